Context: an optimization exercise on an open-source flow, tuned for small area, a short achievable clock period and few clock cycles. The choices shown serve that exercise and are no tape-out recipe.
At most, simulation tests tie the RTL to the original design; equivalence was not proved.
Order is by start time. A run may have started before the one above it ended, and the first run may already hold edits.
Not every run is shown, and edits may drop behaviour that the tests do not exercise.
Function not checked in runs 2 to 9, 18 and 19: the RTL went through the layout flow alone.
Power and IR drop assume default switching activity.

--- design.v ---
module bayer_conv #(
    parameter MAXW = 64
) (
    input  wire        clk,
    input  wire        rst,
    input  wire        start,
    input  wire [15:0] cfg_fmt,
    input  wire [6:0]  cfg_width,
    input  wire [15:0] cfg_height,
    input  wire [31:0] cfg_gain_r,
    input  wire [31:0] cfg_gain_g,
    input  wire [31:0] cfg_gain_b,
    output wire        busy,
    input  wire        s_valid,
    input  wire [9:0]  s_data,
    output wire        s_ready,
    output reg         m_valid,
    input  wire        m_ready,
    output reg  [23:0] m_rgb888,
    output reg  [15:0] m_rgb565
);
    localparam S_IDLE = 2'd0;
    localparam S_RUN  = 2'd1;    
    localparam S_TAIL = 2'd2;    
    localparam S_DONE = 2'd3;    
    reg [1:0]  state;
    reg [7:0]  fmt_cols;         
    reg        depth10;
    reg [6:0]  width;
    reg [15:0] height;
    reg [31:0] gain_r, gain_g, gain_b;
    reg [6:0]  in_x;             
    reg [15:0] in_y;             
    reg [7:0]  tail_cnt;         
    reg [22:0] out_cnt;          
    wire advance  = !m_valid || m_ready;
    wire take     = (state == S_RUN) && s_valid && advance;
    wire last_in  = (in_x == width - 7'd1) && (in_y == height - 16'd1);
    wire tail_go  = (state == S_TAIL) && advance;
    assign s_ready = (state == S_RUN) && advance;
    assign busy    = (state != S_IDLE);
    reg [9:0] lb0 [0:MAXW-1];
    reg [9:0] lb1 [0:MAXW-1];
    wire [9:0] up2 = lb0[in_x[5:0]];
    wire [9:0] up1 = lb1[in_x[5:0]];
    always @(posedge clk) begin
        if (take) begin
            lb0[in_x[5:0]] <= up1;
            lb1[in_x[5:0]] <= s_data;
        end
    end
    reg [9:0] w00, w01, w02;
    reg [9:0] w10, w11, w12;
    reg [9:0] w20, w21, w22;
    always @(posedge clk) begin
        if (take) begin
            w00 <= w01;  w01 <= w02;  w02 <= up2;
            w10 <= w11;  w11 <= w12;  w12 <= up1;
            w20 <= w21;  w21 <= w22;  w22 <= s_data;
        end
    end
    reg        tok_valid;
    reg        tok_interior;
    reg [1:0]  tok_colour;
    reg [7:0]  lead_cnt;         
    wire [1:0] ctr_q = {~in_y[0], ~in_x[0]};    
    wire [1:0] ctr_colour = fmt_cols[ctr_q*2 +: 2];
    always @(posedge clk) begin
        if (rst) begin
            state     <= S_IDLE;
            tok_valid <= 1'b0;
            m_valid   <= 1'b0;
        end else begin
            case (state)
                S_IDLE: begin
                    if (start) begin
                        fmt_cols <= cfg_fmt[11:4];
                        depth10  <= (cfg_fmt[3:0] == 4'd9);
                        width    <= cfg_width;
                        height   <= cfg_height;
                        gain_r   <= cfg_gain_r;
                        gain_g   <= cfg_gain_g;
                        gain_b   <= cfg_gain_b;
                        in_x     <= 7'd0;
                        in_y     <= 16'd0;
                        lead_cnt <= {1'b0, cfg_width} + 8'd1;
                        tail_cnt <= {1'b0, cfg_width} + 8'd1;
                        out_cnt  <= cfg_width * cfg_height;
                        state    <= S_RUN;
                    end
                end
                S_RUN: begin
                    if (take) begin
                        if (in_x == width - 7'd1) begin
                            in_x <= 7'd0;
                            in_y <= in_y + 16'd1;
                        end else begin
                            in_x <= in_x + 7'd1;
                        end
                        if (last_in)
                            state <= S_TAIL;
                    end
                end
                S_TAIL: begin
                    if (advance) begin
                        if (tail_cnt == lead_cnt + 8'd1)
                            state <= S_DONE;
                        tail_cnt <= tail_cnt - 8'd1;
                    end
                end
                S_DONE: begin
                    if (m_valid && m_ready && out_cnt == 23'd1)
                        state <= S_IDLE;
                end
            endcase
            if (advance) begin
                if (take && lead_cnt == 8'd0) begin
                    tok_valid    <= 1'b1;
                    tok_interior <= (in_x >= 7'd2) && (in_y >= 16'd2);
                    tok_colour   <= ctr_colour;
                end else if (tail_go && tail_cnt != lead_cnt) begin
                    tok_valid    <= 1'b1;
                    tok_interior <= 1'b0;
                end else begin
                    tok_valid    <= 1'b0;
                end
                if (take && lead_cnt != 8'd0)
                    lead_cnt <= lead_cnt - 8'd1;
            end
            if (advance) begin
                m_valid <= tok_valid;
                if (tok_valid) begin
                    m_rgb888 <= {r8, g8, b8};
                    m_rgb565 <= {r5, g6, b5};
                end
            end
            if (m_valid && m_ready)
                out_cnt <= out_cnt - 23'd1;
        end
    end
    wire [11:0] orth = w01 + w10 + w12 + w21;
    wire [11:0] diag = w00 + w02 + w20 + w22;
    wire [10:0] hor  = w10 + w12;
    wire [10:0] ver  = w01 + w21;
    reg [9:0] raw_r, raw_g, raw_b;
    always @(*) begin
        case (tok_colour)
            2'd0:    begin raw_r = w11;        raw_g = orth[11:2]; raw_b = diag[11:2]; end
            2'd3:    begin raw_r = diag[11:2]; raw_g = orth[11:2]; raw_b = w11;        end
            2'd1:    begin raw_r = hor[10:1];  raw_g = w11;        raw_b = ver[10:1];  end
            default: begin raw_r = ver[10:1];  raw_g = w11;        raw_b = hor[10:1];  end
        endcase
        if (!tok_interior) begin
            raw_r = 10'd0;
            raw_g = 10'd0;
            raw_b = 10'd0;
        end
    end
    wire [41:0] prod_r = raw_r * gain_r;
    wire [41:0] prod_g = raw_g * gain_g;
    wire [41:0] prod_b = raw_b * gain_b;
    wire [41:0] sr8 = depth10 ? (prod_r >> 18) : (prod_r >> 16);
    wire [41:0] sg8 = depth10 ? (prod_g >> 18) : (prod_g >> 16);
    wire [41:0] sb8 = depth10 ? (prod_b >> 18) : (prod_b >> 16);
    wire [41:0] sr5 = depth10 ? (prod_r >> 21) : (prod_r >> 19);
    wire [41:0] sg6 = depth10 ? (prod_g >> 20) : (prod_g >> 18);
    wire [41:0] sb5 = depth10 ? (prod_b >> 21) : (prod_b >> 19);
    wire [7:0] r8 = (sr8 > 42'd255) ? 8'd255 : sr8[7:0];
    wire [7:0] g8 = (sg8 > 42'd255) ? 8'd255 : sg8[7:0];
    wire [7:0] b8 = (sb8 > 42'd255) ? 8'd255 : sb8[7:0];
    wire [4:0] r5 = (sr5 > 42'd31)  ? 5'd31  : sr5[4:0];
    wire [5:0] g6 = (sg6 > 42'd63)  ? 6'd63  : sg6[5:0];
    wire [4:0] b5 = (sb5 > 42'd31)  ? 5'd31  : sb5[4:0];
endmodule
--- run.sh ---
#!/bin/bash
# synth_recipe.tcl (not shown) runs the flow's synth.tcl, then flattens the netlist and writes it again
# the make line also repeats each setting of config.mk as NAME=value (left out here)
make -C /OpenROAD-flow-scripts/flow DESIGN_CONFIG=/design/flow/config.mk WORK_HOME=/design/flow/orfs CLKGATE_MAP_FILE= SYNTH_SCRIPT=/design/flow/synth_recipe.tcl finish
--- config.mk ---
export PLATFORM = sky130hd
export DESIGN_NAME = bayer_conv
export DESIGN_NICKNAME = bayer_conv
export VERILOG_FILES = /design/flow/design.v
export SDC_FILE = /design/flow/constraint.sdc
export NUM_CORES = 4
export LEC_CHECK = 0
export CAP_MARGIN = 20
export CORE_MARGIN = 2
export CORE_UTILIZATION = 40
export SLEW_MARGIN = 20
--- constraint.sdc ---
create_clock -name core_clock -period 12.0 [get_ports {clk}]
set_input_delay 2.4000 -clock core_clock [delete_from_list [all_inputs] [get_ports {clk}]]
set_output_delay 2.4000 -clock core_clock [all_outputs]
set_load 0.01 [all_outputs]
==> results of run 1 <==
worst max-delay path: cells and delay by family (launching register included):
family	cells	cell delay (ns)
buf+inv	7	0.66
compound gates	14	3.66
xor+xnor	1	0.32
fa+ha+maj	9	3.81
flops	1	0.38
mux	1	0.19
simple gates	6	1.62
layer usage:
metal / vias up / wire, um
li1: 26400 / -
met2: 2000 / 123000
met5: - / 7
met1: 31000 / 104000
met3: 387 / 15400
met4: 2 / 6670
logic make-up (layout without fill, tap and decap cells):
group / count (synthesis) / in the layout / share of synthesized area [%]
and+or+nand+nor: 1915 / 1915 / 9.87
DFF: 1613 / 1613 / 49.7
buffers and inverters: 1376 / 1608 / 5.33
adders and majority gates: 1143 / 1143 / 21.0
AOI/OAI and AO/OA: 992 / 992 / 7.13
muxes: 247 / 247 / 5.28
xor gates and xnor gates: 189 / 189 / 1.70
other: 0 / 4 / 0
path summary, 6_finish.rpt:
path,from,endpoint,slack [ns],cells past startpoint
worst min-delay path,w02[4]$_DFFE_PP_,w01[4]$_DFFE_PP_,0.45,0
worst max register to register,w02[2]$_DFFE_PP_,m_rgb565[11]$_SDFFCE_PN1P_,0.96,38
worst max-delay path,w02[2]$_DFFE_PP_,m_rgb565[11]$_SDFFCE_PN1P_,0.96,38
worst min register to register,w02[4]$_DFFE_PP_,w01[4]$_DFFE_PP_,0.45,0
registers in the layout, indices dropped and copies added (netlist names), 10 cells and up, named ones only:
| register | cells |
|---|---|
| w12 | 10 |
| gain_b | 32 |
| lb0 | 640 |
| w10 | 10 |
| w21 | 10 |
| in_y | 16 |
| out_cnt | 23 |
| gain_g | 32 |
| w20 | 10 |
| lb1 | 640 |
| w11 | 10 |
| w00 | 10 |
| gain_r | 32 |
| height | 16 |
| w01 | 10 |
| m_rgb888 | 24 |
| w02 | 10 |
| w22 | 10 |
| m_rgb565 | 16 |
cells in the final DEF (no fill, tap or decap), types with 33 or more instances in the layout:
| master | n |
|---|---|
| a221oi_1 | 82 |
| nand2_1 | 725 |
| clkinv_2 | 33 |
| nor2_4 | 36 |
| o21ai_0 | 113 |
| fa_1 | 822 |
| mux4_2 | 207 |
| buf_4 | 126 |
| xnor2_1 | 123 |
| clkbuf_16 | 170 |
| and3_1 | 155 |
| clkdlybuf4s50_1 | 178 |
| inv_1 | 978 |
| xor2_1 | 66 |
| edfxtp_1 | 1603 |
| nor2_1 | 162 |
| a22oi_1 | 191 |
| nand4_1 | 59 |
| nand3_1 | 85 |
| a21oi_1 | 170 |
| a22o_1 | 59 |
| a31oi_1 | 54 |
| nor3_1 | 47 |
| and2_1 | 423 |
| nor2_2 | 34 |
| ha_1 | 321 |
| a21o_1 | 69 |
| clkbuf_1 | 39 |
through the flow:
step	setup slack [ns]	util (%)
2_1_floorplan	2.64	-
3_3_place_gp	1.16	42.5
3_5_place_dp	0.980	42.5
4_1_cts	0.944	44.8
5_1_grt	0.267	44.8
6_report	0.957	44.8
synthesized netlist by cell type, types with 9 or more instances:
cell type	n	area share, %
edfxtp_1	1603	49
inv_1	978	3.8
fa_1	822	17
nand2_1	725	2.8
and2_1	424	2.7
ha_1	321	4.1
clkbuf_1	276	1.1
nor2_1	232	0.89
mux4_2	212	4.9
a22oi_1	191	1.5
a21oi_1	184	0.95
and3_1	158	1.0
xnor2_1	123	1.1
o21ai_0	115	0.59
buf_1	111	0.43
nand3_1	85	0.44
a221oi_1	83	0.75
a21o_1	69	0.53
xor2_1	66	0.59
a22o_1	59	0.53
nand4_1	59	0.38
a31oi_1	54	0.35
nor3_1	48	0.25
a211oi_1	32	0.25
nand2b_1	29	0.19
nor2b_1	29	0.19
mux2i_1	27	0.28
o211ai_1	26	0.20
o21bai_1	25	0.19
nor4_1	23	0.15
o21a_1	19	0.15
nor3b_1	15	0.12
o31ai_1	15	0.12
or3_1	14	0.090
nand4bb_1	13	0.15
o21ai_1	13	0.067
o2111ai_1	12	0.11
or2_2	12	0.077
dfxtp_1	10	0.21
a222oi_1	9	0.093
or4_1	9	0.069
area by class of cell:
class	instances	area, sq um	area share (%)
well taps	3202	4010	3.68
flip-flops and latches	1613	48300	44.5
clock buffers	209	4400	4.05
inverters	979	3680	3.38
diodes	4	10.0	0.00921
multi-input cells	4486	44300	40.8
clock inverters	103	1130	1.04
repair buffers	317	2840	2.61
==> reports/qor.txt, run 1 <==
Synth Warn # - 1
DRC violations left - 0
Final instance area - 109000 sq um
RSZ-0062 raised after global routing - no
Die footprint - 247000 sq um
Synth-to-layout area growth - 11.7%
Gpl congestion - 0.878
Total grt overflow - 0
Total setup buffers inserted after CTS - 0
Fin nets - 8860
Worst hold-check path type - reg2reg
Pin count of the biggest net entering global routing - 121
Final setup viols - 0
Post-Syn Instances - 7475
Hold slack - 0.445 ns
Max Freq - 90.6 MHz
I/O Pins - 193
Gates resized, CTS repair - 0
TritonCTS clock tree - done
Slowest cell on crit path - and3_1
Final period util - 92.0%
Setup crit end kind - flop
Vias in the first global route - 63600
Skew final - 0.0623 ns
Yosys reg bits - 1613
Initial core utilization - 40.1%
DRT iter0 DRCs - 4939
Met1 usage in global routing - 27.0%
WP data arrival - 11.52 ns
Clk slew on worst S/H paths - 0.06 ns
Post-synth EDFFs - 1603
Pins over their slew limit - 0
Synth unique cells - 88
Initial antenna violation count - 6
DR WL/cell - 22.8 um
Vias/cell - 5.49
CP Data Required Time - 12.48 ns
Final ANT Viol Nets - 0
DP Area - 103000 sq um
Post-synth ARST share - 0%
CTS Sinks - 1613
Row count - 181
Final hold vios - 0
Die Width - 497 um
Synth Flop Type - edfxtp_1
Worst path max stage delay - 0.74 ns
WS Path Type - reg2reg
Fin cells - 10900
Worst slew pin tran - 1.10 ns
Syn_area_per_cell - 13.0 sq um
Core ar. - 243000 sq um
Clock Tree Buf Depth - 3
Router iterations before antenna repair - 6
Clock Tree Root - clkbuf_16
GR Util All Layers - 20.2%
Final wirelength - 249 mm
Fin crit period - 11.04 ns
Max_cap viols - 0
Setup TNS - 0 ns
Placed Cells incl. Taps - 10600
Share of cells above drive strength 1 - 9.42%
Gr busiest metal - met2
Post-synthesis sequential area ratio - 49.7%
Cts hold-fix bufs - 0
CP Max Fanout - 20
Outcome - no timing/DRC/antenna violations
Critical path startpoint category - flop
Global Route met2 Usage - 34.4%
CP most frequent cell - fa_1
Num CTS Buffers - 170
Clk latency of the worst-skew pair - 0.84 ns
Mapped cell area - 97300 sq um
# port buffers - 188
H-tree levels - 4
Fill cell count - 21600
Vias - 59900
Die Y - 497 um
Syn Nets - 8768
First-pass GRT wire length - 385 mm
Met3 usage in global routing - 2.80%
Post-DP HPWL - 164 mm
Worst slew margin - 26.8%
Testbench counts, summed over its fixed seeds: cycles 44,304.
Power of run 1 is left out: the tool's default activity adds up to more than one toggle a clock period on the data nets, which glitch-free logic cannot reach.
==> inputs of run 2 (changes only) <==
==> design.v (replaced) <==
module bayer_conv #(
    parameter MAXW = 64
) (
    input  wire        clk,
    input  wire        rst,
    input  wire        start,
    input  wire [15:0] cfg_fmt,
    input  wire [6:0]  cfg_width,
    input  wire [15:0] cfg_height,
    input  wire [31:0] cfg_gain_r,
    input  wire [31:0] cfg_gain_g,
    input  wire [31:0] cfg_gain_b,
    output reg         busy,
    input  wire        s_valid,
    input  wire [9:0]  s_data,
    output reg         s_ready,
    output reg         m_valid,
    input  wire        m_ready,
    output wire [23:0] m_rgb888,
    output wire [15:0] m_rgb565
);
    localparam S_IDLE = 2'd0;
    localparam S_RUN  = 2'd1;    
    localparam S_PAD  = 2'd2;    
    localparam S_WAIT = 2'd3;    
    reg [1:0]  state;
    reg [7:0]  fmt_cols;         
    reg [5:0]  wm1;              
    reg [15:0] rows_left;        
    reg        ylast;            
    reg        yge1, yge2;       
    reg        ypar;             
    reg        pad_end;          
    reg [5:0]  xcnt;             
    reg [25:0] gr, gg, gb;
    reg        gr_big, gg_big, gb_big;
    reg        adv;              
    reg        sv;               
    wire take  = s_valid && s_ready;
    wire gen   = (state == S_PAD) && adv;
    wire item  = take || gen;
    wire xlast = (xcnt == wm1);
    reg        iv;
    reg [9:0]  idata;
    reg [5:0]  ix;
    reg        itok, iint, ilast;
    reg [1:0]  icol;
    wire       xge1 = (xcnt != 6'd0);
    wire       xge2 = (xcnt[5:1] != 5'd0);
    wire [1:0] cq   = {~ypar, ~xcnt[0]};
    wire [1:0] ccol = fmt_cols[cq*2 +: 2];
    always @(posedge clk) begin
        if (item) begin
            idata <= s_data;
            ix    <= xcnt;
            itok  <= yge2 || (yge1 && xge1) || pad_end;
            iint  <= (state == S_RUN) && yge2 && xge2;
            icol  <= ccol;
            ilast <= pad_end;
        end
    end
    reg [9:0] lb0 [0:MAXW-1];
    reg [9:0] lb1 [0:MAXW-1];
    wire [9:0] up2 = lb0[ix];
    wire [9:0] up1 = lb1[ix];
    wire shift = adv && iv;
    always @(posedge clk) begin
        if (shift) begin
            lb0[ix] <= up1;
            lb1[ix] <= idata;
        end
    end
    reg [9:0]  m0, m1, m2;
    reg [10:0] v0, v1, v2;
    reg        wt, wint, wlast;
    reg [1:0]  wcol;
    always @(posedge clk) begin
        if (shift) begin
            m0 <= m1;  m1 <= m2;  m2 <= up1;
            v0 <= v1;  v1 <= v2;  v2 <= up2 + idata;
            wint  <= iint;
            wcol  <= icol;
            wlast <= ilast;
        end
    end
    wire [10:0] hs  = m0 + m2;
    wire [11:0] os  = v1 + hs;
    wire [11:0] ds  = v0 + v2;
    reg [9:0] raw_r, raw_g, raw_b;
    always @(*) begin
        case (wcol)
            2'd0:    begin raw_r = m1;       raw_g = os[11:2]; raw_b = ds[11:2]; end
            2'd3:    begin raw_r = ds[11:2]; raw_g = os[11:2]; raw_b = m1;       end
            2'd1:    begin raw_r = hs[10:1]; raw_g = m1;       raw_b = v1[10:1]; end
            default: begin raw_r = v1[10:1]; raw_g = m1;       raw_b = hs[10:1]; end
        endcase
        if (!wint) begin
            raw_r = 10'd0;
            raw_g = 10'd0;
            raw_b = 10'd0;
        end
    end
    reg        pv, plast;
    reg [9:0]  pr, pg, pb;
    always @(posedge clk) begin
        if (adv) begin
            pr    <= raw_r;
            pg    <= raw_g;
            pb    <= raw_b;
            plast <= wlast;
        end
    end
    function [7:0] gain8;
        input [9:0]  v;
        input [25:0] g;
        input        big;
        reg   [35:0] p;
        begin
            p = v * g;
            if ((big && v != 10'd0) || p[35:26] != 10'd0)
                gain8 = 8'hff;
            else
                gain8 = p[25:18];
        end
    endfunction
    reg        qv;
    reg [23:0] qpix;
    reg        qlast;
    always @(posedge clk) begin
        if (adv) begin
            qpix  <= {gain8(pr, gr, gr_big), gain8(pg, gg, gg_big), gain8(pb, gb, gb_big)};
            qlast <= plast;
        end
    end
    reg [23:0] hpix, spix;
    reg        hlast, slast;
    wire pop    = m_valid && m_ready;
    wire arrive = adv && qv;
    wire sv_nx  = sv ? !pop : (m_valid && !pop && arrive);
    assign m_rgb888 = hpix;
    assign m_rgb565 = {hpix[23:19], hpix[15:10], hpix[7:3]};
    always @(posedge clk) begin
        if (!m_valid || pop) begin
            if (sv) begin
                hpix  <= spix;
                hlast <= slast;
            end else if (arrive) begin
                hpix  <= qpix;
                hlast <= qlast;
            end
        end
        if (!sv && m_valid && !pop && arrive) begin
            spix  <= qpix;
            slast <= qlast;
        end
    end
    reg [1:0] state_nx;
    always @(*) begin
        state_nx = state;
        case (state)
            S_IDLE: if (start) state_nx = S_RUN;
            S_RUN:  if (take && xlast && ylast) state_nx = S_PAD;
            S_PAD:  if (gen && pad_end) state_nx = S_WAIT;
            S_WAIT: if (pop && hlast) state_nx = S_IDLE;
        endcase
    end
    always @(posedge clk) begin
        if (rst) begin
            state   <= S_IDLE;
            busy    <= 1'b0;
            s_ready <= 1'b0;
            adv     <= 1'b1;
            sv      <= 1'b0;
            m_valid <= 1'b0;
            iv      <= 1'b0;
            pv      <= 1'b0;
            qv      <= 1'b0;
            wt      <= 1'b0;
        end else begin
            state   <= state_nx;
            busy    <= (state_nx != S_IDLE);
            s_ready <= (state_nx == S_RUN) && !sv_nx;
            adv     <= !sv_nx;
            sv      <= sv_nx;
            m_valid <= sv || (m_valid && !pop) || arrive;
            if (adv) begin
                iv <= item;
                wt <= iv && itok;
                pv <= wt;
                qv <= pv;
            end
        end
        if (state == S_IDLE && start) begin
            fmt_cols  <= cfg_fmt[11:4];
            wm1       <= cfg_width[5:0] - 6'd1;
            rows_left <= cfg_height - 16'd1;
            ylast     <= (cfg_height == 16'd1);
            yge1      <= 1'b0;
            yge2      <= 1'b0;
            ypar      <= 1'b0;
            pad_end   <= 1'b0;
            xcnt      <= 6'd0;
            if (cfg_fmt[3:0] == 4'd9) begin
                gr <= cfg_gain_r[25:0];  gr_big <= (cfg_gain_r[31:26] != 6'd0);
                gg <= cfg_gain_g[25:0];  gg_big <= (cfg_gain_g[31:26] != 6'd0);
                gb <= cfg_gain_b[25:0];  gb_big <= (cfg_gain_b[31:26] != 6'd0);
            end else begin
                gr <= {cfg_gain_r[23:0], 2'b00};  gr_big <= (cfg_gain_r[31:24] != 8'd0);
                gg <= {cfg_gain_g[23:0], 2'b00};  gg_big <= (cfg_gain_g[31:24] != 8'd0);
                gb <= {cfg_gain_b[23:0], 2'b00};  gb_big <= (cfg_gain_b[31:24] != 8'd0);
            end
        end else if (item) begin
            if (xlast) begin
                xcnt      <= 6'd0;
                ypar      <= ~ypar;
                yge1      <= 1'b1;
                yge2      <= yge1;
                rows_left <= rows_left - 16'd1;
                ylast     <= (rows_left == 16'd1);
                if (state == S_PAD)
                    pad_end <= 1'b1;
            end else begin
                xcnt <= xcnt + 6'd1;
            end
        end
    end
endmodule
==> run 2 against run 1 <==
Against the previous run:
- synthesized cell count shrank 24%
- sequential cell count is the same
- worst setup slack gained 4.1 ns
- critical path depth shrank 18
- sequential share of layout area grew 4.5 points
- area after synthesis shrank 10%
- via count shrank 21%
- clock-buffer cell count shrank 1
- critical endpoint is now qpix[18]$_SDFFCE_PP1P_
- clock skew shrank 0.024 ns
- utilization grew 0.50 points
- maximum frequency grew 59%
- critical path type unchanged
- register-to-register slack gained 4.1 ns
- highest routed layer unchanged
==> reports/qor.txt, run 2 <==
Syn Nets - 6631
Clock Tree Root - clkbuf_16
Worst path max stage delay - 0.84 ns
PD cells - 151 nW/um^2
Vias/cell - 5.38
Reg-to-Reg Start - pr[3]$_SDFFCE_PN0P_
Fin nets - 6807
Final hold vios - 0
Synth unique cells - 79
Comb pwr share - 21.2%
Core ar. - 217000 sq um
Router iterations before antenna repair - 7
Pin count of the biggest net entering global routing - 110
Clock Tree Buf Depth - 3
CP Max Fanout - 15
Setup WS post-layout - 5.07 ns
Reg2reg setup slack - 5.07 ns
Global Route met2 Usage - 31.9%
First-pass GRT wire length - 316 mm
Most common cell after layout, fill and taps aside - edfxtp_1
P_int - 0.0106 W
Hold slack - 0.409 ns
Cts hold-fix bufs - 0
Vias - 47500
Outcome - no timing/DRC/antenna violations
TritonCTS clock tree - done
Slowest cell on crit path - edfxtp_1
CTS Sinks - 1613
Synth top area cells - edfxtp_1 55%, fa_1 13%, mux4_2 11%
Total grt overflow - 0
Worst setup endpoint - qpix[18]$_SDFFCE_PP1P_
Critical Path Stages - 20
Max_cap viols - 0
Worst slew margin - 25.1%
Row count - 171
Die Width - 471 um
CP startpoint - pr[3]$_SDFFCE_PN0P_
Commonest cells in the netlist - 1586 x edfxtp_1, 569 x fa_1, 549 x inv_1
Ordered list of cells on the worst path - buf_8 -> nand2_1 -> fa_1 -> inv_1 -> fa_1 -> fa_1 -> fa_1 -> inv_1 -> fa_1 -> inv_1 -> ha_1 -> a21oi_1 -> o21ai_0 -> o21bai_1 -> a22o_1 -> or4_1 -> o21a_1 -> xor2_1 -> a21oi_1 -> nand4_1
Crit-path leading delay family - adder cells
Most numerous cell in the Yosys netlist - edfxtp_1
Initial core utilization - 40.2%
Met1 usage in global routing - 25.7%
# port buffers - 187
Synth Flop Type - edfxtp_1
H-tree levels - 4
Peak supply drop - 0.000114 V
Top-area cell type share of the netlist area - 54.7%
I/O Pins - 193
RSZ-0062 raised after global routing - no
CP Data Required Time - 12.46 ns
Post-synth EDFFs - 1586
Mapped cell area - 87100 sq um
Worst hold-check path type - reg2reg
Gpl congestion - 0.841
Flop pwr share - 43.4%
Max Freq - 144 MHz
Commonest cells after routing, fill and taps aside - 1586 x edfxtp_1, 569 x fa_1, 548 x inv_1
Power Total - 0.0148 W
Initial antenna violation count - 8
Switch share - 28.2%
Total setup buffers inserted after CTS - 0
Clk slew on worst S/H paths - 0.06 ns
DP Worst Slack - 4.97 ns
Pins over their slew limit - 0
Worst slew pin tran - 1.12 ns
Setup TNS - 0 ns
Critical path startpoint category - flop
Met3 usage in global routing - 2.76%
NetSw - 0.00418 W
R2R Path End - qpix[18]$_SDFFCE_PP1P_
Proportion of power drawn by the clock network - 35.4%
Die footprint - 222000 sq um
Clk latency of the worst-skew pair - 0.80 ns
Synth-to-layout area growth - 12.9%
Final period util - 57.7%
Gr busiest metal - met2
Syn_area_per_cell - 15.4 sq um
WS Path Type - reg2reg
Share of cells above drive strength 1 - 16.0%
Cell taking the most area after synthesis - edfxtp_1
CP most frequent cell - fa_1
R2R cell count - 20
Gates resized, CTS repair - 0
Post-synth ARST share - 0%
Post-DP HPWL - 132 mm
DR WL/cell - 23.4 um
WP data arrival - 7.38 ns
Fin crit period - 6.93 ns
GR Util All Layers - 18.8%
Final setup viols - 0
Worst path bufs/invs - 4
Post-synthesis sequential area ratio - 55.3%
Final wirelength - 207 mm
Skew final - 0.0385 ns
Setup crit end kind - flop
Die Y - 471 um
Final ANT Viol Nets - 0
Post-Syn Instances - 5654
DRC violations left - 0
Num CTS Buffers - 166
Vias in the first global route - 50500
DRT iter0 DRCs - 3822
Synth Warn # - 1
Yosys reg bits - 1613
LEAKAGE - 35.4 nW
-- run 2: cell count changes in the layout (fill, tap and decap cells not counted), moves of 89 or more --
cell	delta
inv_1	-430
nand2_1	-299
fa_1	-253
mux4_2	+214
a22oi_1	-188
and3_1	-146
mux2_2	+89
-- run 2: logic make-up (layout without fill, tap and decap cells) --
group / after synthesis / after routing / synth area share [%]
other: 0 / 1 / 0
buffers and inverters: 837 / 1152 / 3.68
AO/OA/AOI/OAI: 434 / 434 / 3.25
AND/OR/NAND/NOR: 1308 / 1308 / 7.69
flip-flops: 1613 / 1613 / 55.3
adder cells (fa/ha/maj): 827 / 827 / 16.8
multiplexers: 528 / 528 / 12.3
XOR/XNOR: 107 / 107 / 1.08
-- run 2: power groups by stage --
stage / combinational [W] / sequential, W / clock [W]
after detailed placement: 0.00312 / 0.00655 / 0
after floorplan: 0.00234 / 0.00647 / 0
after CTS: 0.00316 / 0.00643 / 0.00536
after global routing: 0.00356 / 0.00643 / 0.00556
final: 0.00314 / 0.00643 / 0.00525
after global placement: 0.00310 / 0.00655 / 0
-- run 2: metal layers --
layer	vias up	share of wire, %
li1	20800	-
met1	25100	43
met2	1289	50
met3	248	5.4
met4	2	2.1
met5	-	0.0063
-- run 2: through the flow --
step	utilization, %	instances	cell area [sq um]
global route	45.3	8824	98400
finish	45.3	8824	98400
CTS	45.3	8819	98200
global placement	42.7	8507	92600
detailed placement	42.7	8512	92700
floorplan	-	5654	87100
-- run 2: area by class of cell --
| type | instances | area (sq um) |
|---|---|---|
| multi-input combinational | 3204 | 36100 |
| fill | 18900 | 119000 |
| tap | 2854 | 3570 |
| clock inverter | 99 | 1180 |
| antenna | 1 | 2.50 |
| clock buffer | 208 | 4360 |
| timing repair buffer | 295 | 2860 |
| sequential | 1613 | 48200 |
| inverter | 550 | 2060 |
-- run 2: worst min path at each step --
stage,depth (start not counted),slack [ns],startpoint,end
finish,0,0.41,icol[0]$_DFFE_PP_,wcol[0]$_DFFE_PP_
detailed placement,0,0.40,wlast$_DFFE_PP_,plast$_DFFE_PP_
global route,0,0.43,icol[0]$_DFFE_PP_,wcol[0]$_DFFE_PP_
CTS,0,0.41,icol[0]$_DFFE_PP_,wcol[0]$_DFFE_PP_
floorplan,0,0.40,wlast$_DFFE_PP_,plast$_DFFE_PP_
global placement,0,0.40,wlast$_DFFE_PP_,plast$_DFFE_PP_
==> inputs of run 3 (changes only) <==
--- a/design.v
+++ b/design.v
@@ -40,11 +40,14 @@
     wire gen   = (state == S_PAD) && adv;
     wire item  = take || gen;
     wire xlast = (xcnt == wm1);
+    reg [9:0] lb0 [0:MAXW-1];
+    reg [9:0] lb1 [0:MAXW-1];
     reg        iv;
     reg [9:0]  idata;
     reg [5:0]  ix;
     reg        itok, iint, ilast;
     reg [1:0]  icol;
+    reg [9:0]  rd0, rd1;         
     wire       xge1 = (xcnt != 6'd0);
     wire       xge2 = (xcnt[5:1] != 5'd0);
     wire [1:0] cq   = {~ypar, ~xcnt[0]};
@@ -52,6 +55,8 @@
     always @(posedge clk) begin
         if (item) begin
             idata <= s_data;
+            rd0   <= lb0[xcnt];
+            rd1   <= lb1[xcnt];
             ix    <= xcnt;
             itok  <= yge2 || (yge1 && xge1) || pad_end;
             iint  <= (state == S_RUN) && yge2 && xge2;
@@ -59,14 +64,10 @@
             ilast <= pad_end;
         end
     end
-    reg [9:0] lb0 [0:MAXW-1];
-    reg [9:0] lb1 [0:MAXW-1];
-    wire [9:0] up2 = lb0[ix];
-    wire [9:0] up1 = lb1[ix];
     wire shift = adv && iv;
     always @(posedge clk) begin
         if (shift) begin
-            lb0[ix] <= up1;
+            lb0[ix] <= rd1;
             lb1[ix] <= idata;
         end
     end
@@ -76,8 +77,8 @@
     reg [1:0]  wcol;
     always @(posedge clk) begin
         if (shift) begin
-            m0 <= m1;  m1 <= m2;  m2 <= up1;
-            v0 <= v1;  v1 <= v2;  v2 <= up2 + idata;
+            m0 <= m1;  m1 <= m2;  m2 <= rd1;
+            v0 <= v1;  v1 <= v2;  v2 <= rd0 + idata;
             wint  <= iint;
             wcol  <= icol;
             wlast <= ilast;
@@ -110,26 +111,46 @@
             plast <= wlast;
         end
     end
-    function [7:0] gain8;
+    function [42:0] mul1;
         input [9:0]  v;
         input [25:0] g;
         input        big;
-        reg   [35:0] p;
+        reg   [30:0] y, x;
         begin
-            p = v * g;
-            if ((big && v != 10'd0) || p[35:26] != 10'd0)
-                gain8 = 8'hff;
+            y = v[9:5] * g;
+            x = v[4:0] * g;
+            mul1 = {(big && v != 10'd0) || y[30:21] != 10'd0 || x[30:26] != 5'd0,
+                    y[20:0], x[25:5]};
+        end
+    endfunction
+    function [7:0] mul2;
+        input [42:0] a;
+        reg   [21:0] z;
+        begin
+            z = a[41:21] + a[20:0];
+            if (a[42] || z[21])
+                mul2 = 8'hff;
             else
-                gain8 = p[25:18];
+                mul2 = z[20:13];
         end
     endfunction
+    reg        mv, mlast;
+    reg [42:0] mr, mg, mb;
+    always @(posedge clk) begin
+        if (adv) begin
+            mr    <= mul1(pr, gr, gr_big);
+            mg    <= mul1(pg, gg, gg_big);
+            mb    <= mul1(pb, gb, gb_big);
+            mlast <= plast;
+        end
+    end
     reg        qv;
     reg [23:0] qpix;
     reg        qlast;
     always @(posedge clk) begin
         if (adv) begin
-            qpix  <= {gain8(pr, gr, gr_big), gain8(pg, gg, gg_big), gain8(pb, gb, gb_big)};
-            qlast <= plast;
+            qpix  <= {mul2(mr), mul2(mg), mul2(mb)};
+            qlast <= mlast;
         end
     end
     reg [23:0] hpix, spix;
@@ -175,6 +196,7 @@
             iv      <= 1'b0;
             pv      <= 1'b0;
             qv      <= 1'b0;
+            mv      <= 1'b0;
             wt      <= 1'b0;
         end else begin
             state   <= state_nx;
@@ -187,7 +209,8 @@
                 iv <= item;
                 wt <= iv && itok;
                 pv <= wt;
-                qv <= pv;
+                mv <= pv;
+                qv <= mv;
             end
         end
         if (state == S_IDLE && start) begin
==> run 3 against run 2 <==
Against the previous run:
- highest routed layer is now met4
- clock skew rose by 0.047 ns
- global-route usage decreased by 0.90 points
- via count rose by 8.3%
==> reports/qor.txt, run 3 <==
Share of cells above drive strength 1 - 14.8%
Max Freq - 162 MHz
Synth unique cells - 95
Final wirelength - 211 mm
Synth Flop Type - edfxtp_1
Post-Syn Instances - 6230
Clk slew on worst S/H paths - 0.06 ns
CP Data Required Time - 12.60 ns
Flop pwr share - 47.4%
CP most frequent cell - fa_1
Worst hold-check path type - reg2reg
DRT iter0 DRCs - 3783
Total setup buffers inserted after CTS - 0
Router iterations before antenna repair - 6
Most common cell after layout, fill and taps aside - edfxtp_1
Worst slew pin tran - 1.11 ns
Worst slew margin - 25.8%
Placed Cells incl. Taps - 9258
GR Util All Layers - 17.9%
Clock Tree Buf Depth - 3
I/O Pins - 193
DRC violations left - 0
WP data arrival - 6.78 ns
Switch share - 25.5%
CTS Sinks - 1758
Die Y - 487 um
Fin crit period - 6.18 ns
Vias - 51400
Post-synthesis sequential area ratio - 56.4%
Synth top area cells - edfxtp_1 56%, mux4_2 10%, fa_1 9.3%
Post-synth ARST share - 0%
First-pass GRT wire length - 324 mm
Most numerous cell in the Yosys netlist - edfxtp_1
Comb pwr share - 15.0%
Hold path start - iint$_DFFE_PN_
Setup TNS - 0 ns
# port buffers - 187
Ordered list of cells on the worst path - and2_1 -> fa_1 -> fa_1 -> inv_1 -> fa_1 -> inv_1 -> ha_1 -> nor3_1 -> nor2_1 -> a221o_2 -> a2111oi_4 -> nor3_2 -> a31oi_1 -> mux2_1 -> a2111oi_0 -> nor4_1 -> nand4_1
Worst path bufs/invs - 2
Critical path startpoint category - flop
Num CTS Buffers - 185
Vias/cell - 5.35
TritonCTS clock tree - done
Pins over their slew limit - 0
Skew final - 0.0855 ns
Proportion of power drawn by the clock network - 37.6%
Setup crit end kind - flop
Syn Nets - 7150
Total grt overflow - 0
Commonest cells after routing, fill and taps aside - 1736 x edfxtp_1, 558 x and2_1, 555 x inv_1
Fill cell count - 20200
Hold slack - 0.421 ns
Syn_area_per_cell - 15.0 sq um
Fin nets - 7324
Post-DP HPWL - 134 mm
CP Max Fanout - 27
WS Path Type - reg2reg
Die footprint - 237000 sq um
Crit-path leading delay family - compound AO/OA/AOI/OAI gates
CP startpoint - pb[3]$_SDFFCE_PN0P_
Mapped cell area - 93200 sq um
Synth-to-layout area growth - 12.5%
Max_cap viols - 0
Commonest cells in the netlist - 1736 x edfxtp_1, 559 x and2_1, 555 x inv_1
Slowest cell on crit path - edfxtp_1
Gates resized, CTS repair - 0
Die Width - 487 um
Top-area cell type share of the netlist area - 55.9%
Peak supply drop - 0.000140 V
Cts hold-fix bufs - 0
Core ar. - 232000 sq um
Gpl congestion - 0.823
Reg-to-Reg Start - pb[3]$_SDFFCE_PN0P_
Final period util - 51.5%
Initial antenna violation count - 10
PD cells - 143 nW/um^2
Final ANT Viol Nets - 0
LEAKAGE - 37.8 nW
P_int - 0.0112 W
Synth Warn # - 1
Fin cells - 9613
Clock Tree Root - clkbuf_16
Vias in the first global route - 53600
Clk latency of the worst-skew pair - 0.82 ns
Final setup viols - 0
Cell taking the most area after synthesis - edfxtp_1
Yosys reg bits - 1758
Final hold vios - 0
DR WL/cell - 21.9 um
RSZ-0062 raised after global routing - no
Worst path max stage delay - 0.93 ns
Initial core utilization - 40.1%
Pin count of the biggest net entering global routing - 100
Post-synth EDFFs - 1736
NetSw - 0.00384 W
Outcome - no timing/DRC/antenna violations
H-tree levels - 4
Row count - 177
run 3: changes by cell type after synthesis, moves of 28 or more:
cell and delta:
o21ai_0 +28, and2_1 +68, xnor2_1 +64, ha_1 +81
nor2_1 +45, fa_1 -138, a21o_1 +46, a21oi_1 +62
edfxtp_1 +150, xor2_1 +40
run 3: cells by family (layout without fill, tap and decap cells):
group / count (synthesis) / in the layout / synth area share, %
multiplexers: 538 / 538 / 11.6
flip-flops: 1758 / 1758 / 56.4
AO/OA/AOI/OAI: 641 / 641 / 4.49
AND/OR/NAND/NOR: 1495 / 1495 / 8.33
other: 0 / 7 / 0
XOR/XNOR: 211 / 211 / 1.98
adder cells (fa/ha/maj): 770 / 770 / 13.8
buffers and inverters: 817 / 1150 / 3.39
run 3: worst reg2reg max path: cells and delay by family, from the launching register on:
| kind | cells | cell delay (ns) |
|---|---|---|
| flip-flops | 1 | 0.93 |
| buffers and inverters | 2 | 0.09 |
| AO/OA/AOI/OAI | 4 | 1.86 |
| AND/OR/NAND/NOR | 6 | 1.01 |
| adder cells (fa/ha/maj) | 4 | 1.72 |
| multiplexers | 1 | 0.34 |
run 3: routing by layer:
layer  track usage, %  vias to the layer above  wire, um
met1             24.3                    26800     91200
met3             2.35                      208     10100
met5                0                        -         0
met2             31.0                     1181    106000
li1                 -                    23200         -
met4             3.40                        0      3240
run 3: final cells by class:
cell class / instances / area (sq um) / share of cell area (%)
Antenna cell: 7 / 17.5 / 0.0167
Clock buffer: 233 / 4890 / 4.67
Clock inverter: 113 / 1170 / 1.11
Inverter: 555 / 2080 / 1.99
Multi-Input combinational cell: 3655 / 37900 / 36.2
Sequential cell: 1758 / 52600 / 50.2
Tap cell: 3043 / 3810 / 3.63
Timing Repair Buffer: 249 / 2380 / 2.27
run 3: worst paths after layout:
| check | slack, ns | end | cells after the start |
|---|---|---|---|
| worst min-delay path | 0.42 | wint$_DFFE_PP_ | 0 |
| worst min register to register | 0.42 | wint$_DFFE_PP_ | 0 |
| worst max register to register | 5.82 | mb[42]$_DFFE_PP_ | 17 |
| worst max-delay path | 5.82 | mb[42]$_DFFE_PP_ | 17 |
run 3: power by group through the flow:
| stage | clock, W | sequential (W) | combinational (W) |
|---|---|---|---|
| after floorplan | 0 | 0.00718 | 0.00171 |
| after global placement | 0 | 0.00727 | 0.00222 |
| after detailed placement | 0 | 0.00727 | 0.00226 |
| after CTS | 0.00577 | 0.00714 | 0.00228 |
| after global routing | 0.00603 | 0.00716 | 0.00254 |
| final | 0.00566 | 0.00714 | 0.00225 |
run 3: metrics by stage:
step	total power (W)	util (%)	setup WS, ns	area (sq um)
finish	0.0150	45.2	5.82	105000
global route	0.0157	45.2	5.47	105000
CTS	0.0152	45.2	5.83	105000
detailed placement	0.00953	42.5	5.94	98700
global placement	0.00949	42.5	6.02	98700
floorplan	0.00890	-	3.04	93200
==> inputs of run 4 (changes only) <==
--- a/config.mk
+++ b/config.mk
@@ -5,7 +5,9 @@
 export SDC_FILE = /design/flow/constraint.sdc
 export NUM_CORES = 4
 export LEC_CHECK = 0
+export ABC_CLOCK_PERIOD_IN_PS = 3500
 export CAP_MARGIN = 20
 export CORE_MARGIN = 2
 export CORE_UTILIZATION = 40
+export SETUP_SLACK_MARGIN = 5
 export SLEW_MARGIN = 20
==> run 4 against run 3 <==
Against the previous run:
- largest power group unchanged
- die area stayed put
- synthesized cell count stayed put
- register-to-register slack worse by 0.03 ns
- still clean
- first-iteration DRC count is 2.7% lower
- power is 0.18% higher
- area after synthesis stayed put
- worst hold slack better by 0.0033 ns
- clock power hardly changed
- maximum frequency is 0.53% lower
==> reports/qor.txt, run 4 <==
Gates resized, CTS repair - 0
Final wirelength - 211 mm
Hold path start - ilast$_DFFE_PN_
PD cells - 144 nW/um^2
Commonest cells after routing, fill and taps aside - 1736 x edfxtp_1, 558 x and2_1, 555 x inv_1
Die Width - 487 um
H-tree levels - 4
Register Area - 52600 sq um
DRT iter0 DRCs - 3680
Post-synthesis sequential area ratio - 56.4%
Vias in the first global route - 53400
Worst slew pin tran - 1.01 ns
Core ar. - 232000 sq um
Fin nets - 7325
Initial antenna violation count - 5
LEAKAGE - 37.8 nW
Worst path bufs/invs - 1
Vias/cell - 5.34
Post-synth ARST share - 0%
Fin crit period - 6.21 ns
R2R Path End - mb[42]$_DFFE_PP_
RSZ-0062 raised after global routing - no
Synth Warn # - 1
Syn Nets - 7150
Worst slew margin - 32.6%
Outcome - no timing/DRC/antenna violations
R2R cell count - 16
Total grt overflow - 0
Pin count of the biggest net entering global routing - 110
Most common cell after layout, fill and taps aside - edfxtp_1
Die footprint - 237000 sq um
Initial core utilization - 40.1%
Clk latency of the worst-skew pair - 0.82 ns
Gpl congestion - 0.825
Max Freq - 161 MHz
Crit-path leading delay family - compound AO/OA/AOI/OAI gates
Most numerous cell in the Yosys netlist - edfxtp_1
Syn_area_per_cell - 15.0 sq um
Router iterations before antenna repair - 5
Vias - 51300
Row count - 177
CP Data Required Time - 12.63 ns
Synth top area cells - edfxtp_1 56%, mux4_2 10%, fa_1 9.3%
Pins over their slew limit - 0
Final period util - 51.7%
Synth-to-layout area growth - 12.6%
Reg-to-Reg Start - pb[2]$_SDFFCE_PN0P_
Commonest cells in the netlist - 1736 x edfxtp_1, 559 x and2_1, 555 x inv_1
Post-synth EDFFs - 1736
CP most frequent cell - fa_1
Setup TNS - 0 ns
Total setup buffers inserted after CTS - 0
Worst path max stage delay - 0.92 ns
DR WL/cell - 22.0 um
Synth unique cells - 95
Max_cap viols - 0
Final hold vios - 0
GR Util All Layers - 17.9%
Top-area cell type share of the netlist area - 55.9%
Critical path startpoint category - flop
Fill cell count - 20300
# port buffers - 187
Num CTS Buffers - 185
Cell taking the most area after synthesis - edfxtp_1
Final ANT Viol Nets - 0
Clk slew on worst S/H paths - 0.06 ns
Clock Tree Root - clkbuf_16
CP Max Fanout - 27
Mapped cell area - 93200 sq um
I/O Pins - 193
Skew final - 0.0590 ns
Ordered list of cells on the worst path - nand2_1 -> fa_1 -> fa_1 -> fa_1 -> inv_1 -> ha_1 -> a21oi_1 -> o211ai_1 -> a221o_2 -> a2111oi_4 -> nor3_2 -> a31oi_1 -> mux2_1 -> a2111oi_0 -> nor4_1 -> nand4_1
Multi-input logic area - 37900 sq um
Setup crit end kind - flop
DP Area - 98700 sq um
WS Path Type - reg2reg
Synth Flop Type - edfxtp_1
Cts hold-fix bufs - 0
Worst hold-check path type - reg2reg
Yosys reg bits - 1758
CTS Sinks - 1758
Hold path cells - 0
DRC violations left - 0
Reg2reg setup slack - 5.79 ns
Post-Syn Instances - 6230
Die Y - 487 um
Slowest cell on crit path - edfxtp_1
Final instance area - 105000 sq um
WHS Endpoint - wlast$_DFFE_PP_
Peak supply drop - 0.000118 V
WP data arrival - 6.84 ns
Share of cells above drive strength 1 - 14.8%
Final setup viols - 0
Hold slack - 0.424 ns
Post-DP HPWL - 134 mm
First-pass GRT wire length - 325 mm
TritonCTS clock tree - done
Clock Tree Buf Depth - 3
==> run 4: layout make-up <==
class                           count  share of cell area [%]
Antenna cell                        4                 0.00954
Clock buffer                      235                    4.71
Clock inverter                    109                    1.09
Inverter                          555                    1.99
Multi-Input combinational cell   3655                    36.1
Sequential cell                  1758                    50.1
Tap cell                         3043                    3.63
Timing Repair Buffer              250                    2.29
==> run 4: worst max-delay path by stage <==
| stage | from | to | depth (start not counted) |
|---|---|---|---|
| finish | pb[2]$_SDFFCE_PN0P_ | mb[42]$_DFFE_PP_ | 16 |
| global placement | pb[3]$_SDFFCE_PN0P_ | mb[42]$_DFFE_PP_ | 17 |
| floorplan | adv$_SDFF_PP1_ | lb0[56][0]$_DFFE_PP_ | 5 |
| detailed placement | pb[3]$_SDFFCE_PN0P_ | mb[42]$_DFFE_PP_ | 16 |
| global route | pb[3]$_SDFFCE_PN0P_ | mb[42]$_DFFE_PP_ | 16 |
| CTS | pb[3]$_SDFFCE_PN0P_ | mb[42]$_DFFE_PP_ | 16 |
==> run 4: cells by family (layout without fill, tap and decap cells) <==
kind of cell	Yosys count	after routing	share of synthesized area (%)
DFF	1758	1758	56.4
and+or+nand+nor	1495	1495	8.33
buffers and inverters	817	1149	3.39
adders and majority gates	770	770	13.8
AOI/OAI and AO/OA	641	641	4.49
muxes	538	538	11.6
xor gates and xnor gates	211	211	1.98
other	0	4	0
==> run 4: power breakdown <==
part           internal (W)  switching [W]  total, W
Clock               0.00322        0.00246   0.00568
Combinational       0.00103        0.00122   0.00225
Sequential          0.00696       0.000177   0.00714
Total                0.0112        0.00385    0.0151
==> run 4: per-layer routing <==
metal / routed length [um] / GRT usage [%] / vias up / part of all wire [%]
met5: 13 / 0 / - / 0.0062
met4: 4010 / 3.79 / 2 / 1.9
met3: 9520 / 2.38 / 251 / 4.5
met2: 106000 / 31.0 / 1097 / 50
met1: 91400 / 24.2 / 26800 / 43
li1: - / - / 23200 / -
==> run 4: metrics by stage <==
stage | std cells | total power [W] | worst slack [ns] | util [%]
floorplan | 6230 | 0.00890 | 5.00 | -
global placement | 9258 | 0.00949 | 6.00 | 42.5
detailed placement | 9258 | 0.00953 | 5.90 | 42.5
CTS | 9602 | 0.0152 | 5.85 | 45.2
global route | 9607 | 0.0158 | 5.48 | 45.2
finish | 9609 | 0.0151 | 5.79 | 45.2
==> inputs of run 5 (changes only) <==
--- a/design.v
+++ b/design.v
@@ -26,6 +26,7 @@
     reg [1:0]  state;
     reg [7:0]  fmt_cols;         
     reg [5:0]  wm1;              
+    reg [5:0]  wm3;              
     reg [15:0] rows_left;        
     reg        ylast;            
     reg        yge1, yge2;       
@@ -40,14 +41,10 @@
     wire gen   = (state == S_PAD) && adv;
     wire item  = take || gen;
     wire xlast = (xcnt == wm1);
-    reg [9:0] lb0 [0:MAXW-1];
-    reg [9:0] lb1 [0:MAXW-1];
     reg        iv;
     reg [9:0]  idata;
-    reg [5:0]  ix;
     reg        itok, iint, ilast;
     reg [1:0]  icol;
-    reg [9:0]  rd0, rd1;         
     wire       xge1 = (xcnt != 6'd0);
     wire       xge2 = (xcnt[5:1] != 5'd0);
     wire [1:0] cq   = {~ypar, ~xcnt[0]};
@@ -55,9 +52,6 @@
     always @(posedge clk) begin
         if (item) begin
             idata <= s_data;
-            rd0   <= lb0[xcnt];
-            rd1   <= lb1[xcnt];
-            ix    <= xcnt;
             itok  <= yge2 || (yge1 && xge1) || pad_end;
             iint  <= (state == S_RUN) && yge2 && xge2;
             icol  <= ccol;
@@ -65,20 +59,58 @@
         end
     end
     wire shift = adv && iv;
-    always @(posedge clk) begin
-        if (shift) begin
-            lb0[ix] <= rd1;
-            lb1[ix] <= idata;
-        end
-    end
+    reg  [9:0] l1s1 [0:0];  reg [9:0] l1s2 [0:1];  reg [9:0] l1s4 [0:3];
+    reg  [9:0] l1s8 [0:7];  reg [9:0] l1s16 [0:15]; reg [9:0] l1s32 [0:31];
+    reg  [9:0] l1f;
+    reg  [9:0] l0s1 [0:0];  reg [9:0] l0s2 [0:1];  reg [9:0] l0s4 [0:3];
+    reg  [9:0] l0s8 [0:7];  reg [9:0] l0s16 [0:15]; reg [9:0] l0s32 [0:31];
+    reg  [9:0] l0f;
     reg [9:0]  m0, m1, m2;
     reg [10:0] v0, v1, v2;
+    wire [9:0] l1y0 = idata;
+    wire [9:0] l1y1 = wm1[0] ? l1s1[0]   : l1y0;
+    wire [9:0] l1y2 = wm1[1] ? l1s2[1]   : l1y1;
+    wire [9:0] l1y3 = wm1[2] ? l1s4[3]   : l1y2;
+    wire [9:0] l1y4 = wm1[3] ? l1s8[7]   : l1y3;
+    wire [9:0] l1y5 = wm1[4] ? l1s16[15] : l1y4;
+    wire [9:0] l1y6 = wm1[5] ? l1s32[31] : l1y5;
+    wire [9:0] l0y0 = m1;
+    wire [9:0] l0y1 = wm3[0] ? l0s1[0]   : l0y0;
+    wire [9:0] l0y2 = wm3[1] ? l0s2[1]   : l0y1;
+    wire [9:0] l0y3 = wm3[2] ? l0s4[3]   : l0y2;
+    wire [9:0] l0y4 = wm3[3] ? l0s8[7]   : l0y3;
+    wire [9:0] l0y5 = wm3[4] ? l0s16[15] : l0y4;
+    wire [9:0] l0y6 = wm3[5] ? l0s32[31] : l0y5;
+    integer k;
+    always @(posedge clk) begin
+        if (shift) begin
+            l1s1[0] <= l1y0;
+            l1s2[0] <= l1y1;
+            l1s4[0] <= l1y2;
+            l1s8[0] <= l1y3;
+            l1s16[0] <= l1y4;
+            l1s32[0] <= l1y5;
+            l1f <= l1y6;
+            l0s1[0] <= l0y0;
+            l0s2[0] <= l0y1;
+            l0s4[0] <= l0y2;
+            l0s8[0] <= l0y3;
+            l0s16[0] <= l0y4;
+            l0s32[0] <= l0y5;
+            l0f <= l0y6;
+            for (k = 1; k < 2; k = k + 1)  begin l1s2[k]  <= l1s2[k-1];  l0s2[k]  <= l0s2[k-1];  end
+            for (k = 1; k < 4; k = k + 1)  begin l1s4[k]  <= l1s4[k-1];  l0s4[k]  <= l0s4[k-1];  end
+            for (k = 1; k < 8; k = k + 1)  begin l1s8[k]  <= l1s8[k-1];  l0s8[k]  <= l0s8[k-1];  end
+            for (k = 1; k < 16; k = k + 1) begin l1s16[k] <= l1s16[k-1]; l0s16[k] <= l0s16[k-1]; end
+            for (k = 1; k < 32; k = k + 1) begin l1s32[k] <= l1s32[k-1]; l0s32[k] <= l0s32[k-1]; end
+            m0 <= m1;  m1 <= m2;  m2 <= l1f;
+            v0 <= v1;  v1 <= v2;  v2 <= l0f + idata;
+        end
+    end
     reg        wt, wint, wlast;
     reg [1:0]  wcol;
     always @(posedge clk) begin
         if (shift) begin
-            m0 <= m1;  m1 <= m2;  m2 <= rd1;
-            v0 <= v1;  v1 <= v2;  v2 <= rd0 + idata;
             wint  <= iint;
             wcol  <= icol;
             wlast <= ilast;
@@ -144,19 +176,11 @@
             mlast <= plast;
         end
     end
-    reg        qv;
-    reg [23:0] qpix;
-    reg        qlast;
-    always @(posedge clk) begin
-        if (adv) begin
-            qpix  <= {mul2(mr), mul2(mg), mul2(mb)};
-            qlast <= mlast;
-        end
-    end
+    wire [23:0] npix = {mul2(mr), mul2(mg), mul2(mb)};
     reg [23:0] hpix, spix;
     reg        hlast, slast;
     wire pop    = m_valid && m_ready;
-    wire arrive = adv && qv;
+    wire arrive = adv && mv;
     wire sv_nx  = sv ? !pop : (m_valid && !pop && arrive);
     assign m_rgb888 = hpix;
     assign m_rgb565 = {hpix[23:19], hpix[15:10], hpix[7:3]};
@@ -166,13 +190,13 @@
                 hpix  <= spix;
                 hlast <= slast;
             end else if (arrive) begin
-                hpix  <= qpix;
-                hlast <= qlast;
+                hpix  <= npix;
+                hlast <= mlast;
             end
         end
         if (!sv && m_valid && !pop && arrive) begin
-            spix  <= qpix;
-            slast <= qlast;
+            spix  <= npix;
+            slast <= mlast;
         end
     end
     reg [1:0] state_nx;
@@ -194,10 +218,9 @@
             sv      <= 1'b0;
             m_valid <= 1'b0;
             iv      <= 1'b0;
+            wt      <= 1'b0;
             pv      <= 1'b0;
-            qv      <= 1'b0;
             mv      <= 1'b0;
-            wt      <= 1'b0;
         end else begin
             state   <= state_nx;
             busy    <= (state_nx != S_IDLE);
@@ -210,12 +233,12 @@
                 wt <= iv && itok;
                 pv <= wt;
                 mv <= pv;
-                qv <= mv;
             end
         end
         if (state == S_IDLE && start) begin
             fmt_cols  <= cfg_fmt[11:4];
             wm1       <= cfg_width[5:0] - 6'd1;
+            wm3       <= cfg_width[5:0] - 6'd3;
             rows_left <= cfg_height - 16'd1;
             ylast     <= (cfg_height == 16'd1);
             yge1      <= 1'b0;
--- a/config.mk
+++ b/config.mk
@@ -5,9 +5,7 @@
 export SDC_FILE = /design/flow/constraint.sdc
 export NUM_CORES = 4
 export LEC_CHECK = 0
-export ABC_CLOCK_PERIOD_IN_PS = 3500
 export CAP_MARGIN = 20
 export CORE_MARGIN = 2
 export CORE_UTILIZATION = 40
-export SETUP_SLACK_MARGIN = 5
 export SLEW_MARGIN = 20
==> run 5 against run 4 <==
Against the previous run:
- cell count decreased by 8.7%
- wire length decreased by 26%
- critical path type unchanged
- largest power group unchanged
- sequential share of layout area increased by 4.4 points
- clock power decreased by 3.7%
- register-to-register slack improved by 0.11 ns
- clock-buffer cell count decreased by 27
- sequential cell count decreased by 57
- synthesized cell count decreased by 8.3%
==> reports/qor.txt, run 5 <==
Outcome - no timing/DRC/antenna violations
Setup WS post-layout - 5.90 ns
DRT iter0 DRCs - 3353
CP most frequent cell - fa_1
Die footprint - 210000 sq um
WS Path Type - reg2reg
Clk slew on worst S/H paths - 0.06 ns
TritonCTS clock tree - done
Cell taking the most area after synthesis - edfxtp_1
WP data arrival - 6.59 ns
Post-DP HPWL - 108 mm
Cts hold-fix bufs - 0
Ordered list of cells on the worst path - nand2_1 -> fa_1 -> fa_1 -> fa_1 -> inv_1 -> ha_1 -> a211oi_1 -> o21ai_0 -> and4_1 -> or3_1 -> o31ai_1 -> mux2i_1 -> a2111oi_0 -> o311ai_0 -> nor4_1 -> nand4_1
Final ANT Viol Nets - 0
Die Width - 458 um
Slowest cell on crit path - edfxtp_1
Commonest cells in the netlist - 1680 x edfxtp_1, 550 x inv_1, 541 x and2_1
Hold slack - 0.392 ns
CP startpoint - pr[7]$_SDFFCE_PN0P_
Router iterations before antenna repair - 6
Top-area cell type share of the netlist area - 61.1%
Post-synthesis sequential area ratio - 61.6%
Synth Flop Type - edfxtp_1
Fin crit period - 6.10 ns
Worst slew margin - 29.1%
Max Freq - 164 MHz
Post-synth ARST share - 0%
Max_cap viols - 0
Synth unique cells - 78
Fin nets - 6863
Clk latency of the worst-skew pair - 0.81 ns
H-tree levels - 4
Fin cells - 8769
Reg-to-Reg Start - pr[7]$_SDFFCE_PN0P_
Mapped cell area - 82500 sq um
Placed Cells incl. Taps - 8451
Worst hold-check path type - reg2reg
Num CTS Buffers - 177
Worst path bufs/invs - 1
Row count - 166
Setup crit end kind - flop
CTS Sinks - 1701
Worst slew pin tran - 1.06 ns
Most common cell after layout, fill and taps aside - edfxtp_1
PD cells - 152 nW/um^2
Post-synth EDFFs - 1680
Gates resized, CTS repair - 0
Initial core utilization - 40.3%
Critical path startpoint category - flop
Peak supply drop - 0.000138 V
CP Data Required Time - 12.50 ns
Final wirelength - 157 mm
Setup TNS - 0 ns
Crit-path leading delay family - adder cells
Vias/cell - 5.01
LEAKAGE - 35.2 nW
Final period util - 50.8%
Synth top area cells - edfxtp_1 61%, fa_1 10%, ha_1 5.2%
Skew final - 0.0698 ns
Initial antenna violation count - 17
Syn Nets - 6634
Yosys reg bits - 1701
Vias in the first global route - 44500
Gpl congestion - 0.862
Final hold vios - 0
Syn_area_per_cell - 14.4 sq um
I/O Pins - 193
Clock Tree Buf Depth - 3
Total setup buffers inserted after CTS - 0
DR WL/cell - 17.9 um
# port buffers - 187
Worst path max stage delay - 0.96 ns
DRC violations left - 0
Final setup viols - 0
First-pass GRT wire length - 250 mm
Core ar. - 205000 sq um
Clock Tree Root - clkbuf_16
Die Y - 458 um
Pins over their slew limit - 0
Post-Syn Instances - 5713
RSZ-0062 raised after global routing - no
GR Util All Layers - 15.0%
DP Worst Slack - 5.92 ns
Pin count of the biggest net entering global routing - 195
Total grt overflow - 0
CP Max Fanout - 27
Synth-to-layout area growth - 13.0%
Synth Warn # - 13
Most numerous cell in the Yosys netlist - edfxtp_1
Hold path start - l0s32[19][9]$_DFFE_PP_
Vias - 43900
Share of cells above drive strength 1 - 8.72%
Commonest cells after routing, fill and taps aside - 1680 x edfxtp_1, 550 x inv_1, 540 x and2_1
## run 5: final timing paths
| check | end | slack, ns | cells after the start |
|---|---|---|---|
| setup / recovery | mr[42]$_DFFE_PP_ | 5.90 | 16 |
| hold / removal | l0s32[20][9]$_DFFE_PP_ | 0.39 | 0 |
| setup reg to reg | mr[42]$_DFFE_PP_ | 5.90 | 16 |
| hold reg to reg | l0s32[20][9]$_DFFE_PP_ | 0.39 | 0 |
## run 5: report_power, final
part           internal [W]  switching [W]
clock               0.00315        0.00232
sequential          0.00683       0.000180
combinational      0.000734       0.000982
total                0.0107        0.00348
## run 5: metrics by stage
| step | total power [W] | instance area [sq um] | util (%) |
|---|---|---|---|
| 2_1_floorplan | 0.00838 | 82600 | - |
| 3_3_place_gp | 0.00881 | 87400 | 42.7 |
| 3_5_place_dp | 0.00885 | 87400 | 42.7 |
| 4_1_cts | 0.0144 | 93300 | 45.6 |
| 5_1_grt | 0.0149 | 93300 | 45.6 |
| 6_report | 0.0142 | 93300 | 45.6 |
## run 5: area by class of cell
| cell class | count | area (sq um) |
|---|---|---|
| Fill cell | 18000 | 111000 |
| Sequential cell | 1701 | 50900 |
| Multi-Input combinational cell | 3292 | 29000 |
| Clock buffer | 208 | 4550 |
| Tap cell | 2688 | 3360 |
| Timing Repair Buffer | 218 | 2160 |
| Inverter | 552 | 2070 |
| Clock inverter | 106 | 1340 |
| Antenna cell | 4 | 10.0 |
## run 5: layer usage
layer	share of wire (%)	wire length, um	track usage (%)	up-vias
li1	-	-	-	20700
met1	49	76500	21.9	22200
met2	45	71200	23.2	811
met3	4.1	6500	2.61	233
met4	1.9	3000	3.69	4
met5	0.015	23	0	-
## run 5: cell families after synthesis
kind of cell    count (synthesis)  synth area share, %
flops                        1701                 61.6
xor+xnor                      192                 2.04
compound gates                673                 5.31
mux                           230                 3.14
simple gates                 1426                 8.93
buf+inv                       720                 3.35
fa+ha+maj                     771                 15.6
## run 5: worst reg2reg max path: cells and delay by family, from the launching register on
family	cells	cell delay (ns)
AO/OA/AOI/OAI	5	1.52
adder cells (fa/ha/maj)	4	1.86
buffers and inverters	1	0.04
flip-flops	1	0.96
multiplexers	1	0.13
AND/OR/NAND/NOR	5	1.28
==> inputs of run 6 (changes only) <==
--- a/design.v
+++ b/design.v
@@ -143,31 +143,74 @@
             plast <= wlast;
         end
     end
-    function [42:0] mul1;
+    function [35:0] booth_pp;    
+        input [9:0]  v;
+        input [25:0] g;
+        input integer i;
+        reg          hi, mid, lo, one, two, neg;
+        reg   [26:0] mag, low;
+        reg   [35:0] row;
+        begin
+            hi  = v[2*i+1];
+            mid = v[2*i];
+            lo  = (i == 0) ? 1'b0 : v[2*i-1];
+            one = mid ^ lo;
+            two = (hi & ~mid & ~lo) | (~hi & mid & lo);
+            neg = hi & ~(mid & lo);
+            mag = ({27{one}} & {1'b0, g}) | ({27{two}} & {g, 1'b0});
+            low = mag ^ {27{neg}};
+            if (i == 0)
+                row = {(neg ? 9'd171 : 9'd172), low};
+            else
+                row = {~neg, low} << (2 * i);
+            booth_pp = row;
+        end
+    endfunction
+    function [37:0] mul1;        
         input [9:0]  v;
         input [25:0] g;
         input        big;
-        reg   [30:0] y, x;
+        reg   [35:0] r0, r1, r2, r3, r4, r5;
+        reg   [35:0] as, ac, bs, bc, cs, cc, s, c;
+        reg   [18:0] lo;
+        reg          n0, n1, n2, n3, n4;
         begin
-            y = v[9:5] * g;
-            x = v[4:0] * g;
-            mul1 = {(big && v != 10'd0) || y[30:21] != 10'd0 || x[30:26] != 5'd0,
-                    y[20:0], x[25:5]};
+            r0 = booth_pp(v, g, 0);
+            r1 = booth_pp(v, g, 1);
+            r2 = booth_pp(v, g, 2);
+            r3 = booth_pp(v, g, 3);
+            r4 = booth_pp(v, g, 4);
+            n0 = v[1];
+            n1 = v[3] & ~(v[2] & v[1]);
+            n2 = v[5] & ~(v[4] & v[3]);
+            n3 = v[7] & ~(v[6] & v[5]);
+            n4 = v[9] & ~(v[8] & v[7]);
+            r5 = {({26{v[9]}} & g), 1'b0, n4, 1'b0, n3, 1'b0, n2, 1'b0, n1, 1'b0, n0};
+            as = r0 ^ r1 ^ r2;
+            ac = ((r0 & r1) | (r0 & r2) | (r1 & r2)) << 1;
+            bs = r3 ^ r4 ^ r5;
+            bc = ((r3 & r4) | (r3 & r5) | (r4 & r5)) << 1;
+            cs = as ^ ac ^ bs;
+            cc = ((as & ac) | (as & bs) | (ac & bs)) << 1;
+            s  = cs ^ cc ^ bc;
+            c  = ((cs & cc) | (cs & bc) | (cc & bc)) << 1;
+            lo = s[17:0] + c[17:0];
+            mul1 = {big && v != 10'd0, lo[18], s[35:18], c[35:18]};
         end
     endfunction
     function [7:0] mul2;
-        input [42:0] a;
-        reg   [21:0] z;
+        input [37:0] a;
+        reg   [17:0] z;
         begin
-            z = a[41:21] + a[20:0];
-            if (a[42] || z[21])
+            z = a[35:18] + a[17:0] + a[36];
+            if (a[37] || z[17:8] != 10'd0)
                 mul2 = 8'hff;
             else
-                mul2 = z[20:13];
+                mul2 = z[7:0];
         end
     endfunction
     reg        mv, mlast;
-    reg [42:0] mr, mg, mb;
+    reg [37:0] mr, mg, mb;
     always @(posedge clk) begin
         if (adv) begin
             mr    <= mul1(pr, gr, gr_big);
==> flow/run.sh (new file) <==
#!/bin/bash
# Standard ORFS layout with a larger setup-repair margin, so that the
# resizer keeps improving paths well inside the clock period, and small
# port buffers.
cp standard.sh standard_sh.log
cp config.mk config_mk.log
export SETUP_SLACK_MARGIN=8.5
export BUFFER_PORTS_ARGS="-buffer_cell sky130_fd_sc_hd__buf_2"
bash standard.sh > standard.log 2>&1
==> standard.sh (new file) <==
#!/bin/bash
# synth_recipe.tcl (not shown) runs the flow's synth.tcl, then flattens the netlist and writes it again
# the make line also repeats each setting of config.mk as NAME=value (left out here)
make -C /OpenROAD-flow-scripts/flow DESIGN_CONFIG=/design/flow/config.mk WORK_HOME=/design/flow/orfs CLKGATE_MAP_FILE= SYNTH_SCRIPT=/design/flow/synth_recipe.tcl "${@:-finish}"
--- a/config.mk
+++ b/config.mk
@@ -8,4 +8,6 @@
 export CAP_MARGIN = 20
 export CORE_MARGIN = 2
 export CORE_UTILIZATION = 40
+export CTS_CLUSTER_DIAMETER = 100
+export CTS_CLUSTER_SIZE = 30
 export SLEW_MARGIN = 20
removed: run.sh
==> run 6 against run 5 <==
Against the previous run:
- clock skew fell by 0.019 ns
- first-iteration DRC count grew 6.8%
- worst hold slack improved by 0.014 ns
- power fell by 2.7%
==> reports/qor.txt, run 6 <==
Post-DP HPWL - 96.5 mm
Fin nets - 5841
Gpl congestion - 0.835
Post-synthesis adder-cell area fraction - 11.3%
Initial antenna violation count - 2
Syn Nets - 5645
Syn_area_per_cell - 15.4 sq um
Yosys reg bits - 1686
Cell taking the most area after synthesis - edfxtp_1
Router iterations before antenna repair - 6
Fin cells - 7733
Pins over their slew limit - 0
Hold path cells - 0
TritonCTS clock tree - done
Synth Flop Type - edfxtp_1
H-tree levels - 3
Fin crit period - 4.45 ns
RSZ-0062 raised after global routing - yes
Post-synthesis simple-gate area fraction - 3.89%
Synth unique cells - 81
Post-synth EDFFs - 1665
Post-synth ARST share - 0%
Die Y - 442 um
Die Width - 442 um
Clk slew on worst S/H paths - 0.11 ns
Clk latency of the worst-skew pair - 0.73 ns
Total grt overflow - 0
Flop pwr share - 51.0%
Final period util - 37.1%
Post-synthesis sequential area ratio - 65.6%
Post-synthesis xor/xnor area fraction - 5.79%
Final wirelength - 154 mm
Synth top area cells - edfxtp_1 65%, fa_1 8.2%, xnor2_1 3.9%
DRC violations left - 0
Synth-to-layout area growth - 11.8%
Initial core utilization - 40.3%
Die footprint - 196000 sq um
R2R cell count - 17
Largest family of logic cells by synthesized area - adder cells
Top-area cell type share of the netlist area - 65.0%
Setup crit end kind - flop
First-pass GRT wire length - 234 mm
Setup TNS - 0 ns
Skew final - 0.0505 ns
Proportion of power drawn by the clock network - 21.6%
LEAKAGE - 30.2 nW
Worst slew pin tran - 1.10 ns
PD cells - 161 nW/um^2
Commonest cells after routing, fill and taps aside - 1665 x edfxtp_1, 381 x inv_1, 314 x xnor2_1
Post-synthesis mux area share - 3.02%
Vias in the first global route - 39900
CP Data Required Time - 12.47 ns
Worst hold-check path type - reg2reg
DR WL/cell - 19.9 um
CTS Sinks - 1686
Pin count of the biggest net entering global routing - 206
Placed Cells incl. Taps - 7453
Comb pwr share - 27.4%
Worst slew margin - 26.4%
Final ANT Viol Nets - 0
Compound-gate portion of the synthesized area - 6.90%
Max Freq - 225 MHz
Mapped cell area - 76900 sq um
Share of cells above drive strength 1 - 17.7%
Clock Tree Root - clkbuf_16
Num CTS Buffers - 72
I/O Pins - 193
CP Max Fanout - 4
Row count - 160
Power Total - 0.0138 W
Commonest cells in the netlist - 1665 x edfxtp_1, 395 x inv_1, 341 x xnor2_1
Final hold vios - 0
Outcome - no timing/DRC/antenna violations
Most common cell after layout, fill and taps aside - edfxtp_1
Peak supply drop - 0.000104 V
WP data arrival - 4.93 ns
Synth Warn # - 13
Clock Tree Buf Depth - 3
Post-Syn Instances - 4988
Switch share - 29.9%
Vias/cell - 5.18
Final setup viols - 0
Most numerous cell in the Yosys netlist - edfxtp_1
Max_cap viols - 0
P_int - 0.00968 W
Core ar. - 191000 sq um
# port buffers - 187
WS Path Type - reg2reg
DRT iter0 DRCs - 3580
GR Util All Layers - 15.2%
Vias - 40000
Critical path startpoint category - flop
NetSw - 0.00413 W
==> run 6: cell types whose count changed in the layout (fill, tap and decap cells not counted), sizes merged, moves of 184 or more <==
cell,change
a22oi,+298
xnor2,+222
nand2,-184
and2,-478
buf,+354
clkdlybuf4s50,-187
==> run 6: timing repair <==
| action | 4_1_cts | 5_1_grt |
|---|---|---|
| endpoints found under the setup margin | 251 | 433 |
| gates cloned | 24 | 7 |
| gates resized for setup | 225 | 191 |
| setup buffers | 86 | 48 |
| hold buffers | 0 | 0 |
| pin swaps | 70 | 83 |
==> run 6: cell families (layout without fill, tap and decap cells) <==
kind of cell / Yosys count / after routing
DFF: 1686 / 1686
AOI/OAI and AO/OA: 760 / 760
buffers and inverters: 696 / 927
and+or+nand+nor: 625 / 626
xor gates and xnor gates: 508 / 508
adders and majority gates: 507 / 507
muxes: 206 / 206
other: 0 / 2
==> run 6: power groups by stage <==
stage / Clock [W] / Sequential (W) / Combinational, W
after floorplan: 0 / 0.00711 / 0.00260
final: 0.00299 / 0.00705 / 0.00378
after global routing: 0.00331 / 0.00708 / 0.00429
after detailed placement: 0 / 0.00718 / 0.00342
after CTS: 0.00313 / 0.00705 / 0.00361
after global placement: 0 / 0.00717 / 0.00336
==> run 6: cell type report <==
| cell class | instances | area (sq um) |
|---|---|---|
| Fill cell | 16500 | 105000 |
| Multi-Input combinational cell | 2607 | 25100 |
| Tap cell | 2511 | 3140 |
| Sequential cell | 1686 | 50400 |
| Clock inverter | 20 | 314 |
| Inverter | 410 | 1640 |
| Clock buffer | 90 | 1920 |
| Antenna cell | 2 | 5.00 |
| Timing Repair inverter | 7 | 52.6 |
| Timing Repair Buffer | 400 | 3390 |
==> run 6: per-stage QoR <==
stage | setup WS (ns) | hold WS [ns] | cell area [sq um] | utilization (%)
6_report | 7.55 | 0.406 | 86000 | 45.1
2_1_floorplan | 0.640 | 0.400 | 76900 | -
4_1_cts | 7.57 | 0.401 | 84600 | 44.4
3_5_place_dp | 6.45 | 0.405 | 80300 | 42.1
3_3_place_gp | 6.46 | 0.400 | 80300 | 42.1
5_1_grt | 7.34 | 0.422 | 85900 | 45.1
==> run 6: worst paths after layout <==
path | from | end | slack (ns)
setup / recovery | pb[3]$_SDFFCE_PN0P_ | mb[36]$_DFFE_PP_ | 7.55
hold / removal | l1s32[22][3]$_DFFE_PP_ | l1s32[23][3]$_DFFE_PP_ | 0.41
setup reg to reg | pb[3]$_SDFFCE_PN0P_ | mb[36]$_DFFE_PP_ | 7.55
hold reg to reg | l1s32[22][3]$_DFFE_PP_ | l1s32[23][3]$_DFFE_PP_ | 0.41
==> run 6: per-layer routing <==
metal | GRT usage (%) | vias to the layer above | part of all wire [%]
li1 | - | 18400 | -
met1 | 21.5 | 20400 | 46
met2 | 24.3 | 967 | 47
met3 | 2.07 | 200 | 4.5
met4 | 4.81 | 2 | 3.0
met5 | 0 | - | 0.013
==> run 6: critical path, cell delays in order, from the launching register on <==
cell,delay [ns]
edfxtp_1,0.52
buf_6,0.19
o21ai_4,0.18
buf_6,0.16
a22oi_2,0.09
xnor2_2,0.18
fa_1,0.56
fa_1,0.44
ha_1,0.30
ha_1,0.30
and4b_1,0.19
a31o_2,0.21
a21o_1,0.16
a211o_1,0.26
o211ai_1,0.09
nand2_1,0.12
a21boi_4,0.18
o21bai_1,0.08
==> inputs of run 7 (changes only) <==
--- a/design.v
+++ b/design.v
@@ -65,8 +65,8 @@
     reg  [9:0] l0s1 [0:0];  reg [9:0] l0s2 [0:1];  reg [9:0] l0s4 [0:3];
     reg  [9:0] l0s8 [0:7];  reg [9:0] l0s16 [0:15]; reg [9:0] l0s32 [0:31];
     reg  [9:0] l0f;
-    reg [9:0]  m0, m1, m2;
-    reg [10:0] v0, v1, v2;
+    reg [9:0]  wma, wmb;         
+    reg [10:0] wva, wvb;         
     wire [9:0] l1y0 = idata;
     wire [9:0] l1y1 = wm1[0] ? l1s1[0]   : l1y0;
     wire [9:0] l1y2 = wm1[1] ? l1s2[1]   : l1y1;
@@ -74,7 +74,7 @@
     wire [9:0] l1y4 = wm1[3] ? l1s8[7]   : l1y3;
     wire [9:0] l1y5 = wm1[4] ? l1s16[15] : l1y4;
     wire [9:0] l1y6 = wm1[5] ? l1s32[31] : l1y5;
-    wire [9:0] l0y0 = m1;
+    wire [9:0] l0y0 = wmb;
     wire [9:0] l0y1 = wm3[0] ? l0s1[0]   : l0y0;
     wire [9:0] l0y2 = wm3[1] ? l0s2[1]   : l0y1;
     wire [9:0] l0y3 = wm3[2] ? l0s4[3]   : l0y2;
@@ -103,31 +103,23 @@
             for (k = 1; k < 8; k = k + 1)  begin l1s8[k]  <= l1s8[k-1];  l0s8[k]  <= l0s8[k-1];  end
             for (k = 1; k < 16; k = k + 1) begin l1s16[k] <= l1s16[k-1]; l0s16[k] <= l0s16[k-1]; end
             for (k = 1; k < 32; k = k + 1) begin l1s32[k] <= l1s32[k-1]; l0s32[k] <= l0s32[k-1]; end
-            m0 <= m1;  m1 <= m2;  m2 <= l1f;
-            v0 <= v1;  v1 <= v2;  v2 <= l0f + idata;
+            wma <= l1f;  wmb <= wma;
+            wva <= vn;   wvb <= wva;
         end
     end
-    reg        wt, wint, wlast;
-    reg [1:0]  wcol;
-    always @(posedge clk) begin
-        if (shift) begin
-            wint  <= iint;
-            wcol  <= icol;
-            wlast <= ilast;
-        end
-    end
-    wire [10:0] hs  = m0 + m2;
-    wire [11:0] os  = v1 + hs;
-    wire [11:0] ds  = v0 + v2;
+    wire [10:0] vn  = l0f + idata;
+    wire [10:0] hs  = wmb + l1f;
+    wire [11:0] os  = wva + hs;
+    wire [11:0] ds  = wvb + vn;
     reg [9:0] raw_r, raw_g, raw_b;
     always @(*) begin
-        case (wcol)
-            2'd0:    begin raw_r = m1;       raw_g = os[11:2]; raw_b = ds[11:2]; end
-            2'd3:    begin raw_r = ds[11:2]; raw_g = os[11:2]; raw_b = m1;       end
-            2'd1:    begin raw_r = hs[10:1]; raw_g = m1;       raw_b = v1[10:1]; end
-            default: begin raw_r = v1[10:1]; raw_g = m1;       raw_b = hs[10:1]; end
+        case (icol)
+            2'd0:    begin raw_r = wma;       raw_g = os[11:2]; raw_b = ds[11:2]; end
+            2'd3:    begin raw_r = ds[11:2]; raw_g = os[11:2]; raw_b = wma;       end
+            2'd1:    begin raw_r = hs[10:1]; raw_g = wma;       raw_b = wva[10:1]; end
+            default: begin raw_r = wva[10:1]; raw_g = wma;       raw_b = hs[10:1]; end
         endcase
-        if (!wint) begin
+        if (!iint) begin
             raw_r = 10'd0;
             raw_g = 10'd0;
             raw_b = 10'd0;
@@ -136,11 +128,11 @@
     reg        pv, plast;
     reg [9:0]  pr, pg, pb;
     always @(posedge clk) begin
-        if (adv) begin
+        if (shift) begin
             pr    <= raw_r;
             pg    <= raw_g;
             pb    <= raw_b;
-            plast <= wlast;
+            plast <= ilast;
         end
     end
     function [35:0] booth_pp;    
@@ -166,13 +158,13 @@
             booth_pp = row;
         end
     endfunction
-    function [37:0] mul1;        
+    function [42:0] mul1;        
         input [9:0]  v;
         input [25:0] g;
         input        big;
         reg   [35:0] r0, r1, r2, r3, r4, r5;
         reg   [35:0] as, ac, bs, bc, cs, cc, s, c;
-        reg   [18:0] lo;
+        reg   [6:0]  l0, l1, l2;
         reg          n0, n1, n2, n3, n4;
         begin
             r0 = booth_pp(v, g, 0);
@@ -194,23 +186,29 @@
             cc = ((as & ac) | (as & bs) | (ac & bs)) << 1;
             s  = cs ^ cc ^ bc;
             c  = ((cs & cc) | (cs & bc) | (cc & bc)) << 1;
-            lo = s[17:0] + c[17:0];
-            mul1 = {big && v != 10'd0, lo[18], s[35:18], c[35:18]};
+            l0 = s[5:0] + c[5:0];
+            l1 = s[11:6] + c[11:6];
+            l2 = s[17:12] + c[17:12];
+            mul1 = {big && v != 10'd0, l2[6], l1[6], l0[6],
+                    &(s[17:12] ^ c[17:12]), &(s[11:6] ^ c[11:6]), &(s[5:0] ^ c[5:0]),
+                    s[35:18], c[35:18]};
         end
     endfunction
     function [7:0] mul2;
-        input [37:0] a;
+        input [42:0] a;
         reg   [17:0] z;
+        reg          cin;
         begin
-            z = a[35:18] + a[17:0] + a[36];
-            if (a[37] || z[17:8] != 10'd0)
+            cin = a[41] | (a[38] & a[40]) | (a[38] & a[37] & a[39]);
+            z = a[35:18] + a[17:0] + cin;
+            if (a[42] || z[17:8] != 10'd0)
                 mul2 = 8'hff;
             else
                 mul2 = z[7:0];
         end
     endfunction
     reg        mv, mlast;
-    reg [37:0] mr, mg, mb;
+    reg [42:0] mr, mg, mb;
     always @(posedge clk) begin
         if (adv) begin
             mr    <= mul1(pr, gr, gr_big);
@@ -261,7 +259,6 @@
             sv      <= 1'b0;
             m_valid <= 1'b0;
             iv      <= 1'b0;
-            wt      <= 1'b0;
             pv      <= 1'b0;
             mv      <= 1'b0;
         end else begin
@@ -273,8 +270,7 @@
             m_valid <= sv || (m_valid && !pop) || arrive;
             if (adv) begin
                 iv <= item;
-                wt <= iv && itok;
-                pv <= wt;
+                pv <= iv && itok;
                 mv <= pv;
             end
         end
==> run 7 against run 6 <==
Against the previous run:
- still clean on timing, DRC and antenna
- non-clock buffer count up 71
- global-route usage rose by 0.28 points
- die area rose by 0.35%
- cell count is 1.9% higher
- critical path type unchanged
- highest routed layer is now met4
==> reports/qor.txt, run 7 <==
Num CTS Buffers - 76
Initial antenna violation count - 9
Vias - 41000
Hold path cells - 0
Syn Nets - 5712
Initial core utilization - 40.2%
Cts hold-fix bufs - 0
Fin cells - 7879
DR WL/cell - 19.9 um
GR Util All Layers - 15.5%
Final period util - 34.5%
Clk slew on worst S/H paths - 0.11 ns
Outcome - no timing/DRC/antenna violations
NetSw - 0.00411 W
Post-synth ARST share - 0%
Hold path start - l0s32[13][2]$_DFFE_PP_
Fin crit period - 4.14 ns
Router iterations before antenna repair - 6
Worst hold-check path type - reg2reg
Clk latency of the worst-skew pair - 0.75 ns
Die footprint - 196000 sq um
Cell taking the most area after synthesis - edfxtp_1
DRC violations left - 0
Critical path startpoint category - flop
Syn_area_per_cell - 15.3 sq um
Final hold vios - 0
Share of cells above drive strength 1 - 20.9%
Post-synthesis sequential area ratio - 65.2%
LEAKAGE - 31.1 nW
Peak supply drop - 0.000113 V
Final wirelength - 157 mm
Post-Syn Instances - 5054
Final setup viols - 0
CP Data Required Time - 12.46 ns
Fin nets - 5967
Final ANT Viol Nets - 0
Pin count of the biggest net entering global routing - 210
Clock Tree Buf Depth - 3
Mapped cell area - 77200 sq um
Proportion of power drawn by the clock network - 22.6%
Yosys reg bits - 1682
CP Max Fanout - 8
Clock Tree Root - clkbuf_16
Setup TNS - 0 ns
PD cells - 156 nW/um^2
Reg2reg setup slack - 7.86 ns
WS Path Type - reg2reg
Skew final - 0.0486 ns
Most common cell after layout, fill and taps aside - edfxtp_1
R2R Path End - mr[41]$_DFFE_PP_
Placed Cells incl. Taps - 7536
Commonest cells after routing, fill and taps aside - 1662 x edfxtp_1, 388 x inv_1, 285 x fa_1
WHS Endpoint - l0s32[14][2]$_DFFE_PP_
Final instance area - 88100 sq um
Vias in the first global route - 40400
Core ar. - 192000 sq um
Post-DP HPWL - 97.1 mm
Synth unique cells - 81
RSZ-0062 raised after global routing - yes
TritonCTS clock tree - done
Comb pwr share - 26.4%
I/O Pins - 193
Synth-to-layout area growth - 14.1%
Worst slew pin tran - 1.13 ns
Row count - 161
Die Y - 443 um
Top-area cell type share of the netlist area - 64.7%
Commonest cells in the netlist - 1662 x edfxtp_1, 411 x inv_1, 314 x fa_1
Worst slew margin - 24.7%
Pins over their slew limit - 0
# port buffers - 187
Fill cell count - 16600
Max Freq - 242 MHz
DRT iter0 DRCs - 3569
Die Width - 443 um
Most numerous cell in the Yosys netlist - edfxtp_1
H-tree levels - 3
P_int - 0.00964 W
Total grt overflow - 0
Core Util, Final - 45.8%
Switch share - 29.9%
DP Area - 80700 sq um
WP data arrival - 4.60 ns
Synth top area cells - edfxtp_1 65%, fa_1 8.1%, xor2_1 3.3%
First-pass GRT wire length - 239 mm
Reg-to-Reg Start - pr[2]$_SDFFCE_PN0P_
CTS Sinks - 1682
Max_cap viols - 0
Post-synth EDFFs - 1662
Synth Flop Type - edfxtp_1
Vias/cell - 5.21
Setup crit end kind - flop
Flop pwr share - 51.0%
R2R cell count - 17
Gpl congestion - 0.828
Synth Warn # - 13
run 7: changes by cell type after synthesis, moves of 15 or more:
cell      previous run  this run
xnor2_1            341       204
mux2_2             176       194
a21oi_1            103       123
mux2_1              15         0
nor3_1              33        57
clkbuf_1           221       247
nand3_1             21        40
nand2_1            234       211
inv_1              395       411
xor2_1             167       293
a31oi_1             31        16
run 7: per-layer routing:
layer	track usage, %	vias to the layer above	wire [um]
met4	5.19	0	5480
met5	0	-	0
met1	22.0	21000	70700
met3	2.10	207	7170
li1	-	18800	-
met2	24.5	999	73800
run 7: timing repair:
action / in CTS / in global routing
setup buffers: 123 / 59
setup endpoints to repair: 601 / 288
gates resized for setup: 362 / 237
hold endpoints to repair: 0 / 0
pin swaps: 152 / 190
cloned: 29 / 10
run 7: critical path, stage by stage, from the launching register on:
cell      delay (ns)
edfxtp_1        0.47
buf_6           0.16
ha_4            0.23
buf_12          0.15
buf_4           0.15
a22oi_1         0.21
xnor2_1         0.12
fa_1            0.51
inv_1           0.05
fa_1            0.49
inv_1           0.05
fa_1            0.54
ha_4            0.22
a21o_1          0.17
a21oi_2         0.11
nor2b_1         0.05
o21ai_1         0.11
nand2b_1        0.06
run 7: power groups by stage:
| stage | combinational [W] | clock [W] | sequential (W) |
|---|---|---|---|
| floorplan | 0.00240 | 0 | 0.00708 |
| global placement | 0.00310 | 0 | 0.00713 |
| detailed placement | 0.00318 | 0 | 0.00714 |
| CTS | 0.00345 | 0.00324 | 0.00701 |
| global route | 0.00411 | 0.00340 | 0.00705 |
| finish | 0.00364 | 0.00311 | 0.00701 |
run 7: worst max path at each step:
| stage | cells past startpoint | start | to | slack (ns) |
|---|---|---|---|---|
| 3_3_place_gp | 15 | pg[1]$_SDFFCE_PN0P_ | mg[41]$_DFFE_PP_ | 6.81 |
| 5_1_grt | 16 | pr[5]$_SDFFCE_PN0P_ | mr[41]$_DFFE_PP_ | 7.68 |
| 3_5_place_dp | 15 | pg[1]$_SDFFCE_PN0P_ | mg[41]$_DFFE_PP_ | 6.78 |
| 4_1_cts | 18 | pr[3]$_SDFFCE_PN0P_ | mr[41]$_DFFE_PP_ | 7.80 |
| 6_report | 17 | pr[2]$_SDFFCE_PN0P_ | mr[41]$_DFFE_PP_ | 7.86 |
| 2_1_floorplan | 2 | adv$_SDFF_PP1_ | l0f[0]$_DFFE_PP_ | 0.69 |
run 7: area by class of cell:
class	count	area [sq um]	area share, %
Antenna cell	6	15.0	0.0170
Clock buffer	86	1960	2.23
Clock inverter	30	488	0.554
Inverter	416	1580	1.79
Multi-Input combinational cell	2661	26100	29.6
Sequential cell	1682	50300	57.1
Tap cell	2526	3160	3.59
Timing Repair Buffer	471	4450	5.05
Timing Repair inverter	1	7.51	0.00852
run 7: per-stage QoR:
stage / worst slack [ns] / total power, W / hold WS (ns)
4_1_cts: 7.80 / 0.0137 / 0.404
2_1_floorplan: 0.691 / 0.00948 / 0.400
3_3_place_gp: 6.81 / 0.0102 / 0.401
6_report: 7.86 / 0.0137 / 0.402
5_1_grt: 7.68 / 0.0146 / 0.412
3_5_place_dp: 6.78 / 0.0103 / 0.405
run 7: cells by family (layout without fill, tap and decap cells):
| kind of cell | after synthesis | in the layout | synth area share [%] |
|---|---|---|---|
| flip-flops | 1682 | 1682 | 65.2 |
| AO/OA/AOI/OAI | 764 | 764 | 6.91 |
| buffers and inverters | 712 | 1004 | 3.55 |
| AND/OR/NAND/NOR | 679 | 680 | 4.31 |
| adder cells (fa/ha/maj) | 508 | 508 | 11.3 |
| XOR/XNOR | 497 | 497 | 5.64 |
| multiplexers | 212 | 212 | 3.10 |
| other | 0 | 6 | 0 |
==> inputs of run 8 (changes only) <==
--- a/design.v
+++ b/design.v
@@ -126,29 +126,43 @@
         end
     end
     reg        pv, plast;
-    reg [9:0]  pr, pg, pb;
+    reg [16:0] pr, pg, pb;       
     always @(posedge clk) begin
         if (shift) begin
-            pr    <= raw_r;
-            pg    <= raw_g;
-            pb    <= raw_b;
+            pr    <= booth_enc(raw_r);
+            pg    <= booth_enc(raw_g);
+            pb    <= booth_enc(raw_b);
             plast <= ilast;
         end
     end
+    function [16:0] booth_enc;
+        input [9:0] v;
+        integer     i;
+        reg         hi, mid, lo;
+        begin
+            booth_enc[16] = (v != 10'd0);
+            booth_enc[15] = v[9];
+            for (i = 0; i < 5; i = i + 1) begin
+                hi  = v[2*i+1];
+                mid = v[2*i];
+                lo  = (i == 0) ? 1'b0 : v[2*i-1];
+                booth_enc[3*i+2] = mid ^ lo;
+                booth_enc[3*i+1] = (hi & ~mid & ~lo) | (~hi & mid & lo);
+                booth_enc[3*i]   = hi & ~(mid & lo);
+            end
+        end
+    endfunction
     function [35:0] booth_pp;    
-        input [9:0]  v;
+        input [16:0] d;
         input [25:0] g;
         input integer i;
-        reg          hi, mid, lo, one, two, neg;
+        reg          one, two, neg;
         reg   [26:0] mag, low;
         reg   [35:0] row;
         begin
-            hi  = v[2*i+1];
-            mid = v[2*i];
-            lo  = (i == 0) ? 1'b0 : v[2*i-1];
-            one = mid ^ lo;
-            two = (hi & ~mid & ~lo) | (~hi & mid & lo);
-            neg = hi & ~(mid & lo);
+            one = d[3*i+2];
+            two = d[3*i+1];
+            neg = d[3*i];
             mag = ({27{one}} & {1'b0, g}) | ({27{two}} & {g, 1'b0});
             low = mag ^ {27{neg}};
             if (i == 0)
@@ -158,26 +172,30 @@
             booth_pp = row;
         end
     endfunction
+    function gen6;
+        input [5:0] a, b;
+        reg   [5:0] g, p;
+        begin
+            g = a & b;
+            p = a ^ b;
+            gen6 = g[5] | (p[5] & g[4]) | (p[5] & p[4] & g[3]) |
+                   (p[5] & p[4] & p[3] & g[2]) | (p[5] & p[4] & p[3] & p[2] & g[1]) |
+                   (p[5] & p[4] & p[3] & p[2] & p[1] & g[0]);
+        end
+    endfunction
     function [42:0] mul1;        
-        input [9:0]  v;
+        input [16:0] d;
         input [25:0] g;
         input        big;
         reg   [35:0] r0, r1, r2, r3, r4, r5;
         reg   [35:0] as, ac, bs, bc, cs, cc, s, c;
-        reg   [6:0]  l0, l1, l2;
-        reg          n0, n1, n2, n3, n4;
         begin
-            r0 = booth_pp(v, g, 0);
-            r1 = booth_pp(v, g, 1);
-            r2 = booth_pp(v, g, 2);
-            r3 = booth_pp(v, g, 3);
-            r4 = booth_pp(v, g, 4);
-            n0 = v[1];
-            n1 = v[3] & ~(v[2] & v[1]);
-            n2 = v[5] & ~(v[4] & v[3]);
-            n3 = v[7] & ~(v[6] & v[5]);
-            n4 = v[9] & ~(v[8] & v[7]);
-            r5 = {({26{v[9]}} & g), 1'b0, n4, 1'b0, n3, 1'b0, n2, 1'b0, n1, 1'b0, n0};
+            r0 = booth_pp(d, g, 0);
+            r1 = booth_pp(d, g, 1);
+            r2 = booth_pp(d, g, 2);
+            r3 = booth_pp(d, g, 3);
+            r4 = booth_pp(d, g, 4);
+            r5 = {({26{d[15]}} & g), 1'b0, d[12], 1'b0, d[9], 1'b0, d[6], 1'b0, d[3], 1'b0, d[0]};
             as = r0 ^ r1 ^ r2;
             ac = ((r0 & r1) | (r0 & r2) | (r1 & r2)) << 1;
             bs = r3 ^ r4 ^ r5;
@@ -186,10 +204,8 @@
             cc = ((as & ac) | (as & bs) | (ac & bs)) << 1;
             s  = cs ^ cc ^ bc;
             c  = ((cs & cc) | (cs & bc) | (cc & bc)) << 1;
-            l0 = s[5:0] + c[5:0];
-            l1 = s[11:6] + c[11:6];
-            l2 = s[17:12] + c[17:12];
-            mul1 = {big && v != 10'd0, l2[6], l1[6], l0[6],
+            mul1 = {big && d[16],
+                    gen6(s[17:12], c[17:12]), gen6(s[11:6], c[11:6]), gen6(s[5:0], c[5:0]),
                     &(s[17:12] ^ c[17:12]), &(s[11:6] ^ c[11:6]), &(s[5:0] ^ c[5:0]),
                     s[35:18], c[35:18]};
         end
==> run 8 against run 7 <==
Against the previous run:
- largest cell class unchanged
- largest power group unchanged
- synthesized cell count is 0.22% lower
- register-to-register slack worse by 0.14 ns
- first-iteration DRC count increased by 12%
- still clean on timing, DRC and antenna
- non-clock buffer count is 114 higher
- clock skew down 0.0011 ns
- area after synthesis increased by 1.0%
- cell count up 1.4%
- combinational power is about 10% higher
- sequential power increased by 1%
- critical endpoint is now pb[16]$_DFFE_PP_
- global-route usage increased by 0.097 points
- power increased by 3.4%
==> reports/qor.txt, run 8 <==
Outcome - no timing/DRC/antenna violations
Worst path max stage delay - 0.50 ns
First-pass GRT wire length - 242 mm
Pins over their slew limit - 0
Core ar. - 194000 sq um
DRT iter0 DRCs - 4010
Fin crit period - 4.28 ns
Num CTS Buffers - 75
Syn Nets - 5705
Row count - 162
CP Max Fanout - 3
Post-Syn Instances - 5043
Post-synth ARST share - 0%
R2R cell count - 19
Setup crit end kind - flop
Compound-gate portion of the synthesized area - 7.15%
Top-area cell type share of the netlist area - 64.8%
Die Width - 445 um
H-tree levels - 3
Core Util, Final - 46.1%
Syn_area_per_cell - 15.5 sq um
TritonCTS clock tree - done
Clk latency of the worst-skew pair - 0.75 ns
Worst hold-check path type - reg2reg
Post-synthesis xor/xnor area fraction - 5.65%
WP data arrival - 4.75 ns
Cell taking the most area after synthesis - edfxtp_1
Post-DP HPWL - 98.3 mm
Yosys reg bits - 1703
Max Freq - 234 MHz
LEAKAGE - 31.7 nW
CP most frequent cell - xnor2_2
WS Path Type - reg2reg
Clock Tree Root - clkbuf_16
Total grt overflow - 0
DRC violations left - 0
Ordered list of cells on the worst path - ha_1 -> nor2b_2 -> o21ai_2 -> a21boi_2 -> o21a_1 -> o21ai_1 -> nand2b_1 -> a21oi_2 -> xnor2_2 -> buf_6 -> ha_4 -> a21oi_4 -> nand2_2 -> o31ai_4 -> xnor2_2 -> a21oi_1 -> nand3b_1 -> nand4b_1 -> or4_1
Post-synthesis mux area share - 3.14%
Skew final - 0.0475 ns
Most numerous cell in the Yosys netlist - edfxtp_1
Post-synthesis adder-cell area fraction - 11.2%
Initial core utilization - 40.1%
Die Y - 445 um
Fin cells - 7992
Setup WS post-layout - 7.72 ns
Peak supply drop - 0.0000969 V
Max_cap viols - 0
Final wirelength - 159 mm
Power Total - 0.0142 W
Post-synthesis simple-gate area fraction - 3.90%
Share of cells above drive strength 1 - 22.9%
RSZ-0062 raised after global routing - yes
Commonest cells in the netlist - 1683 x edfxtp_1, 456 x xnor2_1, 414 x inv_1
Crit-path leading delay family - compound AO/OA/AOI/OAI gates
Slowest cell on crit path - or4_1
Clk slew on worst S/H paths - 0.10 ns
DP Worst Slack - 6.93 ns
Critical path startpoint category - flop
Worst slew margin - 25.2%
Mapped cell area - 77900 sq um
Synth-to-layout area growth - 15.0%
# port buffers - 187
Synth Warn # - 13
Placed Cells incl. Taps - 7525
Die footprint - 198000 sq um
Initial antenna violation count - 9
Largest family of logic cells by synthesized area - adder cells
Cts hold-fix bufs - 0
Pin count of the biggest net entering global routing - 199
Fin nets - 6072
Setup TNS - 0 ns
Most common cell after layout, fill and taps aside - edfxtp_1
Final period util - 35.7%
Vias in the first global route - 41200
PD cells - 159 nW/um^2
Router iterations before antenna repair - 6
Worst path bufs/invs - 1
Worst slew pin tran - 1.12 ns
Reg2reg setup slack - 7.72 ns
Clock Tree Buf Depth - 3
CP Data Required Time - 12.47 ns
Post-synth EDFFs - 1683
Synth unique cells - 75
Final setup viols - 0
Synth top area cells - edfxtp_1 65%, fa_1 8.1%, xnor2_1 5.1%
Critical Path Stages - 19
Vias - 41700
Vias/cell - 5.21
DR WL/cell - 19.9 um
Gpl congestion - 0.871
Synth Flop Type - edfxtp_1
Final ANT Viol Nets - 0
GR Util All Layers - 15.6%
Post-synthesis sequential area ratio - 65.4%
Hold path cells - 0
Final hold vios - 0
CTS Sinks - 1703
Commonest cells after routing, fill and taps aside - 1683 x edfxtp_1, 414 x xnor2_1, 395 x inv_1
I/O Pins - 193
## run 8: cell count changes after synthesis, sizes merged, moves of 18 or more
| cell | previous run | this run |
|---|---|---|
| edfxtp | 1662 | 1683 |
| nand2 | 211 | 159 |
| nand2b | 42 | 23 |
| and2 | 69 | 88 |
| a22oi | 301 | 375 |
| xnor2 | 204 | 456 |
| nor2 | 151 | 133 |
| nor3 | 57 | 39 |
| xor2 | 293 | 47 |
| o31ai | 68 | 9 |
## run 8: area by class of cell
cell class	instances	area (sq um)
fillers	16500	105000
flip-flops and latches	1703	50900
multi-input cells	2623	26400
repair buffers	585	5040
well taps	2542	3180
clock buffers	86	1940
inverters	422	1620
clock inverters	25	467
diodes	6	15.0
## run 8: layer usage
| metal | vias to the layer above | global-route usage, % | share of wire, % |
|---|---|---|---|
| met2 | 1057 | 25.1 | 48 |
| met4 | 0 | 5.74 | 3.7 |
| met3 | 290 | 2.12 | 4.4 |
| li1 | 19000 | - | - |
| met5 | - | 0 | 0 |
| met1 | 21300 | 21.5 | 44 |
## run 8: worst paths after layout
| path | startpoint | to |
|---|---|---|
| setup / recovery | idata[2]$_DFFE_PN_ | pb[16]$_DFFE_PP_ |
| hold / removal | l0s32[1][1]$_DFFE_PP_ | l0s32[2][1]$_DFFE_PP_ |
| setup reg to reg | idata[2]$_DFFE_PN_ | pb[16]$_DFFE_PP_ |
| hold reg to reg | l0s32[1][1]$_DFFE_PP_ | l0s32[2][1]$_DFFE_PP_ |
## run 8: timing repair
| item | 4_1_cts | 5_1_grt |
|---|---|---|
| pin swaps | 169 | 179 |
| gates cloned | 12 | 4 |
| resized for setup | 376 | 184 |
| setup endpoints to repair | 468 | 724 |
| setup buffers | 278 | 54 |
## run 8: kinds of logic (layout without fill, tap and decap cells)
| group | count (synthesis) | count (layout) |
|---|---|---|
| buffers and inverters | 719 | 1118 |
| adders and majority gates | 512 | 512 |
| DFF | 1703 | 1703 |
| muxes | 217 | 217 |
| AOI/OAI and AO/OA | 790 | 790 |
| xor gates and xnor gates | 503 | 503 |
| other | 0 | 6 |
| and+or+nand+nor | 599 | 601 |
## run 8: per-stage QoR
| stage | instance area (sq um) | hold WS (ns) |
|---|---|---|
| after floorplan | 77900 | 0.400 |
| after global placement | 81400 | 0.400 |
| after detailed placement | 81400 | 0.405 |
| after CTS | 88100 | 0.409 |
| after global routing | 89600 | 0.404 |
| final | 89600 | 0.406 |
## run 8: power breakdown
group | switching, W | total, W | internal [W]
clock | 0.00186 | 0.00312 | 0.00126
sequential | 0.000169 | 0.00709 | 0.00692
combinational | 0.00228 | 0.00401 | 0.00173
==> inputs of run 9 (changes only) <==
--- a/design.v
+++ b/design.v
@@ -26,7 +26,7 @@
     reg [1:0]  state;
     reg [7:0]  fmt_cols;         
     reg [5:0]  wm1;              
-    reg [5:0]  wm3;              
+    reg [5:0]  l0sel;            
     reg [15:0] rows_left;        
     reg        ylast;            
     reg        yge1, yge2;       
@@ -63,7 +63,7 @@
     reg  [9:0] l1s8 [0:7];  reg [9:0] l1s16 [0:15]; reg [9:0] l1s32 [0:31];
     reg  [9:0] l1f;
     reg  [9:0] l0s1 [0:0];  reg [9:0] l0s2 [0:1];  reg [9:0] l0s4 [0:3];
-    reg  [9:0] l0s8 [0:7];  reg [9:0] l0s16 [0:15]; reg [9:0] l0s32 [0:31];
+    reg  [9:0] l0s8 [0:7];  reg [9:0] l0s16 [0:15]; reg [9:0] l0s30 [0:29];
     reg  [9:0] l0f;
     reg [9:0]  wma, wmb;         
     reg [10:0] wva, wvb;         
@@ -75,12 +75,12 @@
     wire [9:0] l1y5 = wm1[4] ? l1s16[15] : l1y4;
     wire [9:0] l1y6 = wm1[5] ? l1s32[31] : l1y5;
     wire [9:0] l0y0 = wmb;
-    wire [9:0] l0y1 = wm3[0] ? l0s1[0]   : l0y0;
-    wire [9:0] l0y2 = wm3[1] ? l0s2[1]   : l0y1;
-    wire [9:0] l0y3 = wm3[2] ? l0s4[3]   : l0y2;
-    wire [9:0] l0y4 = wm3[3] ? l0s8[7]   : l0y3;
-    wire [9:0] l0y5 = wm3[4] ? l0s16[15] : l0y4;
-    wire [9:0] l0y6 = wm3[5] ? l0s32[31] : l0y5;
+    wire [9:0] l0y1 = l0sel[0] ? l0s1[0]   : l0y0;
+    wire [9:0] l0y2 = l0sel[1] ? l0s2[1]   : l0y1;
+    wire [9:0] l0y3 = l0sel[2] ? l0s4[3]   : l0y2;
+    wire [9:0] l0y4 = l0sel[3] ? l0s8[7]   : l0y3;
+    wire [9:0] l0y5 = l0sel[4] ? l0s16[15] : l0y4;
+    wire [9:0] l0y6 = l0sel[5] ? l0s30[29] : l0y5;
     integer k;
     always @(posedge clk) begin
         if (shift) begin
@@ -96,13 +96,14 @@
             l0s4[0] <= l0y2;
             l0s8[0] <= l0y3;
             l0s16[0] <= l0y4;
-            l0s32[0] <= l0y5;
+            l0s30[0] <= l0y5;
             l0f <= l0y6;
             for (k = 1; k < 2; k = k + 1)  begin l1s2[k]  <= l1s2[k-1];  l0s2[k]  <= l0s2[k-1];  end
             for (k = 1; k < 4; k = k + 1)  begin l1s4[k]  <= l1s4[k-1];  l0s4[k]  <= l0s4[k-1];  end
             for (k = 1; k < 8; k = k + 1)  begin l1s8[k]  <= l1s8[k-1];  l0s8[k]  <= l0s8[k-1];  end
             for (k = 1; k < 16; k = k + 1) begin l1s16[k] <= l1s16[k-1]; l0s16[k] <= l0s16[k-1]; end
-            for (k = 1; k < 32; k = k + 1) begin l1s32[k] <= l1s32[k-1]; l0s32[k] <= l0s32[k-1]; end
+            for (k = 1; k < 32; k = k + 1) l1s32[k] <= l1s32[k-1];
+            for (k = 1; k < 30; k = k + 1) l0s30[k] <= l0s30[k-1];
             wma <= l1f;  wmb <= wma;
             wva <= vn;   wvb <= wva;
         end
@@ -256,6 +257,7 @@
             slast <= mlast;
         end
     end
+    wire [5:0] w3 = cfg_width[5:0] - 6'd3;
     reg [1:0] state_nx;
     always @(*) begin
         state_nx = state;
@@ -293,7 +295,7 @@
         if (state == S_IDLE && start) begin
             fmt_cols  <= cfg_fmt[11:4];
             wm1       <= cfg_width[5:0] - 6'd1;
-            wm3       <= cfg_width[5:0] - 6'd3;
+            l0sel     <= (w3 >= 6'd30) ? {1'b1, w3[4:0] - 5'd30} : {1'b0, w3[4:0]};
             rows_left <= cfg_height - 16'd1;
             ylast     <= (cfg_height == 16'd1);
             yge1      <= 1'b0;
==> run 9 against run 8 <==
Against the previous run:
- clock skew grew 0.011 ns
- power shrank 1.2%
- still clean
- largest power group unchanged
- wire length is essentially flat
- critical endpoint is now pg[16]$_DFFE_PP_
==> reports/qor.txt, run 9 <==
Top-area cell type share of the netlist area - 64.6%
Crit-path leading delay family - simple AND/OR/NAND/NOR gates
Max Freq - 234 MHz
Comb pwr share - 28.4%
CP startpoint - wmb[4]$_DFFE_PP_
Max reg flops - 320
Outcome - no timing/DRC/antenna violations
Critical path startpoint category - flop
Final hold vios - 0
Vias/cell - 5.24
Commonest cells after routing, fill and taps aside - 1663 x edfxtp_1, 424 x xnor2_1, 386 x inv_1
Reg2reg setup slack - 7.73 ns
Cell taking the most area after synthesis - edfxtp_1
Final wirelength - 159 mm
Ordered list of cells on the worst path - ha_2 -> nand3_1 -> o2111ai_1 -> nand2_1 -> o311ai_2 -> ha_1 -> nand3_2 -> nand2_1 -> a41o_1 -> o21ai_2 -> a221oi_4 -> or4_1 -> or4_1
Row count - 161
R2R cell count - 13
Slowest cell on crit path - or4_1
Multi-input logic area - 26500 sq um
Worst path max stage delay - 0.54 ns
CP Data Required Time - 12.45 ns
Synth unique cells - 79
Core ar. - 192000 sq um
DRC violations left - 0
Switch share - 30.5%
Synth Flop Type - edfxtp_1
Num CTS Buffers - 74
DR WL/cell - 20.1 um
Worst slew pin tran - 1.10 ns
Fill cell count - 16400
PD cells - 159 nW/um^2
Clk slew on worst S/H paths - 0.11 ns
First-pass GRT wire length - 241 mm
Final period util - 35.6%
Reg-to-Reg Start - wmb[4]$_DFFE_PP_
Post-Syn Instances - 5024
RSZ-0062 raised after global routing - yes
Post-DP HPWL - 98.0 mm
NetSw - 0.00428 W
Hold path start - l0s16[3][0]$_DFFE_PP_
Peak supply drop - 0.000100 V
Synth-to-layout area growth - 14.5%
Largest Register - l1s32
Synth top area cells - edfxtp_1 65%, fa_1 8.1%, xnor2_1 5.2%
LEAKAGE - 31.2 nW
Worst path bufs/invs - 0
DRT iter0 DRCs - 3710
Skew final - 0.0584 ns
Pin count of the biggest net entering global routing - 191
Final instance area - 88600 sq um
Initial core utilization - 40.2%
Post-synth ARST share - 0%
CP Max Fanout - 5
Final ANT Viol Nets - 0
Setup TNS - 0 ns
Fin nets - 6004
WHS Endpoint - l0s16[4][0]$_DFFE_PP_
Register Area - 50300 sq um
# port buffers - 187
Yosys reg bits - 1683
Die footprint - 197000 sq um
H-tree levels - 3
Vias - 41400
Post-synth EDFFs - 1663
Critical Path Stages - 13
GR Util All Layers - 15.6%
P_int - 0.00977 W
Max_cap viols - 0
Flop pwr share - 50.0%
Post-synthesis sequential area ratio - 65.1%
I/O Pins - 193
Synth Warn # - 13
Syn Nets - 5688
Commonest cells in the netlist - 1663 x edfxtp_1, 459 x xnor2_1, 399 x inv_1
Cts hold-fix bufs - 0
Most numerous cell in the Yosys netlist - edfxtp_1
TritonCTS clock tree - done
Pins over their slew limit - 0
R2R Path End - pg[16]$_DFFE_PP_
Worst hold-check path type - reg2reg
Share of cells above drive strength 1 - 22.2%
Mapped cell area - 77300 sq um
Worst slew margin - 26.8%
Fin crit period - 4.27 ns
Gpl congestion - 0.868
Die Y - 444 um
Total grt overflow - 0
Power Total - 0.0140 W
Die Width - 444 um
Vias in the first global route - 40500
Router iterations before antenna repair - 8
DP Area - 80900 sq um
Clock Tree Buf Depth - 3
CTS Sinks - 1683
Clk latency of the worst-skew pair - 0.73 ns
Clock Tree Root - clkbuf_16
Syn_area_per_cell - 15.4 sq um
Final setup viols - 0
Initial antenna violation count - 5
Most common cell after layout, fill and taps aside - edfxtp_1
Setup crit end kind - flop
WS Path Type - reg2reg
Hold path cells - 0
Proportion of power drawn by the clock network - 21.6%
WP data arrival - 4.73 ns
==> run 9: changes by cell type in the layout (fill, tap and decap cells not counted), sizes merged, moves of 10 or more <==
cell / delta
inv: -15
clkbuf: -10
or3: +13
edfxtp: -20
a21oi: -11
buf: -50
or2: +10
==> run 9: repair_timing <==
item	4_1_cts	5_1_grt
pin swaps	198	184
setup buffers	201	64
endpoints found under the setup margin	567	234
gates cloned	19	1
resized for setup	338	230
==> run 9: per-layer routing <==
metal  routed length, um  up-vias  track usage (%)
li1                    -    18900                -
met1               71400    21200             22.0
met2               75400     1070             25.3
met3                7230      244             1.82
met4                4790        0             5.02
met5                   0        -                0
==> run 9: logic make-up (layout without fill, tap and decap cells) <==
kind of cell / after synthesis / in the layout / share of synthesized area (%)
buf+inv: 704 / 1044 / 3.51
xor+xnor: 513 / 513 / 5.81
flops: 1683 / 1683 / 65.1
mux: 211 / 211 / 3.08
other cells: 0 / 6 / 0
compound gates: 773 / 773 / 7.04
simple gates: 626 / 629 / 4.12
fa+ha+maj: 514 / 514 / 11.4
==> run 9: power groups by stage <==
stage / logic [W] / clock network (W) / registers (W)
after floorplan: 0.00252 / 0 / 0.00711
after global placement: 0.00329 / 0 / 0.00717
after detailed placement: 0.00335 / 0 / 0.00718
after CTS: 0.00373 / 0.00318 / 0.00702
after global routing: 0.00446 / 0.00335 / 0.00705
final: 0.00399 / 0.00304 / 0.00702
==> run 9: final cells by class <==
class	instances	area share, %
diodes	6	0.0170
clock inverters	25	0.509
inverters	406	1.74
multi-input cells	2640	29.9
flip-flops and latches	1683	56.8
well taps	2526	3.57
clock buffers	78	2.11
repair buffers	535	5.31
==> run 9: worst max-delay path by stage <==
stage | endpoint | slack, ns
floorplan | l0f[0]$_DFFE_PP_ | 0.68
global placement | gr[20]$_DFFE_PP_ | 6.99
detailed placement | gr[2]$_DFFE_PP_ | 6.96
CTS | pg[16]$_DFFE_PP_ | 7.72
global route | pg[16]$_DFFE_PP_ | 7.62
finish | pg[16]$_DFFE_PP_ | 7.73
==> run 9: per-stage QoR <==
stage | setup slack [ns] | util (%) | cells | hold slack (ns)
2_1_floorplan | 0.684 | - | 5024 | 0.400
3_3_place_gp | 6.99 | 42.0 | 7505 | 0.400
3_5_place_dp | 6.96 | 42.0 | 7505 | 0.405
4_1_cts | 7.72 | 45.1 | 7828 | 0.379
5_1_grt | 7.62 | 46.0 | 7896 | 0.395
6_report | 7.73 | 46.0 | 7899 | 0.384
==> run 9: worst reg2reg max path, delay by kind of cell (launching register included) <==
| family | cells | cell delay, ns |
|---|---|---|
| simple gates | 6 | 1.40 |
| compound gates | 5 | 1.30 |
| flops | 1 | 0.50 |
| fa+ha+maj | 2 | 0.83 |
==> inputs of run 10 (changes only) <==
--- a/design.v
+++ b/design.v
@@ -110,8 +110,8 @@
     end
     wire [10:0] vn  = l0f + idata;
     wire [10:0] hs  = wmb + l1f;
-    wire [11:0] os  = wva + hs;
-    wire [11:0] ds  = wvb + vn;
+    wire [11:0] os  = wva + wmb + l1f;
+    wire [11:0] ds  = wvb + l0f + idata;
     reg [9:0] raw_r, raw_g, raw_b;
     always @(*) begin
         case (icol)
@@ -127,7 +127,7 @@
         end
     end
     reg        pv, plast;
-    reg [16:0] pr, pg, pb;       
+    reg [15:0] pr, pg, pb;       
     always @(posedge clk) begin
         if (shift) begin
             pr    <= booth_enc(raw_r);
@@ -136,12 +136,11 @@
             plast <= ilast;
         end
     end
-    function [16:0] booth_enc;
+    function [15:0] booth_enc;
         input [9:0] v;
         integer     i;
         reg         hi, mid, lo;
         begin
-            booth_enc[16] = (v != 10'd0);
             booth_enc[15] = v[9];
             for (i = 0; i < 5; i = i + 1) begin
                 hi  = v[2*i+1];
@@ -154,7 +153,7 @@
         end
     endfunction
     function [35:0] booth_pp;    
-        input [16:0] d;
+        input [15:0] d;
         input [25:0] g;
         input integer i;
         reg          one, two, neg;
@@ -185,7 +184,7 @@
         end
     endfunction
     function [42:0] mul1;        
-        input [16:0] d;
+        input [15:0] d;
         input [25:0] g;
         input        big;
         reg   [35:0] r0, r1, r2, r3, r4, r5;
@@ -205,7 +204,8 @@
             cc = ((as & ac) | (as & bs) | (ac & bs)) << 1;
             s  = cs ^ cc ^ bc;
             c  = ((cs & cc) | (cs & bc) | (cc & bc)) << 1;
-            mul1 = {big && d[16],
+            mul1 = {big && (d[15] || d[14:13] != 2'd0 || d[11:10] != 2'd0 ||
+                            d[8:7] != 2'd0 || d[5:4] != 2'd0 || d[2:1] != 2'd0),
                     gen6(s[17:12], c[17:12]), gen6(s[11:6], c[11:6]), gen6(s[5:0], c[5:0]),
                     &(s[17:12] ^ c[17:12]), &(s[11:6] ^ c[11:6]), &(s[5:0] ^ c[5:0]),
                     s[35:18], c[35:18]};
@@ -213,15 +213,20 @@
     endfunction
     function [7:0] mul2;
         input [42:0] a;
-        reg   [17:0] z;
-        reg          cin;
+        reg   [8:0]  lo;
+        reg   [9:0]  ah, bh, cz;
+        reg          cin, zero;
         begin
-            cin = a[41] | (a[38] & a[40]) | (a[38] & a[37] & a[39]);
-            z = a[35:18] + a[17:0] + cin;
-            if (a[42] || z[17:8] != 10'd0)
+            cin  = a[41] | (a[38] & a[40]) | (a[38] & a[37] & a[39]);
+            lo   = a[25:18] + a[7:0] + cin;
+            ah   = a[35:26];
+            bh   = a[17:8];
+            cz   = {ah[8:0] | bh[8:0], lo[8]};
+            zero = ((ah ^ bh) == cz);
+            if (a[42] || !zero)
                 mul2 = 8'hff;
             else
-                mul2 = z[7:0];
+                mul2 = lo[7:0];
         end
     endfunction
     reg        mv, mlast;
--- a/config.mk
+++ b/config.mk
@@ -7,7 +7,7 @@
 export LEC_CHECK = 0
 export CAP_MARGIN = 20
 export CORE_MARGIN = 2
-export CORE_UTILIZATION = 40
+export CORE_UTILIZATION = 55
 export CTS_CLUSTER_DIAMETER = 100
 export CTS_CLUSTER_SIZE = 30
 export SLEW_MARGIN = 20
==> run 10 against run 9 <==
Against the previous run:
- clock-buffer cell count grew 6
- register-to-register slack better by 0.49 ns
- clock power down 5%
==> reports/qor.txt, run 10 <==
Outcome - no timing/DRC/antenna violations
Largest family of logic cells by synthesized area - adder cells
Post-synthesis sequential area ratio - 65.6%
Worst slew pin tran - 1.14 ns
Cell taking the most area after synthesis - edfxtp_1
Initial core utilization - 55.5%
Worst path max stage delay - 0.53 ns
Die Y - 377 um
Max Freq - 264 MHz
Worst hold-check path type - reg2reg
Top-area cell type share of the netlist area - 65.1%
Crit-path leading delay family - adder cells
Synth Flop Type - edfxtp_1
Vias in the first global route - 38800
Commonest cells in the netlist - 1660 x edfxtp_1, 438 x xnor2_1, 419 x inv_1
Row count - 136
Final wirelength - 149 mm
Ordered list of cells on the worst path - buf_4 -> a22oi_2 -> xor2_1 -> fa_1 -> fa_1 -> fa_1 -> inv_2 -> ha_4 -> a21o_1 -> a21o_1 -> a21oi_1 -> nor2b_1 -> o21ai_1 -> nand2b_1
Max_cap viols - 0
Post-Syn Instances - 4803
Peak supply drop - 0.000131 V
Clk latency of the worst-skew pair - 0.73 ns
Most common cell after layout, fill and taps aside - edfxtp_1
Post-synth EDFFs - 1660
# port buffers - 187
Final hold vios - 0
Setup crit end kind - flop
Initial antenna violation count - 6
Vias - 38800
WS Path Type - reg2reg
Syn_area_per_cell - 15.9 sq um
CTS Sinks - 1680
PD cells - 150 nW/um^2
Worst slew margin - 24.1%
Die Width - 377 um
Clock Tree Buf Depth - 3
WP data arrival - 4.27 ns
Fill cell count - 10300
Vias/cell - 5.64
Gpl congestion - 0.819
Final setup viols - 0
Fin nets - 5739
CP most frequent cell - fa_1
Mapped cell area - 76500 sq um
Router iterations before antenna repair - 5
Worst path bufs/invs - 2
Post-synthesis adder-cell area fraction - 11.9%
Synth Warn # - 13
Synth top area cells - edfxtp_1 65%, fa_1 8.7%, xnor2_1 5.0%
Share of cells above drive strength 1 - 19.2%
Core ar. - 138000 sq um
Yosys reg bits - 1680
Setup TNS - 0 ns
Pin count of the biggest net entering global routing - 210
Clk slew on worst S/H paths - 0.12 ns
TritonCTS clock tree - done
DRT iter0 DRCs - 3221
H-tree levels - 3
Final instance area - 84800 sq um
DR WL/cell - 21.6 um
Syn Nets - 5483
Most numerous cell in the Yosys netlist - edfxtp_1
Slowest cell on crit path - edfxtp_1
DP Area - 79100 sq um
RSZ-0062 raised after global routing - yes
Clock Tree Root - clkbuf_16
Post-synthesis xor/xnor area fraction - 6.06%
LEAKAGE - 30.6 nW
First-pass GRT wire length - 229 mm
DP Worst Slack - 6.70 ns
Max reg flops - 320
Final period util - 31.5%
Pins over their slew limit - 0
Synth-to-layout area growth - 10.8%
Final ANT Viol Nets - 0
Critical path startpoint category - flop
Compound-gate portion of the synthesized area - 5.84%
Largest Register - l1s32
GR Util All Layers - 20.9%
Total grt overflow - 0
Cts hold-fix bufs - 0
Post-synthesis simple-gate area fraction - 3.00%
Setup WS post-layout - 8.22 ns
Post-synth ARST share - 0%
Die footprint - 142000 sq um
Num CTS Buffers - 70
Fin crit period - 3.78 ns
Commonest cells after routing, fill and taps aside - 1660 x edfxtp_1, 419 x xnor2_1, 409 x inv_1
Skew final - 0.0563 ns
CP Max Fanout - 4
Post-DP HPWL - 90.4 mm
DRC violations left - 0
I/O Pins - 193
CP Data Required Time - 12.49 ns
Synth unique cells - 59
Post-synthesis mux area share - 3.77%
## run 10: cell types whose count changed after synthesis, moves of 20 or more
cell and change:
mux2_2 -30, nor2_1 -57, nand2_1 +20, xnor2_1 -21, buf_1 +20, nor3_1 -22, a21oi_1 -26, xor2_1 +38
and2_1 -32, inv_1 +20, fa_1 +20, mux2_4 +56, clkbuf_1 -42
## run 10: report_power, final
part / leakage (nW) / total [W] / internal [W] / switching [W]
clock network: 1.01 / 0.00289 / 0.00114 / 0.00175
logic: 14.0 / 0.00280 / 0.00128 / 0.00152
registers: 15.6 / 0.00699 / 0.00683 / 0.000161
## run 10: cell type report
type | instances | area [sq um] | area share, %
clock buffers | 84 | 1830 | 2.15
multi-input cells | 2409 | 24500 | 28.8
repair buffers | 464 | 4050 | 4.78
flip-flops and latches | 1680 | 50300 | 59.3
inverters | 433 | 1680 | 1.99
well taps | 1794 | 2240 | 2.65
clock inverters | 16 | 268 | 0.316
diodes | 2 | 5.00 | 0.00590
repair inverters | 1 | 8.76 | 0.0103
## run 10: through the flow
| stage | util [%] | power, W | hold slack, ns | instances |
|---|---|---|---|---|
| after global routing | 61.5 | 0.0134 | 0.418 | 6882 |
| after global placement | 57.4 | 0.00958 | 0.401 | 6569 |
| after detailed placement | 57.4 | 0.00962 | 0.405 | 6569 |
| after CTS | 60.6 | 0.0127 | 0.401 | 6825 |
| final | 61.5 | 0.0127 | 0.396 | 6883 |
| after floorplan | - | 0.00898 | 0.400 | 4803 |
## run 10: path summary, 6_finish.rpt
path / to / depth (start not counted) / slack (ns) / start
setup / recovery: mg[41]$_DFFE_PP_ / 14 / 8.22 / pg[13]$_DFFE_PP_
hold reg to reg: l0s30[10][4]$_DFFE_PP_ / 0 / 0.40 / l0s30[9][4]$_DFFE_PP_
setup reg to reg: mg[41]$_DFFE_PP_ / 14 / 8.22 / pg[13]$_DFFE_PP_
hold / removal: l0s30[10][4]$_DFFE_PP_ / 0 / 0.40 / l0s30[9][4]$_DFFE_PP_
## run 10: repair_timing
item / 4_1_cts / 5_1_grt
setup buffers: 142 / 51
endpoints found under the setup margin: 1245 / 842
gates cloned: 14 / 5
pin swaps: 50 / 126
gates resized for setup: 209 / 165
## run 10: kinds of logic after synthesis
kind of cell               Yosys count
and+or+nand+nor                    470
adders and majority gates          530
DFF                               1680
muxes                              237
AOI/OAI and AO/OA                  640
xor gates and xnor gates           530
buffers and inverters              716
## run 10: routing by layer
| metal | GRT usage [%] | wire [um] | vias to the layer above |
|---|---|---|---|
| li1 | - | - | 17700 |
| met5 | 0 | 0 | - |
| met4 | 4.36 | 2700 | 0 |
| met2 | 32.6 | 68900 | 933 |
| met1 | 32.0 | 69900 | 20000 |
| met3 | 2.61 | 7320 | 149 |
Testbench counts for the RTL of run 10, summed over its fixed seeds: cycles 44,432.
==> inputs of run 11 (changes only) <==
--- a/config.mk
+++ b/config.mk
@@ -7,7 +7,7 @@
 export LEC_CHECK = 0
 export CAP_MARGIN = 20
 export CORE_MARGIN = 2
-export CORE_UTILIZATION = 55
+export CORE_UTILIZATION = 40
 export CTS_CLUSTER_DIAMETER = 100
 export CTS_CLUSTER_SIZE = 30
 export SLEW_MARGIN = 20
==> run 11 against run 10 <==
Against the previous run:
- still clean
- synthesized cell count unchanged
- sequential share of layout area down 0.70 points
- sequential cell count unchanged
- clock-buffer cell count down 2
- largest cell class unchanged
- power down 0.44%
- combinational power down 2%
- wire length up 1.1%
- clock skew up 0.022 ns
- via count up 0.14%
- first-iteration DRC count up 4.8%
- clock power about the same
==> reports/qor.txt, run 11 <==
Outcome - no timing/DRC/antenna violations
Post-synth EDFFs - 1660
Hold slack - 0.388 ns
Yosys reg bits - 1680
Synth-to-layout area growth - 12.1%
Gpl congestion - 0.859
Syn Nets - 5483
Max reg flops - 320
Die Width - 441 um
RSZ-0062 raised after global routing - yes
Pin count of the biggest net entering global routing - 220
# port buffers - 187
Commonest cells in the netlist - 1660 x edfxtp_1, 438 x xnor2_1, 419 x inv_1
Row count - 160
Placed Cells incl. Taps - 7279
CP Data Required Time - 9.60 ns
WP data arrival - 1.46 ns
Ordered list of cells on the worst path - buf_2
Worst path bufs/invs - 1
Commonest cells after routing, fill and taps aside - 1660 x edfxtp_1, 414 x xnor2_1, 398 x inv_1
Fill cell count - 16500
Vias in the first global route - 39100
Total grt overflow - 0
Skew final - 0.0783 ns
Largest Register - l1s32
Fin crit period - 3.86 ns
Peak supply drop - 0.0000988 V
Post-DP HPWL - 93.8 mm
DR WL/cell - 19.7 um
H-tree levels - 3
First-pass GRT wire length - 230 mm
TritonCTS clock tree - done
Top-area cell type share of the netlist area - 65.1%
Crit-path leading delay family - flip-flops
Num CTS Buffers - 70
Fin nets - 5765
Max Freq - 259 MHz
Synth unique cells - 59
I/O Pins - 193
Post-Syn Instances - 4803
Core ar. - 190000 sq um
Cell taking the most area after synthesis - edfxtp_1
CTS Sinks - 1680
Max_cap viols - 0
Worst slew pin tran - 1.05 ns
Clock Tree Buf Depth - 3
Mapped cell area - 76500 sq um
Fin cells - 7625
Synth Flop Type - edfxtp_1
Most common cell after layout, fill and taps aside - edfxtp_1
CP Max Fanout - 1
Synth top area cells - edfxtp_1 65%, fa_1 8.7%, xnor2_1 5.0%
Pins over their slew limit - 0
Vias/cell - 5.10
Critical path startpoint category - flop
Vias - 38900
Final hold vios - 0
Clk slew on worst S/H paths - 0.11 ns
Die Y - 441 um
Clock Tree Root - clkbuf_16
Post-synth ARST share - 0%
Die footprint - 195000 sq um
GR Util All Layers - 15.2%
Router iterations before antenna repair - 6
Share of cells above drive strength 1 - 20.1%
DRC violations left - 0
Final ANT Viol Nets - 0
DRT iter0 DRCs - 3376
Final period util - 32.2%
LEAKAGE - 30.6 nW
Worst slew margin - 29.9%
Initial core utilization - 40.2%
Slowest cell on crit path - edfxtp_1
Clk latency of the worst-skew pair - 0.74 ns
Worst path max stage delay - 0.54 ns
Synth Warn # - 13
WS Path Type - reg2out
Setup TNS - 0 ns
Cts hold-fix bufs - 0
Final setup viols - 0
Initial antenna violation count - 16
PD cells - 147 nW/um^2
Worst hold-check path type - reg2reg
Post-synthesis sequential area ratio - 65.6%
Syn_area_per_cell - 15.9 sq um
Most numerous cell in the Yosys netlist - edfxtp_1
Setup crit end kind - output pin
Final wirelength - 150 mm
run 11: cell counts after synthesis:
Identical to the previous run, type by type.
run 11: power by group:
group | switching (W) | internal, W | leakage (nW)
Sequential | 0.000160 | 0.00683 | 15.6
Clock | 0.00175 | 0.00115 | 1.02
Combinational | 0.00147 | 0.00127 | 14.0
run 11: metal layers:
metal,track usage [%],up-vias,share of wire (%)
li1,-,17800,-
met5,0,-,0.0033
met1,21.2,20000,45
met2,25.1,897,48
met3,2.05,250,4.3
met4,4.25,2,2.7
run 11: area by class of cell:
class / count / area [sq um] / share of cell area (%)
well taps: 2511 / 3140 / 3.66
inverters: 433 / 1680 / 1.96
clock inverters: 18 / 267 / 0.311
repair inverters: 1 / 8.76 / 0.0102
diodes: 1 / 2.50 / 0.00292
repair buffers: 492 / 4180 / 4.87
clock buffers: 82 / 1840 / 2.14
flip-flops and latches: 1680 / 50300 / 58.6
multi-input cells: 2407 / 24400 / 28.5
run 11: stage by stage:
stage	power, W	setup slack (ns)	area (sq um)	utilization [%]
5_1_grt	0.0134	8.03	85800	45.1
2_1_floorplan	0.00898	0.697	76600	-
3_5_place_dp	0.00959	7.03	79900	42.0
3_3_place_gp	0.00953	7.10	79900	42.0
4_1_cts	0.0127	7.99	84400	44.4
6_report	0.0126	8.14	85800	45.1
run 11: final timing paths:
kind	start	cells past startpoint	slack (ns)	endpoint
worst max-delay path	hpix[18]$_DFFE_PP_	1	8.14	m_rgb888[18]
worst min-delay path	l1s32[23][0]$_DFFE_PP_	0	0.39	l1s32[24][0]$_DFFE_PP_
worst max register to register	pg[14]$_DFFE_PP_	13	8.16	mg[41]$_DFFE_PP_
worst min register to register	l1s32[23][0]$_DFFE_PP_	0	0.39	l1s32[24][0]$_DFFE_PP_
run 11: kinds of logic after synthesis:
group / after synthesis / synth area share [%]
AO/OA/AOI/OAI: 640 / 5.84
multiplexers: 237 / 3.77
adder cells (fa/ha/maj): 530 / 11.9
buffers and inverters: 716 / 3.74
AND/OR/NAND/NOR: 470 / 3.00
XOR/XNOR: 530 / 6.06
flip-flops: 1680 / 65.6
run 11: repair_timing:
action	in CTS	in global routing
pin swaps	79	140
gates resized for setup	191	175
endpoints found under the setup margin	324	346
setup buffers	163	70
gates cloned	7	4
==> inputs of run 12 (changes only) <==
--- a/design.v
+++ b/design.v
@@ -183,7 +183,7 @@
                    (p[5] & p[4] & p[3] & p[2] & p[1] & g[0]);
         end
     endfunction
-    function [42:0] mul1;        
+    function [24:0] mul1;
         input [15:0] d;
         input [25:0] g;
         input        big;
@@ -208,29 +208,26 @@
                             d[8:7] != 2'd0 || d[5:4] != 2'd0 || d[2:1] != 2'd0),
                     gen6(s[17:12], c[17:12]), gen6(s[11:6], c[11:6]), gen6(s[5:0], c[5:0]),
                     &(s[17:12] ^ c[17:12]), &(s[11:6] ^ c[11:6]), &(s[5:0] ^ c[5:0]),
-                    s[35:18], c[35:18]};
+                    ((s[35:27] ^ c[35:27]) == (s[34:26] | c[34:26])), s[26] ^ c[26],
+                    s[25:18], c[25:18]};
         end
     endfunction
     function [7:0] mul2;
-        input [42:0] a;
+        input [24:0] a;
         reg   [8:0]  lo;
-        reg   [9:0]  ah, bh, cz;
         reg          cin, zero;
         begin
-            cin  = a[41] | (a[38] & a[40]) | (a[38] & a[37] & a[39]);
-            lo   = a[25:18] + a[7:0] + cin;
-            ah   = a[35:26];
-            bh   = a[17:8];
-            cz   = {ah[8:0] | bh[8:0], lo[8]};
-            zero = ((ah ^ bh) == cz);
-            if (a[42] || !zero)
+            cin  = a[23] | (a[20] & a[22]) | (a[20] & a[19] & a[21]);
+            lo   = a[15:8] + a[7:0] + cin;
+            zero = a[17] && (a[16] == lo[8]);
+            if (a[24] || !zero)
                 mul2 = 8'hff;
             else
                 mul2 = lo[7:0];
         end
     endfunction
     reg        mv, mlast;
-    reg [42:0] mr, mg, mb;
+    reg [24:0] mr, mg, mb;
     always @(posedge clk) begin
         if (adv) begin
             mr    <= mul1(pr, gr, gr_big);
--- a/config.mk
+++ b/config.mk
@@ -7,7 +7,7 @@
 export LEC_CHECK = 0
 export CAP_MARGIN = 20
 export CORE_MARGIN = 2
-export CORE_UTILIZATION = 40
+export CORE_UTILIZATION = 55
 export CTS_CLUSTER_DIAMETER = 100
 export CTS_CLUSTER_SIZE = 30
 export SLEW_MARGIN = 20
==> run 12 against run 11 <==
Against the previous run:
- non-clock buffer count decreased by 4
- largest power group unchanged
- clock skew decreased by 0.032 ns
- maximum frequency increased by 1.6%
- sequential share of layout area decreased by 0.26 points
- wire length decreased by 4.6%
- via count decreased by 2.8%
==> reports/qor.txt, run 12 <==
Hold slack - 0.395 ns
Post-synthesis sequential area ratio - 65.1%
Post-Syn Instances - 4684
Row count - 135
Outcome - no timing/DRC/antenna violations
Max reg flops - 320
PD cells - 150 nW/um^2
Hold path cells - 0
Final wirelength - 143 mm
Vias in the first global route - 37400
DRC violations left - 0
RSZ-0062 raised after global routing - yes
R2R Path End - mg[17]$_DFFE_PP_
Post-DP HPWL - 89.5 mm
DR WL/cell - 21.2 um
Vias - 37800
I/O Pins - 193
LEAKAGE - 29.8 nW
Fin nets - 5638
R2R cell count - 14
CP Max Fanout - 5
Worst slew pin tran - 0.975 ns
Die Width - 372 um
GR Util All Layers - 20.7%
Core Util, Final - 61.7%
Final period util - 31.7%
Commonest cells after routing, fill and taps aside - 1606 x edfxtp_1, 380 x xnor2_1, 320 x inv_1
H-tree levels - 3
Top-area cell type share of the netlist area - 64.6%
Peak supply drop - 0.000127 V
Vias/cell - 5.59
Fin crit period - 3.80 ns
Final setup viols - 0
# port buffers - 187
Critical path startpoint category - flop
Pin count of the biggest net entering global routing - 208
Core ar. - 135000 sq um
Initial antenna violation count - 9
Register Area - 48600 sq um
Initial core utilization - 55.3%
Yosys reg bits - 1626
Reg-to-Reg Start - pg[8]$_DFFE_PP_
WHS Endpoint - l0s30[25][9]$_DFFE_PP_
Final hold vios - 0
Syn Nets - 5364
Synth-to-layout area growth - 11.7%
Cell taking the most area after synthesis - edfxtp_1
First-pass GRT wire length - 221 mm
Largest Register - l1s32
Reg2reg setup slack - 8.20 ns
Pins over their slew limit - 0
Setup TNS - 0 ns
Num CTS Buffers - 69
Max Freq - 263 MHz
Worst slew margin - 35.0%
Router iterations before antenna repair - 7
Setup crit end kind - flop
Fill cell count - 10100
Mapped cell area - 74700 sq um
Share of cells above drive strength 1 - 20.9%
WP data arrival - 4.31 ns
CTS Sinks - 1626
Post-synth ARST share - 0%
Cts hold-fix bufs - 0
Syn_area_per_cell - 15.9 sq um
Skew final - 0.0464 ns
Multi-input logic area - 24900 sq um
Clk slew on worst S/H paths - 0.11 ns
Most numerous cell in the Yosys netlist - edfxtp_1
Clock Tree Root - clkbuf_16
Worst hold-check path type - reg2reg
Synth Flop Type - edfxtp_1
Final ANT Viol Nets - 0
Synth Warn # - 13
Clock Tree Buf Depth - 3
Total grt overflow - 0
TritonCTS clock tree - done
Post-synth EDFFs - 1606
Commonest cells in the netlist - 1606 x edfxtp_1, 404 x xnor2_1, 373 x a22oi_1
Power Total - 0.0125 W
Die footprint - 139000 sq um
WS Path Type - reg2reg
Synth unique cells - 66
Synth top area cells - edfxtp_1 65%, fa_1 9.0%, xnor2_1 4.7%
CP Data Required Time - 12.51 ns
Gpl congestion - 0.847
Clk latency of the worst-skew pair - 0.72 ns
Hold path start - l0s30[24][9]$_DFFE_PP_
DRT iter0 DRCs - 3032
Die Y - 372 um
Most common cell after layout, fill and taps aside - edfxtp_1
Max_cap viols - 0
-- run 12: cell type report --
class,count,area share (%)
clock buffer,76,2.10
antenna,1,0.00300
timing repair buffer,488,5.06
tap,1781,2.67
sequential,1626,58.3
clock inverter,21,0.451
multi-input combinational,2424,29.8
inverter,349,1.62
-- run 12: critical path: stages, from the launching register on --
cell,delay (ns)
edfxtp_1,0.48
buf_6,0.17
clkbuf_16,0.16
buf_12,0.13
a22oi_2,0.20
xnor2_2,0.09
fa_1,0.51
inv_1,0.06
fa_1,0.48
fa_1,0.49
inv_1,0.06
ha_4,0.27
xor2_2,0.14
nand4_1,0.11
nor3_2,0.25
-- run 12: cells by family after synthesis --
group / after synthesis / share of synthesized area, %
adders and majority gates: 530 / 12.2
and+or+nand+nor: 481 / 3.14
AOI/OAI and AO/OA: 642 / 6.02
muxes: 234 / 3.82
xor gates and xnor gates: 536 / 6.29
buffers and inverters: 635 / 3.36
DFF: 1626 / 65.1
-- run 12: how the worst max path moves through the flow --
stage,start,endpoint
2_1_floorplan,adv$_SDFF_PP1_,l0f[0]$_DFFE_PP_
3_3_place_gp,start,gr[20]$_DFFE_PP_
3_5_place_dp,start,gr[22]$_DFFE_PP_
4_1_cts,pg[8]$_DFFE_PP_,mg[23]$_DFFE_PP_
5_1_grt,pb[2]$_DFFE_PP_,mb[23]$_DFFE_PP_
6_report,pg[8]$_DFFE_PP_,mg[17]$_DFFE_PP_
-- run 12: report_power, final --
group	total, W	leakage [nW]	internal [W]	switching [W]
clock	0.00285	1.02	0.00113	0.00171
combinational	0.00300	13.8	0.00142	0.00158
sequential	0.00668	15.0	0.00653	0.000151
-- run 12: per-layer routing --
layer  part of all wire, %  track usage (%)  up-vias
li1                      -                -    17400
met1                    47             30.9    19400
met2                    46             32.0      810
met3                   4.2             2.56      174
met4                   2.8             6.26        2
met5                0.0091                0        -
-- run 12: stage by stage --
step / setup slack, ns / std cells / area, sq um
3_3_place_gp: 7.12 / 6436 / 77200
6_report: 8.20 / 6766 / 83400
5_1_grt: 8.10 / 6765 / 83400
4_1_cts: 8.21 / 6699 / 82000
2_1_floorplan: 1.11 / 4684 / 74700
3_5_place_dp: 7.11 / 6436 / 77200
-- run 12: timing repair --
action	in CTS	in global routing
setup endpoints to repair	1060	210
setup buffers	154	60
cloned	12	5
hold endpoints to repair	0	0
pin swaps	112	138
gates resized for setup	254	155
Testbench counts for the RTL of run 12, summed over its fixed seeds: cycles 44,432.
==> inputs of run 13 (changes only) <==
--- a/flow/run.sh
+++ b/flow/run.sh
@@ -4,6 +4,6 @@
 # port buffers.
 cp standard.sh standard_sh.log
 cp config.mk config_mk.log
-export SETUP_SLACK_MARGIN=8.5
+export SETUP_SLACK_MARGIN=8.25
 export BUFFER_PORTS_ARGS="-buffer_cell sky130_fd_sc_hd__buf_2"
 bash standard.sh > standard.log 2>&1
==> run 13 against run 12 <==
Against the previous run:
- worst hold slack about the same
- area after synthesis unchanged
- maximum frequency up 0.53%
- utilization down 0.94 points
- still clean
==> reports/qor.txt, run 13 <==
Vias/cell - 5.60
RSZ-0062 raised after global routing - yes
Cell taking the most area after synthesis - edfxtp_1
GR Util All Layers - 20.4%
Vias in the first global route - 36900
WS Path Type - reg2reg
Post-Syn Instances - 4684
Hold path cells - 0
Cts hold-fix bufs - 0
Crit-path leading delay family - adder cells
Post-synthesis simple-gate area fraction - 3.14%
CP most frequent cell - fa_1
Clk slew on worst S/H paths - 0.11 ns
Final ANT Viol Nets - 0
Router iterations before antenna repair - 5
Fin cells - 6712
CP Data Required Time - 12.49 ns
Pin count of the biggest net entering global routing - 208
Post-synthesis xor/xnor area fraction - 6.29%
Commonest cells after routing, fill and taps aside - 1606 x edfxtp_1, 388 x xnor2_1, 332 x a22oi_1
Post-synth EDFFs - 1606
Setup crit end kind - flop
First-pass GRT wire length - 218 mm
Slowest cell on crit path - fa_1
Placed Cells incl. Taps - 6436
Post-DP HPWL - 89.5 mm
Switch share - 27.2%
Worst slew pin tran - 1.02 ns
R2R cell count - 14
Worst path max stage delay - 0.51 ns
Die Y - 372 um
Most numerous cell in the Yosys netlist - edfxtp_1
Share of cells above drive strength 1 - 18.0%
WL met3 - 6.07 mm
Clk latency of the worst-skew pair - 0.72 ns
Num CTS Buffers - 69
Reg2reg setup slack - 8.22 ns
Proportion of power drawn by the clock network - 23.3%
Hold path start - l0s30[24][9]$_DFFE_PP_
Final period util - 31.5%
Worst path bufs/invs - 2
Skew final - 0.0477 ns
H-tree levels - 3
Final hold vios - 0
Final setup viols - 0
Yosys reg bits - 1626
M1 wire length - 66.4 mm
# port buffers - 187
Clock Tree Root - clkbuf_16
Most common cell after layout, fill and taps aside - edfxtp_1
Vias - 37600
Pins over their slew limit - 0
Met2 routed wirelength - 65.3 mm
Ordered list of cells on the worst path - buf_12 -> a22oi_2 -> xor2_1 -> fa_1 -> fa_1 -> fa_1 -> inv_1 -> ha_1 -> a21o_1 -> a21o_1 -> a21oi_1 -> nor2b_1 -> o21ai_1 -> nand2b_1
Comb pwr share - 22.0%
Post-synthesis mux area share - 3.82%
Largest Register - l1s32
Critical path startpoint category - flop
Synth Warn # - 13
Commonest cells in the netlist - 1606 x edfxtp_1, 404 x xnor2_1, 373 x a22oi_1
TritonCTS clock tree - done
DRC violations left - 0
Peak supply drop - 0.000127 V
Post-synth ARST share - 0%
WHS Endpoint - l0s30[25][9]$_DFFE_PP_
Reg-to-Reg Start - pg[14]$_DFFE_PP_
Synth unique cells - 66
Mapped cell area - 74700 sq um
P_int - 0.00889 W
DR WL/cell - 21.1 um
Top Metal Used - met4
Worst slew margin - 31.9%
Final wirelength - 142 mm
LEAKAGE - 29.3 nW
Syn_area_per_cell - 15.9 sq um
Max Freq - 264 MHz
Post-synthesis adder-cell area fraction - 12.2%
Synth top area cells - edfxtp_1 65%, fa_1 9.0%, xnor2_1 4.7%
PD cells - 149 nW/um^2
Clock Tree Buf Depth - 3
Die footprint - 139000 sq um
Initial core utilization - 55.3%
Largest family of logic cells by synthesized area - adder cells
Setup WS post-layout - 8.22 ns
Setup TNS - 0 ns
Post-synthesis sequential area ratio - 65.1%
Worst hold-check path type - reg2reg
Outcome - no timing/DRC/antenna violations
Syn Nets - 5364
CTS Sinks - 1626
Fin crit period - 3.78 ns
Initial antenna violation count - 8
CP Max Fanout - 14
Top-area cell type share of the netlist area - 64.6%
Total grt overflow - 0
Core ar. - 135000 sq um
Gpl congestion - 0.847
DRT iter0 DRCs - 3183
I/O Pins - 193
NetSw - 0.00333 W
Flop pwr share - 54.6%
R2R Path End - mg[23]$_DFFE_PP_
Synth Flop Type - edfxtp_1
Compound-gate portion of the synthesized area - 6.02%
Core Util, Final - 60.8%
Die Width - 372 um
WP data arrival - 4.27 ns
Max_cap viols - 0
DP Worst Slack - 7.11 ns
Max reg flops - 320
Synth-to-layout area growth - 10.0%
Row count - 135
Number of diodes - 0
Fin nets - 5585
## run 13: cell counts after synthesis
Identical to the previous run, type by type.
## run 13: cell families (layout without fill, tap and decap cells)
logic type | Yosys count | in the layout
compound gates | 642 | 642
xor+xnor | 536 | 536
fa+ha+maj | 530 | 530
buf+inv | 635 | 881
flops | 1626 | 1626
mux | 234 | 234
simple gates | 481 | 482
## run 13: layout make-up
class	count	area (sq um)
clock inverters	21	377
fillers	10200	53000
clock buffers	76	1750
inverters	349	1350
repair buffers	435	3590
multi-input cells	2424	24200
flip-flops and latches	1626	48600
well taps	1781	2230
## run 13: routing by layer
metal  vias up  GRT usage (%)
met4         0           6.02
met3       196           2.54
met2       848           31.5
met1     19300           30.5
li1      17300              -
met5         -              0
## run 13: how the worst max path moves through the flow
stage,startpoint,end,depth (start not counted)
final,pg[14]$_DFFE_PP_,mg[23]$_DFFE_PP_,14
after CTS,pg[12]$_DFFE_PP_,mg[23]$_DFFE_PP_,13
after floorplan,adv$_SDFF_PP1_,l0f[0]$_DFFE_PP_,2
after global routing,pg[14]$_DFFE_PP_,mg[23]$_DFFE_PP_,14
after detailed placement,start,gr[22]$_DFFE_PP_,5
after global placement,start,gr[20]$_DFFE_PP_,5
## run 13: power groups by stage
stage	clock network, W	registers (W)	logic (W)
3_3_place_gp	0	0.00682	0.00244
2_1_floorplan	0	0.00677	0.00191
3_5_place_dp	0	0.00683	0.00247
5_1_grt	0.00315	0.00671	0.00310
6_report	0.00285	0.00667	0.00269
4_1_cts	0.00298	0.00669	0.00262
## run 13: stage by stage
stage          area [sq um]  power [W]  hold slack (ns)
2_1_floorplan         74700    0.00868            0.400
3_3_place_gp          77200    0.00926            0.400
3_5_place_dp          77200    0.00930            0.405
4_1_cts               80900     0.0123            0.407
5_1_grt               82200     0.0130            0.421
6_report              82200     0.0122            0.396
## run 13: timing repair
action / in CTS / in global routing
resized for setup: 141 / 104
pin swaps: 36 / 62
setup buffers: 90 / 75
endpoints found under the hold margin: 0 / 0
endpoints found under the setup margin: 623 / 276
gates cloned: 7 / 6
==> inputs of run 14 (changes only) <==
--- a/flow/run.sh
+++ b/flow/run.sh
@@ -4,6 +4,6 @@
 # port buffers.
 cp standard.sh standard_sh.log
 cp config.mk config_mk.log
-export SETUP_SLACK_MARGIN=8.25
+export SETUP_SLACK_MARGIN=8.5
 export BUFFER_PORTS_ARGS="-buffer_cell sky130_fd_sc_hd__buf_2"
 bash standard.sh > standard.log 2>&1
--- a/config.mk
+++ b/config.mk
@@ -9,5 +9,5 @@
 export CORE_MARGIN = 2
 export CORE_UTILIZATION = 55
 export CTS_CLUSTER_DIAMETER = 100
-export CTS_CLUSTER_SIZE = 30
+export CTS_CLUSTER_SIZE = 24
 export SLEW_MARGIN = 20
==> run 14 against run 13 <==
Against the previous run:
- still clean on timing, DRC and antenna
- first-iteration DRC count is 6.7% lower
- worst hold slack worse by 0.0014 ns
- cell count is 1.7% higher
- register-to-register slack hardly changed
- via count is 2.0% higher
- sequential share of layout area is 1.3 points lower
- maximum frequency is 0.20% higher
- die area stayed put
- utilization is 1.4 points higher
- largest power group unchanged
==> reports/qor.txt, run 14 <==
DRC violations left - 0
Vias in the first global route - 38100
Largest Register - l1s32
Initial antenna violation count - 8
Post-synthesis adder-cell area fraction - 12.2%
Reg-to-Reg Start - pr[8]$_DFFE_PP_
Post-synthesis simple-gate area fraction - 3.14%
Final ANT Viol Nets - 0
Yosys reg bits - 1626
Pin count of the biggest net entering global routing - 208
Cts hold-fix bufs - 0
Syn_area_per_cell - 15.9 sq um
Vias/cell - 5.62
DP Area - 77200 sq um
Synth top area cells - edfxtp_1 65%, fa_1 9.0%, xnor2_1 4.7%
Fin nets - 5699
Fin crit period - 3.78 ns
Total grt overflow - 0
CP startpoint - pr[8]$_DFFE_PP_
Most common cell after layout, fill and taps aside - edfxtp_1
Largest family of logic cells by synthesized area - adder cells
Synth Warn # - 13
DRT iter0 DRCs - 2971
Clock Tree Buf Depth - 3
First-pass GRT wire length - 224 mm
Hold path start - l1s32[14][8]$_DFFE_PP_
Ordered list of cells on the worst path - buf_12 -> buf_12 -> a22oi_2 -> xnor2_2 -> fa_1 -> fa_1 -> fa_1 -> ha_4 -> a21o_1 -> a21o_1 -> a21oi_2 -> nor2b_1 -> o21ai_1 -> nand2b_1
CP Max Fanout - 6
Die footprint - 139000 sq um
Hold slack - 0.394 ns
Die Width - 372 um
Row count - 135
Worst hold-check path type - reg2reg
Synth unique cells - 66
Final hold vios - 0
Synth-to-layout area growth - 12.6%
# port buffers - 187
Post-synth EDFFs - 1606
Slowest cell on crit path - fa_1
I/O Pins - 193
Compound-gate portion of the synthesized area - 6.02%
Post-synthesis xor/xnor area fraction - 6.29%
Clock Tree Root - clkbuf_16
RSZ-0062 raised after global routing - yes
Mapped cell area - 74700 sq um
Commonest cells in the netlist - 1606 x edfxtp_1, 404 x xnor2_1, 373 x a22oi_1
Max Freq - 265 MHz
Post-synthesis sequential area ratio - 65.1%
Max_cap viols - 0
TritonCTS clock tree - done
WS Path Type - reg2reg
Peak supply drop - 0.000140 V
Pins over their slew limit - 0
DR WL/cell - 21.3 um
Setup TNS - 0 ns
Max reg flops - 320
Reg2reg setup slack - 8.22 ns
Die Y - 372 um
Core ar. - 135000 sq um
Commonest cells after routing, fill and taps aside - 1606 x edfxtp_1, 377 x xnor2_1, 325 x inv_1
Synth Flop Type - edfxtp_1
Share of cells above drive strength 1 - 21.7%
Post-synth ARST share - 0%
Outcome - no timing/DRC/antenna violations
Post-synthesis mux area share - 3.82%
Cell taking the most area after synthesis - edfxtp_1
PD cells - 150 nW/um^2
Initial core utilization - 55.3%
Final period util - 31.5%
Hold path cells - 0
Final wirelength - 145 mm
H-tree levels - 3
Setup WS post-layout - 8.22 ns
R2R Path End - mr[22]$_DFFE_PP_
Worst slew pin tran - 1.08 ns
Final setup viols - 0
CP Data Required Time - 12.44 ns
Final instance area - 84100 sq um
Clk latency of the worst-skew pair - 0.72 ns
GR Util All Layers - 21.0%
R2R cell count - 14
Most numerous cell in the Yosys netlist - edfxtp_1
Worst slew margin - 28.1%
Clk slew on worst S/H paths - 0.10 ns
LEAKAGE - 30.2 nW
Syn Nets - 5364
Setup crit end kind - flop
CTS Sinks - 1626
Post-Syn Instances - 4684
WP data arrival - 4.22 ns
Worst path max stage delay - 0.58 ns
Critical path startpoint category - flop
CP most frequent cell - fa_1
Num CTS Buffers - 80
Vias - 38400
Number of diodes - 0
Gpl congestion - 0.847
Skew final - 0.0436 ns
DP Worst Slack - 7.11 ns
Router iterations before antenna repair - 5
WHS Endpoint - l1s32[15][8]$_DFFE_PP_
Top-area cell type share of the netlist area - 64.6%
Post-DP HPWL - 89.5 mm
run 14: changes by cell type in the layout (fill, tap and decap cells not counted), sizes merged:
| cell | before | now |
|---|---|---|
| buf | 422 | 528 |
| clkinv | 16 | 11 |
| inv | 352 | 350 |
| clkbuf | 83 | 95 |
| bufinv | 1 | 0 |
| bufbuf | 6 | 7 |
run 14: what timing repair did:
action	in CTS	in global routing
endpoints found under the setup margin	1058	203
endpoints found under the hold margin	0	0
cloned	17	3
resized for setup	248	166
setup buffers	183	78
pin swaps	94	165
run 14: per-layer routing:
| metal | vias to the layer above | track usage, % | routed length, um |
|---|---|---|---|
| met5 | - | 0 | 0 |
| met4 | 0 | 6.73 | 4430 |
| met3 | 234 | 2.61 | 6260 |
| met2 | 938 | 32.8 | 67600 |
| met1 | 19700 | 31.0 | 67000 |
| li1 | 17500 | - | - |
run 14: layout make-up:
type	instances	area (sq um)
Timing Repair Buffer	538	4680
Tap cell	1781	2230
Inverter	349	1350
Clock buffer	92	2070
Sequential cell	1626	48600
Clock inverter	13	259
Fill cell	10000	51100
Multi-Input combinational cell	2424	24800
run 14: cells by family after synthesis:
logic type	after synthesis
simple gates	481
buf+inv	635
fa+ha+maj	530
mux	234
flops	1626
compound gates	642
xor+xnor	536
run 14: report_power, final:
group / leakage, nW / total, W / switching (W) / internal [W]
clock network: 1.12 / 0.00298 / 0.00171 / 0.00127
logic: 14.1 / 0.00298 / 0.00158 / 0.00140
registers: 15.0 / 0.00667 / 0.000144 / 0.00653
run 14: how the worst max path moves through the flow:
stage | to | slack [ns] | depth (start not counted)
floorplan | l0f[0]$_DFFE_PP_ | 1.11 | 2
global placement | gr[20]$_DFFE_PP_ | 7.12 | 5
detailed placement | gr[22]$_DFFE_PP_ | 7.11 | 5
CTS | mr[22]$_DFFE_PP_ | 8.20 | 14
global route | mg[23]$_DFFE_PP_ | 8.06 | 14
finish | mr[22]$_DFFE_PP_ | 8.22 | 14
run 14: stage by stage:
stage | std cells | util (%) | power [W]
after floorplan | 4684 | - | 0.00868
after global placement | 6436 | 57.2 | 0.00926
after detailed placement | 6436 | 57.2 | 0.00930
after CTS | 6741 | 61.1 | 0.0126
after global routing | 6823 | 62.2 | 0.0134
final | 6823 | 62.2 | 0.0126
run 14: critical path, delay by kind of cell, from the launching register on:
family | cells | cell delay [ns]
fa+ha+maj | 4 | 1.74
buf+inv | 2 | 0.30
xor+xnor | 1 | 0.15
simple gates | 2 | 0.11
flops | 1 | 0.45
compound gates | 5 | 0.75
==> inputs of run 15 (changes only) <==
--- a/flow/run.sh
+++ b/flow/run.sh
@@ -4,6 +4,6 @@
 # port buffers.
 cp standard.sh standard_sh.log
 cp config.mk config_mk.log
-export SETUP_SLACK_MARGIN=8.5
+export SETUP_SLACK_MARGIN=8.25
 export BUFFER_PORTS_ARGS="-buffer_cell sky130_fd_sc_hd__buf_2"
 bash standard.sh > standard.log 2>&1
==> run 15 against run 14 <==
Against the previous run:
- largest cell class unchanged
- non-clock buffer count decreased by 91
- synthesized cell count unchanged
- clock-buffer cell count unchanged
- worst hold slack got worse by 0.00076 ns
- die area unchanged
- maximum frequency increased by 0.22%
- cell count decreased by 1.3%
- still clean on timing, DRC and antenna
==> reports/qor.txt, run 15 <==
Outcome - no timing/DRC/antenna violations
Gpl congestion - 0.847
Total grt overflow - 0
DP Area - 77200 sq um
Setup TNS - 0 ns
Die Y - 372 um
Compound-gate portion of the synthesized area - 6.02%
Core ar. - 135000 sq um
H-tree levels - 3
Most common cell after layout, fill and taps aside - edfxtp_1
RSZ-0062 raised after global routing - yes
Syn Nets - 5364
# port buffers - 187
Peak supply drop - 0.000140 V
Syn_area_per_cell - 15.9 sq um
Share of cells above drive strength 1 - 18.2%
Final period util - 31.4%
Critical path startpoint category - flop
Commonest cells in the netlist - 1606 x edfxtp_1, 404 x xnor2_1, 373 x a22oi_1
GR Util All Layers - 20.5%
Fin nets - 5608
Max reg flops - 320
Commonest cells after routing, fill and taps aside - 1606 x edfxtp_1, 390 x xnor2_1, 332 x inv_1
Initial core utilization - 55.3%
Vias - 37700
CP Max Fanout - 4
Max Freq - 265 MHz
WS Path Type - reg2reg
Num CTS Buffers - 80
CP Data Required Time - 12.48 ns
Synth Warn # - 13
Largest family of logic cells by synthesized area - adder cells
Post-synthesis xor/xnor area fraction - 6.29%
Worst path max stage delay - 0.51 ns
Clock Tree Root - clkbuf_16
Final instance area - 82400 sq um
Die Width - 372 um
Worst slew pin tran - 1.03 ns
Initial antenna violation count - 10
Worst slew margin - 31.7%
CP most frequent cell - fa_1
Ordered list of cells on the worst path - buf_4 -> a22oi_2 -> xor2_1 -> fa_1 -> fa_1 -> fa_1 -> inv_1 -> ha_1 -> a21o_1 -> a21o_1 -> a21oi_2 -> nor2b_1 -> o21ai_1 -> nand2b_1
PD cells - 150 nW/um^2
Setup crit end kind - flop
Post-synth ARST share - 0%
Fin crit period - 3.77 ns
Hold slack - 0.394 ns
Skew final - 0.0381 ns
Row count - 135
WP data arrival - 4.25 ns
Vias/cell - 5.60
Yosys reg bits - 1626
DR WL/cell - 21.1 um
Vias in the first global route - 37300
Synth-to-layout area growth - 10.4%
Die footprint - 139000 sq um
Synth top area cells - edfxtp_1 65%, fa_1 9.0%, xnor2_1 4.7%
CTS Sinks - 1626
DRC violations left - 0
Post-synthesis simple-gate area fraction - 3.14%
Mapped cell area - 74700 sq um
Post-synthesis adder-cell area fraction - 12.2%
Pins over their slew limit - 0
Largest Register - l1s32
First-pass GRT wire length - 219 mm
Clk slew on worst S/H paths - 0.10 ns
Post-synth EDFFs - 1606
TritonCTS clock tree - done
Final hold vios - 0
Synth unique cells - 66
Final ANT Viol Nets - 0
Max_cap viols - 0
Clock Tree Buf Depth - 3
Clk latency of the worst-skew pair - 0.72 ns
Final setup viols - 0
Synth Flop Type - edfxtp_1
Router iterations before antenna repair - 7
Final wirelength - 142 mm
Slowest cell on crit path - fa_1
Post-synthesis sequential area ratio - 65.1%
Most numerous cell in the Yosys netlist - edfxtp_1
Worst hold-check path type - reg2reg
DRT iter0 DRCs - 3030
Cell taking the most area after synthesis - edfxtp_1
Fill cell count - 10200
Post-DP HPWL - 89.5 mm
Post-Syn Instances - 4684
Pin count of the biggest net entering global routing - 208
I/O Pins - 193
Post-synthesis mux area share - 3.82%
LEAKAGE - 29.5 nW
Top-area cell type share of the netlist area - 64.6%
==> run 15: path summary, 6_finish.rpt <==
path	start	endpoint	slack, ns	depth (start not counted)
max	gg[5]$_DFFE_PP_	mg[23]$_DFFE_PP_	8.23	14
min reg2reg	l1s32[14][8]$_DFFE_PP_	l1s32[15][8]$_DFFE_PP_	0.39	0
max reg2reg	gg[5]$_DFFE_PP_	mg[23]$_DFFE_PP_	8.23	14
min	l1s32[14][8]$_DFFE_PP_	l1s32[15][8]$_DFFE_PP_	0.39	0
==> run 15: layer usage <==
metal	GRT usage, %	up-vias	wire (um)
met5	0	-	0
met4	6.61	0	4420
met3	2.41	206	5710
met2	32.0	873	66100
met1	30.5	19300	65900
li1	-	17400	-
==> run 15: layout make-up <==
class / count / area, sq um / share of cell area, %
clock buffers: 92 / 2070 / 2.51
multi-input cells: 2424 / 24200 / 29.4
inverters: 349 / 1350 / 1.64
diodes: 1 / 2.50 / 0.00304
clock inverters: 13 / 259 / 0.314
well taps: 1781 / 2230 / 2.70
flip-flops and latches: 1626 / 48600 / 59.0
repair buffers: 447 / 3670 / 4.46
==> run 15: kinds of logic (layout without fill, tap and decap cells) <==
group                      after synthesis  in the layout
DFF                                   1626           1626
AOI/OAI and AO/OA                      642            642
buffers and inverters                  635            901
xor gates and xnor gates               536            536
adders and majority gates              530            530
and+or+nand+nor                        481            482
muxes                                  234            234
other                                    0              1
==> run 15: worst max-delay path: cells and delay by family (launching register included) <==
kind | cells | cell delay [ns]
adders and majority gates | 4 | 1.75
xor gates and xnor gates | 1 | 0.24
DFF | 1 | 0.45
buffers and inverters | 2 | 0.21
AOI/OAI and AO/OA | 5 | 0.78
and+or+nand+nor | 2 | 0.11
==> run 15: per-stage QoR <==
stage	std cells	util [%]	worst slack, ns	total power (W)
final	6733	61.0	8.23	0.0124
after global routing	6732	61.0	8.05	0.0131
after CTS	6660	60.2	8.10	0.0124
after detailed placement	6436	57.2	7.11	0.00930
after global placement	6436	57.2	7.12	0.00926
after floorplan	4684	-	1.11	0.00868
==> run 15: power breakdown <==
| group | internal, W | leakage, nW | total, W | switching [W] |
|---|---|---|---|---|
| sequential | 0.00653 | 15.0 | 0.00667 | 0.000143 |
| clock | 0.00127 | 1.12 | 0.00298 | 0.00171 |
| combinational | 0.00123 | 13.4 | 0.00271 | 0.00148 |
==> run 15: timing repair <==
action	CTS	global route
setup buffers	109	69
cloned	10	2
setup endpoints to repair	605	278
resized for setup	142	101
pin swaps	45	53
hold buffers	0	0
==> inputs of run 16 (changes only) <==
--- a/flow/run.sh
+++ b/flow/run.sh
@@ -4,6 +4,6 @@
 # port buffers.
 cp standard.sh standard_sh.log
 cp config.mk config_mk.log
-export SETUP_SLACK_MARGIN=8.25
+export SETUP_SLACK_MARGIN=8.1
 export BUFFER_PORTS_ARGS="-buffer_cell sky130_fd_sc_hd__buf_2"
 bash standard.sh > standard.log 2>&1
==> run 16 against run 15 <==
Against the previous run:
- first-iteration DRC count grew 0.92%
- non-clock buffer count shrank 54
- still clean
- cell area down 1.1%
- sequential power about the same
- clock power is essentially flat
- clock-buffer cell count unchanged
==> reports/qor.txt, run 16 <==
# port buffers - 187
Synth-to-layout area growth - 9.18%
CTS Sinks - 1626
Post-synth ARST share - 0%
Setup TNS - 0 ns
Die Width - 372 um
Synth Flop Type - edfxtp_1
Max reg flops - 320
LEAKAGE - 29.1 nW
DR WL/cell - 20.9 um
Synth unique cells - 66
DP Worst Slack - 7.11 ns
Post-synthesis sequential area ratio - 65.1%
Hold path cells - 0
Setup WS post-layout - 8.15 ns
Worst slew margin - 30.8%
Post-synthesis mux area share - 3.82%
Max Freq - 260 MHz
WHS Endpoint - l1s32[15][8]$_DFFE_PP_
DRT iter0 DRCs - 3058
Pins over their slew limit - 0
Router iterations before antenna repair - 6
Final instance area - 81500 sq um
Pin count of the biggest net entering global routing - 208
Cell taking the most area after synthesis - edfxtp_1
Skew final - 0.0382 ns
RSZ-0062 raised after global routing - yes
Post-synthesis adder-cell area fraction - 12.2%
Post-Syn Instances - 4684
Post-synthesis simple-gate area fraction - 3.14%
Compound-gate portion of the synthesized area - 6.02%
Max_cap viols - 0
GR Util All Layers - 20.1%
CP Max Fanout - 54
Post-synth EDFFs - 1606
Synth top area cells - edfxtp_1 65%, fa_1 9.0%, xnor2_1 4.7%
Fin crit period - 3.85 ns
Commonest cells after routing, fill and taps aside - 1606 x edfxtp_1, 396 x xnor2_1, 341 x a22oi_1
WS Path Type - in2reg
Commonest cells in the netlist - 1606 x edfxtp_1, 404 x xnor2_1, 373 x a22oi_1
Mapped cell area - 74700 sq um
Worst slew pin tran - 1.04 ns
Clk latency of the worst-skew pair - 0.71 ns
Final setup viols - 0
Initial antenna violation count - 10
WP data arrival - 4.30 ns
Clock Tree Buf Depth - 3
Syn_area_per_cell - 15.9 sq um
Critical path startpoint category - input port
Fin cells - 6678
Reg2reg setup slack - 8.19 ns
H-tree levels - 3
Final ANT Viol Nets - 0
R2R Path End - mb[23]$_DFFE_PP_
Synth Warn # - 13
Gpl congestion - 0.847
Proportion of power drawn by the clock network - 24.3%
Syn Nets - 5364
Reg-to-Reg Start - pb[7]$_DFFE_PP_
CP Data Required Time - 12.46 ns
Final wirelength - 140 mm
Final hold vios - 0
Clk slew on worst S/H paths - 0.10 ns
Yosys reg bits - 1626
P_int - 0.00897 W
Post-synthesis xor/xnor area fraction - 6.29%
Most common cell after layout, fill and taps aside - edfxtp_1
Largest Register - l1s32
Fill cell count - 10300
Peak supply drop - 0.000140 V
Core ar. - 135000 sq um
Die footprint - 139000 sq um
Share of cells above drive strength 1 - 16.3%
DRC violations left - 0
Comb pwr share - 21.2%
Switch share - 26.8%
Flop pwr share - 54.5%
Row count - 135
First-pass GRT wire length - 215 mm
Top-area cell type share of the netlist area - 64.6%
TritonCTS clock tree - done
Number of diodes - 0
Initial core utilization - 55.3%
NetSw - 0.00329 W
Post-DP HPWL - 89.5 mm
Vias in the first global route - 36700
Power Total - 0.0123 W
DP Area - 77200 sq um
R2R cell count - 15
Fin nets - 5554
Vias/cell - 5.61
Hold path start - l1s32[14][8]$_DFFE_PP_
Outcome - no timing/DRC/antenna violations
Total grt overflow - 0
Vias - 37500
Cts hold-fix bufs - 0
Die Y - 372 um
Worst hold-check path type - reg2reg
Placed Cells incl. Taps - 6436
Setup crit end kind - flop
Clock Tree Root - clkbuf_16
PD cells - 150 nW/um^2
Largest family of logic cells by synthesized area - adder cells
Num CTS Buffers - 80
Most numerous cell in the Yosys netlist - edfxtp_1
Final period util - 32.1%
I/O Pins - 193
==> run 16: changes by cell type in the layout (fill, tap and decap cells not counted), sizes merged <==
| cell | before | now |
|---|---|---|
| diode | 1 | 0 |
| bufbuf | 9 | 1 |
| clkbuf | 95 | 101 |
| buf | 435 | 383 |
==> run 16: logic make-up after synthesis <==
group / after synthesis
mux: 234
simple gates: 481
flops: 1626
buf+inv: 635
xor+xnor: 536
fa+ha+maj: 530
compound gates: 642
==> run 16: routing by layer <==
layer	vias up	track usage, %	share of wire [%]
met5	-	0	0
met1	19200	30.0	47
met4	0	6.24	3.2
li1	17200	-	-
met3	199	2.36	4.0
met2	855	31.1	46
==> run 16: stage by stage <==
stage / hold WS [ns] / util, %
floorplan: 0.400 / -
global placement: 0.400 / 57.2
detailed placement: 0.405 / 57.2
CTS: 0.392 / 59.3
global route: 0.405 / 60.3
finish: 0.394 / 60.3
==> run 16: worst max-delay path, cell delays in order <==
cell	delay (ns)
buf_2	0.12
nor4bb_4	0.26
buf_4	0.37
buf_4	0.62
mux2_2	0.43
==> run 16: power by group through the flow <==
stage	sequential, W	combinational, W	clock, W
finish	0.00668	0.00260	0.00298
floorplan	0.00677	0.00191	0
global route	0.00671	0.00301	0.00328
detailed placement	0.00683	0.00247	0
global placement	0.00682	0.00244	0
CTS	0.00669	0.00254	0.00312
==> run 16: worst max-delay path by stage <==
stage | start | endpoint | slack (ns)
2_1_floorplan | adv$_SDFF_PP1_ | l0f[0]$_DFFE_PP_ | 1.11
3_3_place_gp | start | gr[20]$_DFFE_PP_ | 7.12
3_5_place_dp | start | gr[22]$_DFFE_PP_ | 7.11
4_1_cts | gg[5]$_DFFE_PP_ | mg[23]$_DFFE_PP_ | 8.08
5_1_grt | gg[5]$_DFFE_PP_ | mg[22]$_DFFE_PP_ | 7.98
6_report | cfg_fmt[2] | gb[17]$_DFFE_PP_ | 8.15
==> run 16: final cells by class <==
type	instances	area, sq um	share of cell area [%]
clock inverter	13	259	0.318
clock buffer	92	2070	2.54
multi-input combinational	2424	23900	29.4
sequential	1626	48600	59.7
inverter	349	1350	1.65
timing repair buffer	393	3040	3.73
tap	1781	2230	2.73
==> run 16: repair_timing <==
action	CTS	global route
pin swaps	7	37
setup buffers	39	89
setup endpoints to repair	287	249
resized for setup	49	127
cloned	2	6
endpoints found under the hold margin	0	0
==> inputs of run 17 (changes only) <==
--- a/flow/run.sh
+++ b/flow/run.sh
@@ -4,6 +4,6 @@
 # port buffers.
 cp standard.sh standard_sh.log
 cp config.mk config_mk.log
-export SETUP_SLACK_MARGIN=8.1
+export SETUP_SLACK_MARGIN=8.25
 export BUFFER_PORTS_ARGS="-buffer_cell sky130_fd_sc_hd__buf_2"
 bash standard.sh > standard.log 2>&1
--- a/config.mk
+++ b/config.mk
@@ -7,7 +7,7 @@
 export LEC_CHECK = 0
 export CAP_MARGIN = 20
 export CORE_MARGIN = 2
-export CORE_UTILIZATION = 55
+export CORE_UTILIZATION = 62
 export CTS_CLUSTER_DIAMETER = 100
 export CTS_CLUSTER_SIZE = 24
 export SLEW_MARGIN = 20
==> run 17 against run 16 <==
Against the previous run:
- cell count fell by 1.3%
- clock power fell by 2%
- wire length rose by 0.46%
- clock-buffer cell count fell by 7
- global-route usage rose by 2.8 points
- combinational power rose by 6%
- sequential share of layout area fell by 0.93 points
- synthesized cell count did not move
- power rose by 0.63%
- largest cell class unchanged
- largest power group unchanged
==> reports/qor.txt, run 17 <==
Commonest cells after routing, fill and taps aside - 1606 x edfxtp_1, 391 x xnor2_1, 325 x inv_1
PD cells - 149 nW/um^2
# port buffers - 187
Vias/cell - 5.77
Share of cells above drive strength 1 - 19.6%
Total grt overflow - 0
DP Area - 77000 sq um
TritonCTS clock tree - done
Pin count of the biggest net entering global routing - 196
Peak supply drop - 0.000160 V
Final instance area - 82800 sq um
Compound-gate portion of the synthesized area - 6.02%
Syn Nets - 5364
Synth-to-layout area growth - 10.9%
Post-synthesis sequential area ratio - 65.1%
Max_cap viols - 0
Core ar. - 120000 sq um
Largest family of logic cells by synthesized area - adder cells
Num CTS Buffers - 80
GR Util All Layers - 22.9%
DR WL/cell - 21.3 um
DRC violations left - 0
Clk latency of the worst-skew pair - 0.68 ns
Worst path max stage delay - 0.48 ns
First-pass GRT wire length - 216 mm
Commonest cells in the netlist - 1606 x edfxtp_1, 404 x xnor2_1, 373 x a22oi_1
I/O Pins - 193
Die footprint - 123000 sq um
Reg2reg setup slack - 8.17 ns
Reg-to-Reg Start - pb[5]$_DFFE_PP_
Critical path startpoint category - flop
Final ANT Viol Nets - 0
Final hold vios - 0
Mapped cell area - 74700 sq um
Clock Tree Root - clkbuf_16
Max reg flops - 320
Die Width - 351 um
Initial core utilization - 62.4%
Router iterations before antenna repair - 5
Vias - 38100
Worst path bufs/invs - 4
Post-synth EDFFs - 1606
Die Y - 351 um
R2R Path End - mb[23]$_DFFE_PP_
Gpl congestion - 0.869
Final setup viols - 0
Post-synthesis mux area share - 3.82%
Worst hold-check path type - reg2reg
Worst slew pin tran - 1.13 ns
CP Max Fanout - 6
LEAKAGE - 29.7 nW
Hold path start - l1s32[21][8]$_DFFE_PP_
Setup TNS - 0 ns
WS Path Type - reg2reg
Fill cell count - 8063
Fin nets - 5643
Post-synthesis xor/xnor area fraction - 6.29%
Fin crit period - 3.83 ns
Post-synthesis adder-cell area fraction - 12.2%
WP data arrival - 4.25 ns
Worst slew margin - 24.4%
Max Freq - 261 MHz
Synth unique cells - 66
DRT iter0 DRCs - 3528
Vias in the first global route - 37400
Initial antenna violation count - 5
Slowest cell on crit path - fa_1
Synth Warn # - 13
Cell taking the most area after synthesis - edfxtp_1
Post-synthesis simple-gate area fraction - 3.14%
H-tree levels - 3
Crit-path leading delay family - adder cells
Pins over their slew limit - 0
Synth Flop Type - edfxtp_1
Largest Register - l1s32
Final wirelength - 140 mm
Yosys reg bits - 1626
Most numerous cell in the Yosys netlist - edfxtp_1
Skew final - 0.0166 ns
WHS Endpoint - l1s32[22][8]$_DFFE_PP_
Most common cell after layout, fill and taps aside - edfxtp_1
CP Data Required Time - 12.42 ns
Syn_area_per_cell - 15.9 sq um
Post-Syn Instances - 4684
Synth top area cells - edfxtp_1 65%, fa_1 9.0%, xnor2_1 4.7%
Outcome - no timing/DRC/antenna violations
Cts hold-fix bufs - 0
Fin cells - 6592
Post-synth ARST share - 0%
Clk slew on worst S/H paths - 0.09 ns
Ordered list of cells on the worst path - buf_12 -> clkbuf_4 -> a22oi_2 -> xnor2_1 -> fa_1 -> inv_1 -> fa_2 -> fa_1 -> inv_1 -> ha_1 -> a21o_1 -> a21o_1 -> a21oi_2 -> nor2b_1 -> o21ai_1 -> nand2b_1
Top-area cell type share of the netlist area - 64.6%
Placed Cells incl. Taps - 6260
Post-DP HPWL - 86.1 mm
CTS Sinks - 1626
Final period util - 31.9%
Setup crit end kind - flop
RSZ-0062 raised after global routing - yes
Row count - 127
R2R cell count - 16
Hold path cells - 0
Clock Tree Buf Depth - 3
## run 17: changes by cell type in the layout (fill, tap and decap cells not counted), moves of 10 or more
cell | previous run | this run
buf_4 | 137 | 201
a22oi_1 | 341 | 304
a22oi_2 | 32 | 69
buf_12 | 16 | 30
bufbuf_16 | 1 | 12
inv_1 | 335 | 325
inv_2 | 5 | 15
## run 17: per-stage QoR
step | power [W] | util [%] | hold slack [ns] | worst slack, ns
2_1_floorplan | 0.00868 | - | 0.400 | 1.11
3_3_place_gp | 0.00923 | 64.3 | 0.401 | 7.16
3_5_place_dp | 0.00928 | 64.4 | 0.405 | 7.08
4_1_cts | 0.0123 | 68.2 | 0.416 | 8.18
5_1_grt | 0.0130 | 69.2 | 0.424 | 8.05
6_report | 0.0123 | 69.2 | 0.412 | 8.17
## run 17: repair_timing
action	CTS	global route
cloned	14	1
pin swaps	57	111
gates resized for setup	153	137
setup endpoints to repair	464	355
setup buffers	158	60
## run 17: power by group
group          total, W  internal [W]  switching (W)  leakage [nW]
combinational   0.00275       0.00127        0.00148          13.6
clock           0.00291       0.00125        0.00167          1.08
sequential      0.00668       0.00653       0.000148          15.0
total            0.0123       0.00904        0.00329          29.7
## run 17: worst reg2reg max path: stages (launching register included)
cell and delay [ns]:
edfxtp_1 0.47, buf_12 0.18, clkbuf_4 0.19, a22oi_2 0.19
xnor2_1 0.16, fa_1 0.45, inv_1 0.10, fa_2 0.45
fa_1 0.48, inv_1 0.04, ha_1 0.17, a21o_1 0.17
a21o_1 0.19, a21oi_2 0.12, nor2b_1 0.05, o21ai_1 0.13
nand2b_1 0.06
## run 17: worst max path at each step
stage / from / endpoint / slack (ns) / depth (start not counted)
2_1_floorplan: adv$_SDFF_PP1_ / l0f[0]$_DFFE_PP_ / 1.11 / 2
3_3_place_gp: start / gr[22]$_DFFE_PP_ / 7.16 / 5
3_5_place_dp: start / gr[9]$_DFFE_PP_ / 7.08 / 5
4_1_cts: pr[8]$_DFFE_PP_ / mr[22]$_DFFE_PP_ / 8.18 / 14
5_1_grt: pr[8]$_DFFE_PP_ / mr[22]$_DFFE_PP_ / 8.05 / 16
6_report: pb[5]$_DFFE_PP_ / mb[23]$_DFFE_PP_ / 8.17 / 16
## run 17: area by class of cell
class,count,area (sq um),share of cell area [%]
Antenna cell,2,5.00,0.00604
Clock buffer,85,2040,2.47
Clock inverter,12,183,0.221
Inverter,349,1350,1.62
Multi-Input combinational cell,2424,24400,29.5
Sequential cell,1626,48600,58.7
Tap cell,1612,2020,2.44
Timing Repair Buffer,482,4150,5.01
## run 17: cells by family after synthesis
| kind of cell | after synthesis |
|---|---|
| flip-flops | 1626 |
| AND/OR/NAND/NOR | 481 |
| adder cells (fa/ha/maj) | 530 |
| AO/OA/AOI/OAI | 642 |
| multiplexers | 234 |
| XOR/XNOR | 536 |
| buffers and inverters | 635 |
## run 17: routing by layer
layer  share of wire (%)  track usage, %  vias up
li1                    -               -    17400
met1                  46            34.8    19500
met2                  46            35.1      982
met3                 5.1            2.79      194
met4                 2.4            6.92        4
met5               0.013               0        -
==> inputs of run 18 (changes only) <==
--- a/design.v
+++ b/design.v
@@ -294,7 +294,7 @@
                 mv <= pv;
             end
         end
-        if (state == S_IDLE && start) begin
+        if (state == S_IDLE) begin
             fmt_cols  <= cfg_fmt[11:4];
             wm1       <= cfg_width[5:0] - 6'd1;
             l0sel     <= (w3 >= 6'd30) ? {1'b1, w3[4:0] - 5'd30} : {1'b0, w3[4:0]};
--- a/config.mk
+++ b/config.mk
@@ -7,7 +7,7 @@
 export LEC_CHECK = 0
 export CAP_MARGIN = 20
 export CORE_MARGIN = 2
-export CORE_UTILIZATION = 62
+export CORE_UTILIZATION = 55
 export CTS_CLUSTER_DIAMETER = 100
 export CTS_CLUSTER_SIZE = 24
 export SLEW_MARGIN = 20
==> run 18 against run 17 <==
Against the previous run:
- utilization fell by 7.9 points
- critical endpoint is now mg[23]$_DFFE_PP_
- power rose by 3.4%
- still clean
- sequential power rose by 0.7%
- wire length rose by 2.1%
- synthesized cell count fell by 0.11%
- cell count rose by 2.6%
- highest routed layer is now met4
- clock skew rose by 0.041 ns
- critical path type unchanged
==> reports/qor.txt, run 18 <==
Outcome - no timing/DRC/antenna violations
Met1 usage in global routing - 31.0%
R2R Path End - mg[23]$_DFFE_PP_
CTS Sinks - 1626
P_int - 0.00924 W
Post-Syn Instances - 4679
WS Path Type - reg2reg
WP data arrival - 4.29 ns
NetSw - 0.00351 W
Reg-to-Reg Start - gg[10]$_DFFE_PP_
Most common cell after layout, fill and taps aside - edfxtp_1
Gpl congestion - 0.855
Max_cap viols - 0
Clk latency of the worst-skew pair - 0.72 ns
First-pass GRT wire length - 218 mm
Synth Flop Type - edfxtp_1
Initial core utilization - 55.2%
H-tree levels - 3
# port buffers - 187
Setup crit end kind - flop
Vias - 37900
Total grt overflow - 0
Hold path start - ilast$_DFFE_PN_
Vias in the first global route - 37200
Final period util - 31.8%
Worst hold-check path type - reg2reg
Die Y - 372 um
Final setup viols - 0
Final instance area - 82800 sq um
Core ar. - 135000 sq um
Router iterations before antenna repair - 6
I/O Pins - 193
Most numerous cell in the Yosys netlist - edfxtp_1
Peak supply drop - 0.000125 V
Fin crit period - 3.81 ns
Initial antenna violation count - 7
Vias/cell - 5.61
Post-synth EDFFs - 1606
Post-synthesis sequential area ratio - 65.2%
Worst slew pin tran - 1.11 ns
Pins over their slew limit - 0
Pin count of the biggest net entering global routing - 189
LEAKAGE - 29.7 nW
Synth-to-layout area growth - 11.0%
Syn_area_per_cell - 15.9 sq um
CP Data Required Time - 12.48 ns
Top-area cell type share of the netlist area - 64.6%
DRC violations left - 0
Worst slew margin - 26.2%
R2R cell count - 14
Share of cells above drive strength 1 - 19.1%
Commonest cells after routing, fill and taps aside - 1606 x edfxtp_1, 390 x xnor2_1, 336 x inv_1
GR Util All Layers - 20.5%
Final wirelength - 143 mm
WHS Endpoint - plast$_DFFE_PP_
Yosys reg bits - 1626
Num CTS Buffers - 80
Met3 usage in global routing - 2.54%
Critical path startpoint category - flop
Setup TNS - 0 ns
Comb pwr share - 23.9%
PD cells - 154 nW/um^2
Global Route met2 Usage - 31.8%
Skew final - 0.0575 ns
Proportion of power drawn by the clock network - 23.4%
Reg2reg setup slack - 8.19 ns
Synth top area cells - edfxtp_1 65%, fa_1 9.0%, xnor2_1 4.8%
CP Max Fanout - 8
Placed Cells incl. Taps - 6433
Die footprint - 139000 sq um
Max Freq - 262 MHz
Clock Tree Root - clkbuf_16
Max reg flops - 320
Post-DP HPWL - 89.2 mm
Clk slew on worst S/H paths - 0.09 ns
RSZ-0062 raised after global routing - yes
DP Area - 77200 sq um
Die Width - 372 um
Synth Warn # - 13
DR WL/cell - 21.2 um
Switch share - 27.5%
Synth unique cells - 69
Post-synth ARST share - 0%
Gr busiest metal - met2
TritonCTS clock tree - done
Power Total - 0.0128 W
DRT iter0 DRCs - 3071
Cell taking the most area after synthesis - edfxtp_1
Syn Nets - 5359
Fin nets - 5634
Fin cells - 6763
Row count - 135
Final ANT Viol Nets - 0
Flop pwr share - 52.7%
Final hold vios - 0
Mapped cell area - 74600 sq um
Clock Tree Buf Depth - 3
Hold path cells - 0
Commonest cells in the netlist - 1606 x edfxtp_1, 406 x xnor2_1, 374 x a22oi_1
Largest Register - l1s32
run 18: cell types whose count changed after synthesis, sizes merged, moves of 2 or more:
cell    delta
inv        +4
a311oi     -2
nor3       +5
o311ai     +2
clkbuf     +5
nand2b     -4
xor2       -3
xnor2      +2
o21ai      -3
buf        -7
a21oi      -3
run 18: critical path, stage by stage, from the launching register on:
cell	delay (ns)
edfxtp_1	0.57
buf_4	0.22
a22oi_1	0.22
xnor2_1	0.12
fa_1	0.55
inv_1	0.05
fa_1	0.47
fa_1	0.50
inv_1	0.05
ha_1	0.28
a21o_1	0.16
a21oi_1	0.15
nor2b_1	0.06
o21ai_1	0.12
nand2b_1	0.07
run 18: power groups by stage:
stage | Sequential, W | Combinational [W] | Clock (W)
after floorplan | 0.00680 | 0.00217 | 0
after global placement | 0.00688 | 0.00275 | 0
after CTS | 0.00674 | 0.00295 | 0.00312
final | 0.00673 | 0.00305 | 0.00298
after global routing | 0.00676 | 0.00350 | 0.00329
after detailed placement | 0.00689 | 0.00279 | 0
run 18: logic make-up (layout without fill, tap and decap cells):
group                      count (synthesis)  count (layout)  synth area share [%]
other                                      0               4                     0
buffers and inverters                    637             936                  3.37
adders and majority gates                530             530                  12.2
xor gates and xnor gates                 535             535                  6.28
and+or+nand+nor                          482             482                  3.13
muxes                                    234             234                  3.83
AOI/OAI and AO/OA                        635             635                  5.98
DFF                                     1626            1626                  65.2
run 18: metrics by stage:
stage	setup WS, ns	util, %	hold slack [ns]
6_report	8.19	61.3	0.407
5_1_grt	8.00	61.3	0.409
4_1_cts	8.06	60.2	0.407
3_5_place_dp	7.42	57.1	0.405
3_3_place_gp	7.44	57.1	0.400
2_1_floorplan	1.11	-	0.400
run 18: cell type report:
class                      instances  area, sq um
timing repair buffer             477         4030
clock inverter                    15          277
fill                           10100        52300
multi-input combinational       2416        24200
tap                             1781         2230
antenna                            4         10.0
sequential                      1626        48600
clock buffer                      91         2060
inverter                         353         1360
run 18: routing by layer:
metal,wire (um),share of wire [%],vias up
met5,0,0,-
met4,3170,2.2,0
met3,6130,4.3,176
met2,66100,46,860
met1,67900,47,19500
li1,-,-,17400
run 18: timing repair:
action	in CTS	in global routing
gates resized for setup	128	134
setup buffers	121	85
gates cloned	10	3
endpoints found under the setup margin	629	472
pin swaps	32	89
hold buffers	0	0
run 18: worst max-delay path by stage:
stage	start	to	slack (ns)	depth (start not counted)
3_3_place_gp	cfg_fmt[2]	gb[16]$_DFFE_PP_	7.44	5
5_1_grt	gg[10]$_DFFE_PP_	mg[23]$_DFFE_PP_	8.00	14
4_1_cts	gg[9]$_DFFE_PP_	mg[23]$_DFFE_PP_	8.06	14
2_1_floorplan	adv$_SDFF_PP1_	l0f[0]$_DFFE_PP_	1.11	2
3_5_place_dp	cfg_fmt[2]	gb[23]$_DFFE_PP_	7.42	5
6_report	gg[10]$_DFFE_PP_	mg[23]$_DFFE_PP_	8.19	14
==> inputs of run 19 (changes only) <==
--- a/design.v
+++ b/design.v
@@ -128,11 +128,18 @@
     end
     reg        pv, plast;
     reg [15:0] pr, pg, pb;       
+    reg [14:0] prn, pgn, pbn;    
+    wire [15:0] er = booth_enc(raw_r);
+    wire [15:0] eg = booth_enc(raw_g);
+    wire [15:0] eb = booth_enc(raw_b);
     always @(posedge clk) begin
         if (shift) begin
-            pr    <= booth_enc(raw_r);
-            pg    <= booth_enc(raw_g);
-            pb    <= booth_enc(raw_b);
+            pr    <= er;
+            pg    <= eg;
+            pb    <= eb;
+            prn   <= ~er[14:0];
+            pgn   <= ~eg[14:0];
+            pbn   <= ~eb[14:0];
             plast <= ilast;
         end
     end
@@ -154,21 +161,27 @@
     endfunction
     function [35:0] booth_pp;    
         input [15:0] d;
+        input [14:0] dn;
         input [25:0] g;
         input integer i;
-        reg          one, two, neg;
+        reg          one, two, neg, onen, twon, negn;
         reg   [26:0] mag, low;
         reg   [35:0] row;
         begin
-            one = d[3*i+2];
-            two = d[3*i+1];
-            neg = d[3*i];
-            mag = ({27{one}} & {1'b0, g}) | ({27{two}} & {g, 1'b0});
-            low = mag ^ {27{neg}};
+            one  = d[3*i+2];
+            two  = d[3*i+1];
+            neg  = d[3*i];
+            onen = dn[3*i+2];
+            twon = dn[3*i+1];
+            negn = dn[3*i];
+            mag[13:0]  = ({14{one}} & g[13:0]) | ({14{two}} & {g[12:0], 1'b0});
+            mag[26:14] = ({13{~onen}} & {1'b0, g[25:14]}) | ({13{~twon}} & g[25:13]);
+            low[13:0]  = mag[13:0] ^ {14{neg}};
+            low[26:14] = mag[26:14] ^ {13{~negn}};
             if (i == 0)
-                row = {(neg ? 9'd171 : 9'd172), low};
+                row = {(negn ? 9'd172 : 9'd171), low};
             else
-                row = {~neg, low} << (2 * i);
+                row = {negn, low} << (2 * i);
             booth_pp = row;
         end
     endfunction
@@ -185,16 +198,17 @@
     endfunction
     function [24:0] mul1;
         input [15:0] d;
+        input [14:0] dn;
         input [25:0] g;
         input        big;
         reg   [35:0] r0, r1, r2, r3, r4, r5;
         reg   [35:0] as, ac, bs, bc, cs, cc, s, c;
         begin
-            r0 = booth_pp(d, g, 0);
-            r1 = booth_pp(d, g, 1);
-            r2 = booth_pp(d, g, 2);
-            r3 = booth_pp(d, g, 3);
-            r4 = booth_pp(d, g, 4);
+            r0 = booth_pp(d, dn, g, 0);
+            r1 = booth_pp(d, dn, g, 1);
+            r2 = booth_pp(d, dn, g, 2);
+            r3 = booth_pp(d, dn, g, 3);
+            r4 = booth_pp(d, dn, g, 4);
             r5 = {({26{d[15]}} & g), 1'b0, d[12], 1'b0, d[9], 1'b0, d[6], 1'b0, d[3], 1'b0, d[0]};
             as = r0 ^ r1 ^ r2;
             ac = ((r0 & r1) | (r0 & r2) | (r1 & r2)) << 1;
@@ -230,9 +244,9 @@
     reg [24:0] mr, mg, mb;
     always @(posedge clk) begin
         if (adv) begin
-            mr    <= mul1(pr, gr, gr_big);
-            mg    <= mul1(pg, gg, gg_big);
-            mb    <= mul1(pb, gb, gb_big);
+            mr    <= mul1(pr, prn, gr, gr_big);
+            mg    <= mul1(pg, pgn, gg, gg_big);
+            mb    <= mul1(pb, pbn, gb, gb_big);
             mlast <= plast;
         end
     end
==> run 19 against run 18 <==
Against the previous run:
- maximum frequency rose by 0.81%
- utilization rose by 0.88 points
- cell count rose by 4.9%
- global-route usage rose by 0.39 points
- die area rose by 2.3%
- synthesized cell count rose by 2.5%
- non-clock buffer count rose by 145
- cell area rose by 3.3%
- area after synthesis rose by 2.3%
- worst setup slack improved by 0.031 ns
- largest cell class unchanged
- largest power group unchanged
==> reports/qor.txt, run 19 <==
Switch share - 27.8%
Worst hold-check path type - reg2reg
Synth unique cells - 74
Mapped cell area - 76300 sq um
Gpl congestion - 0.844
NetSw - 0.00366 W
Worst path max stage delay - 0.48 ns
Total grt overflow - 0
Vias/cell - 5.58
Worst path bufs/invs - 4
Router iterations before antenna repair - 6
Post-synthesis sequential area ratio - 65.5%
Vias - 39600
Critical path startpoint category - flop
Initial core utilization - 55.4%
DRT iter0 DRCs - 3765
Clock Tree Buf Depth - 3
Commonest cells after routing, fill and taps aside - 1651 x edfxtp_1, 384 x inv_1, 378 x buf_4
CP Max Fanout - 6
P_int - 0.00951 W
Share of cells above drive strength 1 - 21.3%
Worst slew margin - 24.9%
Yosys reg bits - 1671
Vias in the first global route - 38600
Fin crit period - 3.78 ns
Most common cell after layout, fill and taps aside - edfxtp_1
Synth Warn # - 13
PD cells - 154 nW/um^2
TritonCTS clock tree - done
Pins over their slew limit - 0
Hold path cells - 0
GR Util All Layers - 20.9%
Post-synth ARST share - 0%
Power Total - 0.0132 W
Slowest cell on crit path - fa_1
Synth Flop Type - edfxtp_1
Placed Cells incl. Taps - 6572
Final setup viols - 0
Die Y - 377 um
RSZ-0062 raised after global routing - yes
Number of diodes - 0
Initial antenna violation count - 13
Peak supply drop - 0.000136 V
R2R cell count - 16
Die footprint - 142000 sq um
Final period util - 31.5%
Clk latency of the worst-skew pair - 0.72 ns
Reg-to-Reg Start - pg[1]$_DFFE_PP_
Clk slew on worst S/H paths - 0.10 ns
WP data arrival - 4.25 ns
Reg2reg setup slack - 8.22 ns
# port buffers - 187
WS Path Type - reg2reg
LEAKAGE - 30.9 nW
Synth-to-layout area growth - 12.1%
Clock Tree Root - clkbuf_16
Row count - 136
Critical Path Stages - 16
Post-Syn Instances - 4794
Die Width - 377 um
WHS Endpoint - l1s32[13][8]$_DFFE_PP_
First-pass GRT wire length - 227 mm
Max reg flops - 320
Ordered list of cells on the worst path - buf_6 -> buf_2 -> a22oi_1 -> xnor2_1 -> fa_1 -> inv_1 -> fa_2 -> fa_1 -> inv_1 -> ha_1 -> a21o_1 -> a21o_1 -> a21oi_2 -> nor2b_1 -> o21ai_1 -> nand2b_1
Skew final - 0.0397 ns
Comb pwr share - 23.8%
CP Data Required Time - 12.47 ns
CTS Sinks - 1671
Post-DP HPWL - 94.4 mm
Flop pwr share - 52.3%
Final wirelength - 149 mm
Syn Nets - 5474
Pin count of the biggest net entering global routing - 209
Synth top area cells - edfxtp_1 65%, fa_1 8.8%, xnor2_1 4.3%
Num CTS Buffers - 84
R2R Path End - mg[23]$_DFFE_PP_
Core ar. - 138000 sq um
Hold slack - 0.408 ns
Post-synth EDFFs - 1651
Largest Register - l1s32
Commonest cells in the netlist - 1651 x edfxtp_1, 393 x inv_1, 377 x xnor2_1
Max_cap viols - 0
Proportion of power drawn by the clock network - 23.9%
Final ANT Viol Nets - 0
Top-area cell type share of the netlist area - 65.0%
CP startpoint - pg[1]$_DFFE_PP_
H-tree levels - 3
Crit-path leading delay family - adder cells
Core Util, Final - 62.2%
Final hold vios - 0
Most numerous cell in the Yosys netlist - edfxtp_1
DR WL/cell - 20.9 um
Setup crit end kind - flop
Worst slew pin tran - 1.13 ns
Fin nets - 5952
Outcome - no timing/DRC/antenna violations
Cell taking the most area after synthesis - edfxtp_1
Setup TNS - 0 ns
Fin cells - 7092
Max Freq - 264 MHz
Syn_area_per_cell - 15.9 sq um
DRC violations left - 0
Hold path start - l1s32[12][8]$_DFFE_PP_
I/O Pins - 193
run 19: cell count changes in the layout (fill, tap and decap cells not counted), sizes merged, moves of 41 or more:
cell,previous run,this run
buf,465,622
o22ai,3,183
inv,354,410
edfxtp,1606,1651
nand2b,36,77
a22oi,374,195
run 19: worst max-delay path by stage:
| stage | end | slack, ns |
|---|---|---|
| final | mg[23]$_DFFE_PP_ | 8.22 |
| after global routing | mg[23]$_DFFE_PP_ | 8.11 |
| after CTS | mb[23]$_DFFE_PP_ | 8.13 |
| after detailed placement | gb[12]$_DFFE_PP_ | 7.36 |
| after global placement | gb[23]$_DFFE_PP_ | 7.36 |
| after floorplan | l0f[0]$_DFFE_PP_ | 0.81 |
run 19: kinds of logic after synthesis:
group | count (synthesis) | share of synthesized area (%)
xor+xnor | 532 | 6.10
buf+inv | 666 | 3.44
simple gates | 485 | 3.23
compound gates | 684 | 6.15
flops | 1671 | 65.5
fa+ha+maj | 530 | 12.0
mux | 226 | 3.62
run 19: power by group through the flow:
| stage | combinational, W | clock [W] | sequential (W) |
|---|---|---|---|
| 2_1_floorplan | 0.00221 | 0 | 0.00700 |
| 3_3_place_gp | 0.00282 | 0 | 0.00707 |
| 3_5_place_dp | 0.00284 | 0 | 0.00707 |
| 4_1_cts | 0.00299 | 0.00328 | 0.00690 |
| 5_1_grt | 0.00362 | 0.00346 | 0.00691 |
| 6_report | 0.00314 | 0.00315 | 0.00688 |
run 19: layout make-up:
type	count	area [sq um]
tap	1794	2240
multi-input combinational	2457	24500
timing repair buffer	622	4620
inverter	433	1720
fill	10300	52100
timing repair inverter	3	17.5
clock inverter	17	322
sequential	1671	50000
clock buffer	95	2160
run 19: what timing repair did:
item,CTS,global route
cloned,1,3
pin swaps,20,126
hold buffers,0,0
setup endpoints to repair,111,110
gates resized for setup,66,160
setup buffers,269,134
run 19: routing by layer:
layer | global-route usage, % | vias to the layer above | wire, um
met5 | 0 | - | 0
met2 | 31.1 | 1023 | 66000
met1 | 32.8 | 20100 | 71300
met4 | 5.06 | 0 | 3650
li1 | - | 18300 | -
met3 | 2.66 | 192 | 7550
run 19: through the flow:
step,worst slack [ns],area (sq um)
floorplan,0.810,76300
global placement,7.36,78800
detailed placement,7.36,78800
CTS,8.13,83800
global route,8.11,85600
finish,8.22,85600

==> what the ideal ports hide <==
In the flow no input, the clock included, has a driving cell. The finished layouts below were timed again as built, in two steps. Step 1 sets driving cells, clkbuf_16 on the clock port and buf_2 on the other inputs (assumed; they add their load-dependent delay and slew). Step 2 moves the port delays by t, midway between the first and last clock arrival at a register: inputs arrive t later, outputs are due t later. That takes back most of the time a late clock gives input paths. a / b / c = ideal / step 1 / step 2; a / b = the first two.
run	t (ns)	setup WS [ns]	worst setup path at the end	worst register clock-pin slew, ns	cell pins on the clock port's net
run 1	0.896	0.957 / 0.957 / 0.957	register to register	0.07 / 0.07	1
run 2	0.855	5.075 / 5.075 / 5.075	register to register	0.07 / 0.07	1
run 3	0.871	5.824 / 5.824 / 5.824	register to register	0.07 / 0.07	1
run 4	0.885	5.791 / 5.791 / 5.791	register to register	0.07 / 0.07	1
run 5	0.865	5.902 / 5.902 / 5.902	register to register	0.07 / 0.07	1
run 6	0.784	7.546 / 7.546 / 7.546	register to register	0.11 / 0.11	1
run 7	0.796	7.859 / 7.859 / 7.631	input to register	0.12 / 0.12	1
run 8	0.808	7.722 / 7.722 / 7.722	register to register	0.12 / 0.12	1
run 9	0.780	7.727 / 7.727 / 7.727	register to register	0.11 / 0.11	1
run 10	0.782	8.216 / 8.216 / 7.745	input to register	0.12 / 0.12	1
run 11	0.781	8.136 / 8.055 / 7.805	input to register	0.12 / 0.12	1
run 12	0.782	8.196 / 8.196 / 7.795	input to register	0.11 / 0.11	1
run 13	0.782	8.216 / 8.206 / 7.595	input to register	0.11 / 0.11	1
run 14	0.778	8.224 / 8.208 / 7.791	input to register	0.10 / 0.10	1
run 15	0.774	8.232 / 8.207 / 7.565	input to register	0.10 / 0.10	1
run 16	0.770	8.154 / 8.191 / 7.433	input to register	0.10 / 0.10	1
run 17	0.750	8.174 / 8.174 / 7.675	input to register	0.10 / 0.10	1
run 18	0.770	8.186 / 8.186 / 7.639	input to register	0.10 / 0.10	1
run 19	0.782	8.217 / 8.217 / 7.575	input to register	0.10 / 0.10	1
After both steps setup and hold are still met in every run listed. For run 16, which loses most, drivers alone change the setup slack by +0.037 ns; drivers and shift together by -0.721 ns.
